What follows belongs to an exercise in optimizing a design on an open flow for small area, a short achievable clock period and few clock cycles; a production flow would make more cautious choices.
In this exercise RTL edits were held to simulation tests only and were not proved equivalent to the original.
The runs stand in the order in which they began. Some may have run side by side, so a run need not build on the results above it, and the first need not be the original design.
Some runs may be left out. An edit can pass the tests and still lose a function that they never use.

==> design.v <==
module fp_unpack (
    input  wire [31:0]        x,
    output wire               s,
    output reg  signed [11:0] e,
    output reg  [23:0]        m,
    output wire               is_zero,
    output wire               is_inf,
    output wire               is_nan
);
    wire [7:0]  expf = x[30:23];
    wire [22:0] frac = x[22:0];
    assign s       = x[31];
    assign is_zero = (expf == 8'd0)   && (frac == 23'd0);
    assign is_inf  = (expf == 8'd255) && (frac == 23'd0);
    assign is_nan  = (expf == 8'd255) && (frac != 23'd0);
    reg [4:0] lz;
    integer i;
    always @* begin
        lz = 5'd0;
        for (i = 0; i <= 22; i = i + 1)
            if (frac[i]) lz = 5'd23 - i[4:0];
    end
    always @* begin
        if (expf == 8'd0) begin
            m = {1'b0, frac} << lz;
            e = -12'sd126 - $signed({7'd0, lz});
        end else begin
            m = {1'b1, frac};
            e = $signed({4'd0, expf}) - 12'sd127;
        end
    end
endmodule
module fp_round (
    input  wire               s,
    input  wire signed [11:0] e,
    input  wire [26:0]        m,
    input  wire               st,
    output reg  [31:0]        r
);
    wire signed [11:0] be = e + 12'sd127;
    wire signed [11:0] sh = 12'sd1 - be;    
    reg [26:0] ms;
    reg        lost;
    reg [7:0]  ef;
    reg        inc;
    reg [30:0] sum;
    always @* begin
        ms   = m;
        lost = 1'b0;
        ef   = be[7:0];
        if (be <= 0) begin
            ef = 8'd0;
            if (sh > 12'sd27) begin
                ms   = 27'd0;
                lost = 1'b1;
            end else begin
                ms   = m >> sh[4:0];
                lost = |(m & ~({27{1'b1}} << sh[4:0]));
            end
        end
        inc = ms[2] & (ms[3] | ms[1] | ms[0] | lost | st);
        sum = {ef, ms[25:3]} + {30'd0, inc};
        if (be >= 12'sd255)
            r = {s, 8'hFF, 23'd0};
        else
            r = {s, sum};
    end
endmodule
module fp_add (
    input  wire        clk,
    input  wire [31:0] a,
    input  wire [31:0] b,
    input  wire        sub,
    output reg  [31:0] r
);
    localparam [31:0] QNAN = 32'h7FC00000;
    wire        as = a[31];
    wire        bs = b[31] ^ sub;
    wire [7:0]  aef = a[30:23], bef = b[30:23];
    wire        an = (aef == 8'hFF) && (a[22:0] != 23'd0);
    wire        bn = (bef == 8'hFF) && (b[22:0] != 23'd0);
    wire        ai = (aef == 8'hFF) && (a[22:0] == 23'd0);
    wire        bi = (bef == 8'hFF) && (b[22:0] == 23'd0);
    wire        az = (a[30:0] == 31'd0);
    wire        bz = (b[30:0] == 31'd0);
    wire        swap = (b[30:0] > a[30:0]);
    wire [7:0]  ae = (aef == 8'd0) ? 8'd1 : aef;
    wire [7:0]  be = (bef == 8'd0) ? 8'd1 : bef;
    wire [23:0] am = {aef != 8'd0, a[22:0]};
    wire [23:0] bm = {bef != 8'd0, b[22:0]};
    wire [7:0]  dab = ae - be;
    wire [7:0]  dba = be - ae;
    wire        xs = swap ? bs : as;
    wire        ys = swap ? as : bs;
    wire [7:0]  xe = swap ? be : ae;
    wire [23:0] xm = swap ? bm : am;
    wire [23:0] ym = swap ? am : bm;
    wire [7:0]  d  = swap ? dba : dab;
    reg  [26:0] ysh;
    reg         ylost;
    always @* begin
        if (d > 8'd26) begin
            ysh   = 27'd0;
            ylost = (ym != 24'd0);
        end else begin
            ysh   = {ym, 3'b000} >> d[4:0];
            ylost = |({ym, 3'b000} & ~({27{1'b1}} << d[4:0]));
        end
        ysh[0] = ysh[0] | ylost;
    end
    wire [1:0] spc = (an || bn || (ai && bi && (as != bs))) ? 2'd1 :
                     (ai || bi) ? 2'd2 : 2'd0;
    wire       isg = ai ? as : bs;
    reg  [1:0]  s1_spc;
    reg         s1_is, s1_zs, s1_xs, s1_sub;
    reg  [7:0]  s1_xe;
    reg  [23:0] s1_xm;
    reg  [26:0] s1_ysh;
    always @(posedge clk) begin
        s1_spc <= spc;
        s1_is  <= isg;
        s1_zs  <= az & bz & as & bs;     
        s1_xs  <= xs;
        s1_sub <= xs ^ ys;
        s1_xe  <= xe;
        s1_xm  <= xm;
        s1_ysh <= ysh;
    end
    wire [27:0] sum = s1_sub ? ({1'b0, s1_xm, 3'b000} - {1'b0, s1_ysh})
                             : ({1'b0, s1_xm, 3'b000} + {1'b0, s1_ysh});
    reg  [1:0]  s2_spc;
    reg         s2_is, s2_zs, s2_xs;
    reg  [7:0]  s2_xe;
    reg  [27:0] s2_sum;
    always @(posedge clk) begin
        s2_spc <= s1_spc;
        s2_is  <= s1_is;
        s2_zs  <= s1_zs;
        s2_xs  <= s1_xs;
        s2_xe  <= s1_xe;
        s2_sum <= sum;
    end
    reg  [4:0]  lz;
    integer     i;
    always @* begin
        lz = 5'd27;
        for (i = 0; i <= 26; i = i + 1)
            if (s2_sum[i]) lz = 5'd26 - i[4:0];
    end
    wire [7:0]  lim = s2_xe - 8'd1;
    wire [4:0]  shl = ({3'b000, lz} > lim) ? lim[4:0] : lz;
    reg  [26:0] nm;
    reg  [8:0]  ne;
    always @* begin
        if (s2_sum[27]) begin
            nm = {s2_sum[27:2], s2_sum[1] | s2_sum[0]};
            ne = {1'b0, s2_xe} + 9'd1;
        end else begin
            nm = s2_sum[26:0] << shl;
            ne = {1'b0, s2_xe} - {4'd0, shl};
        end
    end
    reg  [1:0]  s3_spc;
    reg         s3_is, s3_zs, s3_xs, s3_zero;
    reg  [8:0]  s3_ne;
    reg  [26:0] s3_nm;
    always @(posedge clk) begin
        s3_spc  <= s2_spc;
        s3_is   <= s2_is;
        s3_zs   <= s2_zs;
        s3_xs   <= s2_xs;
        s3_zero <= (s2_sum == 28'd0);
        s3_ne   <= ne;
        s3_nm   <= nm;
    end
    wire        inc = s3_nm[2] & (s3_nm[3] | s3_nm[1] | s3_nm[0]);
    wire [7:0]  ef  = s3_nm[26] ? s3_ne[7:0] : 8'd0;
    wire [30:0] pk  = {ef, s3_nm[25:3]} + {30'd0, inc};
    wire        ovf = s3_nm[26] && (s3_ne >= 9'd255);
    always @(posedge clk) begin
        if (s3_spc == 2'd1)      r <= QNAN;
        else if (s3_spc == 2'd2) r <= {s3_is, 8'hFF, 23'd0};
        else if (s3_zero)        r <= {s3_zs, 31'd0};
        else if (ovf)            r <= {s3_xs, 8'hFF, 23'd0};
        else                     r <= {s3_xs, pk};
    end
endmodule
module fp_k4 (
    input  wire        clk,
    input  wire        rst,
    input  wire        start,
    input  wire [31:0] ta,
    output reg  [31:0] k4,
    output wire        done
);
    localparam [31:0] K_KELVIN = 32'h43889333;
    reg  [31:0] ta_k;
    reg  [3:0]  cnt;           
    wire [31:0] tk;
    fp_add u_tk (.clk(clk), .a(ta_k), .b(K_KELVIN), .sub(1'b0), .r(tk));
    reg  [31:0] k2;
    reg  [47:0] S, C, V;
    wire        ph2 = (cnt >= 4'd10);
    wire [31:0] x   = ph2 ? k2 : tk;
    wire [23:0] M   = {1'b1, x[22:0]};
    reg  [7:0]  byt;
    always @* begin
        case (cnt)
            4'd5, 4'd10: byt = M[23:16];
            4'd6, 4'd11: byt = M[15:8];
            default:     byt = M[7:0];
        endcase
    end
    wire        first = (cnt == 4'd5) || (cnt == 4'd10);
    reg  [47:0] rw [0:9];
    reg  [47:0] t0, t1, t2, t3, t4, t5, u0, u1, u2, u3, v0, v1, w0, w1;
    reg  [47:0] Sn, Cn;
    integer     j;
    always @* begin
        for (j = 0; j < 8; j = j + 1)
            rw[j] = byt[j] ? ({24'd0, M} << j) : 48'd0;
        rw[8] = first ? 48'd0 : {S[39:0], 8'd0};
        rw[9] = first ? 48'd0 : {C[39:0], 8'd0};
        t0 = rw[0] ^ rw[1] ^ rw[2];  t1 = ((rw[0] & rw[1]) | (rw[0] & rw[2]) | (rw[1] & rw[2])) << 1;
        t2 = rw[3] ^ rw[4] ^ rw[5];  t3 = ((rw[3] & rw[4]) | (rw[3] & rw[5]) | (rw[4] & rw[5])) << 1;
        t4 = rw[6] ^ rw[7] ^ rw[8];  t5 = ((rw[6] & rw[7]) | (rw[6] & rw[8]) | (rw[7] & rw[8])) << 1;
        u0 = t0 ^ t1 ^ t2;  u1 = ((t0 & t1) | (t0 & t2) | (t1 & t2)) << 1;
        u2 = t3 ^ t4 ^ t5;  u3 = ((t3 & t4) | (t3 & t5) | (t4 & t5)) << 1;
        v0 = u0 ^ u1 ^ u2;  v1 = ((u0 & u1) | (u0 & u2) | (u1 & u2)) << 1;
        w0 = v0 ^ v1 ^ u3;  w1 = ((v0 & v1) | (v0 & u3) | (v1 & u3)) << 1;
        Sn = w0 ^ w1 ^ rw[9];  Cn = ((w0 & w1) | (w0 & rw[9]) | (w1 & rw[9])) << 1;
    end
    wire        xn = (x[30:23] == 8'hFF) && (x[22:0] != 23'd0);
    wire        xi = (x[30:0] == 31'h7F800000);
    wire        xz = (x[30:23] == 8'd0);
    wire [23:0] pm = V[47] ? V[47:24] : V[46:23];
    wire        pg = V[47] ? V[23] : V[22];
    wire        ps = V[47] ? (V[22:0] != 23'd0) : (V[21:0] != 22'd0);
    wire signed [10:0] pe = $signed({2'b00, x[30:23], 1'b0}) - 11'sd127 + $signed({10'd0, V[47]});
    wire        pinc = pg & (ps | pm[0]);
    wire [30:0] ppk  = {pe[7:0], pm[22:0]} + {30'd0, pinc};
    reg  [31:0] sq;
    always @* begin
        if (xn)                  sq = 32'h7FC00000;
        else if (xi)             sq = 32'h7F800000;
        else if (xz)             sq = 32'h00000000;
        else if (pe >= 11'sd255) sq = 32'h7F800000;
        else if (pe <= 11'sd0)   sq = 32'h00000000;
        else                     sq = {1'b0, ppk};
    end
    always @* k4 = sq;
    assign done = (cnt == 4'd14);
    always @(posedge clk) begin
        if (rst) begin
            cnt <= 4'd0;
        end else if (start && cnt == 4'd0) begin
            ta_k <= ta;
            cnt  <= 4'd1;
        end else if (cnt != 4'd0) begin
            cnt <= (cnt == 4'd14) ? 4'd0 : cnt + 4'd1;
            if ((cnt >= 4'd5 && cnt <= 4'd7) || (cnt >= 4'd10 && cnt <= 4'd12)) begin
                S <= Sn;
                C <= Cn;
            end
            if (cnt == 4'd8 || cnt == 4'd13) V <= S + C;
            if (cnt == 4'd9) k2 <= sq;
        end
    end
endmodule
module fp_mul100 (
    input  wire        clk,
    input  wire [31:0] w,
    output reg  [31:0] v
);
    wire [23:0] m  = {1'b1, w[22:0]};
    wire [28:0] p  = {1'b0, m, 4'd0} + {2'b00, m, 3'd0} + {5'd0, m};
    wire        wn = (w[30:23] == 8'hFF) && (w[22:0] != 23'd0);
    wire        wi = (w[30:0] == 31'h7F800000);
    wire        wz = (w[30:23] == 8'd0);
    reg  [28:0] s1_p;
    reg  [7:0]  s1_f;
    reg         s1_s;
    reg  [1:0]  s1_c;    
    always @(posedge clk) begin
        s1_p <= p;
        s1_f <= w[30:23];
        s1_s <= w[31];
        s1_c <= wn ? 2'd1 : wi ? 2'd2 : wz ? 2'd3 : 2'd0;
    end
    wire [23:0] nm  = s1_p[28] ? s1_p[28:5] : s1_p[27:4];
    wire        g   = s1_p[28] ? s1_p[4] : s1_p[3];
    wire        st  = s1_p[28] ? (s1_p[3:0] != 4'd0) : (s1_p[2:0] != 3'd0);
    wire [9:0]  ef  = {2'b00, s1_f} + (s1_p[28] ? 10'd7 : 10'd6);
    wire        inc = g & (st | nm[0]);
    wire [30:0] pk  = {ef[7:0], nm[22:0]} + {30'd0, inc};
    always @(posedge clk) begin
        case (s1_c)
            2'd1:    v <= 32'h7FC00000;
            2'd2:    v <= {s1_s, 8'hFF, 23'd0};
            2'd3:    v <= {s1_s, 31'd0};
            default: v <= (ef >= 10'd255) ? {s1_s, 8'hFF, 23'd0} : {s1_s, pk};
        endcase
    end
endmodule
module fp_div (
    input  wire        clk,
    input  wire [31:0] a,
    input  wire [31:0] b,
    output reg  [31:0] r
);
    localparam [31:0] QNAN = 32'h7FC00000;
    localparam [1:0]  C_NUM = 2'd0, C_NAN = 2'd1, C_INF = 2'd2, C_ZERO = 2'd3;
    function [24:0] dstep(input [23:0] rem, input [23:0] d);
        reg [24:0] t;
        begin
            t = {rem, 1'b0} - {1'b0, d};
            dstep = t[24] ? {1'b0, rem[22:0], 1'b0} : {1'b1, t[23:0]};
        end
    endfunction
    wire               as, bs;
    wire signed [11:0] ae, be;
    wire [23:0]        am, bm;
    wire               az, ai, an, bz, bi, bn;
    fp_unpack ua (.x(a), .s(as), .e(ae), .m(am), .is_zero(az), .is_inf(ai), .is_nan(an));
    fp_unpack ub (.x(b), .s(bs), .e(be), .m(bm), .is_zero(bz), .is_inf(bi), .is_nan(bn));
    reg  [22:0]        p0_ma, p0_mb;
    reg  signed [11:0] p0_e;
    reg                p0_s;
    reg  [1:0]         p0_c;
    always @(posedge clk) begin
        p0_ma <= am[22:0];
        p0_mb <= bm[22:0];
        p0_e  <= ae - be;
        p0_s  <= as ^ bs;
        p0_c  <= (an || bn || (az && bz) || (ai && bi)) ? C_NAN :
                 (ai || bz) ? C_INF : (az || bi) ? C_ZERO : C_NUM;
    end
    wire [23:0] ma = {1'b1, p0_ma};
    wire [23:0] mb = {1'b1, p0_mb};
    wire [24:0] t0 = {1'b0, ma} - {1'b0, mb};
    wire        ge = ~t0[24];
    wire [23:0] rem0 = ge ? t0[23:0] : ({ma, 1'b0} - {1'b0, mb});
    wire [24:0] st1 = dstep(rem0, mb);
    reg  [23:0]        dr_rem [0:12];
    reg  [22:0]        dr_d   [0:12];
    reg  [23:0]        dr_q   [0:12];
    reg  signed [11:0] dr_e   [0:12];
    reg                dr_s   [0:12];
    reg  [1:0]         dr_c   [0:12];
    always @(posedge clk) begin
        dr_rem[0] <= st1[23:0];
        dr_d[0]   <= p0_mb;
        dr_q[0]   <= {23'd0, st1[24]};
        dr_e[0]   <= ge ? p0_e : p0_e - 12'sd1;
        dr_s[0]   <= p0_s;
        dr_c[0]   <= p0_c;
    end
    genvar k;
    generate
        for (k = 1; k <= 11; k = k + 1) begin : g_d
            wire [23:0] dd = {1'b1, dr_d[k-1]};
            wire [24:0] sa = dstep(dr_rem[k-1], dd);
            wire [24:0] sb = dstep(sa[23:0], dd);
            always @(posedge clk) begin
                dr_rem[k] <= sb[23:0];
                dr_d[k]   <= dr_d[k-1];
                dr_q[k]   <= {dr_q[k-1][21:0], sa[24], sb[24]};
                dr_e[k]   <= dr_e[k-1];
                dr_s[k]   <= dr_s[k-1];
                dr_c[k]   <= dr_c[k-1];
            end
        end
    endgenerate
    wire [23:0] dd12 = {1'b1, dr_d[11]};
    wire [24:0] s24  = dstep(dr_rem[11], dd12);
    reg         d12_st;
    always @(posedge clk) begin
        dr_rem[12] <= 24'd0;
        dr_d[12]   <= 23'd0;
        dr_q[12]   <= {dr_q[11][22:0], s24[24]};
        d12_st     <= (s24[23:0] != 24'd0);
        dr_e[12]   <= dr_e[11];
        dr_s[12]   <= dr_s[11];
        dr_c[12]   <= dr_c[11];
    end
    wire [31:0] rr;
    fp_round rnd (.s(dr_s[12]), .e(dr_e[12]), .m({1'b1, dr_q[12], 2'b00}),
                  .st(d12_st), .r(rr));
    always @(posedge clk) begin
        case (dr_c[12])
            C_NAN:   r <= QNAN;
            C_INF:   r <= {dr_s[12], 8'hFF, 23'd0};
            C_ZERO:  r <= {dr_s[12], 31'd0};
            default: r <= rr;
        endcase
    end
endmodule
module fp_sqrt #(parameter NORM = 1) (
    input  wire        clk,
    input  wire [31:0] a,
    output reg  [31:0] r
);
    localparam [31:0] QNAN = 32'h7FC00000;
    localparam [1:0]  C_NUM = 2'd0, C_NAN = 2'd1, C_ZERO = 2'd2, C_INF = 2'd3;
    wire               us;
    wire signed [11:0] ue;
    wire [23:0]        um;
    wire               uz, ui, un;
    generate
        if (NORM) begin : g_norm
            fp_unpack ua (.x(a), .s(us), .e(ue), .m(um), .is_zero(uz), .is_inf(ui), .is_nan(un));
        end else begin : g_raw
            assign us = a[31];
            assign ue = $signed({4'd0, a[30:23]}) - 12'sd127;
            assign um = {1'b1, a[22:0]};
            assign uz = (a[30:0] == 31'd0);
            assign ui = (a[30:0] == 31'h7F800000);
            assign un = (a[30:23] == 8'hFF) && (a[22:0] != 23'd0);
        end
    endgenerate
    wire [1:0] uc = (un || (us && !uz)) ? C_NAN : uz ? C_ZERO : ui ? C_INF : C_NUM;
    wire               x_s;
    wire signed [11:0] x_e;
    wire [22:0]        x_m;
    wire [1:0]         x_c;
    generate
        if (NORM) begin : g_r0
            reg               q0_s;
            reg signed [11:0] q0_e;
            reg [22:0]        q0_m;
            reg [1:0]         q0_c;
            always @(posedge clk) begin
                q0_s <= us; q0_e <= ue; q0_m <= um[22:0]; q0_c <= uc;
            end
            assign x_s = q0_s; assign x_e = q0_e; assign x_m = q0_m; assign x_c = q0_c;
        end else begin : g_w0
            assign x_s = us; assign x_e = ue; assign x_m = um[22:0]; assign x_c = uc;
        end
    endgenerate
    wire [25:0] x_R  = x_e[0] ? {1'b1, x_m, 2'b00} : {2'b01, x_m, 1'b0};
    wire [7:0]  x_ef = x_e[8:1] + 8'd127;    
    reg [26:0] sr_rem  [0:11];
    reg [24:0] sr_root [0:11];
    reg [25:0] sr_R    [0:11];
    reg [7:0]  sr_ef   [0:11];
    reg        sr_s    [0:11];
    reg [1:0]  sr_c    [0:11];
    function [52:0] sstep(input [26:0] rem, input [24:0] root, input [1:0] pr, input integer j);
        reg [27:0] rs, tr, df;
        reg [27:0] mk;
        reg        g;
        begin
            mk = (28'd1 << (j + 2)) - 28'd1;
            rs = ({rem, pr}) & mk;
            tr = ({root, 2'b01}) & mk;
            df = rs - tr;
            g  = (rs >= tr);
            rs = g ? df : rs;
            mk = (28'd1 << (j + 1)) - 28'd1;
            rs = rs & mk;
            sstep = {g, rs[26:0], root[23:0], g};
        end
    endfunction
    function [1:0] pairof(input [25:0] R, input integer j);
        begin
            if (j <= 13) pairof = R[27 - 2*j -: 2];
            else         pairof = 2'b00;
        end
    endfunction
    wire [52:0] z2 = sstep({25'd0, x_R[25:24] - 2'd1}, 25'd1, x_R[23:22], 2);
    wire [52:0] z3 = sstep(z2[51:25], z2[24:0], x_R[21:20], 3);
    always @(posedge clk) begin
        sr_rem[0]  <= z3[51:25];
        sr_root[0] <= z3[24:0];
        sr_R[0]    <= x_R;
        sr_ef[0]   <= x_ef;
        sr_s[0]    <= x_s;
        sr_c[0]    <= x_c;
    end
    genvar n;
    generate
        for (n = 1; n <= 11; n = n + 1) begin : g_s
            wire [52:0] za = sstep(sr_rem[n-1], sr_root[n-1], pairof(sr_R[n-1], 2*n+2), 2*n+2);
            wire [52:0] zb = sstep(za[51:25], za[24:0], pairof(sr_R[n-1], 2*n+3), 2*n+3);
            always @(posedge clk) begin
                sr_rem[n]  <= (n == 11) ? 27'd0 : zb[51:25];
                sr_root[n] <= zb[24:0];
                sr_R[n]    <= (2*n+3 >= 13) ? 26'd0 : (sr_R[n-1] & ((26'd1 << (26 - 2*(2*n+3))) - 26'd1));
                sr_ef[n]   <= sr_ef[n-1];
                sr_s[n]    <= sr_s[n-1];
                sr_c[n]    <= sr_c[n-1];
            end
        end
    endgenerate
    wire [24:0] Q  = sr_root[11];
    wire [30:0] pk = {sr_ef[11], Q[23:1]} + {30'd0, Q[0]};
    always @(posedge clk) begin
        case (sr_c[11])
            C_NAN:   r <= QNAN;
            C_ZERO:  r <= {sr_s[11], 31'd0};
            C_INF:   r <= 32'h7F800000;
            default: r <= {1'b0, pk};
        endcase
    end
endmodule
module fp_enc (
    input  wire [31:0] v,
    output reg  [15:0] k,
    output reg         clamped
);
    wire               s   = v[31];
    wire [7:0]         ef  = v[30:23];
    wire               nan = (ef == 8'hFF) && (v[22:0] != 23'd0);
    wire               inf = (ef == 8'hFF) && (v[22:0] == 23'd0);
    wire signed [9:0]  e   = $signed({2'b00, ef}) - 10'sd127;
    wire [23:0]        m   = {1'b1, v[22:0]};
    wire [9:0]  shr  = 10'sd22 - e;
    wire [23:0] half = m >> shr[4:0];           
    wire [17:0] h1   = {1'b0, half[16:0]} + 18'd1;
    wire [16:0] mag  = h1[17:1];
    always @* begin
        if (nan) begin
            k = 16'd0;     clamped = 1'b1;
        end else if (inf) begin
            k = s ? 16'd0 : 16'hFFFF;  clamped = 1'b1;
        end else if (ef == 8'd0 || e < -10'sd1) begin
            k = 16'd0;     clamped = 1'b0;
        end else if (e > 10'sd15) begin
            k = s ? 16'd0 : 16'hFFFF;  clamped = 1'b1;
        end else if (s) begin
            k = 16'd0;     clamped = (mag != 17'd0);
        end else if (mag[16]) begin
            k = 16'hFFFF;  clamped = 1'b1;
        end else begin
            k = mag[15:0]; clamped = 1'b0;
        end
    end
endmodule
module pix_tobj (
    input  wire        clk,
    input  wire        rst,
    input  wire        in_valid,
    output wire        in_ready,
    input  wire [31:0] ta,
    input  wire [31:0] vir,
    input  wire [31:0] alpha,
    output reg         out_valid,
    output wire [31:0] out_to,
    output reg  [15:0] out_enc,
    output reg         out_clamped
);
    localparam [31:0] K_KELVIN = 32'h43889333;    
    localparam integer L_DIV = 15, L_ADD = 4, L_SQ1 = 14, L_SQ2 = 13, L_M100 = 2;
    localparam integer L_TOT = L_DIV + L_ADD + L_SQ1 + L_SQ2 + L_ADD + L_ADD + L_M100 + 1;
    localparam integer L_TO  = L_ADD + L_M100 + 1;    
    localparam [4:0]   SW_MIN = 5'd16;                 
    reg         rdy;
    reg         in_v, in_new;
    reg  [31:0] ta_r, vir_r, al_r;
    reg  [31:0] lt_ta;
    reg         lt_valid;
    reg         cur;
    reg  [4:0]  since_sw;
    reg  [31:0] slot0, slot1;
    reg         ktgt;
    assign in_ready = rdy;
    wire accept    = in_valid && rdy;
    wire newta     = !lt_valid || (ta != lt_ta);
    wire can_start = (since_sw >= SW_MIN);
    wire kstart    = in_v && in_new && can_start;
    wire adv       = in_v && (!in_new || can_start);
    wire [31:0] k4_val;
    wire        k4_done;
    fp_k4 u_k4 (.clk(clk), .rst(rst), .start(kstart), .ta(ta_r), .k4(k4_val), .done(k4_done));
    always @(posedge clk) begin
        if (rst) begin
            rdy      <= 1'b1;
            in_v     <= 1'b0;
            lt_valid <= 1'b0;
            since_sw <= 5'd31;
            cur      <= 1'b0;
            ktgt     <= 1'b0;
        end else begin
            if (kstart) begin
                cur      <= ~cur;
                ktgt     <= ~cur;
                since_sw <= 5'd0;
            end else if (since_sw != 5'd31)
                since_sw <= since_sw + 5'd1;
            if (accept) begin
                in_v     <= 1'b1;
                in_new   <= newta;
                ta_r     <= ta;
                vir_r    <= vir;
                al_r     <= alpha;
                lt_ta    <= ta;
                lt_valid <= 1'b1;
                rdy      <= !newta;
            end else begin
                if (adv) in_v <= 1'b0;
                rdy <= !(in_v && in_new && !can_start);
            end
        end
    end
    always @(posedge clk)
        if (k4_done) begin
            if (ktgt) slot1 <= k4_val;
            else      slot0 <= k4_val;
        end
    reg [L_TOT-1:0] vch;
    reg [L_DIV-1:0] tch;
    always @(posedge clk) begin
        if (rst) vch <= {L_TOT{1'b0}};
        else     vch <= {vch[L_TOT-2:0], adv};
        tch <= {tch[L_DIV-2:0], kstart ? ~cur : cur};
    end
    wire [31:0] y, r, s1, s2, to, w, v;
    fp_div  u_div (.clk(clk), .a(vir_r), .b(al_r), .r(y));
    wire [31:0] k4 = tch[L_DIV-1] ? slot1 : slot0;
    fp_add  u_r   (.clk(clk), .a(y), .b(k4), .sub(1'b0), .r(r));
    fp_sqrt #(.NORM(1)) u_s1 (.clk(clk), .a(r),  .r(s1));
    fp_sqrt #(.NORM(0)) u_s2 (.clk(clk), .a(s1), .r(s2));
    fp_add  u_to  (.clk(clk), .a(s2), .b(K_KELVIN), .sub(1'b1), .r(to));
    fp_add  u_w   (.clk(clk), .a(to), .b(K_KELVIN), .sub(1'b0), .r(w));
    fp_mul100 u_v (.clk(clk), .w(w), .v(v));
    wire [15:0] enc_k;
    wire        enc_c;
    fp_enc u_enc (.v(v), .k(enc_k), .clamped(enc_c));
    reg [31:0] toch [0:L_TO-1];
    integer i;
    always @(posedge clk) begin
        toch[0] <= to;
        for (i = 1; i < L_TO; i = i + 1) toch[i] <= toch[i-1];
        out_enc     <= enc_k;
        out_clamped <= enc_c;
    end
    assign out_to = toch[L_TO-1];
    always @* out_valid = vch[L_TOT-1];
endmodule
==> run.sh <==
#!/bin/bash
# synth_recipe.tcl (not shown) runs the flow's synth.tcl, then flattens the netlist and writes it again
# the make line also repeats each setting of config.mk as NAME=value (left out here)
make -C /OpenROAD-flow-scripts/flow DESIGN_CONFIG=/design/flow/config.mk WORK_HOME=/design/flow/orfs CLKGATE_MAP_FILE= SYNTH_SCRIPT=/design/flow/synth_recipe.tcl finish
==> constraint.sdc <==
create_clock -name core_clock -period 20.0 [get_ports {clk}]
set_input_delay 4.0000 -clock core_clock [delete_from_list [all_inputs] [get_ports {clk}]]
set_output_delay 4.0000 -clock core_clock [all_outputs]
set_load 0.01 [all_outputs]
==> config.mk <==
export PLATFORM = sky130hd
export DESIGN_NAME = pix_tobj
export DESIGN_NICKNAME = pix_tobj
export VERILOG_FILES = /design/flow/design.v
export SDC_FILE = /design/flow/constraint.sdc
export NUM_CORES = 4
export LEC_CHECK = 0
export ABC_AREA = 1
export CAP_MARGIN = 20
export CORE_MARGIN = 2
export CORE_UTILIZATION = 40
export PLACE_DENSITY = 0.6
export SLEW_MARGIN = 20
==> out/metrics.yaml, run 1 <==
finish:
  fillers: 48100
  layout_commonest_cell: "nand2_1"
  seq_area_mm2: 0.0750
  design_area_mm2: 0.215
  area_growth_pct: 11.0
  nets: 26800
  multi_input_area_mm2: 0.104
  final_layout_size_suffix_gt1_share_pct: 4.89
  final_cell_mix: "nand2_1, inv_1, dfxtp_1, o21ai_0, a21oi_1"
logic_synthesis:
  syn_avg_cell_area_um2: 7.82
  synth_area_mm2: 0.194
  synth.distinct_cells: 107
  postSynth.asyncResetShare_pct: 0
  synth-edff-count: 360
  ys_ff_latch: 3564
  syn_inst: 24800
  synth-main-ff-cell: "dfxtp_1"
  yosysWarnings: 36
  synth_seq_area_share_pct: 38.7
detailed_routing:
  ant_nets: 0
  drt_wl_total_mm: 471
  wl_per_cell_um: 14.9
  firstDrtPassIters: 9
  vias: 157000
  vias_per_cell: 4.95
  drt_iter0_drc: 9583
  remaining_drc_errors: 0
clock_network:
  numCtsBuffers: 383
  cts_sinks: 3564
  cts_resized: 0
  clk_pin_slew_ps: 60
  ctsHoldBuffers: 0
  cts_tree: "built"
  clk_latency_ps: 1020
  root_buffer: "clkbuf_16"
  cts_htree_levels: 5
  post_cts_buffers: 0
  cts_buffer_depth: 4
global_routing:
  antenna_found_initial: 4
  grt_max_degree: 77
  grt_pass1_wl_mm: 773
  grt_usage_pct: 18.7
  globalRouteOverflowTotal: 0
  grt_pass1_vias: 152000
sta:
  fin_crit_sh_pct: 38.2
  setup_viol: 0
  slew_viol_final: 0
  clock_skew_ps: 89.8
  fmaxAchievable_mhz: 131
  relSlewSlack_pct: 25.3
  hold_viol_final: 0
  fin_tns_setup_ps: 0
  rsz0062_at_grt: "false"
  fin_crit_ps: 7640
  worst_pin_slew_ps: 1110
critical_path:
  crit_type: "reg2reg"
  arrival_ps: 8510
  cpMostUsedCell: "nand2_1"
  r2r_start: "u_s2.sr_root[8][0]"
  crit_start: "u_s2.sr_root[8][0]"
  crit_required_ps: 20860
  endpoint_kind: "flop"
  max_stage_delay_ps: 720
  crit_fanout: 34
  cp_slowest_cell: "nand2_1"
  start_kind: "flop"
status:
  status: "complete, no violations"
floorplanning:
  dieHeight_um: 700
  die_area_mm2: 0.490
  initial_utilization_pct: 40.2
  placementRows: 255
  fp.dieW_um: 700
  core_mm2: 0.482
  ios: 150
placement:
  finalWeightedCongestion: 0.915
  dp_hpwl_mm: 370
  place_area_mm2: 0.202
  portBuffers: 149
hold_path:
  hp-class: "reg2reg"
  min-delay-start: "toch[4][3]"
flow_run:
  cap_violations: 0
## worst paths after layout
kind	end	slack [ps]	cells past startpoint
worst max-delay path	u_s2.sr_rem[9][5]	12360	43
worst min register to register	toch[5][3]	260	0
worst min-delay path	toch[5][3]	260	0
worst max register to register	u_s2.sr_rem[9][5]	12360	43
## stage by stage
stage | utilization [%] | hold WS (ps) | instances | worst slack [ps]
finish | 44.6 | 257 | 31600 | 12360
global route | 44.6 | 262 | 31600 | 11340
CTS | 44.6 | 252 | 31600 | 12320
detailed placement | 41.8 | 312 | 30900 | 12410
global placement | 41.8 | 310 | 30900 | 12420
floorplan | - | 310 | 24800 | 8190
## routing by layer
metal | routed length (um) | vias to the layer above | GRT usage (%)
met2 | 226000 | 3020 | 33.3
li1 | - | 81400 | -
met3 | 19600 | 813 | 2.13
met1 | 213000 | 71300 | 23.9
met5 | 0 | - | 0
met4 | 13500 | 0 | 5.33
## flip-flops by register name, summed over array words and instances, names as in the netlist, 42 cells and up
signal and cells:
u_s1.sr_rem 149, u_s1.sr_ef 96, u_div.dr_q 168, u_div.dr_e 156
u_s2.sr_root 156, u_div.dr_rem 288, vch 57, u_k4.V 48
u_s2.sr_ef 96, toch 224, u_s2.sr_R 55, u_k4.C 42
u_k4.S 48, u_div.dr_d 276, u_s1.sr_R 55, u_s1.sr_root 156
u_s2.sr_rem 149
## cells by family after synthesis
group,count (synthesis),synth area share [%]
XOR/XNOR,1368,6.20
AO/OA/AOI/OAI,4920,14.1
multiplexers,84,0.437
other,1,0.00193
AND/OR/NAND/NOR,8954,19.4
flip-flops,3564,38.7
adder cells (fa/ha/maj),1899,13.2
buffers and inverters,4012,8.00
## cell type report
class	count	area share (%)
diodes	2	0.00232
clock buffers	489	4.94
clock inverters	221	1.35
inverters	3392	5.92
multi-input cells	17200	48.1
flip-flops and latches	3564	34.8
well taps	6425	3.73
repair buffers	275	1.14
## critical path, delay by kind of cell (launching register included)
family	cells	cell delay, ps
compound gates	16	2650
simple gates	20	2900
fa+ha+maj	3	1070
flops	1	300
buf+inv	4	600
## Yosys cell counts, types with 45 or more instances
cell type	n	area (um^2)
nand4_1	197	1230
ha_1	1660	20800
fa_1	239	4780
nor3_1	218	1090
dfxtp_1	3204	64100
a21o_1	51	383
nor2_1	1581	5930
o21ai_1	225	1130
o21ai_2	48	420
nand2_2	53	332
clkbuf_1	438	1640
o21bai_1	137	1030
nand2_1	5197	19500
or2_2	109	682
o31ai_1	72	541
o211ai_1	88	661
o21ai_0	2037	10200
nor4_1	128	801
o21a_1	55	413
o221ai_1	45	394
a31oi_1	86	538
buf_2	92	460
xor2_1	819	7170
mux2i_1	79	791
o22ai_1	88	551
a211oi_1	57	428
edfxtp_1	360	10800
inv_1	3319	12500
a21oi_1	1683	8420
nand3_1	1258	6300
xnor2_1	543	4760
Testbench counts, summed over its fixed seeds: cycles 2,536.
Power of run 1 is not shown: the default activity estimate is doubtful for this run.
==> run 2, diff against run 1 <==
--- a/design.v
+++ b/design.v
@@ -128,27 +128,30 @@
     end
     wire [27:0] sum = s1_sub ? ({1'b0, s1_xm, 3'b000} - {1'b0, s1_ysh})
                              : ({1'b0, s1_xm, 3'b000} + {1'b0, s1_ysh});
-    reg  [1:0]  s2_spc;
-    reg         s2_is, s2_zs, s2_xs;
-    reg  [7:0]  s2_xe;
-    reg  [27:0] s2_sum;
-    always @(posedge clk) begin
-        s2_spc <= s1_spc;
-        s2_is  <= s1_is;
-        s2_zs  <= s1_zs;
-        s2_xs  <= s1_xs;
-        s2_xe  <= s1_xe;
-        s2_sum <= sum;
-    end
     reg  [4:0]  lz;
     integer     i;
     always @* begin
         lz = 5'd27;
         for (i = 0; i <= 26; i = i + 1)
-            if (s2_sum[i]) lz = 5'd26 - i[4:0];
+            if (sum[i]) lz = 5'd26 - i[4:0];
     end
-    wire [7:0]  lim = s2_xe - 8'd1;
+    wire [7:0]  lim = s1_xe - 8'd1;
     wire [4:0]  shl = ({3'b000, lz} > lim) ? lim[4:0] : lz;
+    reg  [1:0]  s2_spc;
+    reg         s2_is, s2_zs, s2_xs, s2_zero;
+    reg  [7:0]  s2_xe;
+    reg  [4:0]  s2_shl;
+    reg  [27:0] s2_sum;
+    always @(posedge clk) begin
+        s2_spc  <= s1_spc;
+        s2_is   <= s1_is;
+        s2_zs   <= s1_zs;
+        s2_xs   <= s1_xs;
+        s2_xe   <= s1_xe;
+        s2_shl  <= shl;
+        s2_zero <= (sum == 28'd0);
+        s2_sum  <= sum;
+    end
     reg  [26:0] nm;
     reg  [8:0]  ne;
     always @* begin
@@ -156,33 +159,20 @@
             nm = {s2_sum[27:2], s2_sum[1] | s2_sum[0]};
             ne = {1'b0, s2_xe} + 9'd1;
         end else begin
-            nm = s2_sum[26:0] << shl;
-            ne = {1'b0, s2_xe} - {4'd0, shl};
+            nm = s2_sum[26:0] << s2_shl;
+            ne = {1'b0, s2_xe} - {4'd0, s2_shl};
         end
     end
-    reg  [1:0]  s3_spc;
-    reg         s3_is, s3_zs, s3_xs, s3_zero;
-    reg  [8:0]  s3_ne;
-    reg  [26:0] s3_nm;
-    always @(posedge clk) begin
-        s3_spc  <= s2_spc;
-        s3_is   <= s2_is;
-        s3_zs   <= s2_zs;
-        s3_xs   <= s2_xs;
-        s3_zero <= (s2_sum == 28'd0);
-        s3_ne   <= ne;
-        s3_nm   <= nm;
-    end
-    wire        inc = s3_nm[2] & (s3_nm[3] | s3_nm[1] | s3_nm[0]);
-    wire [7:0]  ef  = s3_nm[26] ? s3_ne[7:0] : 8'd0;
-    wire [30:0] pk  = {ef, s3_nm[25:3]} + {30'd0, inc};
-    wire        ovf = s3_nm[26] && (s3_ne >= 9'd255);
-    always @(posedge clk) begin
-        if (s3_spc == 2'd1)      r <= QNAN;
-        else if (s3_spc == 2'd2) r <= {s3_is, 8'hFF, 23'd0};
-        else if (s3_zero)        r <= {s3_zs, 31'd0};
-        else if (ovf)            r <= {s3_xs, 8'hFF, 23'd0};
-        else                     r <= {s3_xs, pk};
+    wire        inc = nm[2] & (nm[3] | nm[1] | nm[0]);
+    wire [7:0]  ef  = nm[26] ? ne[7:0] : 8'd0;
+    wire [30:0] pk  = {ef, nm[25:3]} + {30'd0, inc};
+    wire        ovf = nm[26] && (ne >= 9'd255);
+    always @(posedge clk) begin
+        if (s2_spc == 2'd1)      r <= QNAN;
+        else if (s2_spc == 2'd2) r <= {s2_is, 8'hFF, 23'd0};
+        else if (s2_zero)        r <= {s2_zs, 31'd0};
+        else if (ovf)            r <= {s2_xs, 8'hFF, 23'd0};
+        else                     r <= {s2_xs, pk};
     end
 endmodule
 module fp_k4 (
@@ -200,18 +190,18 @@
     fp_add u_tk (.clk(clk), .a(ta_k), .b(K_KELVIN), .sub(1'b0), .r(tk));
     reg  [31:0] k2;
     reg  [47:0] S, C, V;
-    wire        ph2 = (cnt >= 4'd10);
+    wire        ph2 = (cnt >= 4'd9);
     wire [31:0] x   = ph2 ? k2 : tk;
     wire [23:0] M   = {1'b1, x[22:0]};
     reg  [7:0]  byt;
     always @* begin
         case (cnt)
-            4'd5, 4'd10: byt = M[23:16];
-            4'd6, 4'd11: byt = M[15:8];
+            4'd4, 4'd9:  byt = M[23:16];
+            4'd5, 4'd10: byt = M[15:8];
             default:     byt = M[7:0];
         endcase
     end
-    wire        first = (cnt == 4'd5) || (cnt == 4'd10);
+    wire        first = (cnt == 4'd4) || (cnt == 4'd9);
     reg  [47:0] rw [0:9];
     reg  [47:0] t0, t1, t2, t3, t4, t5, u0, u1, u2, u3, v0, v1, w0, w1;
     reg  [47:0] Sn, Cn;
@@ -249,7 +239,7 @@
         else                     sq = {1'b0, ppk};
     end
     always @* k4 = sq;
-    assign done = (cnt == 4'd14);
+    assign done = (cnt == 4'd13);
     always @(posedge clk) begin
         if (rst) begin
             cnt <= 4'd0;
@@ -257,13 +247,13 @@
             ta_k <= ta;
             cnt  <= 4'd1;
         end else if (cnt != 4'd0) begin
-            cnt <= (cnt == 4'd14) ? 4'd0 : cnt + 4'd1;
-            if ((cnt >= 4'd5 && cnt <= 4'd7) || (cnt >= 4'd10 && cnt <= 4'd12)) begin
+            cnt <= (cnt == 4'd13) ? 4'd0 : cnt + 4'd1;
+            if ((cnt >= 4'd4 && cnt <= 4'd6) || (cnt >= 4'd9 && cnt <= 4'd11)) begin
                 S <= Sn;
                 C <= Cn;
             end
-            if (cnt == 4'd8 || cnt == 4'd13) V <= S + C;
-            if (cnt == 4'd9) k2 <= sq;
+            if (cnt == 4'd7 || cnt == 4'd12) V <= S + C;
+            if (cnt == 4'd8) k2 <= sq;
         end
     end
 endmodule
@@ -323,24 +313,10 @@
     wire               az, ai, an, bz, bi, bn;
     fp_unpack ua (.x(a), .s(as), .e(ae), .m(am), .is_zero(az), .is_inf(ai), .is_nan(an));
     fp_unpack ub (.x(b), .s(bs), .e(be), .m(bm), .is_zero(bz), .is_inf(bi), .is_nan(bn));
-    reg  [22:0]        p0_ma, p0_mb;
-    reg  signed [11:0] p0_e;
-    reg                p0_s;
-    reg  [1:0]         p0_c;
-    always @(posedge clk) begin
-        p0_ma <= am[22:0];
-        p0_mb <= bm[22:0];
-        p0_e  <= ae - be;
-        p0_s  <= as ^ bs;
-        p0_c  <= (an || bn || (az && bz) || (ai && bi)) ? C_NAN :
-                 (ai || bz) ? C_INF : (az || bi) ? C_ZERO : C_NUM;
-    end
-    wire [23:0] ma = {1'b1, p0_ma};
-    wire [23:0] mb = {1'b1, p0_mb};
-    wire [24:0] t0 = {1'b0, ma} - {1'b0, mb};
-    wire        ge = ~t0[24];
-    wire [23:0] rem0 = ge ? t0[23:0] : ({ma, 1'b0} - {1'b0, mb});
-    wire [24:0] st1 = dstep(rem0, mb);
+    wire [24:0] t0   = {1'b0, am} - {1'b0, bm};
+    wire        ge   = ~t0[24];
+    wire [24:0] t0b  = {am, 1'b0} - {1'b0, bm};
+    wire [23:0] rem0 = ge ? t0[23:0] : t0b[23:0];
     reg  [23:0]        dr_rem [0:12];
     reg  [22:0]        dr_d   [0:12];
     reg  [23:0]        dr_q   [0:12];
@@ -348,22 +324,23 @@
     reg                dr_s   [0:12];
     reg  [1:0]         dr_c   [0:12];
     always @(posedge clk) begin
-        dr_rem[0] <= st1[23:0];
-        dr_d[0]   <= p0_mb;
-        dr_q[0]   <= {23'd0, st1[24]};
-        dr_e[0]   <= ge ? p0_e : p0_e - 12'sd1;
-        dr_s[0]   <= p0_s;
-        dr_c[0]   <= p0_c;
+        dr_rem[0] <= rem0;
+        dr_d[0]   <= bm[22:0];
+        dr_q[0]   <= 24'd0;
+        dr_e[0]   <= ge ? ae - be : ae - be - 12'sd1;
+        dr_s[0]   <= as ^ bs;
+        dr_c[0]   <= (an || bn || (az && bz) || (ai && bi)) ? C_NAN :
+                     (ai || bz) ? C_INF : (az || bi) ? C_ZERO : C_NUM;
     end
     genvar k;
     generate
-        for (k = 1; k <= 11; k = k + 1) begin : g_d
+        for (k = 1; k <= 12; k = k + 1) begin : g_d
             wire [23:0] dd = {1'b1, dr_d[k-1]};
             wire [24:0] sa = dstep(dr_rem[k-1], dd);
             wire [24:0] sb = dstep(sa[23:0], dd);
             always @(posedge clk) begin
                 dr_rem[k] <= sb[23:0];
-                dr_d[k]   <= dr_d[k-1];
+                dr_d[k]   <= (k == 12) ? 23'd0 : dr_d[k-1];
                 dr_q[k]   <= {dr_q[k-1][21:0], sa[24], sb[24]};
                 dr_e[k]   <= dr_e[k-1];
                 dr_s[k]   <= dr_s[k-1];
@@ -371,18 +348,7 @@
             end
         end
     endgenerate
-    wire [23:0] dd12 = {1'b1, dr_d[11]};
-    wire [24:0] s24  = dstep(dr_rem[11], dd12);
-    reg         d12_st;
-    always @(posedge clk) begin
-        dr_rem[12] <= 24'd0;
-        dr_d[12]   <= 23'd0;
-        dr_q[12]   <= {dr_q[11][22:0], s24[24]};
-        d12_st     <= (s24[23:0] != 24'd0);
-        dr_e[12]   <= dr_e[11];
-        dr_s[12]   <= dr_s[11];
-        dr_c[12]   <= dr_c[11];
-    end
+    wire d12_st = (dr_rem[12] != 24'd0);
     wire [31:0] rr;
     fp_round rnd (.s(dr_s[12]), .e(dr_e[12]), .m({1'b1, dr_q[12], 2'b00}),
                   .st(d12_st), .r(rr));
@@ -439,12 +405,12 @@
     endgenerate
     wire [25:0] x_R  = x_e[0] ? {1'b1, x_m, 2'b00} : {2'b01, x_m, 1'b0};
     wire [7:0]  x_ef = x_e[8:1] + 8'd127;    
-    reg [26:0] sr_rem  [0:11];
-    reg [24:0] sr_root [0:11];
-    reg [25:0] sr_R    [0:11];
-    reg [7:0]  sr_ef   [0:11];
-    reg        sr_s    [0:11];
-    reg [1:0]  sr_c    [0:11];
+    reg [26:0] sr_rem  [0:9];
+    reg [24:0] sr_root [0:9];
+    reg [25:0] sr_R    [0:9];
+    reg [7:0]  sr_ef   [0:9];
+    reg        sr_s    [0:9];
+    reg [1:0]  sr_c    [0:9];
     function [52:0] sstep(input [26:0] rem, input [24:0] root, input [1:0] pr, input integer j);
         reg [27:0] rs, tr, df;
         reg [27:0] mk;
@@ -472,32 +438,48 @@
     always @(posedge clk) begin
         sr_rem[0]  <= z3[51:25];
         sr_root[0] <= z3[24:0];
-        sr_R[0]    <= x_R;
+        sr_R[0]    <= x_R & 26'h00FFFFF;
         sr_ef[0]   <= x_ef;
         sr_s[0]    <= x_s;
         sr_c[0]    <= x_c;
     end
     genvar n;
     generate
-        for (n = 1; n <= 11; n = n + 1) begin : g_s
-            wire [52:0] za = sstep(sr_rem[n-1], sr_root[n-1], pairof(sr_R[n-1], 2*n+2), 2*n+2);
-            wire [52:0] zb = sstep(za[51:25], za[24:0], pairof(sr_R[n-1], 2*n+3), 2*n+3);
+        for (n = 1; n <= 9; n = n + 1) begin : g_s
+            localparam integer F  = (n <= 3) ? 3*n + 1 : 13 + 2*(n-4);
+            localparam integer NS = (n <= 3) ? 3 : 2;
+            localparam integer LS = F + NS - 1;            
+            reg [26:0] rm;
+            reg [24:0] rt;
+            reg [52:0] z;
+            integer    jj;
+            always @* begin
+                rm = sr_rem[n-1];
+                rt = sr_root[n-1];
+                for (jj = 0; jj < NS; jj = jj + 1) begin
+                    z  = sstep(rm, rt, pairof(sr_R[n-1], F + jj), F + jj);
+                    rm = z[51:25];
+                    rt = z[24:0];
+                end
+            end
             always @(posedge clk) begin
-                sr_rem[n]  <= (n == 11) ? 27'd0 : zb[51:25];
-                sr_root[n] <= zb[24:0];
-                sr_R[n]    <= (2*n+3 >= 13) ? 26'd0 : (sr_R[n-1] & ((26'd1 << (26 - 2*(2*n+3))) - 26'd1));
+                sr_rem[n]  <= rm;
+                sr_root[n] <= rt;
+                sr_R[n]    <= (LS >= 13) ? 26'd0 : (sr_R[n-1] & ((26'd1 << (26 - 2*LS)) - 26'd1));
                 sr_ef[n]   <= sr_ef[n-1];
                 sr_s[n]    <= sr_s[n-1];
                 sr_c[n]    <= sr_c[n-1];
             end
         end
     endgenerate
-    wire [24:0] Q  = sr_root[11];
-    wire [30:0] pk = {sr_ef[11], Q[23:1]} + {30'd0, Q[0]};
+    wire [26:0] rs25 = {sr_rem[9][24:0], 2'b00};
+    wire [26:0] tr25 = {sr_root[9][23:0], 2'b01};
+    wire [24:0] Q    = {sr_root[9][23:0], rs25 >= tr25};
+    wire [30:0] pk   = {sr_ef[9], Q[23:1]} + {30'd0, Q[0]};
     always @(posedge clk) begin
-        case (sr_c[11])
+        case (sr_c[9])
             C_NAN:   r <= QNAN;
-            C_ZERO:  r <= {sr_s[11], 31'd0};
+            C_ZERO:  r <= {sr_s[9], 31'd0};
             C_INF:   r <= 32'h7F800000;
             default: r <= {1'b0, pk};
         endcase
@@ -550,7 +532,7 @@
     output reg         out_clamped
 );
     localparam [31:0] K_KELVIN = 32'h43889333;    
-    localparam integer L_DIV = 15, L_ADD = 4, L_SQ1 = 14, L_SQ2 = 13, L_M100 = 2;
+    localparam integer L_DIV = 14, L_ADD = 3, L_SQ1 = 12, L_SQ2 = 11, L_M100 = 2;
     localparam integer L_TOT = L_DIV + L_ADD + L_SQ1 + L_SQ2 + L_ADD + L_ADD + L_M100 + 1;
     localparam integer L_TO  = L_ADD + L_M100 + 1;    
     localparam [4:0]   SW_MIN = 5'd16;                 
@@ -590,9 +572,6 @@
             if (accept) begin
                 in_v     <= 1'b1;
                 in_new   <= newta;
-                ta_r     <= ta;
-                vir_r    <= vir;
-                al_r     <= alpha;
                 lt_ta    <= ta;
                 lt_valid <= 1'b1;
                 rdy      <= !newta;
@@ -603,6 +582,12 @@
         end
     end
     always @(posedge clk)
+        if (rdy) begin
+            ta_r  <= ta;
+            vir_r <= vir;
+            al_r  <= alpha;
+        end
+    always @(posedge clk)
         if (k4_done) begin
             if (ktgt) slot1 <= k4_val;
             else      slot0 <= k4_val;
--- a/config.mk
+++ b/config.mk
@@ -6,6 +6,7 @@
 export NUM_CORES = 4
 export LEC_CHECK = 0
 export ABC_AREA = 1
+export ABC_CLOCK_PERIOD_IN_PS = 5000
 export CAP_MARGIN = 20
 export CORE_MARGIN = 2
 export CORE_UTILIZATION = 40
==> run 2 against run 1 <==
Net effect:
- core utilization down 0.21 points
- final cell count up 0.81%
- largest cell class unchanged
- first-iteration DRC count rose by 4.5%
- final area shrank 2.0%
- worst hold slack lost 9.9 ps
- still clean on timing, DRC and antenna
- die area is 1.5% lower
- synthesized cell count increased by 1.5%
==> out/metrics.yaml, run 2 <==
sta:
  fin_tns_setup_ps: 0  # unchanged
  fin_crit_sh_pct: 38.0  # was 38.2%
  fmaxAchievable_mhz: 132  # was 131 MHz
  slew_viol_final: 0  # unchanged
  rsz0062_at_grt: "false"  # unchanged
  hold_viol_final: 0  # unchanged
  fin_crit_ps: 7600  # was 7640 ps
  holdWs_ps: 247  # was 257 ps
  worst_pin_slew_ps: 1140  # was 1110 ps
  clock_skew_ps: 78.4  # was 89.8 ps
  setup_viol: 0  # unchanged
  relSlewSlack_pct: 23.5  # was 25.3%
critical_path:
  crit_required_ps: 20830  # was 20,860 ps
  r2r_slack_ps: 12400  # was 12,360 ps
  max_stage_delay_ps: 420  # was 720 ps
  endpoint_kind: "flop"  # unchanged
  start_kind: "flop"  # unchanged
  crit_type: "reg2reg"  # unchanged
  cp_slowest_cell: "buf_4"  # was nand2_1
  crit_fanout: 47  # was 34
  arrival_ps: 8430  # was 8510 ps
  cpMostUsedCell: "nand2_1"  # unchanged
logic_synthesis:
  synth-edff-count: 392  # was 360
  postSynth.asyncResetShare_pct: 0  # unchanged
  yosys.area.top_type: "dfxtp_1"  # unchanged
  ys_ff_latch: 3247  # was 3,564
  ys_top_cells_by_count: "nand2_1, inv_1, dfxtp_1, o21ai_0, a21oi_1"  # unchanged
  yosysWarnings: 36  # unchanged
  syn_inst: 25200  # was 24,800
  synth_area_mm2: 0.191  # was 0.194 mm^2
  syn_avg_cell_area_um2: 7.58  # was 7.82 um^2
  synth.most_common_cell: "nand2_1"  # unchanged
  synth.distinct_cells: 102  # was 107
  synth_top_area_share_pct: 29.9  # was 33.1%
  synth_seq_area_share_pct: 36.1  # was 38.7%
  synth-main-ff-cell: "dfxtp_1"  # unchanged
  synthTopCellsByArea: "dfxtp_1, ha_1, nand2_1"  # unchanged
floorplanning:
  initial_utilization_pct: 40.2  # about the same
  ios: 150  # unchanged
  dieHeight_um: 695  # was 700 um
  placementRows: 253  # was 255
  die_area_mm2: 0.483  # was 0.490 mm^2
  fp.dieW_um: 695  # was 700 um
  core_mm2: 0.475  # was 0.482 mm^2
global_routing:
  grt_pass1_wl_mm: 780  # was 773 mm
  globalRouteMet3Util_pct: 2.13  # about the same
  antenna_found_initial: 15  # was 4
  grt_usage_pct: 19.3  # was 18.7%
  busiest_layer: "met2"  # unchanged
  grt_pass1_vias: 154000  # was 152,000
  grt_max_degree: 111  # was 77
  use_met2_pct: 33.8  # was 33.3%
  met1_usage_pct: 24.7  # was 23.9%
  globalRouteOverflowTotal: 0  # unchanged
finish:
  largest_reg_flops: 312  # was 288
  final_cells: 31900  # was 31,600
  top_regs: "u_div.dr_rem: 312 flops, u_div.dr_d: 276 flops, toch: 192 flops"  # was u_div.dr_rem: 288 flops, u_div.dr_d: 276 flops, toch: 224 flops
  regMostFlops: "u_div.dr_rem"  # unchanged
  nets: 27200  # was 26,800
  layout_commonest_cell: "nand2_1"  # unchanged
  area_growth_pct: 10.6  # was 11.0%
  fillers: 47700  # was 48,100
  final_layout_size_suffix_gt1_share_pct: 4.74  # was 4.89%
  final_cell_mix: "nand2_1, inv_1, dfxtp_1, o21ai_0, a21oi_1"  # unchanged
detailed_routing:
  wl_per_cell_um: 15.0  # was 14.9 um
  firstDrtPassIters: 6  # was 9
  remaining_drc_errors: 0  # unchanged
  drt_wl_total_mm: 478  # was 471 mm
  ant_nets: 0  # unchanged
  vias_per_cell: 4.99  # was 4.95
  drt_iter0_drc: 10000  # was 9,583
  vias: 159000  # was 157,000
clock_network:
  cts_resized: 0  # unchanged
  post_cts_buffers: 0  # unchanged
  cts_buffer_depth: 4  # unchanged
  cts_sinks: 3247  # was 3,564
  ctsHoldBuffers: 0  # unchanged
  cts_tree: "built"  # unchanged
  numCtsBuffers: 358  # was 383
  clk_pin_slew_ps: 60  # about the same
  clk_latency_ps: 1000  # was 1020 ps
  cts_htree_levels: 5  # unchanged
  root_buffer: "clkbuf_16"  # unchanged
status:
  status: "complete, no violations"  # unchanged
placement:
  dp_hpwl_mm: 376  # was 370 mm
  portBuffers: 149  # unchanged
  dp_cells: 31200  # was 30,900
  finalWeightedCongestion: 0.917  # was 0.915
hold_path:
  hp-class: "reg2reg"  # unchanged
flow_run:
  cap_violations: 0  # unchanged
[run 2: final timing paths]
check | depth (start not counted) | from | end
worst min register to register | 0 | u_s2.sr_ef[7][4] | u_s2.sr_ef[8][4]
worst max register to register | 45 | u_div.dr_d[0][3] | u_div.dr_rem[1][1]
worst max-delay path | 45 | u_div.dr_d[0][3] | u_div.dr_rem[1][1]
worst min-delay path | 0 | u_s2.sr_ef[7][4] | u_s2.sr_ef[8][4]
[run 2: worst max-delay path: cells and delay by family, from the launching register on]
kind / cells / cell delay (ps)
AOI/OAI and AO/OA: 15 / 3330
and+or+nand+nor: 25 / 2120
buffers and inverters: 3 / 890
adders and majority gates: 2 / 720
DFF: 1 / 390
[run 2: area by class of cell]
class,count,area [um^2],share of cell area [%]
clock buffer,491,10400,4.91
clock inverter,164,2150,1.02
tap,6375,7980,3.78
inverter,3542,13300,6.31
timing repair buffer,272,2410,1.14
multi-input combinational,17800,106000,50.2
sequential,3247,68900,32.7
antenna,3,7.51,0.00356
[run 2: kinds of logic (layout without fill, tap and decap cells)]
family,Yosys count,after routing,share of synthesized area (%)
AOI/OAI and AO/OA,5354,5354,15.5
xor gates and xnor gates,1379,1379,6.36
adders and majority gates,1901,1901,13.4
buffers and inverters,4180,4469,8.47
DFF,3247,3247,36.1
muxes,90,90,0.482
other,1,9,0.00196
and+or+nand+nor,9032,9032,19.7
[run 2: per-stage QoR]
| stage | setup slack, ps | cell area, um^2 | utilization (%) |
|---|---|---|---|
| after CTS | 12290 | 211000 | 44.4 |
| after global routing | 11540 | 211000 | 44.4 |
| after floorplan | 10790 | 191000 | - |
| after detailed placement | 12320 | 199000 | 41.8 |
| after global placement | 12350 | 199000 | 41.8 |
| final | 12400 | 211000 | 44.4 |
[run 2: layer usage]
metal / wire length, um / vias to the layer above
met5: 13 / -
met4: 15900 / 2
met2: 224000 / 3336
met1: 216000 / 72100
li1: - / 82600
met3: 21100 / 885
Testbench counts for the RTL of run 2, summed over its fixed seeds: cycles 2,472.
Power of run 2 is not shown: default switching activity piles up to over one toggle a cycle in this logic, so the estimate is an artifact.
==> run 3, diff against run 2 <==
--- a/design.v
+++ b/design.v
@@ -193,15 +193,18 @@
     wire        ph2 = (cnt >= 4'd9);
     wire [31:0] x   = ph2 ? k2 : tk;
     wire [23:0] M   = {1'b1, x[22:0]};
-    reg  [7:0]  byt;
-    always @* begin
-        case (cnt)
-            4'd4, 4'd9:  byt = M[23:16];
-            4'd5, 4'd10: byt = M[15:8];
-            default:     byt = M[7:0];
-        endcase
+    wire [3:0]  cnx   = (start && cnt == 4'd0) ? 4'd1 :
+                        (cnt == 4'd0 || cnt == 4'd13) ? 4'd0 : cnt + 4'd1;
+    reg         first, iter;
+    reg  [2:0]  bsel;
+    always @(posedge clk) begin
+        first <= (cnx == 4'd4) || (cnx == 4'd9);
+        iter  <= (cnx >= 4'd4 && cnx <= 4'd6) || (cnx >= 4'd9 && cnx <= 4'd11);
+        bsel  <= {(cnx == 4'd4) || (cnx == 4'd9), (cnx == 4'd5) || (cnx == 4'd10),
+                  (cnx == 4'd6) || (cnx == 4'd11)};
     end
-    wire        first = (cnt == 4'd4) || (cnt == 4'd9);
+    wire [7:0]  byt = ({8{bsel[2]}} & M[23:16]) | ({8{bsel[1]}} & M[15:8]) |
+                      ({8{bsel[0]}} & M[7:0]);
     reg  [47:0] rw [0:9];
     reg  [47:0] t0, t1, t2, t3, t4, t5, u0, u1, u2, u3, v0, v1, w0, w1;
     reg  [47:0] Sn, Cn;
@@ -248,7 +251,7 @@
             cnt  <= 4'd1;
         end else if (cnt != 4'd0) begin
             cnt <= (cnt == 4'd13) ? 4'd0 : cnt + 4'd1;
-            if ((cnt >= 4'd4 && cnt <= 4'd6) || (cnt >= 4'd9 && cnt <= 4'd11)) begin
+            if (iter) begin
                 S <= Sn;
                 C <= Cn;
             end
@@ -320,14 +323,14 @@
     reg  [23:0]        dr_rem [0:12];
     reg  [22:0]        dr_d   [0:12];
     reg  [23:0]        dr_q   [0:12];
-    reg  signed [11:0] dr_e   [0:12];
+    reg  signed [9:0]  dr_e   [0:12];
     reg                dr_s   [0:12];
     reg  [1:0]         dr_c   [0:12];
     always @(posedge clk) begin
         dr_rem[0] <= rem0;
         dr_d[0]   <= bm[22:0];
         dr_q[0]   <= 24'd0;
-        dr_e[0]   <= ge ? ae - be : ae - be - 12'sd1;
+        dr_e[0]   <= ge ? ae[9:0] - be[9:0] : ae[9:0] - be[9:0] - 10'sd1;
         dr_s[0]   <= as ^ bs;
         dr_c[0]   <= (an || bn || (az && bz) || (ai && bi)) ? C_NAN :
                      (ai || bz) ? C_INF : (az || bi) ? C_ZERO : C_NUM;
@@ -350,7 +353,7 @@
     endgenerate
     wire d12_st = (dr_rem[12] != 24'd0);
     wire [31:0] rr;
-    fp_round rnd (.s(dr_s[12]), .e(dr_e[12]), .m({1'b1, dr_q[12], 2'b00}),
+    fp_round rnd (.s(dr_s[12]), .e({{2{dr_e[12][9]}}, dr_e[12]}), .m({1'b1, dr_q[12], 2'b00}),
                   .st(d12_st), .r(rr));
     always @(posedge clk) begin
         case (dr_c[12])
@@ -385,24 +388,10 @@
         end
     endgenerate
     wire [1:0] uc = (un || (us && !uz)) ? C_NAN : uz ? C_ZERO : ui ? C_INF : C_NUM;
-    wire               x_s;
-    wire signed [11:0] x_e;
-    wire [22:0]        x_m;
-    wire [1:0]         x_c;
-    generate
-        if (NORM) begin : g_r0
-            reg               q0_s;
-            reg signed [11:0] q0_e;
-            reg [22:0]        q0_m;
-            reg [1:0]         q0_c;
-            always @(posedge clk) begin
-                q0_s <= us; q0_e <= ue; q0_m <= um[22:0]; q0_c <= uc;
-            end
-            assign x_s = q0_s; assign x_e = q0_e; assign x_m = q0_m; assign x_c = q0_c;
-        end else begin : g_w0
-            assign x_s = us; assign x_e = ue; assign x_m = um[22:0]; assign x_c = uc;
-        end
-    endgenerate
+    wire               x_s = us;
+    wire signed [11:0] x_e = ue;
+    wire [22:0]        x_m = um[22:0];
+    wire [1:0]         x_c = uc;
     wire [25:0] x_R  = x_e[0] ? {1'b1, x_m, 2'b00} : {2'b01, x_m, 1'b0};
     wire [7:0]  x_ef = x_e[8:1] + 8'd127;    
     reg [26:0] sr_rem  [0:9];
@@ -532,7 +521,7 @@
     output reg         out_clamped
 );
     localparam [31:0] K_KELVIN = 32'h43889333;    
-    localparam integer L_DIV = 14, L_ADD = 3, L_SQ1 = 12, L_SQ2 = 11, L_M100 = 2;
+    localparam integer L_DIV = 14, L_ADD = 3, L_SQ1 = 11, L_SQ2 = 11, L_M100 = 2;
     localparam integer L_TOT = L_DIV + L_ADD + L_SQ1 + L_SQ2 + L_ADD + L_ADD + L_M100 + 1;
     localparam integer L_TO  = L_ADD + L_M100 + 1;    
     localparam [4:0]   SW_MIN = 5'd16;                 
==> run 3 against run 2 <==
Net effect:
- non-clock buffer count down 15
- critical path depth increased by 1
- first-iteration DRC count shrank 9.4%
- worst hold slack better by 50 ps
- critical path type unchanged
==> out/metrics.yaml, run 3 <==
status:
  status: "complete, no violations"  # unchanged
critical_path:
  arrival_ps: 9280  # was 8430 ps
  cpLargestDelayFamily: "compound AO/OA/AOI/OAI gates"  # unchanged
  max_stage_delay_ps: 500  # was 420 ps
  crit_type: "reg2reg"  # unchanged
  start_kind: "flop"  # unchanged
  cpMostUsedCell: "nand2_1"  # unchanged
  crit_fanout: 25  # was 47
  cp_slowest_cell: "clkinv_1"  # was buf_4
  cp.buffers_inverters: 7  # was 3
  endpoint_kind: "flop"  # unchanged
  crit_required_ps: 20870  # was 20,830 ps
sta:
  slew_viol_final: 0  # unchanged
  worst_pin_slew_ps: 1010  # was 1140 ps
  clock_skew_ps: 50.1  # was 78.4 ps
  rsz0062_at_grt: "false"  # unchanged
  fin_crit_ps: 8410  # was 7600 ps
  setup_ws_ps: 11590  # was 12,400 ps
  setup_viol: 0  # unchanged
  fin_crit_sh_pct: 42.1  # was 38.0%
  fin_tns_setup_ps: 0  # unchanged
  fmaxAchievable_mhz: 119  # was 132 MHz
  relSlewSlack_pct: 32.6  # was 23.5%
  hold_viol_final: 0  # unchanged
logic_synthesis:
  synth.most_common_cell: "nand2_1"  # unchanged
  yosys.area.top_type: "dfxtp_1"  # unchanged
  postSynth.asyncResetShare_pct: 0  # unchanged
  ys_top_cells_by_count: "nand2_1, inv_1, dfxtp_1, o21ai_0, a21oi_1"  # unchanged
  synth-edff-count: 392  # unchanged
  yosysWarnings: 36  # unchanged
  synth.distinct_cells: 87  # was 102
  synth_seq_area_share_pct: 36.5  # was 36.1%
  syn_avg_cell_area_um2: 7.59  # was 7.58 um^2
  synth_top_area_share_pct: 30.1  # was 29.9%
  ys_ff_latch: 3189  # was 3,247
  syn_inst: 24500  # was 25,200
  synth_area_mm2: 0.186  # was 0.191 mm^2
  synthTopCellsByArea: "dfxtp_1, ha_1, nand2_1"  # unchanged
  synth-main-ff-cell: "dfxtp_1"  # unchanged
finish:
  top_regs: "u_div.dr_rem: 312 flops, u_div.dr_d: 276 flops, toch: 192 flops"  # unchanged
  layout_commonest_cell: "nand2_1"  # unchanged
  final_cell_mix: "nand2_1, inv_1, dfxtp_1, o21ai_0, a21oi_1"  # unchanged
  fin_util_pct: 44.4  # about the same
  area_growth_pct: 10.7  # was 10.6%
  largest_reg_flops: 312  # unchanged
  regMostFlops: "u_div.dr_rem"  # unchanged
  nets: 26500  # was 27,200
  final_layout_size_suffix_gt1_share_pct: 3.83  # was 4.74%
clock_network:
  root_buffer: "clkbuf_16"  # unchanged
  cts_sinks: 3189  # was 3,247
  cts_tree: "built"  # unchanged
  clk_pin_slew_ps: 60  # about the same
  ctsHoldBuffers: 0  # unchanged
  numCtsBuffers: 355  # was 358
  clk_latency_ps: 970  # was 1000 ps
  cts_buffer_depth: 4  # unchanged
  post_cts_buffers: 0  # unchanged
  cts_htree_levels: 5  # unchanged
  cts_resized: 0  # unchanged
floorplanning:
  initial_utilization_pct: 40.1  # was 40.2%
  ios: 150  # unchanged
  fp.dieW_um: 686  # was 695 um
  dieHeight_um: 686  # was 695 um
  die_area_mm2: 0.470  # was 0.483 mm^2
  placementRows: 250  # was 253
  core_mm2: 0.463  # was 0.475 mm^2
placement:
  finalWeightedCongestion: 0.912  # was 0.917
  dp_hpwl_mm: 362  # was 376 mm
  dpl_worst_slack_ps: 11450  # was 12,320 ps
  portBuffers: 149  # unchanged
global_routing:
  grt_max_degree: 115  # was 111
  globalRouteOverflowTotal: 0  # unchanged
  antenna_found_initial: 6  # was 15
  grt_usage_pct: 18.9  # was 19.3%
  grt_pass1_wl_mm: 746  # was 780 mm
  grt_pass1_vias: 147000  # was 154,000
flow_run:
  cap_violations: 0  # unchanged
detailed_routing:
  drt_iter0_drc: 9075  # was 10,000
  vias: 153000  # was 159,000
  drt_wl_total_mm: 457  # was 478 mm
  ant_nets: 0  # unchanged
  wl_per_cell_um: 14.8  # was 15.0 um
  firstDrtPassIters: 6  # unchanged
  remaining_drc_errors: 0  # unchanged
  vias_per_cell: 4.94  # was 4.99
hold_path:
  hp-class: "reg2reg"  # unchanged
run 3: cell types whose count changed after synthesis, moves of 50 or more:
cell,previous run,this run
nand2_1,5369,4992
inv_1,3463,3565
o21ai_2,56,6
dfxtp_1,2855,2797
a21oi_1,1919,1847
nand3_1,850,910
clkbuf_1,413,475
nand4_1,223,168
nor2_1,1831,1675
o21ai_0,2065,2361
o21ai_1,334,124
run 3: area by class of cell:
type / count / area (um^2)
diodes: 2 / 5.00
clock buffers: 468 / 9930
clock inverters: 180 / 2260
fillers: 46400 / 258000
inverters: 3640 / 13700
multi-input cells: 17000 / 102000
flip-flops and latches: 3189 / 67800
well taps: 6174 / 7720
repair buffers: 257 / 2300
run 3: worst paths after layout:
kind / endpoint / from / slack (ps) / cells after the start
worst max-delay path: u_s1.sr_rem[8][9] / u_s1.sr_root[7][2] / 11590 / 46
worst min register to register: u_s1.sr_R[1][8] / u_s1.sr_R[0][8] / 300 / 0
worst min-delay path: u_s1.sr_R[1][8] / u_s1.sr_R[0][8] / 300 / 0
worst max register to register: u_s1.sr_rem[8][9] / u_s1.sr_root[7][2] / 11590 / 46
run 3: per-stage QoR:
stage,hold slack (ps),cell area (um^2),instances
finish,297,206000,31000
global route,290,206000,31000
CTS,281,206000,31000
detailed placement,312,194000,30300
global placement,310,194000,30300
floorplan,310,186000,24500
run 3: routing by layer:
metal | up-vias | track usage (%) | wire, um
li1 | 80200 | - | -
met3 | 844 | 2.04 | 18200
met5 | - | 0 | 0
met1 | 69200 | 24.4 | 210000
met4 | 0 | 5.96 | 14700
met2 | 2822 | 32.9 | 214000
run 3: cells by family after synthesis:
family	share of synthesized area, %
flip-flops	36.5
buffers and inverters	8.68
adder cells (fa/ha/maj)	13.8
multiplexers	0.521
XOR/XNOR	6.38
other	0.00202
AND/OR/NAND/NOR	18.7
AO/OA/AOI/OAI	15.5
Testbench counts for the RTL of run 3, summed over its fixed seeds: cycles 2,464.
Power of run 3 is left out for the same reason.
==> run 4, diff against run 3 <==
--- a/design.v
+++ b/design.v
@@ -303,11 +303,31 @@
 );
     localparam [31:0] QNAN = 32'h7FC00000;
     localparam [1:0]  C_NUM = 2'd0, C_NAN = 2'd1, C_INF = 2'd2, C_ZERO = 2'd3;
+    function [28:0] psub(input [27:0] a, input [27:0] b);
+        reg [27:0] g, p, G, P;
+        integer    l, i;
+        begin
+            g = a & ~b;
+            p = a ^ ~b;
+            G = g;
+            P = p;
+            G[0] = g[0] | p[0];           
+            for (l = 0; l < 5; l = l + 1)
+                for (i = 27; i >= 0; i = i - 1)
+                    if (((i >> l) & 1) == 1) begin
+                        G[i] = G[i] | (P[i] & G[((i >> l) << l) - 1]);
+                        P[i] = P[i] & P[((i >> l) << l) - 1];
+                    end
+            psub[0] = ~p[0];
+            for (i = 1; i < 28; i = i + 1) psub[i] = p[i] ^ G[i-1];
+            psub[28] = G[27];
+        end
+    endfunction
     function [24:0] dstep(input [23:0] rem, input [23:0] d);
-        reg [24:0] t;
+        reg [28:0] t;
         begin
-            t = {rem, 1'b0} - {1'b0, d};
-            dstep = t[24] ? {1'b0, rem[22:0], 1'b0} : {1'b1, t[23:0]};
+            t = psub({3'b000, rem, 1'b0}, {4'b0000, d});
+            dstep = t[28] ? {1'b1, t[23:0]} : {1'b0, rem[22:0], 1'b0};
         end
     endfunction
     wire               as, bs;
@@ -400,6 +420,26 @@
     reg [7:0]  sr_ef   [0:9];
     reg        sr_s    [0:9];
     reg [1:0]  sr_c    [0:9];
+    function [28:0] psub(input [27:0] a, input [27:0] b);
+        reg [27:0] g, p, G, P;
+        integer    l, i;
+        begin
+            g = a & ~b;
+            p = a ^ ~b;
+            G = g;
+            P = p;
+            G[0] = g[0] | p[0];           
+            for (l = 0; l < 5; l = l + 1)
+                for (i = 27; i >= 0; i = i - 1)
+                    if (((i >> l) & 1) == 1) begin
+                        G[i] = G[i] | (P[i] & G[((i >> l) << l) - 1]);
+                        P[i] = P[i] & P[((i >> l) << l) - 1];
+                    end
+            psub[0] = ~p[0];
+            for (i = 1; i < 28; i = i + 1) psub[i] = p[i] ^ G[i-1];
+            psub[28] = G[27];
+        end
+    endfunction
     function [52:0] sstep(input [26:0] rem, input [24:0] root, input [1:0] pr, input integer j);
         reg [27:0] rs, tr, df;
         reg [27:0] mk;
@@ -408,8 +448,7 @@
             mk = (28'd1 << (j + 2)) - 28'd1;
             rs = ({rem, pr}) & mk;
             tr = ({root, 2'b01}) & mk;
-            df = rs - tr;
-            g  = (rs >= tr);
+            {g, df} = psub(rs, tr);
             rs = g ? df : rs;
             mk = (28'd1 << (j + 1)) - 28'd1;
             rs = rs & mk;
--- a/config.mk
+++ b/config.mk
@@ -6,9 +6,8 @@
 export NUM_CORES = 4
 export LEC_CHECK = 0
 export ABC_AREA = 1
-export ABC_CLOCK_PERIOD_IN_PS = 5000
 export CAP_MARGIN = 20
 export CORE_MARGIN = 2
-export CORE_UTILIZATION = 40
-export PLACE_DENSITY = 0.6
+export CORE_UTILIZATION = 55
+export PLACE_DENSITY = 0.7
 export SLEW_MARGIN = 20
==> run 4 against run 3 <==
Net effect:
- still clean
- flip-flop and latch count unchanged
- final cell count down 9.1%
- global-route usage up 5.9 points
- synthesized area down 0.66%
- clock skew down 1.8 ps
- critical endpoint is now u_div.dr_rem[6][6]
- highest routed layer is now met5
==> out/metrics.yaml, run 4 <==
logic_synthesis:
  ys_ff_latch: 3189  # unchanged
  postSynth.asyncResetShare_pct: 0  # unchanged
  yosys.area.top_type: "dfxtp_1"  # unchanged
  synth-main-ff-cell: "dfxtp_1"  # unchanged
  synth.most_common_cell: "nand2_1"  # unchanged
  ys_top_cells_by_count: "nand2_1, inv_1, dfxtp_1, o21ai_0, ha_1"  # was nand2_1, inv_1, dfxtp_1, o21ai_0, a21oi_1
  synth.distinct_cells: 101  # was 87
  synth_area_mm2: 0.185  # was 0.186 mm^2
  syn_avg_cell_area_um2: 7.85  # was 7.59 um^2
  syn_inst: 23500  # was 24,500
  yosysWarnings: 36  # unchanged
  synth-edff-count: 392  # unchanged
  synth_top_area_share_pct: 30.3  # was 30.1%
  synthTopCellsByArea: "dfxtp_1, ha_1, nand2_1"  # unchanged
  synth_seq_area_share_pct: 36.7  # was 36.5%
clock_network:
  cts_resized: 0  # unchanged
  post_cts_buffers: 0  # unchanged
  cts_tree: "built"  # unchanged
  numCtsBuffers: 338  # was 355
  cts_buffer_depth: 4  # unchanged
  cts_sinks: 3189  # unchanged
  clk_pin_slew_ps: 60  # about the same
  cts_htree_levels: 5  # unchanged
  root_buffer: "clkbuf_16"  # unchanged
  clk_latency_ps: 940  # was 970 ps
  ctsHoldBuffers: 0  # unchanged
global_routing:
  globalRouteOverflowTotal: 0  # unchanged
  grt_pass1_vias: 142000  # was 147,000
  grt_max_degree: 94  # was 115
  grt_usage_pct: 24.8  # was 18.9%
  grt_pass1_wl_mm: 706  # was 746 mm
  antenna_found_initial: 6  # unchanged
sta:
  slew_viol_final: 0  # unchanged
  worst_pin_slew_ps: 1120  # was 1010 ps
  rsz0062_at_grt: "false"  # unchanged
  clock_skew_ps: 48.3  # was 50.1 ps
  setup_viol: 0  # unchanged
  fin_crit_ps: 7880  # was 8410 ps
  fmaxAchievable_mhz: 127  # was 119 MHz
  relSlewSlack_pct: 25.1  # was 32.6%
  hold_viol_final: 0  # unchanged
  fin_crit_sh_pct: 39.4  # was 42.1%
  fin_tns_setup_ps: 0  # unchanged
placement:
  finalWeightedCongestion: 0.945  # was 0.912
  dp_hpwl_mm: 334  # was 362 mm
  portBuffers: 149  # unchanged
finish:
  final_cell_mix: "nand2_1, inv_1, dfxtp_1, o21ai_0, ha_1"  # was nand2_1, inv_1, dfxtp_1, o21ai_0, a21oi_1
  final_layout_size_suffix_gt1_share_pct: 5.49  # was 3.83%
  area_growth_pct: 8.96  # was 10.7%
  regMostFlops: "u_div.dr_rem"  # unchanged
  largest_reg_flops: 312  # unchanged
  nets: 25600  # was 26,500
  fillers: 29800  # was 46,400
  top_regs: "u_div.dr_rem: 312 flops, u_div.dr_d: 276 flops, toch: 192 flops"  # unchanged
  layout_commonest_cell: "nand2_1"  # unchanged
detailed_routing:
  vias_per_cell: 5.24  # was 4.94
  firstDrtPassIters: 7  # was 6
  vias: 148000  # was 153,000
  drt_wl_total_mm: 428  # was 457 mm
  drt_iter0_drc: 9938  # was 9,075
  ant_nets: 0  # unchanged
  wl_per_cell_um: 15.2  # was 14.8 um
  remaining_drc_errors: 0  # unchanged
critical_path:
  cp_slowest_cell: "inv_1"  # was clkinv_1
  crit_start: "u_div.dr_d[5][2]"  # was u_s1.sr_root[7][2]
  crit_required_ps: 20830  # was 20,870 ps
  arrival_ps: 8710  # was 9280 ps
  crit_type: "reg2reg"  # unchanged
  r2r_cells: 47  # was 46
  cpMostUsedCell: "nand2_1"  # unchanged
  start_kind: "flop"  # unchanged
  crit_fanout: 35  # was 25
  endpoint_kind: "flop"  # unchanged
  r2r_slack_ps: 12120  # was 11,590 ps
  r2r_start: "u_div.dr_d[5][2]"  # was u_s1.sr_root[7][2]
  endpoint: "u_div.dr_rem[6][6]"  # was u_s1.sr_rem[8][9]
  regToRegEndpoint: "u_div.dr_rem[6][6]"  # was u_s1.sr_rem[8][9]
  max_stage_delay_ps: 800  # was 500 ps
floorplanning:
  ios: 150  # unchanged
  initial_utilization_pct: 55.3  # was 40.1%
  fp.dieW_um: 583  # was 686 um
  core_mm2: 0.334  # was 0.463 mm^2
  dieHeight_um: 583  # was 686 um
  placementRows: 212  # was 250
  die_area_mm2: 0.340  # was 0.470 mm^2
status:
  status: "complete, no violations"  # unchanged
flow_run:
  cap_violations: 0  # unchanged
hold_path:
  hp-class: "reg2reg"  # unchanged
run 4: area by class of cell:
class                   instances  area, um^2  share of cell area [%]
inverters                    3690       13900                    6.90
diodes                          1        2.50                 0.00124
repair buffers                245        2210                    1.10
clock inverters               185        2420                    1.20
well taps                    4387        5490                    2.73
flip-flops and latches       3189       67800                    33.7
multi-input cells           16000      100000                    49.7
clock buffers                 435        9430                    4.69
run 4: worst max-delay path: cells and delay by family, from the launching register on:
family / cells / cell delay [ps]
adder cells (fa/ha/maj): 2 / 620
AO/OA/AOI/OAI: 17 / 3280
AND/OR/NAND/NOR: 25 / 2520
buffers and inverters: 3 / 1000
flip-flops: 1 / 370
run 4: kinds of logic after synthesis:
group                    after synthesis  share of synthesized area (%)
AND/OR/NAND/NOR                     8347                           19.0
AO/OA/AOI/OAI                       4369                           13.5
buffers and inverters               4320                           9.20
flip-flops                          3189                           36.7
adder cells (fa/ha/maj)             2049                           15.6
XOR/XNOR                            1142                           5.46
multiplexers                         102                          0.566
other                                  1                        0.00203
run 4: through the flow:
step / instances / instance area, um^2 / hold WS [ps] / worst slack (ps) / utilization (%)
final: 28100 / 201000 / 309 / 12120 / 60.3
after global routing: 28100 / 201000 / 307 / 11060 / 60.3
after CTS: 28100 / 201000 / 309 / 12150 / 60.3
after detailed placement: 27500 / 189000 / 312 / 12190 / 56.7
after global placement: 27500 / 189000 / 310 / 12370 / 56.7
after floorplan: 23500 / 185000 / 310 / 11290 / -
run 4: metal layers:
| metal | share of wire (%) | track usage [%] | up-vias |
|---|---|---|---|
| met2 | 47 | 43.4 | 3215 |
| met3 | 4.4 | 2.48 | 848 |
| li1 | - | - | 76000 |
| met5 | 0.0063 | 0 | - |
| met1 | 45 | 31.9 | 67500 |
| met4 | 3.2 | 7.87 | 4 |
run 4: worst min path at each step:
| stage | startpoint | endpoint | depth (start not counted) |
|---|---|---|---|
| after floorplan | tch[9] | tch[10] | 0 |
| after global placement | u_s2.sr_ef[3][0] | u_s2.sr_ef[4][0] | 0 |
| after detailed placement | tch[0] | tch[1] | 0 |
| after CTS | toch[4][29] | toch[5][29] | 0 |
| after global routing | u_div.dr_q[5][4] | u_div.dr_q[6][6] | 0 |
| final | u_div.dr_q[5][4] | u_div.dr_q[6][6] | 0 |
Testbench counts for the RTL of run 4, summed over its fixed seeds: cycles 2,464.
Power of run 4 is left out for the same reason.
==> run 5, diff against run 4 <==
--- a/design.v
+++ b/design.v
@@ -195,11 +195,10 @@
     wire [23:0] M   = {1'b1, x[22:0]};
     wire [3:0]  cnx   = (start && cnt == 4'd0) ? 4'd1 :
                         (cnt == 4'd0 || cnt == 4'd13) ? 4'd0 : cnt + 4'd1;
-    reg         first, iter;
+    reg         first;
     reg  [2:0]  bsel;
     always @(posedge clk) begin
         first <= (cnx == 4'd4) || (cnx == 4'd9);
-        iter  <= (cnx >= 4'd4 && cnx <= 4'd6) || (cnx >= 4'd9 && cnx <= 4'd11);
         bsel  <= {(cnx == 4'd4) || (cnx == 4'd9), (cnx == 4'd5) || (cnx == 4'd10),
                   (cnx == 4'd6) || (cnx == 4'd11)};
     end
@@ -244,6 +243,11 @@
     always @* k4 = sq;
     assign done = (cnt == 4'd13);
     always @(posedge clk) begin
+        S <= Sn;
+        C <= Cn;
+        V <= S + C;
+    end
+    always @(posedge clk) begin
         if (rst) begin
             cnt <= 4'd0;
         end else if (start && cnt == 4'd0) begin
@@ -251,11 +255,6 @@
             cnt  <= 4'd1;
         end else if (cnt != 4'd0) begin
             cnt <= (cnt == 4'd13) ? 4'd0 : cnt + 4'd1;
-            if (iter) begin
-                S <= Sn;
-                C <= Cn;
-            end
-            if (cnt == 4'd7 || cnt == 4'd12) V <= S + C;
             if (cnt == 4'd8) k2 <= sq;
         end
     end
@@ -303,31 +302,11 @@
 );
     localparam [31:0] QNAN = 32'h7FC00000;
     localparam [1:0]  C_NUM = 2'd0, C_NAN = 2'd1, C_INF = 2'd2, C_ZERO = 2'd3;
-    function [28:0] psub(input [27:0] a, input [27:0] b);
-        reg [27:0] g, p, G, P;
-        integer    l, i;
-        begin
-            g = a & ~b;
-            p = a ^ ~b;
-            G = g;
-            P = p;
-            G[0] = g[0] | p[0];           
-            for (l = 0; l < 5; l = l + 1)
-                for (i = 27; i >= 0; i = i - 1)
-                    if (((i >> l) & 1) == 1) begin
-                        G[i] = G[i] | (P[i] & G[((i >> l) << l) - 1]);
-                        P[i] = P[i] & P[((i >> l) << l) - 1];
-                    end
-            psub[0] = ~p[0];
-            for (i = 1; i < 28; i = i + 1) psub[i] = p[i] ^ G[i-1];
-            psub[28] = G[27];
-        end
-    endfunction
     function [24:0] dstep(input [23:0] rem, input [23:0] d);
-        reg [28:0] t;
+        reg [24:0] t;
         begin
-            t = psub({3'b000, rem, 1'b0}, {4'b0000, d});
-            dstep = t[28] ? {1'b1, t[23:0]} : {1'b0, rem[22:0], 1'b0};
+            t = {rem, 1'b0} - {1'b0, d};
+            dstep = t[24] ? {1'b0, rem[22:0], 1'b0} : {1'b1, t[23:0]};
         end
     endfunction
     wire               as, bs;
@@ -420,26 +399,6 @@
     reg [7:0]  sr_ef   [0:9];
     reg        sr_s    [0:9];
     reg [1:0]  sr_c    [0:9];
-    function [28:0] psub(input [27:0] a, input [27:0] b);
-        reg [27:0] g, p, G, P;
-        integer    l, i;
-        begin
-            g = a & ~b;
-            p = a ^ ~b;
-            G = g;
-            P = p;
-            G[0] = g[0] | p[0];           
-            for (l = 0; l < 5; l = l + 1)
-                for (i = 27; i >= 0; i = i - 1)
-                    if (((i >> l) & 1) == 1) begin
-                        G[i] = G[i] | (P[i] & G[((i >> l) << l) - 1]);
-                        P[i] = P[i] & P[((i >> l) << l) - 1];
-                    end
-            psub[0] = ~p[0];
-            for (i = 1; i < 28; i = i + 1) psub[i] = p[i] ^ G[i-1];
-            psub[28] = G[27];
-        end
-    endfunction
     function [52:0] sstep(input [26:0] rem, input [24:0] root, input [1:0] pr, input integer j);
         reg [27:0] rs, tr, df;
         reg [27:0] mk;
@@ -448,7 +407,8 @@
             mk = (28'd1 << (j + 2)) - 28'd1;
             rs = ({rem, pr}) & mk;
             tr = ({root, 2'b01}) & mk;
-            {g, df} = psub(rs, tr);
+            df = rs - tr;
+            g  = (rs >= tr);
             rs = g ? df : rs;
             mk = (28'd1 << (j + 1)) - 28'd1;
             rs = rs & mk;
@@ -566,7 +526,7 @@
     localparam [4:0]   SW_MIN = 5'd16;                 
     reg         rdy;
     reg         in_v, in_new;
-    reg  [31:0] ta_r, vir_r, al_r;
+    reg  [31:0] vir_r, al_r;
     reg  [31:0] lt_ta;
     reg         lt_valid;
     reg         cur;
@@ -577,11 +537,13 @@
     wire accept    = in_valid && rdy;
     wire newta     = !lt_valid || (ta != lt_ta);
     wire can_start = (since_sw >= SW_MIN);
-    wire kstart    = in_v && in_new && can_start;
+    wire kst_in    = accept && newta && can_start;       
+    wire kst_hold  = in_v && in_new && can_start;         
+    wire kstart    = kst_in || kst_hold;
     wire adv       = in_v && (!in_new || can_start);
     wire [31:0] k4_val;
     wire        k4_done;
-    fp_k4 u_k4 (.clk(clk), .rst(rst), .start(kstart), .ta(ta_r), .k4(k4_val), .done(k4_done));
+    fp_k4 u_k4 (.clk(clk), .rst(rst), .start(kstart), .ta(kst_in ? ta : lt_ta), .k4(k4_val), .done(k4_done));
     always @(posedge clk) begin
         if (rst) begin
             rdy      <= 1'b1;
@@ -599,10 +561,10 @@
                 since_sw <= since_sw + 5'd1;
             if (accept) begin
                 in_v     <= 1'b1;
-                in_new   <= newta;
+                in_new   <= newta && !can_start;
                 lt_ta    <= ta;
                 lt_valid <= 1'b1;
-                rdy      <= !newta;
+                rdy      <= !(newta && !can_start);
             end else begin
                 if (adv) in_v <= 1'b0;
                 rdy <= !(in_v && in_new && !can_start);
@@ -611,7 +573,6 @@
     end
     always @(posedge clk)
         if (rdy) begin
-            ta_r  <= ta;
             vir_r <= vir;
             al_r  <= alpha;
         end
@@ -625,7 +586,7 @@
     always @(posedge clk) begin
         if (rst) vch <= {L_TOT{1'b0}};
         else     vch <= {vch[L_TOT-2:0], adv};
-        tch <= {tch[L_DIV-2:0], kstart ? ~cur : cur};
+        tch <= {tch[L_DIV-2:0], kst_hold ? ~cur : cur};
     end
     wire [31:0] y, r, s1, s2, to, w, v;
     fp_div  u_div (.clk(clk), .a(vir_r), .b(al_r), .r(y));
==> run 5 against run 4 <==
Net effect:
- synthesized cell count up 4.4%
- highest routed layer unchanged
- final cell count up 3.7%
- global-route usage up 0.70 points
- still clean
- register-to-register slack worse by 170 ps
- worst hold slack worse by 29 ps
- synthesized area up 0.22%
- sequential share of layout area down 1.3 points
==> out/metrics.yaml, run 5 <==
finish:
  final_layout_size_suffix_gt1_share_pct: 4.38  # was 5.49%
  fin_util_pct: 60.4  # was 60.3%
  multi_input_area_mm2: 0.104  # was 0.100 mm^2
  regMostFlops: "u_div.dr_rem"  # unchanged
  largest_reg_flops: 312  # unchanged
  final_cell_mix: "nand2_1, inv_1, dfxtp_1, o21ai_0, a21oi_1"  # was nand2_1, inv_1, dfxtp_1, o21ai_0, ha_1
  top_regs: "u_div.dr_rem: 312 flops, u_div.dr_d: 276 flops, toch: 192 flops"  # unchanged
  nets: 26500  # was 25,600
  seq_area_mm2: 0.0654  # was 0.0678 mm^2
  area_growth_pct: 9.10  # was 8.96%
  fillers: 30300  # was 29,800
  layout_commonest_cell: "nand2_1"  # unchanged
logic_synthesis:
  ys_top_cells_by_count: "nand2_1, inv_1, dfxtp_1, o21ai_0, a21oi_1"  # was nand2_1, inv_1, dfxtp_1, o21ai_0, ha_1
  synth-edff-count: 222  # was 392
  synth.most_common_cell: "nand2_1"  # unchanged
  synth_area_mm2: 0.185  # about the same
  synth_top_area_share_pct: 31.7  # was 30.3%
  ys_ff_latch: 3155  # was 3,189
  synth-main-ff-cell: "dfxtp_1"  # unchanged
  yosysWarnings: 36  # unchanged
  synth_seq_area_share_pct: 35.3  # was 36.7%
  synthTopCellsByArea: "dfxtp_1, ha_1, nand2_1"  # unchanged
  postSynth.asyncResetShare_pct: 0  # unchanged
  syn_avg_cell_area_um2: 7.54  # was 7.85 um^2
  yosys.area.top_type: "dfxtp_1"  # unchanged
  synth.distinct_cells: 104  # was 101
  syn_inst: 24600  # was 23,500
detailed_routing:
  firstDrtPassIters: 7  # unchanged
  ant_nets: 0  # unchanged
  remaining_drc_errors: 0  # unchanged
  drt_iter0_drc: 9425  # was 9,938
  vias: 155000  # was 148,000
  vias_per_cell: 5.30  # was 5.24
  drt_wl_total_mm: 443  # was 428 mm
  wl_per_cell_um: 15.2  # about the same
critical_path:
  cp_num_cells: 42  # was 47
  endpoint_kind: "flop"  # unchanged
  start_kind: "flop"  # unchanged
  crit_required_ps: 20830  # about the same
  cp.buffers_inverters: 4  # was 3
  r2r_cells: 42  # was 47
  max_stage_delay_ps: 610  # was 800 ps
  arrival_ps: 8880  # was 8710 ps
  cpMostUsedCell: "a21oi_1"  # was nand2_1
  crit_fanout: 35  # unchanged
  cpLargestDelayFamily: "compound AO/OA/AOI/OAI gates"  # unchanged
  cp_slowest_cell: "nand2_1"  # was inv_1
  crit_type: "reg2reg"  # unchanged
sta:
  worst_pin_slew_ps: 1140  # was 1120 ps
  relSlewSlack_pct: 23.3  # was 25.1%
  hold_viol_final: 0  # unchanged
  clock_skew_ps: 55.7  # was 48.3 ps
  fin_crit_ps: 8050  # was 7880 ps
  fin_crit_sh_pct: 40.2  # was 39.4%
  setup_viol: 0  # unchanged
  fmaxAchievable_mhz: 124  # was 127 MHz
  rsz0062_at_grt: "false"  # unchanged
  fin_tns_setup_ps: 0  # unchanged
  slew_viol_final: 0  # unchanged
  setup_ws_ps: 11950  # was 12,120 ps
clock_network:
  root_buffer: "clkbuf_16"  # unchanged
  cts_buffer_depth: 4  # unchanged
  cts_tree: "built"  # unchanged
  clk_latency_ps: 980  # was 940 ps
  cts_resized: 0  # unchanged
  cts_sinks: 3155  # was 3,189
  cts_htree_levels: 5  # unchanged
  clk_pin_slew_ps: 60  # about the same
  numCtsBuffers: 335  # was 338
  ctsHoldBuffers: 0  # unchanged
  post_cts_buffers: 0  # unchanged
hold_path:
  hp-class: "reg2reg"  # unchanged
  worstHoldPathCells: 0  # unchanged
floorplanning:
  die_area_mm2: 0.341  # was 0.340 mm^2
  placementRows: 212  # unchanged
  initial_utilization_pct: 55.4  # was 55.3%
  dieHeight_um: 584  # was 583 um
  ios: 150  # unchanged
  core_mm2: 0.334  # about the same
  fp.dieW_um: 584  # was 583 um
global_routing:
  grt_usage_pct: 25.5  # was 24.8%
  grt_max_degree: 127  # was 94
  grt_pass1_wl_mm: 729  # was 706 mm
  grt_pass1_vias: 149000  # was 142,000
  antenna_found_initial: 20  # was 6
  globalRouteOverflowTotal: 0  # unchanged
placement:
  finalWeightedCongestion: 0.942  # was 0.945
  dpl_worst_slack_ps: 11980  # was 12,190 ps
  dp_hpwl_mm: 348  # was 334 mm
  portBuffers: 149  # unchanged
flow_run:
  cap_violations: 0  # unchanged
status:
  status: "complete, no violations"  # unchanged
[run 5: changes by cell type after synthesis, sizes merged, moves of 83 or more]
cell | before | now
o21ai | 2183 | 2562
inv | 3645 | 3526
a21oi | 1266 | 1842
dfxtp | 2797 | 2933
nor2 | 1437 | 1716
fa | 413 | 239
nand2 | 5233 | 5047
edfxtp | 392 | 222
clkbuf | 345 | 428
xor2 | 679 | 821
[run 5: layer usage]
| layer | routed length [um] | track usage (%) | vias to the layer above |
|---|---|---|---|
| met5 | 138 | 0 | - |
| met4 | 15300 | 8.36 | 22 |
| met3 | 20100 | 3.10 | 889 |
| met2 | 215000 | 46.0 | 3234 |
| met1 | 193000 | 31.2 | 70300 |
| li1 | - | - | 80300 |
[run 5: worst paths after layout]
check                                        start                  to  slack [ps]
worst max-delay path            u_s1.sr_root[7][1]  u_s1.sr_rem[8][21]       11950
worst min-delay path              u_div.dr_e[3][3]    u_div.dr_e[4][3]         280
worst max register to register  u_s1.sr_root[7][1]  u_s1.sr_rem[8][21]       11950
worst min register to register    u_div.dr_e[3][3]    u_div.dr_e[4][3]         280
[run 5: cell type report]
type                    count  share of cell area, %
repair buffers            259                   1.16
diodes                      6                0.00744
clock buffers             441                   4.67
flip-flops and latches   3155                   32.4
clock inverters           169                   1.15
well taps                4387                   2.72
inverters                3555                   6.62
multi-input cells       17200                   51.3
[run 5: worst reg2reg max path, delay by kind of cell, from the launching register on]
family,cells,cell delay (ps)
compound gates,24,4230
simple gates,12,2240
fa+ha+maj,2,590
buf+inv,4,480
flops,1,380
[run 5: cells by family (layout without fill, tap and decap cells)]
family,count (synthesis),after routing,synth area share [%]
compound gates,5393,5393,16.1
xor+xnor,1354,1354,6.43
fa+ha+maj,1905,1905,13.9
buf+inv,4198,4424,8.75
flops,3155,3155,35.3
mux,93,93,0.517
other cells,1,12,0.00203
simple gates,8452,8452,19.0
[run 5: per-stage QoR]
| stage | cell area [um^2] | hold slack [ps] | cells |
|---|---|---|---|
| finish | 202000 | 280 | 29200 |
| global route | 202000 | 299 | 29200 |
| CTS | 202000 | 298 | 29200 |
| detailed placement | 190000 | 312 | 28600 |
| global placement | 190000 | 310 | 28600 |
| floorplan | 185000 | 310 | 24600 |
Testbench counts for the RTL of run 5, summed over its fixed seeds: cycles 2,432.
Power of run 5 is left out for the same reason.
==> run 6, diff against run 5 <==
--- a/config.mk
+++ b/config.mk
@@ -6,8 +6,8 @@
 export NUM_CORES = 4
 export LEC_CHECK = 0
 export ABC_AREA = 1
-export CAP_MARGIN = 20
+export CAP_MARGIN = 60
 export CORE_MARGIN = 2
 export CORE_UTILIZATION = 55
 export PLACE_DENSITY = 0.7
-export SLEW_MARGIN = 20
+export SLEW_MARGIN = 80
==> run 6 against run 5 <==
Net effect:
- worst setup slack gained 970 ps
- register-to-register slack gained 970 ps
- count of clock-buffer cells in the layout grew 9
- worst hold slack gained 10 ps
- via count grew 1.3%
- global-route usage grew 0.36 points
- core utilization grew 3.1 points
- flip-flop and latch count is the same
==> out/metrics.yaml, run 6 <==
status:
  status: "complete, no violations"  # unchanged
logic_synthesis:
  syn_avg_cell_area_um2: 7.54  # unchanged
  synth_xor_area_share_pct: 6.43  # unchanged
  synth.area.mux_share_pct: 0.517  # unchanged
  synth-main-ff-cell: "dfxtp_1"  # unchanged
  synth_comb_area_leader: "simple AND/OR/NAND/NOR gates"  # unchanged
  synth_seq_area_share_pct: 35.3  # unchanged
  yosysWarnings: 36  # unchanged
  synth-edff-count: 222  # unchanged
  yosys.area_share.simple_pct: 19.0  # unchanged
  syn_inst: 24600  # unchanged
  synth.most_common_cell: "nand2_1"  # unchanged
  synth.distinct_cells: 104  # unchanged
  synthTopCellsByArea: "dfxtp_1, ha_1, nand2_1"  # unchanged
  synth_area_mm2: 0.185  # unchanged
  yosys.area.top_type: "dfxtp_1"  # unchanged
  synth_fa_ha_area_share_pct: 13.9  # unchanged
  ys_ff_latch: 3155  # unchanged
  synth-compound-area-share_pct: 16.1  # unchanged
  synth_top_area_share_pct: 31.7  # unchanged
  ys_top_cells_by_count: "nand2_1, inv_1, dfxtp_1, o21ai_0, a21oi_1"  # unchanged
  postSynth.asyncResetShare_pct: 0  # unchanged
placement:
  portBuffers: 149  # unchanged
  finalWeightedCongestion: 0.942  # unchanged
  dp_hpwl_mm: 355  # was 348 mm
  dp_cells: 28700  # was 28,600
clock_network:
  cts_htree_levels: 5  # unchanged
  cts_sinks: 3155  # unchanged
  cts_tree: "built"  # unchanged
  root_buffer: "clkbuf_16"  # unchanged
  cts_buffer_depth: 4  # unchanged
  post_cts_buffers: 0  # unchanged
  cts_resized: 0  # unchanged
  ctsHoldBuffers: 0  # unchanged
  clk_pin_slew_ps: 60  # about the same
  numCtsBuffers: 338  # was 335
  clk_latency_ps: 940  # was 980 ps
critical_path:
  start_kind: "flop"  # unchanged
  cpMostUsedCell: "a21oi_1"  # unchanged
  max_stage_delay_ps: 360  # was 610 ps
  regToRegEndpoint: "u_s1.sr_rem[8][4]"  # was u_s1.sr_rem[8][21]
  crit_required_ps: 20810  # was 20,830 ps
  crit_fanout: 35  # unchanged
  arrival_ps: 7890  # was 8880 ps
  r2r_start: "u_s1.sr_root[7][2]"  # was u_s1.sr_root[7][1]
  endpoint_kind: "flop"  # unchanged
  crit_type: "reg2reg"  # unchanged
  r2r_slack_ps: 12920  # was 11,950 ps
  cp_slowest_cell: "ha_1"  # was nand2_1
  r2r_cells: 43  # was 42
detailed_routing:
  remaining_drc_errors: 0  # unchanged
  firstDrtPassIters: 8  # was 7
  drt_wl_total_mm: 452  # was 443 mm
  drt_iter0_drc: 9486  # was 9,425
  wl_per_cell_um: 15.4  # was 15.2 um
  vias: 157000  # was 155,000
  ant_nets: 0  # unchanged
  vias_per_cell: 5.33  # was 5.30
floorplanning:
  die_area_mm2: 0.341  # unchanged
  placementRows: 212  # unchanged
  ios: 150  # unchanged
  dieHeight_um: 584  # unchanged
  core_mm2: 0.334  # unchanged
  initial_utilization_pct: 55.4  # unchanged
  fp.dieW_um: 584  # unchanged
finish:
  top_regs: "u_div.dr_rem: 312 flops, u_div.dr_d: 276 flops, toch: 192 flops"  # unchanged
  area_growth_pct: 14.6  # was 9.10%
  layout_commonest_cell: "nand2_1"  # unchanged
  fillers: 29100  # was 30,300
  nets: 26700  # was 26,500
  final_cell_mix: "nand2_1, inv_1, dfxtp_1, a21oi_1, ha_1"  # was nand2_1, inv_1, dfxtp_1, o21ai_0, a21oi_1
  largest_reg_flops: 312  # unchanged
  final_cells: 29400  # was 29,200
  final_layout_size_suffix_gt1_share_pct: 9.88  # was 4.38%
  regMostFlops: "u_div.dr_rem"  # unchanged
global_routing:
  antenna_found_initial: 17  # was 20
  grt_max_degree: 48  # was 127
  globalRouteOverflowTotal: 0  # unchanged
  grt_pass1_wl_mm: 741  # was 729 mm
  grt_pass1_vias: 152000  # was 149,000
  grt_usage_pct: 25.8  # was 25.5%
sta:
  fin_tns_setup_ps: 0  # unchanged
  fin_crit_ps: 7080  # was 8050 ps
  setup_viol: 0  # unchanged
  fmaxAchievable_mhz: 141  # was 124 MHz
  clock_skew_ps: 44.0  # was 55.7 ps
  hold_viol_final: 0  # unchanged
  holdWs_ps: 291  # was 280 ps
  rsz0062_at_grt: "false"  # unchanged
  fin_crit_sh_pct: 35.4  # was 40.2%
  slew_viol_final: 0  # unchanged
flow_run:
  cap_violations: 0  # unchanged
hold_path:
  min-delay-start: "u_div.dr_e[3][3]"  # unchanged
  worstHoldPathCells: 0  # unchanged
  hp-class: "reg2reg"  # unchanged
  hold_end: "u_div.dr_e[4][3]"  # unchanged
run 6: cell counts after synthesis:
No cell type changed its count.
run 6: how the worst max path moves through the flow:
stage | to | startpoint | cells after the start | slack (ps)
global placement | u_div.dr_rem[11][22] | u_div.dr_rem[10][0] | 46 | 12050
finish | u_s1.sr_rem[8][4] | u_s1.sr_root[7][2] | 43 | 12920
detailed placement | u_s1.sr_rem[8][4] | u_s1.sr_root[7][2] | 43 | 12810
CTS | u_s1.sr_rem[8][4] | u_s1.sr_root[7][2] | 43 | 12790
floorplan | u_k4.k2[0] | rst | 2 | 12270
global route | u_div.dr_rem[8][7] | u_div.dr_d[7][0] | 48 | 12100
run 6: area by class of cell:
cell class                      count  area [um^2]  area share (%)
Multi-Input combinational cell  17200       111000            52.3
Tap cell                         4387         5490            2.59
Inverter                         3555        13700            6.46
Antenna cell                        4         10.0         0.00472
Timing Repair Buffer              460         4600            2.17
Clock inverter                    178         2210            1.04
Sequential cell                  3155        65500            30.9
Clock buffer                      450         9590            4.52
run 6: cells by family after synthesis:
kind of cell / Yosys count
and+or+nand+nor: 8452
muxes: 93
xor gates and xnor gates: 1354
adders and majority gates: 1905
buffers and inverters: 4198
DFF: 3155
AOI/OAI and AO/OA: 5393
other: 1
run 6: metrics by stage:
| step | setup WS, ps | utilization (%) | instance area (um^2) |
|---|---|---|---|
| 2_1_floorplan | 12270 | - | 185000 |
| 4_1_cts | 12790 | 62.6 | 209000 |
| 6_report | 12920 | 63.4 | 212000 |
| 3_3_place_gp | 12050 | 56.9 | 190000 |
| 3_5_place_dp | 12810 | 59.1 | 198000 |
| 5_1_grt | 12100 | 63.4 | 212000 |
run 6: worst max-delay path, delay by kind of cell (launching register included):
kind                     cells  cell delay, ps
buffers and inverters        5             600
flip-flops                   1             320
adder cells (fa/ha/maj)      2             650
AO/OA/AOI/OAI               24            4150
AND/OR/NAND/NOR             12            1270
run 6: routing by layer:
layer  part of all wire [%]  vias up  global-route usage (%)  routed length, um
met5                  0.038        -                       0                171
met3                    4.3      964                    2.90              19400
met1                     43    71700                    31.4             195000
met4                    3.7       24                    9.43              16800
li1                       -    80800                       -                  -
met2                     49     3180                    46.7             221000
Power of run 6 is left out for the same reason.
==> run 7, diff against run 6 <==
--- a/design.v
+++ b/design.v
@@ -302,11 +302,31 @@
 );
     localparam [31:0] QNAN = 32'h7FC00000;
     localparam [1:0]  C_NUM = 2'd0, C_NAN = 2'd1, C_INF = 2'd2, C_ZERO = 2'd3;
+    function [28:0] psub(input [27:0] a, input [27:0] b);
+        reg [27:0] g, p, G, P;
+        integer    l, i;
+        begin
+            g = a & ~b;
+            p = a ^ ~b;
+            G = g;
+            P = p;
+            G[0] = g[0] | p[0];           
+            for (l = 0; l < 5; l = l + 1)
+                for (i = 27; i >= 0; i = i - 1)
+                    if (((i >> l) & 1) == 1) begin
+                        G[i] = G[i] | (P[i] & G[((i >> l) << l) - 1]);
+                        P[i] = P[i] & P[((i >> l) << l) - 1];
+                    end
+            psub[0] = ~p[0];
+            for (i = 1; i < 28; i = i + 1) psub[i] = p[i] ^ G[i-1];
+            psub[28] = G[27];
+        end
+    endfunction
     function [24:0] dstep(input [23:0] rem, input [23:0] d);
-        reg [24:0] t;
+        reg [28:0] t;
         begin
-            t = {rem, 1'b0} - {1'b0, d};
-            dstep = t[24] ? {1'b0, rem[22:0], 1'b0} : {1'b1, t[23:0]};
+            t = psub({3'b000, rem, 1'b0}, {4'b0000, d});
+            dstep = t[28] ? {1'b1, t[23:0]} : {1'b0, rem[22:0], 1'b0};
         end
     endfunction
     wire               as, bs;
@@ -399,6 +419,26 @@
     reg [7:0]  sr_ef   [0:9];
     reg        sr_s    [0:9];
     reg [1:0]  sr_c    [0:9];
+    function [28:0] psub(input [27:0] a, input [27:0] b);
+        reg [27:0] g, p, G, P;
+        integer    l, i;
+        begin
+            g = a & ~b;
+            p = a ^ ~b;
+            G = g;
+            P = p;
+            G[0] = g[0] | p[0];           
+            for (l = 0; l < 5; l = l + 1)
+                for (i = 27; i >= 0; i = i - 1)
+                    if (((i >> l) & 1) == 1) begin
+                        G[i] = G[i] | (P[i] & G[((i >> l) << l) - 1]);
+                        P[i] = P[i] & P[((i >> l) << l) - 1];
+                    end
+            psub[0] = ~p[0];
+            for (i = 1; i < 28; i = i + 1) psub[i] = p[i] ^ G[i-1];
+            psub[28] = G[27];
+        end
+    endfunction
     function [52:0] sstep(input [26:0] rem, input [24:0] root, input [1:0] pr, input integer j);
         reg [27:0] rs, tr, df;
         reg [27:0] mk;
@@ -407,8 +447,7 @@
             mk = (28'd1 << (j + 2)) - 28'd1;
             rs = ({rem, pr}) & mk;
             tr = ({root, 2'b01}) & mk;
-            df = rs - tr;
-            g  = (rs >= tr);
+            {g, df} = psub(rs, tr);
             rs = g ? df : rs;
             mk = (28'd1 << (j + 1)) - 28'd1;
             rs = rs & mk;
==> run 7 against run 6 <==
Net effect:
- still clean
- maximum frequency decreased by 2.3%
- final area fell by 1.5%
- non-clock buffer count down 21
- via count decreased by 3.7%
- critical path type unchanged
- highest routed layer is now met4
==> out/metrics.yaml, run 7 <==
status:
  status: "complete, no violations"  # unchanged
floorplanning:
  fp.dieW_um: 581  # was 584 um
  placementRows: 211  # was 212
  die_area_mm2: 0.337  # was 0.341 mm^2
  core_mm2: 0.331  # was 0.334 mm^2
  dieHeight_um: 581  # was 584 um
  initial_utilization_pct: 55.3  # was 55.4%
  ios: 150  # unchanged
logic_synthesis:
  synthTopCellsByArea: "dfxtp_1, ha_1, nand2_1"  # unchanged
  synth_xor_area_share_pct: 5.27  # was 6.43%
  synth_comb_area_leader: "simple AND/OR/NAND/NOR gates"  # unchanged
  syn_avg_cell_area_um2: 7.66  # was 7.54 um^2
  ys_top_cells_by_count: "nand2_1, inv_1, dfxtp_1, o21ai_0, ha_1"  # was nand2_1, inv_1, dfxtp_1, o21ai_0, a21oi_1
  yosys.area.top_type: "dfxtp_1"  # unchanged
  synth_area_mm2: 0.183  # was 0.185 mm^2
  synth-edff-count: 222  # unchanged
  syn_inst: 23900  # was 24,600
  yosys.area_share.simple_pct: 20.0  # was 19.0%
  synth_top_area_share_pct: 32.1  # was 31.7%
  synth.distinct_cells: 99  # was 104
  synth-compound-area-share_pct: 13.3  # was 16.1%
  synth-main-ff-cell: "dfxtp_1"  # unchanged
  synth.most_common_cell: "nand2_1"  # unchanged
  yosysWarnings: 36  # unchanged
  ys_ff_latch: 3155  # unchanged
  synth_seq_area_share_pct: 35.8  # was 35.3%
  synth_fa_ha_area_share_pct: 15.7  # was 13.9%
  synth.area.mux_share_pct: 0.528  # was 0.517%
  postSynth.asyncResetShare_pct: 0  # unchanged
critical_path:
  crit_start: "u_s2.sr_root[7][0]"  # was u_s1.sr_root[7][2]
  crit_type: "reg2reg"  # unchanged
  r2r_start: "u_s2.sr_root[7][0]"  # was u_s1.sr_root[7][2]
  crit_fanout: 36  # was 35
  cpMostUsedCell: "nand2_1"  # was a21oi_1
  endpoint_kind: "flop"  # unchanged
  max_stage_delay_ps: 410  # was 360 ps
  cp_slowest_cell: "fa_1"  # was ha_1
  arrival_ps: 8040  # was 7890 ps
  crit_required_ps: 20800  # was 20,810 ps
  start_kind: "flop"  # unchanged
finish:
  top_regs: "u_div.dr_rem: 312 flops, u_div.dr_d: 276 flops, toch: 192 flops"  # unchanged
  final_cells: 28600  # was 29,400
  area_growth_pct: 14.2  # was 14.6%
  layout_commonest_cell: "nand2_1"  # unchanged
  largest_reg_flops: 312  # unchanged
  multi_input_area_mm2: 0.107  # was 0.111 mm^2
  nets: 26100  # was 26,700
  final_layout_size_suffix_gt1_share_pct: 10.2  # was 9.88%
  fillers: 28900  # was 29,100
  design_area_mm2: 0.209  # was 0.212 mm^2
  final_cell_mix: "nand2_1, inv_1, dfxtp_1, ha_1, nor2_1"  # was nand2_1, inv_1, dfxtp_1, a21oi_1, ha_1
  regMostFlops: "u_div.dr_rem"  # unchanged
  fin_util_pct: 63.2  # was 63.4%
  seq_area_mm2: 0.0655  # about the same
sta:
  clock_skew_ps: 65.4  # was 44.0 ps
  hold_viol_final: 0  # unchanged
  fin_crit_sh_pct: 36.2  # was 35.4%
  slew_viol_final: 0  # unchanged
  fmaxAchievable_mhz: 138  # was 141 MHz
  setup_viol: 0  # unchanged
  rsz0062_at_grt: "false"  # unchanged
  fin_crit_ps: 7240  # was 7080 ps
  fin_tns_setup_ps: 0  # unchanged
detailed_routing:
  drt_wl_total_mm: 446  # was 452 mm
  vias_per_cell: 5.27  # was 5.33
  remaining_drc_errors: 0  # unchanged
  ant_nets: 0  # unchanged
  firstDrtPassIters: 6  # was 8
  drt_iter0_drc: 10200  # was 9,486
  wl_per_cell_um: 15.6  # was 15.4 um
  vias: 151000  # was 157,000
hold_path:
  min-delay-start: "u_s1.sr_R[2][1]"  # was u_div.dr_e[3][3]
  hp-class: "reg2reg"  # unchanged
global_routing:
  grt_usage_pct: 25.8  # about the same
  grt_max_degree: 52  # was 48
  globalRouteOverflowTotal: 0  # unchanged
  grt_pass1_vias: 146000  # was 152,000
  antenna_found_initial: 2  # was 17
  grt_pass1_wl_mm: 732  # was 741 mm
placement:
  portBuffers: 149  # unchanged
  dp_hpwl_mm: 348  # was 355 mm
  finalWeightedCongestion: 0.941  # was 0.942
  place_area_mm2: 0.195  # was 0.198 mm^2
  dp_cells: 28000  # was 28,700
clock_network:
  cts_htree_levels: 5  # unchanged
  clk_latency_ps: 960  # was 940 ps
  cts_tree: "built"  # unchanged
  clk_pin_slew_ps: 60  # about the same
  cts_sinks: 3155  # unchanged
  post_cts_buffers: 0  # unchanged
  numCtsBuffers: 337  # was 338
  cts_buffer_depth: 4  # unchanged
  cts_resized: 0  # unchanged
  root_buffer: "clkbuf_16"  # unchanged
  ctsHoldBuffers: 0  # unchanged
flow_run:
  cap_violations: 0  # unchanged
==> run 7: metal layers <==
metal | wire [um] | vias to the layer above | track usage, %
li1 | - | 77200 | -
met3 | 20000 | 820 | 2.58
met2 | 213000 | 3443 | 45.0
met1 | 200000 | 69500 | 33.7
met5 | 0 | - | 0
met4 | 12900 | 0 | 7.74
==> run 7: worst paths after layout <==
check / to / slack (ps) / depth (start not counted)
setup / recovery: u_s2.sr_rem[8][19] / 12760 / 55
setup reg to reg: u_s2.sr_rem[8][19] / 12760 / 55
hold reg to reg: u_s1.sr_R[3][1] / 300 / 0
hold / removal: u_s1.sr_R[3][1] / 300 / 0
==> run 7: cells by family after synthesis <==
| kind of cell | after synthesis |
|---|---|
| AOI/OAI and AO/OA | 4296 |
| xor gates and xnor gates | 1093 |
| adders and majority gates | 2049 |
| buffers and inverters | 4427 |
| DFF | 3155 |
| muxes | 95 |
| other | 1 |
| and+or+nand+nor | 8773 |
==> run 7: area by class of cell <==
type,instances,share of cell area [%]
Tap cell,4366,2.62
Clock inverter,174,1.05
Sequential cell,3155,31.3
Multi-Input combinational cell,16300,51.4
Timing Repair Buffer,439,2.06
Inverter,3756,6.90
Antenna cell,3,0.00359
Clock buffer,441,4.60
==> run 7: through the flow <==
step / setup WS [ps] / hold WS, ps
detailed placement: 12460 / 312
floorplan: 12140 / 310
global route: 11820 / 311
CTS: 12500 / 304
finish: 12760 / 304
global placement: 12330 / 309
==> run 7: worst max-delay path, delay by kind of cell, from the launching register on <==
family,cells,cell delay (ps)
compound gates,16,2420
fa+ha+maj,3,830
buf+inv,10,970
flops,1,300
simple gates,26,2580
Testbench counts for the RTL of run 7, summed over its fixed seeds: cycles 2,432.
Power of run 7 is left out for the same reason.
==> run 8, diff against run 7 <==
--- a/design.v
+++ b/design.v
@@ -269,29 +269,18 @@
     wire        wn = (w[30:23] == 8'hFF) && (w[22:0] != 23'd0);
     wire        wi = (w[30:0] == 31'h7F800000);
     wire        wz = (w[30:23] == 8'd0);
-    reg  [28:0] s1_p;
-    reg  [7:0]  s1_f;
-    reg         s1_s;
-    reg  [1:0]  s1_c;    
-    always @(posedge clk) begin
-        s1_p <= p;
-        s1_f <= w[30:23];
-        s1_s <= w[31];
-        s1_c <= wn ? 2'd1 : wi ? 2'd2 : wz ? 2'd3 : 2'd0;
-    end
-    wire [23:0] nm  = s1_p[28] ? s1_p[28:5] : s1_p[27:4];
-    wire        g   = s1_p[28] ? s1_p[4] : s1_p[3];
-    wire        st  = s1_p[28] ? (s1_p[3:0] != 4'd0) : (s1_p[2:0] != 3'd0);
-    wire [9:0]  ef  = {2'b00, s1_f} + (s1_p[28] ? 10'd7 : 10'd6);
+    wire [23:0] nm  = p[28] ? p[28:5] : p[27:4];
+    wire        g   = p[28] ? p[4] : p[3];
+    wire        st  = p[28] ? (p[3:0] != 4'd0) : (p[2:0] != 3'd0);
+    wire [9:0]  ef  = {2'b00, w[30:23]} + (p[28] ? 10'd7 : 10'd6);
     wire        inc = g & (st | nm[0]);
     wire [30:0] pk  = {ef[7:0], nm[22:0]} + {30'd0, inc};
     always @(posedge clk) begin
-        case (s1_c)
-            2'd1:    v <= 32'h7FC00000;
-            2'd2:    v <= {s1_s, 8'hFF, 23'd0};
-            2'd3:    v <= {s1_s, 31'd0};
-            default: v <= (ef >= 10'd255) ? {s1_s, 8'hFF, 23'd0} : {s1_s, pk};
-        endcase
+        if (wn)                  v <= 32'h7FC00000;
+        else if (wi)             v <= {w[31], 8'hFF, 23'd0};
+        else if (wz)             v <= {w[31], 31'd0};
+        else if (ef >= 10'd255)  v <= {w[31], 8'hFF, 23'd0};
+        else                     v <= {w[31], pk};
     end
 endmodule
 module fp_div (
@@ -413,12 +402,12 @@
     wire [1:0]         x_c = uc;
     wire [25:0] x_R  = x_e[0] ? {1'b1, x_m, 2'b00} : {2'b01, x_m, 1'b0};
     wire [7:0]  x_ef = x_e[8:1] + 8'd127;    
-    reg [26:0] sr_rem  [0:9];
-    reg [24:0] sr_root [0:9];
-    reg [25:0] sr_R    [0:9];
-    reg [7:0]  sr_ef   [0:9];
-    reg        sr_s    [0:9];
-    reg [1:0]  sr_c    [0:9];
+    reg [26:0] sr_rem  [0:8];
+    reg [24:0] sr_root [0:8];
+    reg [25:0] sr_R    [0:8];
+    reg [7:0]  sr_ef   [0:8];
+    reg        sr_s    [0:8];
+    reg [1:0]  sr_c    [0:8];
     function [28:0] psub(input [27:0] a, input [27:0] b);
         reg [27:0] g, p, G, P;
         integer    l, i;
@@ -462,19 +451,20 @@
     endfunction
     wire [52:0] z2 = sstep({25'd0, x_R[25:24] - 2'd1}, 25'd1, x_R[23:22], 2);
     wire [52:0] z3 = sstep(z2[51:25], z2[24:0], x_R[21:20], 3);
+    wire [52:0] z4 = sstep(z3[51:25], z3[24:0], x_R[19:18], 4);
     always @(posedge clk) begin
-        sr_rem[0]  <= z3[51:25];
-        sr_root[0] <= z3[24:0];
-        sr_R[0]    <= x_R & 26'h00FFFFF;
+        sr_rem[0]  <= z4[51:25];
+        sr_root[0] <= z4[24:0];
+        sr_R[0]    <= x_R & 26'h003FFFF;
         sr_ef[0]   <= x_ef;
         sr_s[0]    <= x_s;
         sr_c[0]    <= x_c;
     end
     genvar n;
     generate
-        for (n = 1; n <= 9; n = n + 1) begin : g_s
-            localparam integer F  = (n <= 3) ? 3*n + 1 : 13 + 2*(n-4);
-            localparam integer NS = (n <= 3) ? 3 : 2;
+        for (n = 1; n <= 8; n = n + 1) begin : g_s
+            localparam integer F  = (n == 1) ? 5 : (n <= 3) ? 3*n + 3 : 15 + 2*(n-4);
+            localparam integer NS = (n == 1) ? 4 : (n <= 3) ? 3 : 2;
             localparam integer LS = F + NS - 1;            
             reg [26:0] rm;
             reg [24:0] rt;
@@ -499,14 +489,14 @@
             end
         end
     endgenerate
-    wire [26:0] rs25 = {sr_rem[9][24:0], 2'b00};
-    wire [26:0] tr25 = {sr_root[9][23:0], 2'b01};
-    wire [24:0] Q    = {sr_root[9][23:0], rs25 >= tr25};
-    wire [30:0] pk   = {sr_ef[9], Q[23:1]} + {30'd0, Q[0]};
+    wire [26:0] rs25 = {sr_rem[8][24:0], 2'b00};
+    wire [26:0] tr25 = {sr_root[8][23:0], 2'b01};
+    wire [24:0] Q    = {sr_root[8][23:0], rs25 >= tr25};
+    wire [30:0] pk   = {sr_ef[8], Q[23:1]} + {30'd0, Q[0]};
     always @(posedge clk) begin
-        case (sr_c[9])
+        case (sr_c[8])
             C_NAN:   r <= QNAN;
-            C_ZERO:  r <= {sr_s[9], 31'd0};
+            C_ZERO:  r <= {sr_s[8], 31'd0};
             C_INF:   r <= 32'h7F800000;
             default: r <= {1'b0, pk};
         endcase
@@ -559,7 +549,7 @@
     output reg         out_clamped
 );
     localparam [31:0] K_KELVIN = 32'h43889333;    
-    localparam integer L_DIV = 14, L_ADD = 3, L_SQ1 = 11, L_SQ2 = 11, L_M100 = 2;
+    localparam integer L_DIV = 14, L_ADD = 3, L_SQ1 = 10, L_SQ2 = 10, L_M100 = 1;
     localparam integer L_TOT = L_DIV + L_ADD + L_SQ1 + L_SQ2 + L_ADD + L_ADD + L_M100 + 1;
     localparam integer L_TO  = L_ADD + L_M100 + 1;    
     localparam [4:0]   SW_MIN = 5'd16;                 
==> run 8 against run 7 <==
Net effect:
- count of clock-buffer cells in the layout fell by 16
- critical endpoint is now u_div.dr_rem[10][20]
- largest cell class unchanged
- global-route usage down 0.18 points
- first-iteration DRC count is 8.1% lower
- non-clock buffer count up 38
- worst setup slack lost 1100 ps
- wire length decreased by 4.1%
- critical path depth grew 3
- final cell count shrank 2.8%
==> out/metrics.yaml, run 8 <==
clock_network:
  cts_tree: "built"  # unchanged
  numCtsBuffers: 321  # was 337
  post_cts_buffers: 0  # unchanged
  cts_sinks: 3008  # was 3,155
  cts_buffer_depth: 4  # unchanged
  cts_resized: 0  # unchanged
  clk_pin_slew_ps: 70  # was 60 ps
  clk_latency_ps: 930  # was 960 ps
  ctsHoldBuffers: 0  # unchanged
  cts_htree_levels: 5  # unchanged
  root_buffer: "clkbuf_16"  # unchanged
detailed_routing:
  vias_per_cell: 5.24  # was 5.27
  wl_per_cell_um: 15.4  # was 15.6 um
  remaining_drc_errors: 0  # unchanged
  ant_nets: 0  # unchanged
  firstDrtPassIters: 6  # unchanged
  vias: 146000  # was 151,000
  drt_wl_total_mm: 428  # was 446 mm
  drt_iter0_drc: 9353  # was 10,200
critical_path:
  crit_fanout: 37  # was 36
  endpoint_kind: "flop"  # unchanged
  crit_type: "reg2reg"  # unchanged
  cpLargestDelayFamily: "compound AO/OA/AOI/OAI gates"  # was simple AND/OR/NAND/NOR gates
  crit_required_ps: 20830  # was 20,800 ps
  max_stage_delay_ps: 370  # was 410 ps
  cp.buffers_inverters: 8  # was 10
  cp_slowest_cell: "ha_1"  # was fa_1
  cpMostUsedCell: "nand2_1"  # unchanged
  arrival_ps: 9200  # was 8040 ps
  start_kind: "flop"  # unchanged
logic_synthesis:
  syn_avg_cell_area_um2: 7.62  # was 7.66 um^2
  yosysWarnings: 36  # unchanged
  postSynth.asyncResetShare_pct: 0  # unchanged
  synth_top_area_share_pct: 31.6  # was 32.1%
  synth-edff-count: 222  # unchanged
  synth.distinct_cells: 95  # was 99
  ys_top_cells_by_count: "nand2_1, inv_1, dfxtp_1, o21ai_0, ha_1"  # unchanged
  synth_comb_area_leader: "simple AND/OR/NAND/NOR gates"  # unchanged
  synth_seq_area_share_pct: 35.4  # was 35.8%
  synth.most_common_cell: "nand2_1"  # unchanged
  synth_area_mm2: 0.177  # was 0.183 mm^2
  ys_ff_latch: 3008  # was 3,155
  synth_xor_area_share_pct: 5.49  # was 5.27%
  synth.area.mux_share_pct: 0.597  # was 0.528%
  yosys.area.top_type: "dfxtp_1"  # unchanged
  syn_inst: 23200  # was 23,900
  synth-main-ff-cell: "dfxtp_1"  # unchanged
  synth-compound-area-share_pct: 13.9  # was 13.3%
  synthTopCellsByArea: "dfxtp_1, ha_1, nand2_1"  # unchanged
  synth_fa_ha_area_share_pct: 16.2  # was 15.7%
  yosys.area_share.simple_pct: 18.9  # was 20.0%
finish:
  largest_reg_flops: 312  # unchanged
  layout_commonest_cell: "nand2_1"  # unchanged
  fillers: 28000  # was 28,900
  final_layout_size_suffix_gt1_share_pct: 9.40  # was 10.2%
  final_cell_mix: "nand2_1, inv_1, dfxtp_1, ha_1, nor2_1"  # unchanged
  area_growth_pct: 14.5  # was 14.2%
  multi_input_area_mm2: 0.104  # was 0.107 mm^2
  regMostFlops: "u_div.dr_rem"  # unchanged
  seq_area_mm2: 0.0625  # was 0.0655 mm^2
  top_regs: "u_div.dr_rem: 312 flops, u_div.dr_d: 276 flops, toch: 160 flops"  # was u_div.dr_rem: 312 flops, u_div.dr_d: 276 flops, toch: 192 flops
  nets: 25500  # was 26,100
floorplanning:
  die_area_mm2: 0.326  # was 0.337 mm^2
  ios: 150  # unchanged
  core_mm2: 0.320  # was 0.331 mm^2
  fp.dieW_um: 571  # was 581 um
  placementRows: 208  # was 211
  initial_utilization_pct: 55.1  # was 55.3%
  dieHeight_um: 571  # was 581 um
global_routing:
  grt_max_degree: 48  # was 52
  globalRouteOverflowTotal: 0  # unchanged
  grt_pass1_vias: 141000  # was 146,000
  antenna_found_initial: 2  # unchanged
  grt_pass1_wl_mm: 698  # was 732 mm
  grt_usage_pct: 25.7  # was 25.8%
sta:
  slew_viol_final: 0  # unchanged
  rsz0062_at_grt: "false"  # unchanged
  setup_viol: 0  # unchanged
  fin_crit_ps: 8370  # was 7240 ps
  fin_tns_setup_ps: 0  # unchanged
  fmaxAchievable_mhz: 119  # was 138 MHz
  fin_crit_sh_pct: 41.9  # was 36.2%
  clock_skew_ps: 44.7  # was 65.4 ps
  hold_viol_final: 0  # unchanged
placement:
  portBuffers: 149  # unchanged
  finalWeightedCongestion: 0.945  # was 0.941
  dp_hpwl_mm: 333  # was 348 mm
status:
  status: "complete, no violations"  # unchanged
hold_path:
  hp-class: "reg2reg"  # unchanged
flow_run:
  cap_violations: 0  # unchanged
## run 8: changes by cell type in the layout (fill, tap and decap cells not counted), sizes merged, moves of 22 or more
| cell | previous run | this run |
|---|---|---|
| nand2 | 5496 | 5137 |
| o31ai | 72 | 50 |
| nor2 | 1486 | 1444 |
| dfxtp | 2933 | 2786 |
| o21ai | 2199 | 2311 |
| xnor2 | 440 | 464 |
| a21oi | 1154 | 1257 |
| or2 | 165 | 136 |
| clkbuf | 472 | 441 |
| buf | 213 | 243 |
| nand4 | 183 | 161 |
| a22oi | 14 | 36 |
| o21bai | 102 | 134 |
| nand3 | 987 | 786 |
## run 8: layer usage
metal | wire [um] | up-vias | global-route usage, % | part of all wire [%]
met1 | 190000 | 66900 | 33.0 | 44
met4 | 14000 | 2 | 8.42 | 3.3
met5 | 16 | - | 0 | 0.0037
met3 | 18200 | 838 | 2.49 | 4.2
met2 | 206000 | 3081 | 45.0 | 48
li1 | - | 75100 | - | -
## run 8: worst register-to-register path, delay by kind of cell (launching register included)
kind	cells	cell delay (ps)
buf+inv	8	1530
simple gates	28	2510
compound gates	20	3240
fa+ha+maj	2	640
flops	1	350
## run 8: through the flow
stage,utilization (%),instance area (um^2),std cells,hold WS (ps),worst slack [ps]
after CTS,62.4,200000,27800,294,11660
after global placement,56.7,181000,27000,310,11240
after floorplan,-,177000,23200,310,12070
after detailed placement,58.9,189000,27200,312,11740
final,63.1,202000,27800,300,11630
after global routing,63.1,202000,27800,309,10730
## run 8: cell families after synthesis
group	after synthesis
other cells	1
compound gates	4429
buf+inv	4382
simple gates	8108
mux	103
fa+ha+maj	2045
xor+xnor	1100
flops	3008
## run 8: path summary, 6_finish.rpt
kind	cells past startpoint	slack, ps	start	end
max	58	11630	u_div.dr_d[9][3]	u_div.dr_rem[10][20]
min	0	300	u_s1.sr_R[0][4]	u_s1.sr_R[1][4]
max reg2reg	58	11630	u_div.dr_d[9][3]	u_div.dr_rem[10][20]
min reg2reg	0	300	u_s1.sr_R[0][4]	u_s1.sr_R[1][4]
## run 8: area by class of cell
type                       count  area share, %
timing repair buffer         477           2.19
clock inverter               162           1.09
antenna                        4        0.00495
inverter                    3778           7.18
clock buffer                 425           4.51
multi-input combinational  15800           51.5
tap                         4200           2.60
sequential                  3008           30.9
Testbench counts for the RTL of run 8, summed over its fixed seeds: cycles 2,408.
Power of run 8 is left out for the same reason.
==> run 9, diff against run 8 <==
--- a/config.mk
+++ b/config.mk
@@ -6,8 +6,9 @@
 export NUM_CORES = 4
 export LEC_CHECK = 0
 export ABC_AREA = 1
-export CAP_MARGIN = 60
+export CAP_MARGIN = 75
 export CORE_MARGIN = 2
 export CORE_UTILIZATION = 55
+export CTS_BUF_LIST = sky130_fd_sc_hd__clkbuf_8
 export PLACE_DENSITY = 0.7
-export SLEW_MARGIN = 80
+export SLEW_MARGIN = 90
==> run 9 against run 8 <==
Net effect:
- the flow now stops in global routing (5_1_grt)
- synthesized area is the same
- synthesized cell count is the same
==> out/metrics.yaml, run 9 <==
status:
  status: "stopped before the end"  # was complete, no violations
  failing_step: "global routing (5_1_grt)"
  firstError: "[ERROR GRT-0116] Global routing finished with congestion. Check the congestion regions in the DRC Viewer."
global_routing:
  grt_pass1_wl_mm: 2670
  grt_pass1_vias: 325000
  globalRouteOverflowTotal: 46300
  grt_max_degree: 32
  grt_usage_pct: 112
logic_synthesis:
  synth-edff-count: 222  # unchanged
  synth_area_mm2: 0.177  # unchanged
  postSynth.asyncResetShare_pct: 0  # unchanged
  syn_inst: 23200  # unchanged
  synth.distinct_cells: 95  # unchanged
  ys_ff_latch: 3008  # unchanged
  synth_seq_area_share_pct: 35.4  # unchanged
  synth_top_area_share_pct: 31.6  # unchanged
  synthTopCellsByArea: "dfxtp_1, ha_1, nand2_1"  # unchanged
  ys_top_cells_by_count: "nand2_1, inv_1, dfxtp_1, o21ai_0, ha_1"  # unchanged
  yosysWarnings: 36  # unchanged
  synth.most_common_cell: "nand2_1"  # unchanged
  syn_avg_cell_area_um2: 7.62  # unchanged
  yosys.area.top_type: "dfxtp_1"  # unchanged
  synth-main-ff-cell: "dfxtp_1"  # unchanged
floorplanning:
  initial_utilization_pct: 55.1  # unchanged
  fp.dieW_um: 571  # unchanged
  ios: 150  # unchanged
  placementRows: 208  # unchanged
  dieHeight_um: 571  # unchanged
clock_network:
  cts_buffer_depth: 4  # unchanged
  cts_sinks: 3008  # unchanged
  root_buffer: "clkbuf_8"  # was clkbuf_16
  numCtsBuffers: 485  # was 321
  cts_htree_levels: 5  # unchanged
  ctsHoldBuffers: 0  # unchanged
placement:
  dp_hpwl_mm: 844  # was 333 mm
  portBuffers: 149  # unchanged
  finalWeightedCongestion: 0.945  # unchanged
## run 9: metal layers
layer | GRT overflow | track usage, %
met2 | 36000 | 153
met4 | 7188 | 121
met3 | 1367 | 88.0
met5 | 129 | 79.8
met1 | 1560 | 93.4
## run 9: how the worst min path moves through the flow
| stage | startpoint | endpoint | slack [ps] | depth (start not counted) |
|---|---|---|---|---|
| 2_1_floorplan | tch[9] | tch[10] | 310 | 0 |
| 3_5_place_dp | u_div.dr_e[11][8] | u_div.dr_e[12][8] | 310 | 0 |
| 4_1_cts | u_div.dr_q[10][19] | u_div.dr_q[11][21] | 260 | 0 |
| 3_3_place_gp | u_s1.sr_ef[1][7] | u_s1.sr_ef[2][7] | 310 | 0 |
## run 9: timing repair
item / 4_1_cts
gates resized for setup: 34
pin swaps: 12
cloned: 0
setup buffers: 8
endpoints found under the setup margin: 22
## run 9: logic make-up after synthesis
| logic type | count (synthesis) | synth area share, % |
|---|---|---|
| simple gates | 8108 | 18.9 |
| compound gates | 4429 | 13.9 |
| buf+inv | 4382 | 9.51 |
| flops | 3008 | 35.4 |
| fa+ha+maj | 2045 | 16.2 |
| xor+xnor | 1100 | 5.49 |
| mux | 103 | 0.597 |
| other cells | 1 | 0.00212 |
## run 9: per-stage QoR
stage	std cells	setup WS (ps)	area [um^2]	hold slack [ps]
2_1_floorplan	23200	12070	177000	310
3_3_place_gp	27000	11240	181000	310
3_5_place_dp	33100	-9930	293000	312
4_1_cts	34000	20.0	303000	261
==> run 10, diff against run 9 <==
==> design.v: back to that of run 5 <==
--- a/config.mk
+++ b/config.mk
@@ -6,9 +6,9 @@
 export NUM_CORES = 4
 export LEC_CHECK = 0
 export ABC_AREA = 1
-export CAP_MARGIN = 75
+export CAP_MARGIN = 60
 export CORE_MARGIN = 2
 export CORE_UTILIZATION = 55
 export CTS_BUF_LIST = sky130_fd_sc_hd__clkbuf_8
 export PLACE_DENSITY = 0.7
-export SLEW_MARGIN = 90
+export SLEW_MARGIN = 80
==> run 10 against run 9 <==
Net effect:
- the run now finishes clean
- synthesized cell count is 5.9% higher
- synthesized area up 4.8%
==> out/metrics.yaml, run 10 <==
status:
  status: "complete, no violations"  # was stopped before the end
logic_synthesis:
  synth_seq_area_share_pct: 35.3  # was 35.4%
  synth.distinct_cells: 104  # was 95
  synthTopCellsByArea: "dfxtp_1, ha_1, nand2_1"  # unchanged
  synth-edff-count: 222  # unchanged
  yosysWarnings: 36  # unchanged
  syn_avg_cell_area_um2: 7.54  # was 7.62 um^2
  ys_ff_latch: 3155  # was 3,008
  ys_top_cells_by_count: "nand2_1, inv_1, dfxtp_1, o21ai_0, a21oi_1"  # was nand2_1, inv_1, dfxtp_1, o21ai_0, ha_1
  synth_top_area_share_pct: 31.7  # was 31.6%
  synth_area_mm2: 0.185  # was 0.177 mm^2
  synth-main-ff-cell: "dfxtp_1"  # unchanged
  yosys.area.top_type: "dfxtp_1"  # unchanged
  postSynth.asyncResetShare_pct: 0  # unchanged
  synth.most_common_cell: "nand2_1"  # unchanged
  syn_inst: 24600  # was 23,200
critical_path:
  arrival_ps: 8090
  crit_fanout: 35
  max_stage_delay_ps: 380
  start_kind: "flop"
  cp_slowest_cell: "dfxtp_1"
  endpoint_kind: "flop"
  cpMostUsedCell: "a21oi_1"
  r2r_slack_ps: 12930
  crit_required_ps: 21020
  crit_type: "reg2reg"
global_routing:
  globalRouteOverflowTotal: 0
  met1_usage_pct: 31.2
  use_met2_pct: 46.5
  grt_usage_pct: 25.8
  globalRouteMet3Util_pct: 3.42
  grt_max_degree: 48
  antenna_found_initial: 19
  busiest_layer: "met2"
  grt_pass1_wl_mm: 742
  grt_pass1_vias: 153000
clock_network:
  post_cts_buffers: 0  # was 8
  cts_htree_levels: 6  # was 5
  cts_sinks: 3155  # was 3,008
  clk_pin_slew_ps: 60
  ctsHoldBuffers: 0  # unchanged
  clk_latency_ps: 1220
  numCtsBuffers: 533  # was 485
  cts_buffer_depth: 4  # unchanged
  cts_resized: 0  # was 34
  root_buffer: "clkbuf_8"  # unchanged
  cts_tree: "built"
finish:
  layout_commonest_cell: "nand2_1"
  final_layout_size_suffix_gt1_share_pct: 10.7
  area_growth_pct: 14.4
  largest_reg_flops: 312
  top_regs: "u_div.dr_rem: 312 flops, u_div.dr_d: 276 flops, toch: 192 flops"
  nets: 26900
  fillers: 29400
  final_cell_mix: "nand2_1, inv_1, dfxtp_1, a21oi_1, ha_1"
  regMostFlops: "u_div.dr_rem"
detailed_routing:
  firstDrtPassIters: 9
  vias: 157000
  ant_nets: 0
  remaining_drc_errors: 0
  drt_wl_total_mm: 452
  wl_per_cell_um: 15.2
  vias_per_cell: 5.30
  drt_iter0_drc: 9331
floorplanning:
  die_area_mm2: 0.341
  placementRows: 212  # was 208
  core_mm2: 0.334
  dieHeight_um: 584  # was 571 um
  ios: 150  # unchanged
  initial_utilization_pct: 55.4  # was 55.1%
  fp.dieW_um: 584  # was 571 um
sta:
  fin_crit_ps: 7070
  rsz0062_at_grt: "false"
  slew_viol_final: 0
  setup_ws_ps: 12930
  setup_viol: 0
  fin_crit_sh_pct: 35.3
  fin_tns_setup_ps: 0
  hold_viol_final: 0
  fmaxAchievable_mhz: 142
  clock_skew_ps: 99.6
placement:
  dp_hpwl_mm: 355  # was 844 mm
  dpl_worst_slack_ps: 12810  # was -9930 ps
  finalWeightedCongestion: 0.942  # was 0.945
  portBuffers: 149  # unchanged
hold_path:
  hp-class: "reg2reg"
flow_run:
  cap_violations: 0
run 10: critical path: cells and delay by family (launching register included):
kind,cells,cell delay [ps]
and+or+nand+nor,12,1260
adders and majority gates,2,590
DFF,1,380
AOI/OAI and AO/OA,24,4140
buffers and inverters,5,600
run 10: stage by stage:
| step | instance area (um^2) | std cells | util (%) | hold WS [ps] |
|---|---|---|---|---|
| 4_1_cts | 209000 | 29700 | 62.5 | 289 |
| 3_5_place_dp | 198000 | 28700 | 59.1 | 312 |
| 2_1_floorplan | 185000 | 24600 | - | 310 |
| 6_report | 212000 | 29700 | 63.3 | 286 |
| 3_3_place_gp | 190000 | 28600 | 56.9 | 310 |
| 5_1_grt | 212000 | 29700 | 63.3 | 298 |
run 10: final timing paths:
path                                    startpoint           endpoint  depth (start not counted)
worst min-delay path              u_div.dr_e[2][6]   u_div.dr_e[3][6]                          0
worst max register to register  u_s1.sr_root[7][1]  u_s1.sr_rem[8][4]                         43
worst min register to register    u_div.dr_e[2][6]   u_div.dr_e[3][6]                          0
worst max-delay path            u_s1.sr_root[7][1]  u_s1.sr_rem[8][4]                         43
run 10: layout make-up:
cell class	instances	area, um^2	area share, %
clock buffers	649	8930	4.22
well taps	4387	5490	2.59
diodes	4	10.0	0.00473
repair buffers	460	4600	2.17
flip-flops and latches	3155	65500	30.9
clock inverters	293	2520	1.19
inverters	3555	13700	6.47
multi-input cells	17200	111000	52.4
run 10: cell families after synthesis:
kind of cell / count (synthesis) / synth area share, %
AOI/OAI and AO/OA: 5393 / 16.1
xor gates and xnor gates: 1354 / 6.43
adders and majority gates: 1905 / 13.9
buffers and inverters: 4198 / 8.75
DFF: 3155 / 35.3
muxes: 93 / 0.517
other: 1 / 0.00203
and+or+nand+nor: 8452 / 19.0
run 10: routing by layer:
layer / part of all wire [%] / up-vias
li1: - / 81300
met1: 43 / 71800
met2: 49 / 3362
met3: 4.4 / 1011
met4: 3.7 / 28
met5: 0.043 / -
Testbench counts for the RTL of run 10, summed over its fixed seeds: cycles 2,432.
Power of run 10 is left out for the same reason.
==> run 11, diff against run 10 <==
==> design.v: back to that of run 7 <==
==> run 11 against run 10 <==
Net effect:
- global-route usage about the same
- still clean
- highest routed layer unchanged
- maximum frequency down 2.2%
- synthesized cell count down 2.7%
- via count down 3.6%
- worst hold slack better by 2.8 ps
- first-iteration DRC count up 5.9%
- register-to-register slack worse by 160 ps
- critical path depth up 11
==> out/metrics.yaml, run 11 <==
clock_network:
  clk_pin_slew_ps: 60  # about the same
  numCtsBuffers: 530  # was 533
  ctsHoldBuffers: 0  # unchanged
  cts_resized: 0  # unchanged
  cts_tree: "built"  # unchanged
  post_cts_buffers: 0  # unchanged
  cts_buffer_depth: 4  # unchanged
  cts_sinks: 3155  # unchanged
  root_buffer: "clkbuf_8"  # unchanged
  cts_htree_levels: 6  # unchanged
  clk_latency_ps: 1200  # was 1220 ps
finish:
  multi_input_area_mm2: 0.107  # was 0.111 mm^2
  layout_commonest_cell: "nand2_1"  # unchanged
  nets: 26300  # was 26,900
  area_growth_pct: 14.0  # was 14.4%
  seq_area_mm2: 0.0655  # about the same
  regMostFlops: "u_div.dr_rem"  # unchanged
  fillers: 29200  # was 29,400
  largest_reg_flops: 312  # unchanged
  final_layout_size_suffix_gt1_share_pct: 10.9  # was 10.7%
  final_cell_mix: "nand2_1, inv_1, dfxtp_1, ha_1, nor2_1"  # was nand2_1, inv_1, dfxtp_1, a21oi_1, ha_1
  top_regs: "u_div.dr_rem: 312 flops, u_div.dr_d: 276 flops, toch: 192 flops"  # unchanged
sta:
  rsz0062_at_grt: "false"  # unchanged
  fmaxAchievable_mhz: 138  # was 142 MHz
  setup_viol: 0  # unchanged
  fin_tns_setup_ps: 0  # unchanged
  slew_viol_final: 0  # unchanged
  fin_crit_ps: 7230  # was 7070 ps
  clock_skew_ps: 75.8  # was 99.6 ps
  fin_crit_sh_pct: 36.1  # was 35.3%
  hold_viol_final: 0  # unchanged
floorplanning:
  core_mm2: 0.331  # was 0.334 mm^2
  fp.dieW_um: 581  # was 584 um
  initial_utilization_pct: 55.3  # was 55.4%
  placementRows: 211  # was 212
  dieHeight_um: 581  # was 584 um
  ios: 150  # unchanged
  die_area_mm2: 0.337  # was 0.341 mm^2
detailed_routing:
  drt_wl_total_mm: 445  # was 452 mm
  vias: 152000  # was 157,000
  vias_per_cell: 5.24  # was 5.30
  remaining_drc_errors: 0  # unchanged
  drt_iter0_drc: 9885  # was 9,331
  wl_per_cell_um: 15.4  # was 15.2 um
  ant_nets: 0  # unchanged
  firstDrtPassIters: 8  # was 9
global_routing:
  globalRouteOverflowTotal: 0  # unchanged
  grt_max_degree: 52  # was 48
  grt_usage_pct: 25.8  # about the same
  grt_pass1_wl_mm: 732  # was 742 mm
  grt_pass1_vias: 147000  # was 153,000
  antenna_found_initial: 3  # was 19
hold_path:
  worstHoldPathCells: 0  # unchanged
  hp-class: "reg2reg"  # unchanged
  min-delay-start: "u_div.dr_e[6][7]"  # was u_div.dr_e[2][6]
  hold_end: "u_div.dr_e[7][7]"  # was u_div.dr_e[3][6]
logic_synthesis:
  ys_ff_latch: 3155  # unchanged
  synth-edff-count: 222  # unchanged
  synth.distinct_cells: 99  # was 104
  synth.most_common_cell: "nand2_1"  # unchanged
  synth-main-ff-cell: "dfxtp_1"  # unchanged
  synth_area_mm2: 0.183  # was 0.185 mm^2
  postSynth.asyncResetShare_pct: 0  # unchanged
  ys_top_cells_by_count: "nand2_1, inv_1, dfxtp_1, o21ai_0, ha_1"  # was nand2_1, inv_1, dfxtp_1, o21ai_0, a21oi_1
  syn_inst: 23900  # was 24,600
  yosys.area.top_type: "dfxtp_1"  # unchanged
  synth_seq_area_share_pct: 35.8  # was 35.3%
  synthTopCellsByArea: "dfxtp_1, ha_1, nand2_1"  # unchanged
  yosysWarnings: 36  # unchanged
  synth_top_area_share_pct: 32.1  # was 31.7%
  syn_avg_cell_area_um2: 7.66  # was 7.54 um^2
critical_path:
  r2r_slack_ps: 12770  # was 12,930 ps
  cpMostUsedCell: "nand2_1"  # was a21oi_1
  crit_type: "reg2reg"  # unchanged
  r2r_start: "u_s2.sr_rem[7][0]"  # was u_s1.sr_root[7][1]
  crit_required_ps: 21020  # about the same
  max_stage_delay_ps: 410  # was 380 ps
  start_kind: "flop"  # unchanged
  crit_fanout: 36  # was 35
  cpLargestDelayFamily: "simple AND/OR/NAND/NOR gates"  # was compound AO/OA/AOI/OAI gates
  cp.buffers_inverters: 9  # was 5
  endpoint_kind: "flop"  # unchanged
  r2r_cells: 54  # was 43
  regToRegEndpoint: "u_s2.sr_rem[8][19]"  # was u_s1.sr_rem[8][4]
  cp_slowest_cell: "fa_1"  # was dfxtp_1
  arrival_ps: 8240  # was 8090 ps
placement:
  finalWeightedCongestion: 0.941  # was 0.942
  portBuffers: 149  # unchanged
  dp_hpwl_mm: 348  # was 355 mm
flow_run:
  cap_violations: 0  # unchanged
status:
  status: "complete, no violations"  # unchanged
[run 11: cell types whose count changed in the layout (fill, tap and decap cells not counted), moves of 84 or more]
cell | previous run | this run
nor2_1 | 1603 | 1364
nand3_1 | 850 | 979
o21ai_0 | 1263 | 959
fa_1 | 239 | 413
xor2_1 | 759 | 582
nand2_1 | 4930 | 5354
inv_1 | 3503 | 3715
a21oi_1 | 1760 | 1073
xnor2_1 | 518 | 434
[run 11: area by class of cell]
| type | count | area share, % |
|---|---|---|
| repair buffers | 439 | 2.07 |
| clock inverters | 324 | 1.31 |
| clock buffers | 629 | 4.15 |
| diodes | 2 | 0.00240 |
| multi-input cells | 16300 | 51.5 |
| flip-flops and latches | 3155 | 31.4 |
| well taps | 4366 | 2.62 |
| inverters | 3756 | 6.92 |
[run 11: per-stage QoR]
stage | utilization [%] | std cells | hold WS (ps) | cell area, um^2 | setup slack [ps]
after global routing | 63.1 | 29000 | 305 | 208000 | 11850
final | 63.1 | 29000 | 289 | 208000 | 12770
after detailed placement | 58.9 | 28000 | 312 | 195000 | 12460
after global placement | 56.7 | 27800 | 309 | 188000 | 12330
after floorplan | - | 23900 | 310 | 183000 | 12140
after CTS | 62.3 | 28900 | 287 | 206000 | 12540
[run 11: routing by layer]
layer / up-vias / GRT usage [%] / part of all wire, %
li1: 77700 / - / -
met1: 69700 / 33.5 / 45
met2: 3478 / 44.6 / 47
met3: 897 / 3.01 / 4.7
met4: 8 / 8.30 / 3.0
met5: - / 0 / 0.012
[run 11: logic make-up (layout without fill, tap and decap cells)]
kind of cell / after synthesis / after routing / synth area share (%)
buffers and inverters: 4427 / 5148 / 9.45
other: 1 / 8 / 0.00205
and+or+nand+nor: 8773 / 8773 / 20.0
muxes: 95 / 95 / 0.528
AOI/OAI and AO/OA: 4296 / 4296 / 13.3
xor gates and xnor gates: 1093 / 1093 / 5.27
adders and majority gates: 2049 / 2049 / 15.7
DFF: 3155 / 3155 / 35.8
[run 11: how the worst max path moves through the flow]
stage,endpoint,depth (start not counted),startpoint,slack (ps)
final,u_s2.sr_rem[8][19],54,u_s2.sr_rem[7][0],12770
after global routing,u_s2.sr_rem[8][20],56,u_s2.sr_root[7][0],11850
after CTS,u_s1.sr_rem[7][15],52,u_s1.sr_root[6][0],12540
after detailed placement,u_k4.first,20,ta[28],12460
after global placement,u_k4.ta_k[11],16,ta[28],12330
after floorplan,u_k4.ta_k[0],13,ta[29],12140
Testbench counts for the RTL of run 11, summed over its fixed seeds: cycles 2,432.
Power of run 11 is left out for the same reason.
==> run 12, diff against run 11 <==
--- a/design.v
+++ b/design.v
@@ -269,29 +269,18 @@
     wire        wn = (w[30:23] == 8'hFF) && (w[22:0] != 23'd0);
     wire        wi = (w[30:0] == 31'h7F800000);
     wire        wz = (w[30:23] == 8'd0);
-    reg  [28:0] s1_p;
-    reg  [7:0]  s1_f;
-    reg         s1_s;
-    reg  [1:0]  s1_c;    
-    always @(posedge clk) begin
-        s1_p <= p;
-        s1_f <= w[30:23];
-        s1_s <= w[31];
-        s1_c <= wn ? 2'd1 : wi ? 2'd2 : wz ? 2'd3 : 2'd0;
-    end
-    wire [23:0] nm  = s1_p[28] ? s1_p[28:5] : s1_p[27:4];
-    wire        g   = s1_p[28] ? s1_p[4] : s1_p[3];
-    wire        st  = s1_p[28] ? (s1_p[3:0] != 4'd0) : (s1_p[2:0] != 3'd0);
-    wire [9:0]  ef  = {2'b00, s1_f} + (s1_p[28] ? 10'd7 : 10'd6);
+    wire [23:0] nm  = p[28] ? p[28:5] : p[27:4];
+    wire        g   = p[28] ? p[4] : p[3];
+    wire        st  = p[28] ? (p[3:0] != 4'd0) : (p[2:0] != 3'd0);
+    wire [9:0]  ef  = {2'b00, w[30:23]} + (p[28] ? 10'd7 : 10'd6);
     wire        inc = g & (st | nm[0]);
     wire [30:0] pk  = {ef[7:0], nm[22:0]} + {30'd0, inc};
     always @(posedge clk) begin
-        case (s1_c)
-            2'd1:    v <= 32'h7FC00000;
-            2'd2:    v <= {s1_s, 8'hFF, 23'd0};
-            2'd3:    v <= {s1_s, 31'd0};
-            default: v <= (ef >= 10'd255) ? {s1_s, 8'hFF, 23'd0} : {s1_s, pk};
-        endcase
+        if (wn)                  v <= 32'h7FC00000;
+        else if (wi)             v <= {w[31], 8'hFF, 23'd0};
+        else if (wz)             v <= {w[31], 31'd0};
+        else if (ef >= 10'd255)  v <= {w[31], 8'hFF, 23'd0};
+        else                     v <= {w[31], pk};
     end
 endmodule
 module fp_div (
@@ -559,7 +548,7 @@
     output reg         out_clamped
 );
     localparam [31:0] K_KELVIN = 32'h43889333;    
-    localparam integer L_DIV = 14, L_ADD = 3, L_SQ1 = 11, L_SQ2 = 11, L_M100 = 2;
+    localparam integer L_DIV = 14, L_ADD = 3, L_SQ1 = 11, L_SQ2 = 11, L_M100 = 1;
     localparam integer L_TOT = L_DIV + L_ADD + L_SQ1 + L_SQ2 + L_ADD + L_ADD + L_M100 + 1;
     localparam integer L_TO  = L_ADD + L_M100 + 1;    
     localparam [4:0]   SW_MIN = 5'd16;                 
==> run 12 against run 11 <==
Net effect:
- via count barely moved
- still clean
- worst hold slack better by 7.2 ps
- count of clock-buffer cells in the layout is 20 lower
- first-iteration DRC count is 3.4% higher
- final cell count down 0.10%
- synthesized cell count is essentially flat
- synthesized area shrank 0.93%
- die area is 0.92% lower
==> out/metrics.yaml, run 12 <==
hold_path:
  hold_end: "u_div.dr_e[8][7]"  # was u_div.dr_e[7][7]
  hp-class: "reg2reg"  # unchanged
  worstHoldPathCells: 0  # unchanged
  min-delay-start: "u_div.dr_e[7][7]"  # was u_div.dr_e[6][7]
sta:
  fin_crit_sh_pct: 36.4  # was 36.1%
  fin_tns_setup_ps: 0  # unchanged
  rsz0062_at_grt: "false"  # unchanged
  clock_skew_ps: 62.9  # was 75.8 ps
  slew_viol_final: 0  # unchanged
  fin_crit_ps: 7270  # was 7230 ps
  fmaxAchievable_mhz: 138  # about the same
  setup_viol: 0  # unchanged
  holdWs_ps: 296  # was 289 ps
  hold_viol_final: 0  # unchanged
clock_network:
  cts_resized: 0  # unchanged
  ctsHoldBuffers: 0  # unchanged
  post_cts_buffers: 0  # unchanged
  cts_htree_levels: 6  # unchanged
  clk_latency_ps: 1180  # was 1200 ps
  cts_tree: "built"  # unchanged
  root_buffer: "clkbuf_8"  # unchanged
  clk_pin_slew_ps: 60  # about the same
  cts_buffer_depth: 4  # unchanged
  cts_sinks: 3082  # was 3,155
  numCtsBuffers: 518  # was 530
placement:
  finalWeightedCongestion: 0.954  # was 0.941
  portBuffers: 149  # unchanged
  dp_hpwl_mm: 341  # was 348 mm
logic_synthesis:
  synth-edff-count: 222  # unchanged
  ys_top_cells_by_count: "nand2_1, inv_1, dfxtp_1, o21ai_0, ha_1"  # unchanged
  synth_area_mm2: 0.181  # was 0.183 mm^2
  synth.most_common_cell: "nand2_1"  # unchanged
  synth_top_area_share_pct: 31.6  # was 32.1%
  syn_avg_cell_area_um2: 7.59  # was 7.66 um^2
  synth_seq_area_share_pct: 35.3  # was 35.8%
  syn_inst: 23900  # about the same
  synth-main-ff-cell: "dfxtp_1"  # unchanged
  ys_ff_latch: 3082  # was 3,155
  postSynth.asyncResetShare_pct: 0  # unchanged
  synth.distinct_cells: 104  # was 99
  yosysWarnings: 36  # unchanged
  yosys.area.top_type: "dfxtp_1"  # unchanged
  synthTopCellsByArea: "dfxtp_1, ha_1, nand2_1"  # unchanged
detailed_routing:
  drt_iter0_drc: 10200  # was 9,885
  ant_nets: 0  # unchanged
  vias_per_cell: 5.24  # about the same
  remaining_drc_errors: 0  # unchanged
  vias: 152000  # about the same
  firstDrtPassIters: 7  # was 8
  wl_per_cell_um: 15.1  # was 15.4 um
  drt_wl_total_mm: 438  # was 445 mm
critical_path:
  max_stage_delay_ps: 410  # about the same
  crit_fanout: 26  # was 36
  crit_type: "reg2reg"  # unchanged
  cpMostUsedCell: "nand2_1"  # unchanged
  start_kind: "flop"  # unchanged
  arrival_ps: 8350  # was 8240 ps
  cp_slowest_cell: "fa_1"  # unchanged
  crit_required_ps: 21080  # was 21,020 ps
  regToRegEndpoint: "u_s1.sr_rem[7][15]"  # was u_s2.sr_rem[8][19]
  r2r_cells: 54  # unchanged
  endpoint_kind: "flop"  # unchanged
  r2r_start: "u_s1.sr_rem[6][0]"  # was u_s2.sr_rem[7][0]
  r2r_slack_ps: 12730  # was 12,770 ps
floorplanning:
  ios: 150  # unchanged
  initial_utilization_pct: 55.3  # about the same
  dieHeight_um: 578  # was 581 um
  die_area_mm2: 0.334  # was 0.337 mm^2
  fp.dieW_um: 578  # was 581 um
  placementRows: 210  # was 211
  core_mm2: 0.328  # was 0.331 mm^2
finish:
  area_growth_pct: 14.0  # about the same
  layout_commonest_cell: "nand2_1"  # unchanged
  largest_reg_flops: 312  # unchanged
  final_layout_size_suffix_gt1_share_pct: 10.4  # was 10.9%
  top_regs: "u_div.dr_rem: 312 flops, u_div.dr_d: 276 flops, toch: 160 flops"  # was u_div.dr_rem: 312 flops, u_div.dr_d: 276 flops, toch: 192 flops
  nets: 26400  # was 26,300
  final_cell_mix: "nand2_1, inv_1, dfxtp_1, ha_1, nor2_1"  # unchanged
  regMostFlops: "u_div.dr_rem"  # unchanged
global_routing:
  globalRouteOverflowTotal: 0  # unchanged
  grt_pass1_wl_mm: 718  # was 732 mm
  grt_max_degree: 49  # was 52
  antenna_found_initial: 4  # was 3
  grt_pass1_vias: 147000  # about the same
  grt_usage_pct: 25.6  # was 25.8%
status:
  status: "complete, no violations"  # unchanged
flow_run:
  cap_violations: 0  # unchanged
-- run 12: worst max-delay path, delay by kind of cell (launching register included) --
kind | cells | cell delay [ps]
DFF | 1 | 360
and+or+nand+nor | 29 | 2470
adders and majority gates | 3 | 860
buffers and inverters | 6 | 690
AOI/OAI and AO/OA | 16 | 2760
-- run 12: cell type report --
| class | instances | area, um^2 |
|---|---|---|
| fill | 28600 | 121000 |
| multi-input combinational | 16300 | 107000 |
| sequential | 3082 | 64000 |
| inverter | 3795 | 14600 |
| clock buffer | 609 | 8380 |
| tap | 4346 | 5440 |
| timing repair buffer | 488 | 4600 |
| clock inverter | 296 | 2460 |
| antenna | 10 | 25.0 |
-- run 12: logic make-up after synthesis --
kind of cell | count (synthesis) | synth area share [%]
and+or+nand+nor | 8754 | 20.1
AOI/OAI and AO/OA | 4320 | 13.4
muxes | 92 | 0.515
DFF | 3082 | 35.3
adders and majority gates | 2047 | 15.8
other | 1 | 0.00207
buffers and inverters | 4467 | 9.54
xor gates and xnor gates | 1108 | 5.40
-- run 12: per-stage QoR --
stage | area, um^2 | setup WS (ps) | instances | util (%)
after detailed placement | 193000 | 12680 | 28000 | 59.0
final | 207000 | 12730 | 29000 | 63.0
after global placement | 186000 | 11860 | 27800 | 56.7
after CTS | 204000 | 12670 | 28900 | 62.3
after global routing | 207000 | 11830 | 29000 | 63.0
after floorplan | 181000 | 12280 | 23900 | -
-- run 12: worst max-delay path by stage --
stage	slack (ps)	endpoint	depth (start not counted)	start
floorplan	12280	u_k4.k2[0]	2	rst
global placement	11860	u_s1.sr_rem[9][3]	49	u_s1.sr_root[8][0]
detailed placement	12680	u_s2.sr_rem[8][18]	59	u_s2.sr_root[7][0]
CTS	12670	u_s2.sr_rem[8][5]	59	u_s2.sr_root[7][0]
global route	11830	u_s2.sr_rem[8][20]	59	u_s2.sr_root[7][0]
finish	12730	u_s1.sr_rem[7][15]	54	u_s1.sr_rem[6][0]
-- run 12: layer usage --
metal  vias to the layer above  GRT usage [%]  share of wire (%)
met5                         -              0             0.0053
met1                     69500           32.6                 44
met2                      3656           44.8                 48
met4                         4           8.86                3.3
li1                      77600              -                  -
met3                       992           2.98                4.7
Testbench counts for the RTL of run 12, summed over its fixed seeds: cycles 2,424.
Power of run 12 is left out for the same reason.
==> run 13, diff against run 12 <==
--- a/design.v
+++ b/design.v
@@ -291,31 +291,11 @@
 );
     localparam [31:0] QNAN = 32'h7FC00000;
     localparam [1:0]  C_NUM = 2'd0, C_NAN = 2'd1, C_INF = 2'd2, C_ZERO = 2'd3;
-    function [28:0] psub(input [27:0] a, input [27:0] b);
-        reg [27:0] g, p, G, P;
-        integer    l, i;
-        begin
-            g = a & ~b;
-            p = a ^ ~b;
-            G = g;
-            P = p;
-            G[0] = g[0] | p[0];           
-            for (l = 0; l < 5; l = l + 1)
-                for (i = 27; i >= 0; i = i - 1)
-                    if (((i >> l) & 1) == 1) begin
-                        G[i] = G[i] | (P[i] & G[((i >> l) << l) - 1]);
-                        P[i] = P[i] & P[((i >> l) << l) - 1];
-                    end
-            psub[0] = ~p[0];
-            for (i = 1; i < 28; i = i + 1) psub[i] = p[i] ^ G[i-1];
-            psub[28] = G[27];
-        end
-    endfunction
     function [24:0] dstep(input [23:0] rem, input [23:0] d);
-        reg [28:0] t;
+        reg [24:0] t;
         begin
-            t = psub({3'b000, rem, 1'b0}, {4'b0000, d});
-            dstep = t[28] ? {1'b1, t[23:0]} : {1'b0, rem[22:0], 1'b0};
+            t = {rem, 1'b0} - {1'b0, d};
+            dstep = t[24] ? {1'b0, rem[22:0], 1'b0} : {1'b1, t[23:0]};
         end
     endfunction
     wire               as, bs;
@@ -408,26 +388,6 @@
     reg [7:0]  sr_ef   [0:9];
     reg        sr_s    [0:9];
     reg [1:0]  sr_c    [0:9];
-    function [28:0] psub(input [27:0] a, input [27:0] b);
-        reg [27:0] g, p, G, P;
-        integer    l, i;
-        begin
-            g = a & ~b;
-            p = a ^ ~b;
-            G = g;
-            P = p;
-            G[0] = g[0] | p[0];           
-            for (l = 0; l < 5; l = l + 1)
-                for (i = 27; i >= 0; i = i - 1)
-                    if (((i >> l) & 1) == 1) begin
-                        G[i] = G[i] | (P[i] & G[((i >> l) << l) - 1]);
-                        P[i] = P[i] & P[((i >> l) << l) - 1];
-                    end
-            psub[0] = ~p[0];
-            for (i = 1; i < 28; i = i + 1) psub[i] = p[i] ^ G[i-1];
-            psub[28] = G[27];
-        end
-    endfunction
     function [52:0] sstep(input [26:0] rem, input [24:0] root, input [1:0] pr, input integer j);
         reg [27:0] rs, tr, df;
         reg [27:0] mk;
@@ -436,7 +396,8 @@
             mk = (28'd1 << (j + 2)) - 28'd1;
             rs = ({rem, pr}) & mk;
             tr = ({root, 2'b01}) & mk;
-            {g, df} = psub(rs, tr);
+            df = rs - tr;
+            g  = (rs >= tr);
             rs = g ? df : rs;
             mk = (28'd1 << (j + 1)) - 28'd1;
             rs = rs & mk;
==> run 13 against run 12 <==
Net effect:
- still clean on timing, DRC and antenna
- critical path depth down 18
- die area up 1.3%
- first-iteration DRC count up 3.7%
- clock skew up 16 ps
- global-route usage up 1.0 points
- flip-flop and latch count unchanged
- wire length up 6.3%
- critical endpoint is now u_div.r[28]
- largest cell class unchanged
==> out/metrics.yaml, run 13 <==
status:
  status: "complete, no violations"  # unchanged
logic_synthesis:
  ys_ff_latch: 3082  # unchanged
  synth_seq_area_share_pct: 34.8  # was 35.3%
  postSynth.asyncResetShare_pct: 0  # unchanged
  synth_area_mm2: 0.184  # was 0.181 mm^2
  yosysWarnings: 36  # unchanged
  synth-main-ff-cell: "dfxtp_1"  # unchanged
  synth.distinct_cells: 98  # was 104
  synthTopCellsByArea: "dfxtp_1, ha_1, nand2_1"  # unchanged
  syn_avg_cell_area_um2: 7.48  # was 7.59 um^2
  synth-edff-count: 222  # unchanged
  synth_top_area_share_pct: 31.2  # was 31.6%
  synth.most_common_cell: "nand2_1"  # unchanged
  ys_top_cells_by_count: "nand2_1, inv_1, dfxtp_1, o21ai_0, a21oi_1"  # was nand2_1, inv_1, dfxtp_1, o21ai_0, ha_1
  syn_inst: 24600  # was 23,900
  yosys.area.top_type: "dfxtp_1"  # unchanged
clock_network:
  cts_resized: 0  # unchanged
  cts_htree_levels: 6  # unchanged
  cts_buffer_depth: 4  # unchanged
  ctsHoldBuffers: 0  # unchanged
  clk_pin_slew_ps: 60  # about the same
  post_cts_buffers: 0  # unchanged
  clk_latency_ps: 1210  # was 1180 ps
  root_buffer: "clkbuf_8"  # unchanged
  cts_sinks: 3082  # unchanged
  cts_tree: "built"  # unchanged
  numCtsBuffers: 524  # was 518
critical_path:
  r2r_cells: 36  # was 54
  max_stage_delay_ps: 550  # was 410 ps
  crit_type: "reg2reg"  # unchanged
  cpLargestDelayFamily: "buffers and inverters"  # was compound AO/OA/AOI/OAI gates
  cp.buffers_inverters: 14  # was 6
  arrival_ps: 8410  # was 8350 ps
  endpoint_kind: "flop"  # unchanged
  crit_required_ps: 21080  # about the same
  cp_slowest_cell: "clkdlybuf4s50_1"  # was fa_1
  start_kind: "flop"  # unchanged
  crit_fanout: 32  # was 26
  cp_num_cells: 36  # was 54
floorplanning:
  fp.dieW_um: 582  # was 578 um
  ios: 150  # unchanged
  die_area_mm2: 0.339  # was 0.334 mm^2
  initial_utilization_pct: 55.2  # was 55.3%
  core_mm2: 0.333  # was 0.328 mm^2
  placementRows: 212  # was 210
  dieHeight_um: 582  # was 578 um
placement:
  dp_hpwl_mm: 361  # was 341 mm
  dp_cells: 28700  # was 28,000
  finalWeightedCongestion: 0.949  # was 0.954
  portBuffers: 149  # unchanged
detailed_routing:
  top_layer: "met4"  # was met5
  drt-met1-wl_mm: 211  # was 194 mm
  remaining_drc_errors: 0  # unchanged
  wl_met3_mm: 22.5  # was 20.5 mm
  vias_per_cell: 5.33  # was 5.24
  ant_nets: 0  # unchanged
  firstDrtPassIters: 6  # was 7
  drt_iter0_drc: 10600  # was 10,200
  drt_wl_total_mm: 465  # was 438 mm
  wl_per_cell_um: 15.6  # was 15.1 um
  met2_length_mm: 217  # was 209 mm
  vias: 158000  # was 152,000
global_routing:
  globalRouteOverflowTotal: 0  # unchanged
  grt_max_degree: 52  # was 49
  grt_usage_pct: 26.6  # was 25.6%
  grt_pass1_vias: 152000  # was 147,000
  grt_pass1_wl_mm: 757  # was 718 mm
  antenna_found_initial: 2  # was 4
finish:
  area_growth_pct: 14.5  # was 14.0%
  nets: 26900  # was 26,400
  final_layout_size_suffix_gt1_share_pct: 10.4  # about the same
  regMostFlops: "u_div.dr_rem"  # unchanged
  layout_commonest_cell: "nand2_1"  # unchanged
  final_cells: 29700  # was 29,000
  final_cell_mix: "nand2_1, inv_1, dfxtp_1, a21oi_1, nor2_1"  # was nand2_1, inv_1, dfxtp_1, ha_1, nor2_1
  largest_reg_flops: 312  # unchanged
  top_regs: "u_div.dr_rem: 312 flops, u_div.dr_d: 276 flops, toch: 160 flops"  # unchanged
hold_path:
  hp-class: "reg2reg"  # unchanged
  worstHoldPathCells: 0  # unchanged
sta:
  fin_tns_setup_ps: 0  # unchanged
  fin_crit_sh_pct: 36.7  # was 36.4%
  rsz0062_at_grt: "false"  # unchanged
  fin_crit_ps: 7330  # was 7270 ps
  holdWs_ps: 301  # was 296 ps
  setup_viol: 0  # unchanged
  clock_skew_ps: 79.3  # was 62.9 ps
  fmaxAchievable_mhz: 136  # was 138 MHz
  slew_viol_final: 0  # unchanged
  hold_viol_final: 0  # unchanged
flow_run:
  cap_violations: 0  # unchanged
==> run 13: cell count changes in the layout (fill, tap and decap cells not counted), sizes merged, moves of 31 or more <==
cell	previous run	this run
fa	413	237
a21boi	32	94
a21oi	1194	1978
inv	3908	3744
nand3	999	921
nand4	167	223
clkbuf	632	663
o21bai	88	177
xor2	621	834
nor2	1506	1817
a21o	135	51
nand2	5485	4942
o21ai	2230	2388
==> run 13: final timing paths <==
kind	from	to	slack (ps)
worst max register to register	u_div.dr_e[12][0]	u_div.r[28]	12670
worst max-delay path	u_div.dr_e[12][0]	u_div.r[28]	12670
worst min register to register	toch[1][31]	toch[2][31]	300
worst min-delay path	toch[1][31]	toch[2][31]	300
==> run 13: routing by layer <==
layer  vias to the layer above  GRT usage [%]
li1                      81300              -
met1                     72300           34.9
met2                      3906           45.5
met3                       951           3.09
met4                         0           8.68
met5                         -              0
==> run 13: cell type report <==
class,instances,area [um^2]
antenna,2,5.00
clock buffer,635,8740
clock inverter,300,3000
fill,29300,123000
inverter,3634,14000
multi-input combinational,17200,110000
sequential,3082,64000
tap,4387,5490
timing repair buffer,486,4890
==> run 13: per-stage QoR <==
step           utilization, %  setup WS [ps]  area [um^2]
2_1_floorplan               -          12280       184000
3_3_place_gp             56.7          11580       189000
3_5_place_dp             58.8          12560       196000
4_1_cts                  62.3          12520       207000
5_1_grt                  63.2          11920       210000
6_report                 63.2          12670       210000
==> run 13: logic make-up (layout without fill, tap and decap cells) <==
logic type	count (synthesis)	count (layout)	synth area share, %
flip-flops	3082	3082	34.8
buffers and inverters	4277	5055	8.93
multiplexers	105	105	0.587
XOR/XNOR	1344	1344	6.42
adder cells (fa/ha/maj)	1897	1897	13.9
AND/OR/NAND/NOR	8498	8498	19.3
AO/OA/AOI/OAI	5353	5353	16.1
other	1	8	0.00204
Testbench counts for the RTL of run 13, summed over its fixed seeds: cycles 2,424.
Power of run 13 is left out for the same reason.

## separate check: timing with driven ports
Ports are ideal in the flow. The routed layouts listed here were re-timed in OpenROAD.
Step 1: set_driving_cell puts a clkbuf_16 on clk and a buf_2 on each other input, an assumption about the parent block.
Step 2 adds t to the input delays and takes it off the output delays; t is the mean of the earliest and latest rising clock arrival at the registers after step 1. Input paths then give back, and output paths get back, about the clock's delay inside the block.
Slacks: ideal ports / drivers / drivers and shift; pairs: ideal ports / drivers.
run | t (ns) | slack for setup (ns) | worst setup path at the end | latest minus earliest clock arrival (ns) | cell pins on the clock port's net
run 1 | 1.091 | 12.356 / 12.356 / 12.356 | register to register | 0.090 / 0.090 | 1
run 2 | 1.083 | 12.404 / 12.404 / 12.404 | register to register | 0.100 / 0.100 | 1
run 3 | 1.067 | 11.585 / 11.585 / 11.585 | register to register | 0.062 / 0.063 | 1
run 4 | 1.018 | 12.125 / 12.125 / 12.125 | register to register | 0.050 / 0.051 | 1
run 5 | 1.048 | 11.951 / 11.951 / 11.951 | register to register | 0.074 / 0.074 | 1
run 6 | 1.023 | 12.923 / 12.923 / 12.732 | input to register | 0.064 / 0.064 | 1
run 7 | 1.030 | 12.759 / 12.759 / 12.334 | input to register | 0.067 / 0.067 | 1
run 8 | 1.012 | 11.628 / 11.628 / 11.628 | register to register | 0.063 / 0.063 | 1
run 10 | 1.266 | 12.934 / 12.934 / 12.772 | input to register | 0.113 / 0.113 | 1
run 11 | 1.263 | 12.774 / 12.774 / 12.313 | input to register | 0.083 / 0.084 | 1
run 12 | 1.268 | 12.728 / 12.728 / 12.728 | register to register | 0.078 / 0.077 | 1
run 13 | 1.278 | 12.667 / 12.667 / 12.667 | register to register | 0.084 / 0.085 | 1
After both steps every run listed still meets setup and hold. For run 11, which loses most, drivers alone change the setup slack by 0.000 ns; drivers and shift together by -0.461 ns.
